This design comes from an exercise in tuning for small area, a short achievable clock period and few clock cycles per item on the open sky130 flow, not from production work.
Where RTL was checked, it was by simulation tests only, not by an equivalence proof against the original.
Order is by start time. A run may have started before the one above it ended, and the first run may already hold edits.
Some runs may be left out. An edit can pass the tests and still lose a function that they never use.
No functional check of the RTL was part of runs 5 to 9 and 14 to 17.
No activity file was given, so power comes from the tool's default toggle rates.

File: flow/run.sh
#!/bin/bash
# synth_recipe.tcl (not shown) runs the flow's synth.tcl, then flattens the netlist and writes it again
# the make line also repeats each setting of config.mk as NAME=value (left out here)
make -C /OpenROAD-flow-scripts/flow DESIGN_CONFIG=/design/flow/config.mk WORK_HOME=/design/flow/orfs CLKGATE_MAP_FILE= SYNTH_SCRIPT=/design/flow/synth_recipe.tcl finish
File: flow/config.mk
export PLATFORM = sky130hd
export DESIGN_NAME = ad983x_core
export DESIGN_NICKNAME = ad983x_core
export VERILOG_FILES = /design/flow/design.v
export SDC_FILE = /design/flow/constraint.sdc
export NUM_CORES = 4
export LEC_CHECK = 0
export CAP_MARGIN = 20
export CORE_MARGIN = 2
export CORE_UTILIZATION = 40
export SLEW_MARGIN = 20
File: flow/constraint.sdc
create_clock -name core_clock -period 10.0 [get_ports {clk}]
set_input_delay 2.0000 -clock core_clock [delete_from_list [all_inputs] [get_ports {clk}]]
set_output_delay 2.0000 -clock core_clock [all_outputs]
set_load 0.01 [all_outputs]
File: flow/design.v
module ad983x_core #(
    parameter RST_HOLD = 8                  
) (
    input  wire        clk,
    input  wire        rst,                 
    input  wire        cmd_valid,
    output wire        cmd_ready,
    input  wire [63:0] cmd,
    output reg         res_valid,
    output reg  [3:0]  res_code,
    output reg  [7:0]  res_err,
    output wire        sel_n,
    output wire        rst_line,
    output wire        xfer_req,
    output wire [15:0] xfer_word,
    input  wire        xfer_ack,
    input  wire        xfer_fail,
    input  wire [7:0]  xfer_code
);
    localparam [3:0] R_OK        = 4'd0,
                     R_BAD_CH    = 4'd1,
                     R_BAD_SHAPE = 4'd2,
                     R_FREQ_OOR  = 4'd3,
                     R_XFER_ERR  = 4'd4,
                     R_ILLEGAL   = 4'd5,
                     R_NOT_INIT  = 4'd6,
                     R_BAD_REF   = 4'd7,
                     R_DESYNC    = 4'd8;
    localparam [3:0] OP_INIT = 4'h1, OP_FREQ = 4'h2, OP_FREQW = 4'h3,
                     OP_PHASE = 4'h4, OP_SIGN = 4'h5, OP_MODE = 4'h6,
                     OP_SLEEP = 4'h7, OP_WAVE = 4'h8, OP_RESET = 4'h9;
    localparam [15:0] B28       = 16'h2000;
    localparam [15:0] INIT_WORD = 16'h0100;
    localparam [15:0] SIGN_MASK = 16'h0038;
    localparam [15:0] MODE_MASK = 16'h0002;
    localparam [15:0] SLEEP_MASK= 16'h00C0;
    localparam [3:0] S_IDLE   = 4'd0,
                     S_DECODE = 4'd1,
                     S_DIV    = 4'd2,
                     S_DIVCHK = 4'd3,
                     S_RST    = 4'd4,
                     S_SEL    = 4'd5,
                     S_XFER   = 4'd6,
                     S_REL    = 4'd7,
                     S_DONE   = 4'd8;
    localparam DIV_N = 61;                  
    reg [3:0]  state;
    reg [63:0] cmd_r;
    reg        inited;
    reg        desync;
    reg [31:0] ref_hz;
    reg [15:0] shadow;
    reg [1:0]  word_idx;                    
    reg [1:0]  word_last;                   
    reg        xfer_failed;
    reg [7:0]  fail_code;
    reg [3:0]  hold_cnt;
    reg [DIV_N-1:0] quo;                    
    reg [32:0]      rem;
    reg [5:0]       div_cnt;
    wire [3:0]  op   = cmd_r[63:60];
    wire [7:0]  csel = cmd_r[59:52];
    wire [3:0]  rsv  = cmd_r[51:48];
    wire [47:0] data = cmd_r[47:0];
    reg well_formed;
    always @(*) begin
        case (op)
            OP_INIT:  well_formed = (csel == 8'd0) && (rsv == 4'd0) && (data[47:32] == 16'd0);
            OP_FREQ:  well_formed = (rsv == 4'd0);
            OP_FREQW: well_formed = (rsv == 4'd0);
            OP_PHASE: well_formed = (rsv == 4'd0) && (data[47:12] == 36'd0);
            OP_SIGN:  well_formed = (csel[7:2] == 6'd0) && (rsv == 4'd0) && (data == 48'd0);
            OP_MODE:  well_formed = (csel[7:1] == 7'd0) && (rsv == 4'd0) && (data == 48'd0);
            OP_SLEEP: well_formed = (csel[7:2] == 6'd0) && (rsv == 4'd0) && (data == 48'd0);
            OP_WAVE:  well_formed = (rsv == 4'd0) && (data == 48'd0);
            OP_RESET: well_formed = (csel == 8'd0) && (rsv == 4'd0) && (data == 48'd0);
            default:  well_formed = 1'b0;
        endcase
    end
    reg [15:0] sign_val;
    always @(*) begin
        case (csel[1:0])
            2'd0: sign_val = 16'h0000;
            2'd1: sign_val = 16'h0028;
            2'd2: sign_val = 16'h0020;
            default: sign_val = 16'h0038;
        endcase
    end
    wire [15:0] mode_val  = csel[0] ? 16'h0002 : 16'h0000;
    wire [15:0] sleep_val = {8'd0, csel[1], csel[0], 6'd0};
    reg  [15:0] wave_val;
    always @(*) begin
        case (csel[1:0])
            2'd0: wave_val = 16'h0000;
            2'd1: wave_val = 16'h0002;
            default: wave_val = 16'h0038;
        endcase
    end
    wire [27:0] fword    = quo[27:0];
    wire [15:0] freq_tag = csel[0] ? 16'h8000 : 16'h4000;
    wire [15:0] ph_tag   = csel[0] ? 16'hE000 : 16'hC000;
    reg [15:0] word;
    always @(*) begin
        case (op)
            OP_INIT:  word = INIT_WORD;
            OP_FREQ, OP_FREQW: begin
                case (word_idx)
                    2'd0: word = shadow | B28;
                    2'd1: word = freq_tag | {2'b00, fword[13:0]};
                    2'd2: word = freq_tag | {2'b00, fword[27:14]};
                    default: word = shadow;
                endcase
            end
            OP_PHASE: word = ph_tag | {4'd0, data[11:0]};
            default:  word = shadow;
        endcase
    end
    wire [33:0] rem_sh  = {rem, quo[DIV_N-1]};
    wire [33:0] divisor = {1'b0, ref_hz, 1'b0};
    wire [33:0] rem_sub = rem_sh - divisor;
    wire        q_bit   = (rem_sh >= divisor);
    assign cmd_ready = (state == S_IDLE);
    assign sel_n     = !((state == S_SEL) || (state == S_XFER));
    assign rst_line  = (state == S_RST);
    assign xfer_req  = (state == S_XFER);
    assign xfer_word = word;
    always @(posedge clk) begin
        if (rst) begin
            state       <= S_IDLE;
            inited      <= 1'b0;
            desync      <= 1'b0;
            res_valid   <= 1'b0;
            res_code    <= 4'd0;
            res_err     <= 8'd0;
            word_idx    <= 2'd0;
            word_last   <= 2'd0;
            xfer_failed <= 1'b0;
            fail_code   <= 8'd0;
            hold_cnt    <= 4'd0;
            div_cnt     <= 6'd0;
        end else begin
            res_valid <= 1'b0;
            case (state)
                S_IDLE: begin
                    if (cmd_valid) begin
                        cmd_r <= cmd;
                        state <= S_DECODE;
                    end
                end
                S_DECODE: begin
                    word_idx    <= 2'd0;
                    word_last   <= 2'd0;
                    xfer_failed <= 1'b0;
                    if (!well_formed)
                        begin res_valid <= 1'b1; res_code <= R_ILLEGAL; res_err <= 8'd0; state <= S_IDLE; end
                    else if (op == OP_INIT) begin
                        if (data[31:0] == 32'd0)
                            begin res_valid <= 1'b1; res_code <= R_BAD_REF; res_err <= 8'd0; state <= S_IDLE; end
                        else begin
                            hold_cnt <= 4'd0;
                            state    <= S_RST;
                        end
                    end
                    else if (!inited)
                        begin res_valid <= 1'b1; res_code <= R_NOT_INIT; res_err <= 8'd0; state <= S_IDLE; end
                    else if (desync)
                        begin res_valid <= 1'b1; res_code <= R_DESYNC; res_err <= 8'd0; state <= S_IDLE; end
                    else begin
                        case (op)
                            OP_FREQ: begin
                                if (csel > 8'd1)
                                    begin res_valid <= 1'b1; res_code <= R_BAD_CH; res_err <= 8'd0; state <= S_IDLE; end
                                else if (data[47])
                                    begin res_valid <= 1'b1; res_code <= R_FREQ_OOR; res_err <= 8'd0; state <= S_IDLE; end
                                else begin
                                    quo     <= {data[46:0], 13'd0} + {29'd0, ref_hz};
                                    rem     <= 33'd0;
                                    div_cnt <= 6'd0;
                                    state   <= S_DIV;
                                end
                            end
                            OP_FREQW: begin
                                if (csel > 8'd1)
                                    begin res_valid <= 1'b1; res_code <= R_BAD_CH; res_err <= 8'd0; state <= S_IDLE; end
                                else if (data[47:28] != 20'd0)
                                    begin res_valid <= 1'b1; res_code <= R_FREQ_OOR; res_err <= 8'd0; state <= S_IDLE; end
                                else begin
                                    quo       <= {33'd0, data[27:0]};
                                    word_last <= 2'd3;
                                    state     <= S_SEL;
                                end
                            end
                            OP_PHASE: begin
                                if (csel > 8'd1)
                                    begin res_valid <= 1'b1; res_code <= R_BAD_CH; res_err <= 8'd0; state <= S_IDLE; end
                                else
                                    state <= S_SEL;
                            end
                            OP_SIGN: begin
                                shadow <= (shadow & ~SIGN_MASK) | sign_val;
                                state  <= S_SEL;
                            end
                            OP_MODE: begin
                                shadow <= (shadow & ~MODE_MASK) | mode_val;
                                state  <= S_SEL;
                            end
                            OP_SLEEP: begin
                                shadow <= (shadow & ~SLEEP_MASK) | sleep_val;
                                state  <= S_SEL;
                            end
                            OP_WAVE: begin
                                if (csel > 8'd2)
                                    begin res_valid <= 1'b1; res_code <= R_BAD_SHAPE; res_err <= 8'd0; state <= S_IDLE; end
                                else begin
                                    shadow <= (shadow & ~(SIGN_MASK | MODE_MASK)) | wave_val;
                                    state  <= S_SEL;
                                end
                            end
                            default: begin      
                                hold_cnt <= 4'd0;
                                state    <= S_RST;
                            end
                        endcase
                    end
                end
                S_DIV: begin
                    if (q_bit)
                        rem <= rem_sub[32:0];
                    else
                        rem <= rem_sh[32:0];
                    quo     <= {quo[DIV_N-2:0], q_bit};
                    div_cnt <= div_cnt + 6'd1;
                    if (div_cnt == DIV_N - 1)
                        state <= S_DIVCHK;
                end
                S_DIVCHK: begin
                    if (quo[DIV_N-1:28] != 33'd0)
                        begin res_valid <= 1'b1; res_code <= R_FREQ_OOR; res_err <= 8'd0; state <= S_IDLE; end
                    else begin
                        word_last <= 2'd3;
                        state     <= S_SEL;
                    end
                end
                S_RST: begin
                    hold_cnt <= hold_cnt + 4'd1;
                    if (hold_cnt == RST_HOLD - 1)
                        state <= (op == OP_INIT) ? S_SEL : S_DONE;
                end
                S_SEL: state <= S_XFER;
                S_XFER: begin
                    if (xfer_ack) begin
                        if (xfer_fail) begin
                            xfer_failed <= 1'b1;
                            fail_code   <= xfer_code;
                        end
                        state <= S_REL;
                    end
                end
                S_REL: begin
                    if (xfer_failed || word_idx == word_last)
                        state <= S_DONE;
                    else begin
                        word_idx <= word_idx + 2'd1;
                        state    <= S_SEL;
                    end
                end
                S_DONE: begin
                    if (xfer_failed) begin
                        if (op == OP_INIT) begin
                            inited <= 1'b0;
                            desync <= 1'b0;
                        end else
                            desync <= 1'b1;
                        res_valid <= 1'b1;
                        res_code  <= R_XFER_ERR;
                        res_err   <= fail_code;
                        state     <= S_IDLE;
                    end else begin
                        if (op == OP_INIT) begin
                            ref_hz <= data[31:0];
                            shadow <= INIT_WORD;
                            inited <= 1'b1;
                            desync <= 1'b0;
                        end
                        begin res_valid <= 1'b1; res_code <= R_OK; res_err <= 8'd0; state <= S_IDLE; end
                    end
                end
                default: state <= S_IDLE;
            endcase
        end
    end
endmodule
==> flow_metrics.tcl, run 1 <==
set metrics [dict create \
    layout_commonest_cell "edfxtp_1" \
    initial_core_util 0.404 \
    drc 0 \
    synthToLayoutAreaGrowth_pct 18.3 \
    grt_max_degree 62 \
    critPathKind "register to output port" \
    cp_max_fo 16 \
    min_period_ns 5.16 \
    grt_pass1_vias 10700 \
    hold_viol 0 \
    worstPathArrival_ns 3.16 \
    status "complete, no violations" \
    drtAntennaViolNets 0 \
    htree_levels 1 \
    setup_tns_ns 0 \
    core_sq_mm 0.0344 \
    preCtsSetupSlack_ns 5.43 \
    peakVddDrop_mv 0.144 \
    finish.utilization 0.477 \
    final_area_sq_mm 0.0164 \
    clk_latency_ns 0.55 \
    regToRegStartpoint "ref_hz[13]" \
    met2_usage 0.350 \
    power_density_mw_per_mm2 176 \
    hold_path.class "register to register" \
    die_w_microns 190 \
    top_usage_layer "met2" \
    reg2regPathDepth 11 \
    synth_compound_area_frac 0.159 \
    setup_viol 0 \
    numCtsBuffers 28 \
    clk_path_buf_depth 3 \
    yosys_warnings 1 \
    setup_slack_ns 4.84 \
    clock.fmax_mhz 194 \
    grt_antenna_before_repair 0 \
    cts-root-buf "clkbuf_16" \
    routed_via_density 5.66 \
    rows 68 \
    tritoncts "done" \
    io_buffers 109 \
    synth-xor-area-share 0.0410 \
    use_met3 0.0272 \
    p_leak_nw 5.80 \
    grtUsageMet1 0.286 \
    period_share 0.516 \
    globalRouteTotalUtil 0.210 \
    power_mw 2.89 \
    synth_fp_nets 1513 \
    placed_area_sq_mm 0.0155 \
    synthesis.area_sq_mm 0.0139 \
    yosys.area_share.simple 0.172 \
    grt_pass1_wl_mm 60.0 \
    worstPathRequired_ns 8.00 \
    muxShareOfSynthArea 0.0340 \
    finalNetCount 1605 \
    diodes 0 \
    worstMarginPinSlew_ns 1.04 \
    cts_setup_buffers 0 \
    syn_inst 1377 \
    wl_per_cell_microns 19.5 \
    ioPinCount 110 \
    synth_ff_type "edfxtp_1" \
    clk_pin_slew_worst_paths_ns 0.06 \
    drv_cap 0 \
    min_from "res_code[1]" \
    hold_buffers 0 \
    skew_ns 0.0233 \
    startpoint "cmd_r[61]" \
    drtIter0Drc 837 \
    slew_headroom 0.303 \
    ctsResizeCount 0 \
    startpoint_type "register" \
    dp_hpwl_mm 27.6 \
    synthAdderAreaFrac 0.0543 \
    avgSynthCellArea_sq_um 10.1 \
    clkSinkCount 247 \
    gp_congestion 0.881 \
    drive_gt1_frac 0.0577 \
    layout_common_cells "edfxtp_1 (206), nor2_1 (143), nand2_1 (140)" \
    synth_comb_area_leader "simple AND/OR/NAND/NOR gates" \
    grt-ovfl-total 0 \
    dieArea_sq_mm 0.0362 \
    seq_area_frac_synth 0.505 \
    synth_async_sr_flop_share 0 \
    chipHeight_microns 190 \
    crit_path_end_kind "output port" \
    yosys_register_bits 247 \
    drv_slew 0 \
    whs_path_depth 2 \
    rsz0062_at_grt "false" \
    routed_wl_mm 38.0 \
    dr.pass1.iters 5 \
    synth_edf_count 206 \
    synth_cell_types 76 \
    vias 11000 \
]
-- flip-flops by register name, indices dropped and copies added, names as in the netlist, 2 cells and up --
register / count
res_code: 4
shadow: 16
rem: 33
fail_code: 8
word_idx: 2
res_err: 8
hold_cnt: 4
quo: 61
div_cnt: 6
ref_hz: 32
cmd_r: 64
state: 4
-- cell usage after synthesis (9+ instances only) --
cell type	n	area [sq um]
edfxtp_1	206	6190
nor2_1	144	541
nand2_1	141	529
a21oi_1	97	485
o21ai_0	78	390
inv_1	59	221
ha_1	57	713
clkbuf_1	50	188
mux2i_1	46	460
dfxtp_1	41	821
nand3_1	38	190
xnor2_1	38	333
nor3_1	33	165
xor2_1	27	236
nor4_1	26	163
o31ai_1	26	195
nand4_1	20	125
and3_1	17	106
a31oi_1	16	100
nor2b_1	16	100
a211oi_1	15	113
a21o_1	15	113
a221o_1	12	120
nand2b_1	11	68.8
o22ai_1	11	68.8
buf_2	9	45.0
o21a_1	9	67.6
-- worst paths after layout --
kind / to / slack (ns)
setup / recovery: xfer_word[1] / 4.84
hold reg to reg: res_code[1] / 0.46
hold / removal: res_code[1] / 0.46
setup reg to reg: rem[23] / 6.06
-- layout make-up --
class / instances / area [sq um]
inverter: 59 / 221
timing repair buffer: 125 / 1210
clock inverter: 8 / 83.8
tap: 455 / 569
sequential: 247 / 7010
fill: 3249 / 18000
clock buffer: 43 / 861
multi-input combinational: 1008 / 6450
-- report_power, final --
| group | internal (mW) | total (mW) | switching [mW] |
|---|---|---|---|
| registers | 1.22 | 1.32 | 0.0962 |
| clock network | 0.639 | 1.05 | 0.410 |
| logic | 0.214 | 0.526 | 0.312 |
-- critical path, cell delays in order (launching register included) --
cell,delay (ns)
edfxtp_1,0.66
nor3b_2,0.41
nand3b_1,0.50
o221ai_1,0.43
clkdlybuf4s50_1,0.60
-- metrics by stage --
stage	hold slack (ns)	cells
2_1_floorplan	0.442	1377
3_3_place_gp	0.447	1893
3_5_place_dp	0.455	1893
4_1_cts	0.464	1944
5_1_grt	0.479	1945
6_report	0.465	1945
-- kinds of logic (layout without fill, tap and decap cells) --
group	count (synthesis)	after routing
AND/OR/NAND/NOR	493	493
AO/OA/AOI/OAI	344	344
flip-flops	247	247
buffers and inverters	122	235
XOR/XNOR	65	65
adder cells (fa/ha/maj)	59	59
multiplexers	47	47
-- metal layers --
metal  wire length (microns)  vias to the layer above
met4                    1070                        0
met3                    1700                       60
met1                   17300                     5342
li1                        -                     5323
met5                       0                        -
met2                   17900                      277
Testbench counts, summed over its fixed seeds: cycles 145,035, commands 3,208.
==> run 2, diff against run 1 <==
==> flow/design.v (replaced) <==
module ad983x_core (
    input  wire        clk,
    input  wire        rst,                 
    input  wire        cmd_valid,
    output reg         cmd_ready,
    input  wire [63:0] cmd,
    output reg         res_valid,
    output reg  [3:0]  res_code,
    output reg  [7:0]  res_err,
    output reg         sel_n,
    output reg         rst_line,
    output reg         xfer_req,
    output reg  [15:0] xfer_word,
    input  wire        xfer_ack,
    input  wire        xfer_fail,
    input  wire [7:0]  xfer_code
);
    localparam [3:0] R_OK        = 4'd0,
                     R_BAD_CH    = 4'd1,
                     R_BAD_SHAPE = 4'd2,
                     R_FREQ_OOR  = 4'd3,
                     R_XFER_ERR  = 4'd4,
                     R_ILLEGAL   = 4'd5,
                     R_NOT_INIT  = 4'd6,
                     R_BAD_REF   = 4'd7,
                     R_DESYNC    = 4'd8;
    localparam [3:0] OP_INIT = 4'h1, OP_FREQ = 4'h2, OP_FREQW = 4'h3,
                     OP_PHASE = 4'h4, OP_SIGN = 4'h5, OP_MODE = 4'h6,
                     OP_SLEEP = 4'h7, OP_WAVE = 4'h8, OP_RESET = 4'h9;
    reg        inited;
    reg        desync;
    reg [31:0] ref_hz;
    reg [5:0]  shb;                         
    wire [15:0] shadow = {7'd0, 1'b1, shb[5:1], 1'b0, shb[0], 1'b0};
    reg        fw1;                         
    reg        gap;                         
    reg        rcnt_on;                     
    reg [2:0]  rcnt;
    reg        is_init;
    reg        nw4;                         
    reg [1:0]  widx;
    reg        ch;
    reg [31:0] rem;
    reg [29:0] sq;                          
    reg [4:0]  dcnt;                        
    reg        ovf;                         
    reg        seen0;                       
    reg        dspec;                       
    reg        duse;                        
    wire [3:0]  op   = cmd[63:60];
    wire [7:0]  csel = cmd[59:52];
    wire [3:0]  rsv  = cmd[51:48];
    wire [47:0] data = cmd[47:0];
    wire rsv0   = (rsv == 4'd0);
    wire d0     = (data == 48'd0);
    wire sel0   = (csel == 8'd0);
    wire sel_h6 = (csel[7:2] == 6'd0);
    wire sel_h7 = (csel[7:1] == 7'd0);
    reg well_formed;
    always @(*) begin
        case (op)
            OP_INIT:  well_formed = sel0 && rsv0 && (data[47:32] == 16'd0);
            OP_FREQ:  well_formed = rsv0;
            OP_FREQW: well_formed = rsv0;
            OP_PHASE: well_formed = rsv0 && (data[47:12] == 36'd0);
            OP_SIGN:  well_formed = sel_h6 && rsv0 && d0;
            OP_MODE:  well_formed = sel_h7 && rsv0 && d0;
            OP_SLEEP: well_formed = sel_h6 && rsv0 && d0;
            OP_WAVE:  well_formed = rsv0 && d0;
            OP_RESET: well_formed = sel0 && rsv0 && d0;
            default:  well_formed = 1'b0;
        endcase
    end
    reg        refuse;
    reg [3:0]  rcode;
    always @(*) begin
        refuse = 1'b1;
        rcode  = R_OK;
        if (!well_formed)
            rcode = R_ILLEGAL;
        else if (op == OP_INIT) begin
            if (data[31:0] == 32'd0) rcode = R_BAD_REF;
            else refuse = 1'b0;
        end
        else if (!inited) rcode = R_NOT_INIT;
        else if (desync)  rcode = R_DESYNC;
        else if ((op == OP_FREQ || op == OP_FREQW || op == OP_PHASE) && !sel_h7)
            rcode = R_BAD_CH;
        else if (op == OP_WAVE && (!sel_h6 || csel[1:0] == 2'd3))
            rcode = R_BAD_SHAPE;
        else if (op == OP_FREQ && data[47])
            rcode = R_FREQ_OOR;
        else if (op == OP_FREQW && data[47:28] != 20'd0)
            rcode = R_FREQ_OOR;
        else
            refuse = 1'b0;
    end
    reg [5:0] shb_new;
    always @(*) begin
        shb_new = shb;
        case (op)
            OP_SIGN: case (csel[1:0])
                2'd0: shb_new[3:1] = 3'b000;
                2'd1: shb_new[3:1] = 3'b101;
                2'd2: shb_new[3:1] = 3'b100;
                default: shb_new[3:1] = 3'b111;
            endcase
            OP_MODE:  shb_new[0] = csel[0];
            OP_SLEEP: shb_new[5:4] = csel[1:0];
            default: case (csel[1:0])       
                2'd0: begin shb_new[3:1] = 3'b000; shb_new[0] = 1'b0; end
                2'd1: begin shb_new[3:1] = 3'b000; shb_new[0] = 1'b1; end
                default: begin shb_new[3:1] = 3'b111; shb_new[0] = 1'b0; end
            endcase
        endcase
    end
    wire [15:0] sh_new = {7'd0, 1'b1, shb_new[5:1], 1'b0, shb_new[0], 1'b0};
    wire accept = cmd_valid && cmd_ready;
    wire exec   = accept && !refuse;
    wire        dload   = cmd_valid && !dspec && !duse && (cmd_ready || op == OP_FREQ);
    wire        ddone   = (dcnt == 5'd30);
    wire [32:0] t       = {rem, sq[29]};
    wire [33:0] diff    = {1'b0, t} - {2'b00, ref_hz};
    wire        ge      = !diff[33];
    wire [27:0] fword   = sq[28:1] + {27'd0, sq[0]};
    wire [15:0] ftag    = ch ? 16'h8000 : 16'h4000;
    always @(posedge clk) begin
        if (dload) begin
            rem  <= {2'b00, cmd[46:17]};
            if (op == OP_FREQW) begin
                sq   <= {1'b0, cmd[27:0], 1'b0};
                dcnt <= 5'd30;
            end else begin
                sq   <= {cmd[16:0], 13'd0};
                dcnt <= 5'd0;
            end
            ovf   <= 1'b0;
            seen0 <= 1'b0;
        end else if (!ddone) begin
            rem  <= ge ? diff[31:0] : t[31:0];
            sq   <= {sq[28:0], ge};
            dcnt <= dcnt + 5'd1;
            if (dcnt == 5'd0) ovf <= ge;
            else if (!ge) seen0 <= 1'b1;
        end
    end
    always @(posedge clk) begin
        res_err <= (xfer_req && xfer_ack && xfer_fail) ? xfer_code : 8'd0;
        if (rst) begin
            cmd_ready <= 1'b1;
            res_valid <= 1'b0;
            res_code  <= R_OK;
            sel_n     <= 1'b1;
            rst_line  <= 1'b0;
            xfer_req  <= 1'b0;
            inited    <= 1'b0;
            desync    <= 1'b0;
            fw1       <= 1'b0;
            gap       <= 1'b0;
            rcnt_on   <= 1'b0;
            dspec     <= 1'b0;
            duse      <= 1'b0;
        end else begin
            res_valid <= 1'b0;
            if (dload && !cmd_ready)
                dspec <= 1'b1;
            if (accept) begin
                dspec     <= 1'b0;
                res_valid <= refuse;
                res_code  <= rcode;
                cmd_ready <= refuse;
                widx      <= 2'd0;
                ch        <= csel[0];
                is_init   <= (op == OP_INIT);
                nw4       <= (op == OP_FREQ) || (op == OP_FREQW);
                rcnt      <= 3'd0;
                if (!refuse) begin
                    case (op)
                        OP_INIT: begin
                            ref_hz   <= data[31:0];
                            shb      <= 6'd0;
                            inited   <= 1'b1;
                            desync   <= 1'b0;
                            rst_line <= 1'b1;
                            rcnt_on  <= 1'b1;
                            xfer_word <= 16'h0100;
                        end
                        OP_RESET: begin
                            rst_line <= 1'b1;
                            rcnt_on  <= 1'b1;
                        end
                        OP_FREQ: begin
                            duse      <= 1'b1;
                            fw1       <= 1'b1;
                            xfer_word <= shadow | 16'h2000;
                        end
                        OP_FREQW: begin
                            duse      <= 1'b1;
                            sel_n     <= 1'b0;
                            xfer_req  <= 1'b1;
                            xfer_word <= shadow | 16'h2000;
                        end
                        OP_PHASE: begin
                            sel_n     <= 1'b0;
                            xfer_req  <= 1'b1;
                            xfer_word <= (csel[0] ? 16'hE000 : 16'hC000) | {4'd0, data[11:0]};
                        end
                        default: begin      
                            shb       <= shb_new;
                            sel_n     <= 1'b0;
                            xfer_req  <= 1'b1;
                            xfer_word <= sh_new;
                        end
                    endcase
                end
            end
            if (rcnt_on) begin
                rcnt <= rcnt + 3'd1;
                if (rcnt == 3'd7) begin
                    rcnt_on  <= 1'b0;
                    rst_line <= 1'b0;
                    if (is_init) begin
                        sel_n    <= 1'b0;
                        xfer_req <= 1'b1;
                    end else begin
                        res_valid <= 1'b1;
                        res_code  <= R_OK;
                        cmd_ready <= 1'b1;
                    end
                end
            end
            if (fw1) begin
                if (ovf || (ddone && !seen0)) begin
                    fw1       <= 1'b0;
                    duse      <= 1'b0;
                    res_valid <= 1'b1;
                    res_code  <= R_FREQ_OOR;
                    cmd_ready <= 1'b1;
                end else if (seen0) begin
                    fw1      <= 1'b0;
                    sel_n    <= 1'b0;
                    xfer_req <= 1'b1;
                end
            end
            if (xfer_req && xfer_ack) begin
                sel_n    <= 1'b1;
                xfer_req <= 1'b0;
                if (xfer_fail) begin
                    duse      <= 1'b0;
                    res_valid <= 1'b1;
                    res_code  <= R_XFER_ERR;
                    cmd_ready <= 1'b1;
                    if (is_init) inited <= 1'b0;
                    else         desync <= 1'b1;
                end else if (!nw4 || widx == 2'd3) begin
                    res_valid <= 1'b1;
                    res_code  <= R_OK;
                    cmd_ready <= 1'b1;
                end else begin
                    gap  <= 1'b1;
                    widx <= widx + 2'd1;
                end
            end
            if (gap) begin
                case (widx)
                    2'd1: if (ddone) begin
                        gap       <= 1'b0;
                        sel_n     <= 1'b0;
                        xfer_req  <= 1'b1;
                        xfer_word <= ftag | {2'b00, fword[13:0]};
                    end
                    2'd2: begin
                        gap       <= 1'b0;
                        duse      <= 1'b0;
                        sel_n     <= 1'b0;
                        xfer_req  <= 1'b1;
                        xfer_word <= ftag | {2'b00, fword[27:14]};
                    end
                    default: begin
                        gap       <= 1'b0;
                        sel_n     <= 1'b0;
                        xfer_req  <= 1'b1;
                        xfer_word <= shadow;
                    end
                endcase
            end
        end
    end
endmodule
==> flow_metrics.tcl, run 2 <==
set metrics [dict create \
    yosysTopAreaCell "edfxtp_1" \
    reg.largest.list "ref_hz (32), rem (32), sq (30)" \
    synth_async_sr_flop_share 0 \
    final_area_sq_mm 0.0117 \
    maxUsedRoutingLayer "met4" \
    skew_ns 0.0177 \
    synth.most_common_cell "nand2_1" \
    drt-met1-wl_mm 14.3 \
    clk_latency_ns 0.43 \
    synth_ff_type "edfxtp_1" \
    htree_levels 4 \
    seq_area_frac_synth 0.449 \
    power_mw 2.35 \
    hold_end "res_code[3]" \
    hold_viol 0 \
    layout_commonest_cell "nand2_1" \
    initial_core_util 0.404 \
    avgSynthCellArea_sq_um 8.92 \
    rsz0062_at_grt "false" \
    tritoncts "done" \
    min_from "res_code[3]" \
    p_seq_frac 0.370 \
    synth_fp_nets 1213 \
    clk_pin_slew_worst_paths_ns 0.07 \
    globalRouteTotalUtil 0.234 \
    numCtsBuffers 17 \
    dr.pass1.iters 6 \
    clkSinkCount 155 \
    peakVddDrop_mv 0.105 \
    grt_pass1_wl_mm 46.6 \
    syn_inst 1093 \
    critPathKind "primary input to register" \
    hold_buffers 0 \
    crit_path_end_kind "register" \
    ys_top_cells_by_count "nand2_1 (150), edfxtp_1 (127), nor2_1 (124)" \
    grt_max_degree 79 \
    grt_pass1_vias 8239 \
    preCtsSetupSlack_ns 3.51 \
    switching_power_uw 833 \
    synth_cell_types 67 \
    dr_wl_met3_mm 2.00 \
    routed_wl_mm 30.0 \
    io_buffers 109 \
    synthTopCellsByArea "edfxtp_1 (39%), nand2_1 (5.8%), dfxtp_1 (5.8%)" \
    pwr-share-clk 0.280 \
    startpoint_type "primary input" \
    dieArea_sq_mm 0.0256 \
    crit_family "simple AND/OR/NAND/NOR gates" \
    rows 57 \
    synthToLayoutAreaGrowth_pct 20.0 \
    setup_viol 0 \
    yosys_register_bits 155 \
    internal_power_mw 1.52 \
    reg2regPathDepth 11 \
    drtIter0Drc 820 \
    swShare 0.355 \
    placed_area_sq_mm 0.0111 \
    multi_input_area_sq_mm 0.00495 \
    cp_cell_sequence "clkdlybuf4s50_1, nor3b_2, a22o_1, a311oi_1, o311a_1, a211o_1, nor2_1, nand2_1, nor3_1" \
    diodes 0 \
    power_density_mw_per_mm2 201 \
    die_w_microns 160 \
    r2r_setup_slack_ns 6.08 \
    setup_slack_ns 3.84 \
    synth_edf_count 127 \
    slew_headroom 0.333 \
    wl_per_cell_microns 19.8 \
    path_buf_inv 1 \
    whs_path_depth 2 \
    critPathMaxStageDelay_ns 1.01 \
    min_period_ns 6.16 \
    cts_setup_buffers 0 \
    synth_top_area_frac 0.391 \
    layout_common_cells "nand2_1 (149), edfxtp_1 (127), nor2_1 (122)" \
    ioPinCount 110 \
    ctsResizeCount 0 \
    cp_max_fo 21 \
    finalNetCount 1297 \
    seqCellArea_sq_mm 0.00437 \
    drc 0 \
    grt-ovfl-total 0 \
    drv_slew 0 \
    core_sq_mm 0.0241 \
    regToRegStartpoint "rem[3]" \
    fillers 2343 \
    worstPathRequired_ns 10.05 \
    gp_congestion 0.909 \
    cts-root-buf "clkbuf_16" \
    crit_path_top_delay_cell "clkdlybuf4s50_1" \
    drtAntennaViolNets 0 \
    yosys_warnings 1 \
    setup_tns_ns 0 \
    grt_antenna_before_repair 0 \
    synthesis.area_sq_mm 0.00975 \
    period_share 0.616 \
    clk_path_buf_depth 2 \
    worstMarginPinSlew_ns 1.00 \
    clock.fmax_mhz 162 \
    p_leak_nw 4.48 \
    dp_hpwl_mm 21.3 \
    hold_path.class "register to register" \
    vias 8716 \
    worstPathArrival_ns 6.21 \
    holdWs_ns 0.476 \
    wl_met2_mm 13.3 \
    drv_cap 0 \
    routed_via_density 5.76 \
    pwr-share-comb 0.350 \
    chipHeight_microns 160 \
    status "complete, no violations" \
    reg2reg_to "rem[1]" \
    drive_gt1_frac 0.0496 \
]
run 2: cell types whose count changed after synthesis, moves of 10 or more:
cell,before,now
a22oi_1,1,11
nor4_1,26,14
mux2i_1,46,3
xor2_1,27,16
dfxtp_1,41,28
nor2_1,144,124
o21ai_0,78,43
edfxtp_1,206,127
o31ai_1,26,1
and2_1,6,16
a31oi_1,16,29
ha_1,57,42
nor3_1,33,13
run 2: cell families after synthesis:
| group | share of synthesized area |
|---|---|
| buffers and inverters | 0.0444 |
| flip-flops | 0.449 |
| AND/OR/NAND/NOR | 0.215 |
| AO/OA/AOI/OAI | 0.185 |
| XOR/XNOR | 0.0458 |
| multiplexers | 0.00539 |
| adder cells (fa/ha/maj) | 0.0560 |
run 2: how the worst max path moves through the flow:
stage	startpoint	endpoint	slack [ns]	cells past startpoint
after global placement	cmd[60]	shb[1]	3.73	9
after floorplan	cmd[31]	ref_hz[0]	4.37	9
final	cmd[60]	shb[0]	3.84	9
after global routing	cmd[60]	shb[3]	3.54	10
after CTS	cmd[60]	shb[0]	3.89	9
after detailed placement	cmd[60]	shb[2]	3.51	9
run 2: layout make-up:
class | count | share of cell area
Tap cell | 324 | 0.0347
Clock inverter | 13 | 0.0107
Clock buffer | 19 | 0.0397
Multi-Input combinational cell | 825 | 0.423
Sequential cell | 155 | 0.374
Timing Repair Buffer | 116 | 0.0978
Inverter | 62 | 0.0199
run 2: worst register-to-register path, stage by stage (launching register included):
cell and delay (ns):
edfxtp_1 0.43, ha_1 0.38, o211ai_1 0.13, a211oi_1 0.40
o21ai_0 0.23, a21oi_1 0.31, o2111ai_1 0.22, a311oi_1 0.43
or3_1 0.46, buf_4 0.37, nor3_1 0.10, a311oi_1 0.28
run 2: stage by stage:
| step | util | cells |
|---|---|---|
| after floorplan | - | 1093 |
| after global placement | 0.461 | 1482 |
| after detailed placement | 0.461 | 1482 |
| after CTS | 0.485 | 1514 |
| after global routing | 0.485 | 1514 |
| final | 0.485 | 1514 |
run 2: metal layers:
layer  vias to the layer above  track usage
li1                       4149            -
met4                         0       0.0598
met5                         -            0
met2                       333        0.356
met3                        38       0.0455
met1                      4196        0.341
run 2: power by group through the flow:
stage | clock (mW) | sequential, mW | combinational (mW)
finish | 0.658 | 0.870 | 0.821
global route | 0.694 | 0.879 | 0.916
CTS | 0.668 | 0.869 | 0.815
detailed placement | 0 | 0.880 | 0.808
global placement | 0 | 0.880 | 0.803
floorplan | 0 | 0.858 | 0.605
Testbench counts for the RTL of run 2, summed over its fixed seeds: cycles 68,817, commands 3,208.
==> run 3, diff against run 2 <==
--- a/flow/config.mk
+++ b/flow/config.mk
@@ -6,6 +6,8 @@
 export NUM_CORES = 4
 export LEC_CHECK = 0
+export ABC_CLOCK_PERIOD_IN_PS = 3000
 export CAP_MARGIN = 20
 export CORE_MARGIN = 2
 export CORE_UTILIZATION = 40
+export SETUP_SLACK_MARGIN = 5
 export SLEW_MARGIN = 20
==> flow_metrics.tcl, run 3 <==
set metrics [dict create \
    critPathKind "primary input to register" \
    switching_power_uw 849 \
    clkSinkCount 155 \
    setup_viol 0 \
    hold_path.class "register to register" \
    p_seq_frac 0.373 \
    globalRouteTotalUtil 0.234 \
    ys_top_cells_by_count "nand2_1 (150), edfxtp_1 (127), nor2_1 (124)" \
    rows 57 \
    layout_commonest_cell "nand2_1" \
    fillers 2367 \
    cp_max_fo 11 \
    grt-ovfl-total 0 \
    synth_cell_types 67 \
    clock.fmax_mhz 205 \
    clk_path_buf_depth 2 \
    drv_slew 0 \
    startpoint_type "primary input" \
    htree_levels 4 \
    hold_viol 0 \
    yosys_register_bits 155 \
    startpoint "cmd[31]" \
    clk_pin_slew_worst_paths_ns 0.07 \
    grt_pass1_vias 8123 \
    vias 8752 \
    synthTopCellsByArea "edfxtp_1 (39%), nand2_1 (5.8%), dfxtp_1 (5.8%)" \
    crit_path_end_kind "register" \
    setup_slack_ns 5.12 \
    wl_per_cell_microns 19.8 \
    pwr-share-comb 0.354 \
    peakVddDrop_mv 0.120 \
    synth_top_area_frac 0.391 \
    period_share 0.488 \
    slew_headroom 0.353 \
    rsz0062_at_grt "false" \
    clk_latency_ns 0.43 \
    layout_common_cells "nand2_1 (148), edfxtp_1 (127), nor2_1 (122)" \
    setup_tns_ns 0 \
    final_area_sq_mm 0.0118 \
    crit_path_end "xfer_word[10]" \
    yosysTopAreaCell "edfxtp_1" \
    finalNetCount 1304 \
    syn_inst 1093 \
    dieArea_sq_mm 0.0256 \
    synth_edf_count 127 \
    reg2regPathDepth 11 \
    p_leak_nw 4.53 \
    reg.largest.list "ref_hz (32), rem (32), sq (30)" \
    seqCellArea_sq_mm 0.00437 \
    drv_cap 0 \
    tritoncts "done" \
    dp_hpwl_mm 21.3 \
    synth_ff_type "edfxtp_1" \
    synth_fp_nets 1213 \
    core_sq_mm 0.0241 \
    routed_wl_mm 30.1 \
    synthToLayoutAreaGrowth_pct 21.3 \
    grt_pass1_wl_mm 46.6 \
    dr.pass1.iters 6 \
    io_buffers 109 \
    internal_power_mw 1.48 \
    drtAntennaViolNets 0 \
    seq_area_frac_synth 0.449 \
    synth_async_sr_flop_share 0 \
    grt_max_degree 79 \
    avgSynthCellArea_sq_um 8.92 \
    synthesis.area_sq_mm 0.00975 \
    initial_core_util 0.404 \
    routed_via_density 5.75 \
    multi_input_area_sq_mm 0.00503 \
    finish.utilization 0.491 \
    worstPathRequired_ns 10.29 \
    r2r_setup_slack_ns 6.14 \
    numCtsBuffers 17 \
    pwr-share-clk 0.273 \
    ioPinCount 110 \
    power_density_mw_per_mm2 197 \
    min_period_ns 4.88 \
    worstMarginPinSlew_ns 0.969 \
    drc 0 \
    swShare 0.365 \
    skew_ns 0.0105 \
    worstPathArrival_ns 5.16 \
    chipHeight_microns 160 \
    placed_area_sq_mm 0.0111 \
    drive_gt1_frac 0.0635 \
    cts-root-buf "clkbuf_16" \
    synth.most_common_cell "nand2_1" \
    drtIter0Drc 777 \
    preCtsSetupSlack_ns 3.81 \
    reg2reg_to "rem[1]" \
    die_w_microns 160 \
    diodes 0 \
    status "complete, no violations" \
    regToRegStartpoint "rem[3]" \
    grt_antenna_before_repair 0 \
    yosys_warnings 1 \
    gp_congestion 0.912 \
]
## run 3: cell count changes in the layout (fill, tap and decap cells not counted), moves of 2 or more
| cell | previous run | this run |
|---|---|---|
| buf_4 | 7 | 12 |
| inv_8 | 1 | 5 |
| clkdlybuf4s50_1 | 109 | 106 |
| nor3_4 | 0 | 3 |
| clkdlybuf4s15_2 | 0 | 2 |
| inv_4 | 2 | 0 |
| nor2_4 | 0 | 2 |
| nor3_2 | 3 | 1 |
## run 3: worst min-delay path by stage
| stage | end | startpoint | slack, ns | cells past startpoint |
|---|---|---|---|---|
| floorplan | duse | duse | 0.44 | 2 |
| global placement | sel_n | sel_n | 0.46 | 1 |
| detailed placement | sel_n | sel_n | 0.46 | 1 |
| CTS | duse | duse | 0.48 | 2 |
| global route | sel_n | sel_n | 0.50 | 1 |
| finish | duse | duse | 0.48 | 2 |
## run 3: metrics by stage
step                total power [mW]  cells  hold slack [ns]
finish                          2.33   1521            0.476
global route                    2.47   1521            0.502
CTS                             2.33   1520            0.478
detailed placement              1.69   1482            0.455
global placement                1.68   1482            0.460
floorplan                       1.46   1093            0.438
## run 3: critical path, cell delays in order
cell and delay (ns):
clkdlybuf4s50_1 0.46, or4_4 0.57, nor2_1 0.10, nand4_1 0.09
buf_4 0.18, o311a_1 0.34, a211o_4 0.36, nor2_1 0.09
buf_4 0.21, nand3_2 0.14, nor4_4 0.23, buf_4 0.21
a221o_1 0.17
## run 3: what timing repair did
item,CTS,global route
gates cloned,1,0
hold buffers,0,0
endpoints found under the setup margin,118,50
pin swaps,5,1
gates resized for setup,16,6
hold endpoints to repair,0,0
setup buffers,5,1
## run 3: power by group through the flow
stage	clock network, mW	registers (mW)	logic, mW
6_report	0.636	0.868	0.823
5_1_grt	0.673	0.879	0.923
4_1_cts	0.648	0.867	0.813
3_5_place_dp	0	0.879	0.807
3_3_place_gp	0	0.878	0.804
2_1_floorplan	0	0.858	0.606
## run 3: final cells by class
type / count / share of cell area
Multi-Input combinational cell: 826 / 0.426
Clock inverter: 15 / 0.0124
Tap cell: 324 / 0.0343
Clock buffer: 17 / 0.0360
Sequential cell: 155 / 0.370
Inverter: 62 / 0.0197
Timing Repair Buffer: 122 / 0.102
## run 3: kinds of logic (layout without fill, tap and decap cells)
group,after synthesis,count (layout),share of synthesized area
AO/OA/AOI/OAI,281,281,0.185
XOR/XNOR,51,51,0.0458
adder cells (fa/ha/maj),43,43,0.0560
buffers and inverters,113,216,0.0444
flip-flops,155,155,0.449
multiplexers,5,5,0.00539
AND/OR/NAND/NOR,445,446,0.215
## run 3: layer usage
metal / wire [microns] / track usage / up-vias / part of all wire
li1: - / - / 4170 / -
met2: 13000 / 0.345 / 401 / 0.43
met3: 2750 / 0.0517 / 35 / 0.092
met4: 560 / 0.0672 / 0 / 0.019
met5: 0 / 0 / - / 0
met1: 13700 / 0.345 / 4146 / 0.46
==> run 4, diff against run 3 <==
--- a/flow/config.mk
+++ b/flow/config.mk
@@ -6,5 +6,4 @@
 export NUM_CORES = 4
 export LEC_CHECK = 0
-export ABC_CLOCK_PERIOD_IN_PS = 3000
 export CAP_MARGIN = 20
 export CORE_MARGIN = 2
==> flow_metrics.tcl, run 4 <==
set metrics [dict create \
    worstPathRequired_ns 10.29 \
    whs_path_depth 2 \
    crit_top_cell "buf_4" \
    synth_fp_nets 1213 \
    setup_viol 0 \
    synthAdderAreaFrac 0.0560 \
    setup_tns_ns 0 \
    initial_core_util 0.404 \
    ys_top_cells_by_count "nand2_1 (150), edfxtp_1 (127), nor2_1 (124)" \
    grt_pass1_vias 8123 \
    place_inst 1482 \
    die_w_microns 160 \
    synth_edf_count 127 \
    final_area_sq_mm 0.0118 \
    globalRouteTotalUtil 0.234 \
    rows 57 \
    ioPinCount 110 \
    synth_top_area_frac 0.391 \
    clk_latency_ns 0.43 \
    worstMarginPinSlew_ns 0.969 \
    critPathKind "primary input to register" \
    drc 0 \
    min_period_ns 4.88 \
    reg.largest.list "ref_hz (32), rem (32), sq (30)" \
    routed_via_density 5.75 \
    dieArea_sq_mm 0.0256 \
    chipHeight_microns 160 \
    synth_comb_area_leader "simple AND/OR/NAND/NOR gates" \
    grt_antenna_before_repair 0 \
    yosys_warnings 1 \
    drv_cap 0 \
    setup_slack_ns 5.12 \
    synth_cell_types 67 \
    final_cells 1521 \
    synth-xor-area-share 0.0458 \
    hold_path.class "register to register" \
    yosysTopAreaCell "edfxtp_1" \
    preCtsSetupSlack_ns 3.81 \
    worstPathArrival_ns 5.16 \
    muxShareOfSynthArea 0.00539 \
    rsz0062_at_grt "false" \
    syn_inst 1093 \
    gp_congestion 0.912 \
    grt_pass1_wl_mm 46.6 \
    critPathMaxStageDelay_ns 0.57 \
    layout_commonest_cell "nand2_1" \
    seq_area_frac_synth 0.449 \
    startpoint "cmd[31]" \
    period_share 0.488 \
    synth_ff_type "edfxtp_1" \
    synthesis.area_sq_mm 0.00975 \
    hold_viol 0 \
    synth_compound_area_frac 0.185 \
    skew_ns 0.0105 \
    drive_gt1_frac 0.0635 \
    clock.fmax_mhz 205 \
    cp_cell_sequence "clkdlybuf4s50_1, or4_4, nor2_1, nand4_1, buf_4, o311a_1, a211o_4, nor2_1, buf_4, nand3_2, nor4_4, buf_4, a221o_1" \
    regToRegStartpoint "rem[3]" \
    cp_max_fo 11 \
    drtAntennaViolNets 0 \
    peakVddDrop_mv 0.120 \
    reg2regPathDepth 11 \
    crit_path_top_delay_cell "or4_4" \
    r2r_setup_slack_ns 6.14 \
    dr.pass1.iters 6 \
    fillers 2367 \
    reg2reg_to "rem[1]" \
    yosys_register_bits 155 \
    routed_wl_mm 30.1 \
    diodes 0 \
    core_sq_mm 0.0241 \
    drtIter0Drc 777 \
    startpoint_type "primary input" \
    htree_levels 4 \
    grt_max_degree 79 \
    io_buffers 109 \
    holdWs_ns 0.476 \
    vias 8752 \
    status "complete, no violations" \
    finalNetCount 1304 \
    yosys.area_share.simple 0.215 \
    clk_path_buf_depth 2 \
    crit_path_end "xfer_word[10]" \
    placed_area_sq_mm 0.0111 \
    layout_common_cells "nand2_1 (148), edfxtp_1 (127), nor2_1 (122)" \
    synthToLayoutAreaGrowth_pct 21.3 \
    synth_async_sr_flop_share 0 \
    clk_pin_slew_worst_paths_ns 0.07 \
    synthTopCellsByArea "edfxtp_1 (39%), nand2_1 (5.8%), dfxtp_1 (5.8%)" \
    slew_headroom 0.353 \
    p_leak_nw 4.53 \
    clkSinkCount 155 \
    cts-root-buf "clkbuf_16" \
    synth.most_common_cell "nand2_1" \
    crit_path_end_kind "register" \
    drv_slew 0 \
    grt-ovfl-total 0 \
    dp_hpwl_mm 21.3 \
    tritoncts "done" \
    power_density_mw_per_mm2 197 \
    numCtsBuffers 17 \
    wl_per_cell_microns 19.8 \
    avgSynthCellArea_sq_um 8.92 \
]
[run 4: cell counts after synthesis]
No cell type changed its count.
[run 4: cell type report]
type	count	area (sq um)	share of cell area
Clock buffer	17	425	0.0360
Clock inverter	15	146	0.0124
Inverter	62	233	0.0197
Multi-Input combinational cell	826	5030	0.426
Sequential cell	155	4370	0.370
Tap cell	324	405	0.0343
Timing Repair Buffer	122	1210	0.102
[run 4: logic make-up after synthesis]
| logic type | Yosys count |
|---|---|
| compound gates | 281 |
| xor+xnor | 51 |
| fa+ha+maj | 43 |
| buf+inv | 113 |
| flops | 155 |
| mux | 5 |
| simple gates | 445 |
[run 4: worst min path at each step]
stage	startpoint	end	slack, ns
finish	duse	duse	0.48
global route	sel_n	sel_n	0.50
CTS	duse	duse	0.48
detailed placement	sel_n	sel_n	0.46
global placement	sel_n	sel_n	0.46
floorplan	duse	duse	0.44
[run 4: stage by stage]
stage          total power [mW]   util
6_report                   2.33  0.491
5_1_grt                    2.47  0.491
4_1_cts                    2.33  0.489
3_5_place_dp               1.69  0.461
3_3_place_gp               1.68  0.461
2_1_floorplan              1.46      -
[run 4: worst max-delay path, delay by kind of cell]
family,cells,cell delay [ns]
and+or+nand+nor,6,1.22
buffers and inverters,4,1.06
AOI/OAI and AO/OA,3,0.87
[run 4: routing by layer]
layer  vias up  wire length, microns  GRT usage
li1       4170                     -          -
met1      4146                 13700      0.345
met2       401                 13000      0.345
met3        35                  2750     0.0517
met4         0                   560     0.0672
met5         -                     0          0
[run 4: report_power, final]
| part | leakage [nW] | switching (mW) | internal, mW |
|---|---|---|---|
| clock | 0.282 | 0.303 | 0.332 |
| combinational | 2.74 | 0.481 | 0.342 |
| sequential | 1.51 | 0.0646 | 0.804 |
| total | 4.53 | 0.849 | 1.48 |
[run 4: repair_timing]
item	in CTS	in global routing
gates resized for setup	16	6
setup endpoints to repair	118	50
setup buffers	5	1
hold buffers	0	0
pin swaps	5	1
gates cloned	1	0
hold endpoints to repair	0	0
==> run 5, diff against run 4 <==
--- a/flow/design.v
+++ b/flow/design.v
@@ -3,5 +3,5 @@
     input  wire        rst,                 
     input  wire        cmd_valid,
-    output reg         cmd_ready,
+    output reg         cmd_ready,           
     input  wire [63:0] cmd,
     output reg         res_valid,
@@ -48,8 +48,11 @@
     reg        dspec;                       
     reg        duse;                        
-    wire [3:0]  op   = cmd[63:60];
-    wire [7:0]  csel = cmd[59:52];
-    wire [3:0]  rsv  = cmd[51:48];
-    wire [47:0] data = cmd[47:0];
+    reg [63:0] cmd_r;
+    reg        pv;                          
+    reg        idle;                        
+    wire [3:0]  op   = cmd_r[63:60];
+    wire [7:0]  csel = cmd_r[59:52];
+    wire [3:0]  rsv  = cmd_r[51:48];
+    wire [47:0] data = cmd_r[47:0];
     wire rsv0   = (rsv == 4'd0);
     wire d0     = (data == 48'd0);
@@ -118,5 +121,5 @@
     wire accept = cmd_valid && cmd_ready;
     wire exec   = accept && !refuse;
-    wire        dload   = cmd_valid && !dspec && !duse && (cmd_ready || op == OP_FREQ);
+    wire        dload   = pv && !dspec && !duse && (cmd_ready || op == OP_FREQ);
     wire        ddone   = (dcnt == 5'd30);
     wire [32:0] t       = {rem, sq[29]};
@@ -127,10 +130,10 @@
     always @(posedge clk) begin
         if (dload) begin
-            rem  <= {2'b00, cmd[46:17]};
+            rem  <= {2'b00, data[46:17]};
             if (op == OP_FREQW) begin
-                sq   <= {1'b0, cmd[27:0], 1'b0};
+                sq   <= {1'b0, data[27:0], 1'b0};
                 dcnt <= 5'd30;
             end else begin
-                sq   <= {cmd[16:0], 13'd0};
+                sq   <= {data[16:0], 13'd0};
                 dcnt <= 5'd0;
             end
@@ -146,7 +149,28 @@
     end
     always @(posedge clk) begin
+        cmd_r <= cmd;
+    end
+    reg idle_nx;
+    always @(*) begin
+        idle_nx = idle;
+        if (accept) idle_nx = refuse;
+        if (rcnt_on && rcnt == 3'd7 && !is_init) idle_nx = 1'b1;
+        if (fw1 && (ovf || (ddone && !seen0))) idle_nx = 1'b1;
+        if (xfer_req && xfer_ack && (xfer_fail || !nw4 || widx == 2'd3)) idle_nx = 1'b1;
+    end
+    always @(posedge clk) begin
+        if (rst) begin
+            pv        <= 1'b0;
+            cmd_ready <= 1'b0;
+            idle      <= 1'b1;
+        end else begin
+            pv        <= cmd_valid && !accept;
+            cmd_ready <= idle_nx && cmd_valid && !accept;
+            idle      <= idle_nx;
+        end
+    end
+    always @(posedge clk) begin
         res_err <= (xfer_req && xfer_ack && xfer_fail) ? xfer_code : 8'd0;
         if (rst) begin
-            cmd_ready <= 1'b1;
             res_valid <= 1'b0;
             res_code  <= R_OK;
@@ -169,5 +193,4 @@
                 res_valid <= refuse;
                 res_code  <= rcode;
-                cmd_ready <= refuse;
                 widx      <= 2'd0;
                 ch        <= csel[0];
@@ -226,5 +249,4 @@
                         res_valid <= 1'b1;
                         res_code  <= R_OK;
-                        cmd_ready <= 1'b1;
                     end
                 end
@@ -236,5 +258,4 @@
                     res_valid <= 1'b1;
                     res_code  <= R_FREQ_OOR;
-                    cmd_ready <= 1'b1;
                 end else if (seen0) begin
                     fw1      <= 1'b0;
@@ -250,5 +271,4 @@
                     res_valid <= 1'b1;
                     res_code  <= R_XFER_ERR;
-                    cmd_ready <= 1'b1;
                     if (is_init) inited <= 1'b0;
                     else         desync <= 1'b1;
@@ -256,5 +276,4 @@
                     res_valid <= 1'b1;
                     res_code  <= R_OK;
-                    cmd_ready <= 1'b1;
                 end else begin
                     gap  <= 1'b1;
==> flow_metrics.tcl, run 5 <==
set metrics [dict create \
    grt-ovfl-total 0 \
    globalRouteTotalUtil 0.205 \
    clk_latency_ns 0.55 \
    drv_cap 0 \
    skew_ns 0.0314 \
    crit_path_top_delay_cell "inv_1" \
    power_density_mw_per_mm2 262 \
    diodes 0 \
    yosys_register_bits 221 \
    synth_top_area_frac 0.340 \
    clock.fmax_mhz 242 \
    placed_area_sq_mm 0.0126 \
    dp_hpwl_mm 20.9 \
    synth_cell_types 73 \
    critPathMaxStageDelay_ns 0.82 \
    worstPathRequired_ns 10.17 \
    peakVddDrop_mv 0.138 \
    ctsResizeCount 0 \
    hold_viol 0 \
    clk_pin_slew_worst_paths_ns 0.06 \
    worstPathArrival_ns 4.29 \
    clkSinkCount 221 \
    ys_top_cells_by_count "edfxtp_1 (127), nand2_1 (120), nor2_1 (109)" \
    worstMarginPinSlew_ns 0.973 \
    yosysTopAreaCell "edfxtp_1" \
    die_w_microns 172 \
    syn_inst 1143 \
    ioPinCount 110 \
    synth_ff_type "edfxtp_1" \
    core_sq_mm 0.0277 \
    holdWs_ns 0.465 \
    cts-root-buf "clkbuf_16" \
    largest_register_ffs 64 \
    final_cells 1631 \
    rows 61 \
    grt_antenna_before_repair 0 \
    drtIter0Drc 773 \
    numCtsBuffers 26 \
    clk_path_buf_depth 3 \
    drive_gt1_frac 0.0551 \
    hold_path.class "register to register" \
    setup_slack_ns 5.88 \
    place_inst 1584 \
    htree_levels 1 \
    seq_area_frac_synth 0.507 \
    setup_viol 0 \
    avgSynthCellArea_sq_um 9.82 \
    startpoint_type "primary input" \
    grt_max_degree 75 \
    crit_family "buffers and inverters" \
    synth_fp_nets 1263 \
    reg.largest.list "cmd_r (64), ref_hz (32), rem (32)" \
    path_buf_inv 3 \
    setup_tns_ns 0 \
    wl_per_cell_microns 18.5 \
    routed_wl_mm 30.2 \
    chipHeight_microns 172 \
    finalNetCount 1354 \
    period_share 0.412 \
    min_period_ns 4.12 \
    slew_headroom 0.351 \
    cp_max_fo 32 \
    cp_cell_sequence "clkdlybuf4s50_1, inv_1, and3_1, buf_4" \
    p_leak_nw 5.22 \
    finish.utilization 0.488 \
    synth_edf_count 127 \
    synthToLayoutAreaGrowth_pct 20.5 \
    rsz0062_at_grt "false" \
    layout_commonest_cell "edfxtp_1" \
    routed_via_density 5.47 \
    hold_buffers 0 \
    r2r_setup_slack_ns 6.20 \
    dieArea_sq_mm 0.0294 \
    crit_path_end_kind "register" \
    synth.most_common_cell "edfxtp_1" \
    drtAntennaViolNets 0 \
    grt_pass1_vias 8447 \
    grt_pass1_wl_mm 47.2 \
    io_buffers 109 \
    critPathKind "primary input to register" \
    power_mw 3.55 \
    cts_setup_buffers 0 \
    gp_congestion 0.843 \
    synthesis.area_sq_mm 0.0112 \
    tritoncts "done" \
    drc 0 \
    synth_async_sr_flop_share 0 \
    final_area_sq_mm 0.0135 \
    synthTopCellsByArea "edfxtp_1 (34%), dfxtp_1 (17%), ha_1 (4.7%)" \
    dr.pass1.iters 5 \
    vias 8928 \
    yosys_warnings 1 \
    drv_slew 0 \
    status "complete, no violations" \
    initial_core_util 0.405 \
    top_register "cmd_r" \
    preCtsSetupSlack_ns 5.35 \
    layout_common_cells "edfxtp_1 (127), nand2_1 (119), nor2_1 (109), clkdlybuf4s50_1 (109), dfxtp_1 (94)" \
]
[run 5: logic make-up after synthesis]
logic type | count (synthesis) | share of synthesized area
compound gates | 293 | 0.171
xor+xnor | 52 | 0.0406
fa+ha+maj | 43 | 0.0486
buf+inv | 109 | 0.0392
flops | 221 | 0.507
mux | 22 | 0.0196
simple gates | 403 | 0.173
[run 5: area by class of cell]
type	count	area (sq um)
fill	2592	14200
sequential	221	5700
multi-input combinational	813	5090
timing repair buffer	117	1150
clock buffer	34	733
tap	378	473
inverter	55	206
clock inverter	13	176
[run 5: power by group]
part / switching [mW] / total [mW] / internal (mW)
Clock: 0.385 / 1.00 / 0.620
Combinational: 0.619 / 1.16 / 0.537
Sequential: 0.168 / 1.39 / 1.22
[run 5: path summary, 6_finish.rpt]
check / from / to / depth (start not counted)
setup reg to reg: cmd_r[60] / ref_hz[29] / 8
hold / removal: sel_n / sel_n / 1
hold reg to reg: sel_n / sel_n / 1
setup / recovery: rst / ref_hz[29] / 4
[run 5: metal layers]
metal	vias to the layer above	GRT usage	wire, microns
met5	-	0	0
met4	0	0.0578	764
met3	57	0.0336	1620
met2	248	0.322	13500
met1	4261	0.292	14300
li1	4362	-	-
==> run 6, diff against run 5 <==
==> flow/flow/run.sh (new file) <==
#!/bin/bash
# Standard layout, with timing repair aiming further below the clock period.
set -euo pipefail
export SETUP_SLACK_MARGIN=6.5
bash standard.sh > standard_flow.log 2>&1
==> flow/standard.sh (new file) <==
#!/bin/bash
# synth_recipe.tcl (not shown) runs the flow's synth.tcl, then flattens the netlist and writes it again
# the make line also repeats each setting of config.mk as NAME=value (left out here)
make -C /OpenROAD-flow-scripts/flow DESIGN_CONFIG=/design/flow/config.mk WORK_HOME=/design/flow/orfs CLKGATE_MAP_FILE= SYNTH_SCRIPT=/design/flow/synth_recipe.tcl "${@:-finish}"
--- a/flow/config.mk
+++ b/flow/config.mk
@@ -9,4 +9,3 @@
 export CORE_MARGIN = 2
 export CORE_UTILIZATION = 40
-export SETUP_SLACK_MARGIN = 5
 export SLEW_MARGIN = 20
removed: flow/run.sh
==> flow_metrics.tcl, run 6 <==
set metrics [dict create \
    critPathMaxStageDelay_ns 0.51 \
    synth_async_sr_flop_share 0 \
    crit_path_end_kind "register" \
    seq_area_frac_synth 0.507 \
    synth_compound_area_frac 0.171 \
    ioPinCount 110 \
    htree_levels 1 \
    synth_edf_count 127 \
    die_w_microns 172 \
    yosys.area_share.simple 0.173 \
    wl_per_cell_microns 19.3 \
    synthesis.area_sq_mm 0.0112 \
    min_from "sel_n" \
    min_period_ns 3.51 \
    vias 9110 \
    yosys_warnings 1 \
    rsz0062_at_grt "true" \
    grt_antenna_before_repair 0 \
    drtIter0Drc 713 \
    worstPathArrival_ns 3.81 \
    gp_congestion 0.866 \
    tritoncts "done" \
    drc 0 \
    core_sq_mm 0.0277 \
    cp_max_fo 15 \
    pwr-share-clk 0.277 \
    chipHeight_microns 172 \
    crit_path_top_delay_cell "clkdlybuf4s50_1" \
    swShare 0.340 \
    worstMarginPinSlew_ns 0.962 \
    multi_input_area_sq_mm 0.00514 \
    preCtsSetupSlack_ns 5.32 \
    initial_core_util 0.405 \
    p_leak_nw 5.40 \
    reg2regPathDepth 11 \
    rows 61 \
    drv_slew 0 \
    synth_top_area_frac 0.340 \
    dr.pass1.iters 7 \
    avgSynthCellArea_sq_um 9.82 \
    numCtsBuffers 27 \
    dieArea_sq_mm 0.0294 \
    internal_power_mw 2.40 \
    power_density_mw_per_mm2 264 \
    grt_max_degree 75 \
    period_share 0.351 \
    setup_viol 0 \
    hold_path.class "register to register" \
    routed_wl_mm 31.8 \
    fillers 2579 \
    finish.utilization 0.496 \
    routed_via_density 5.55 \
    synthTopCellsByArea "edfxtp_1 (34%), dfxtp_1 (17%), ha_1 (4.7%)" \
    synth_ff_type "edfxtp_1" \
    yosysTopAreaCell "edfxtp_1" \
    setup_tns_ns 0 \
    dp_hpwl_mm 21.1 \
    setup_slack_ns 6.49 \
    regToRegStartpoint "rem[19]" \
    hold_buffers 0 \
    clkSinkCount 221 \
    grt_pass1_wl_mm 48.3 \
    top_register "cmd_r" \
    synth-xor-area-share 0.0406 \
    diodes 0 \
    pwr-share-comb 0.343 \
    io_buffers 109 \
    reg.largest.list "cmd_r (64), ref_hz (32), rem (32)" \
    clk_pin_slew_worst_paths_ns 0.06 \
    finalNetCount 1363 \
    cts-root-buf "clkbuf_16" \
    grt_pass1_vias 8748 \
    path_buf_inv 2 \
    seqCellArea_sq_mm 0.00570 \
    synth_cell_types 73 \
    ys_top_cells_by_count "edfxtp_1 (127), nand2_1 (120), nor2_1 (109)" \
    crit_family "buffers and inverters" \
    critPathKind "primary input to register" \
    worstPathRequired_ns 10.30 \
    layout_common_cells "edfxtp_1 (127), nand2_1 (118), nor2_1 (108)" \
    drtAntennaViolNets 0 \
    grt-ovfl-total 0 \
    layout_commonest_cell "edfxtp_1" \
    clk_latency_ns 0.56 \
    p_seq_frac 0.381 \
    globalRouteTotalUtil 0.211 \
    yosys_register_bits 221 \
    drv_cap 0 \
    status "complete, no violations" \
    hold_viol 0 \
    startpoint "cmd_valid" \
    synth.most_common_cell "edfxtp_1" \
    clk_path_buf_depth 3 \
    synth_fp_nets 1263 \
    largest_register_ffs 64 \
    peakVddDrop_mv 0.159 \
    syn_inst 1143 \
    drive_gt1_frac 0.0759 \
    whs_path_depth 1 \
    holdWs_ns 0.469 \
    slew_headroom 0.359 \
    synth_comb_area_leader "simple AND/OR/NAND/NOR gates" \
    cp.depth 7 \
    synthToLayoutAreaGrowth_pct 22.5 \
    muxShareOfSynthArea 0.0196 \
    skew_ns 0.0214 \
    switching_power_mw 1.23 \
    cp_cell_sequence "clkdlybuf4s50_1, nand2_2, nor3_4, buf_6, nand2_4, a222oi_1, a211oi_1" \
    synthAdderAreaFrac 0.0486 \
    startpoint_type "primary input" \
    clock.fmax_mhz 285 \
]
## run 6: metal layers
| metal | track usage | vias up | share of wire |
|---|---|---|---|
| li1 | - | 4398 | - |
| met5 | 0 | - | 0 |
| met3 | 0.0345 | 55 | 0.068 |
| met2 | 0.340 | 327 | 0.46 |
| met4 | 0.0531 | 0 | 0.024 |
| met1 | 0.297 | 4330 | 0.45 |
## run 6: stage by stage
step           std cells  instance area [sq um]  total power [mW]
3_5_place_dp        1582                  12600              2.55
2_1_floorplan       1143                  11200              2.27
4_1_cts             1639                  13600              3.58
6_report            1642                  13700              3.64
3_3_place_gp        1582                  12600              2.53
5_1_grt             1642                  13700              3.86
## run 6: power groups by stage
stage	registers (mW)	logic, mW	clock network, mW
floorplan	1.34	0.931	0
global placement	1.39	1.14	0
finish	1.38	1.25	1.01
detailed placement	1.40	1.16	0
global route	1.41	1.39	1.07
CTS	1.38	1.17	1.03
## run 6: logic make-up (layout without fill, tap and decap cells)
group                    count (synthesis)  in the layout
flip-flops                             221            221
AO/OA/AOI/OAI                          293            293
multiplexers                            22             22
AND/OR/NAND/NOR                        403            404
adder cells (fa/ha/maj)                 43             43
buffers and inverters                  109            229
XOR/XNOR                                52             52
## run 6: what timing repair did
action                     CTS  global route
setup endpoints to repair   89            98
pin swaps                    1             1
setup buffers                5             1
gates cloned                 2             2
resized for setup           20            20
## run 6: final timing paths
check / slack [ns] / to
worst min-delay path: 0.47 / sel_n
worst max-delay path: 6.49 / xfer_word[6]
worst min register to register: 0.47 / sel_n
worst max register to register: 6.68 / rem[17]
## run 6: final cells by class
type | count | share of cell area
Inverter | 55 | 0.0153
Timing Repair inverter | 1 | 0.000364
Clock inverter | 13 | 0.00919
Tap cell | 378 | 0.0344
Timing Repair Buffer | 123 | 0.0926
Sequential cell | 221 | 0.415
Clock buffer | 37 | 0.0594
Multi-Input combinational cell | 814 | 0.374
==> run 7, diff against run 6 <==
--- a/flow/design.v
+++ b/flow/design.v
@@ -1,7 +1,9 @@
-module ad983x_core (
+module ad983x_core #(
+    parameter NSTEP = 1                     
+) (
     input  wire        clk,
     input  wire        rst,                 
     input  wire        cmd_valid,
-    output reg         cmd_ready,           
+    output reg         cmd_ready,
     input  wire [63:0] cmd,
     output reg         res_valid,
@@ -33,4 +35,15 @@
     reg [5:0]  shb;                         
     wire [15:0] shadow = {7'd0, 1'b1, shb[5:1], 1'b0, shb[0], 1'b0};
+    reg [3:0]  op;
+    reg [1:0]  csel;                        
+    reg        sel_hz;                      
+    reg        rsv0;
+    reg        z_hi;                        
+    reg        z_mh;                        
+    reg        z_ml;                        
+    reg        z_lo;                        
+    reg        neg;                         
+    reg        pv;                          
+    reg        idle;                        
     reg        fw1;                         
     reg        gap;                         
@@ -41,5 +54,5 @@
     reg [1:0]  widx;
     reg        ch;
-    reg [31:0] rem;
+    reg [32:0] rem;                         
     reg [29:0] sq;                          
     reg [4:0]  dcnt;                        
@@ -48,26 +61,28 @@
     reg        dspec;                       
     reg        duse;                        
-    reg [63:0] cmd_r;
-    reg        pv;                          
-    reg        idle;                        
-    wire [3:0]  op   = cmd_r[63:60];
-    wire [7:0]  csel = cmd_r[59:52];
-    wire [3:0]  rsv  = cmd_r[51:48];
-    wire [47:0] data = cmd_r[47:0];
-    wire rsv0   = (rsv == 4'd0);
-    wire d0     = (data == 48'd0);
-    wire sel0   = (csel == 8'd0);
-    wire sel_h6 = (csel[7:2] == 6'd0);
-    wire sel_h7 = (csel[7:1] == 7'd0);
+    always @(posedge clk) begin
+        op     <= cmd[63:60];
+        csel   <= cmd[53:52];
+        sel_hz <= (cmd[59:54] == 6'd0);
+        rsv0   <= (cmd[51:48] == 4'd0);
+        z_hi   <= (cmd[47:32] == 16'd0);
+        z_mh   <= (cmd[31:28] == 4'd0);
+        z_ml   <= (cmd[27:12] == 16'd0);
+        z_lo   <= (cmd[11:0] == 12'd0);
+        neg    <= cmd[47];
+    end
+    wire sel0   = sel_hz && (csel == 2'd0);
+    wire sel_h7 = sel_hz && !csel[1];
+    wire d0     = z_hi && z_mh && z_ml && z_lo;
     reg well_formed;
     always @(*) begin
         case (op)
-            OP_INIT:  well_formed = sel0 && rsv0 && (data[47:32] == 16'd0);
+            OP_INIT:  well_formed = sel0 && rsv0 && z_hi;
             OP_FREQ:  well_formed = rsv0;
             OP_FREQW: well_formed = rsv0;
-            OP_PHASE: well_formed = rsv0 && (data[47:12] == 36'd0);
-            OP_SIGN:  well_formed = sel_h6 && rsv0 && d0;
+            OP_PHASE: well_formed = rsv0 && z_hi && z_mh && z_ml;
+            OP_SIGN:  well_formed = sel_hz && rsv0 && d0;
             OP_MODE:  well_formed = sel_h7 && rsv0 && d0;
-            OP_SLEEP: well_formed = sel_h6 && rsv0 && d0;
+            OP_SLEEP: well_formed = sel_hz && rsv0 && d0;
             OP_WAVE:  well_formed = rsv0 && d0;
             OP_RESET: well_formed = sel0 && rsv0 && d0;
@@ -83,5 +98,5 @@
             rcode = R_ILLEGAL;
         else if (op == OP_INIT) begin
-            if (data[31:0] == 32'd0) rcode = R_BAD_REF;
+            if (z_mh && z_ml && z_lo) rcode = R_BAD_REF;
             else refuse = 1'b0;
         end
@@ -90,9 +105,9 @@
         else if ((op == OP_FREQ || op == OP_FREQW || op == OP_PHASE) && !sel_h7)
             rcode = R_BAD_CH;
-        else if (op == OP_WAVE && (!sel_h6 || csel[1:0] == 2'd3))
+        else if (op == OP_WAVE && (!sel_hz || csel == 2'd3))
             rcode = R_BAD_SHAPE;
-        else if (op == OP_FREQ && data[47])
+        else if (op == OP_FREQ && neg)
             rcode = R_FREQ_OOR;
-        else if (op == OP_FREQW && data[47:28] != 20'd0)
+        else if (op == OP_FREQW && !(z_hi && z_mh))
             rcode = R_FREQ_OOR;
         else
@@ -103,5 +118,5 @@
         shb_new = shb;
         case (op)
-            OP_SIGN: case (csel[1:0])
+            OP_SIGN: case (csel)
                 2'd0: shb_new[3:1] = 3'b000;
                 2'd1: shb_new[3:1] = 3'b101;
@@ -110,6 +125,6 @@
             endcase
             OP_MODE:  shb_new[0] = csel[0];
-            OP_SLEEP: shb_new[5:4] = csel[1:0];
-            default: case (csel[1:0])       
+            OP_SLEEP: shb_new[5:4] = csel;
+            default: case (csel)            
                 2'd0: begin shb_new[3:1] = 3'b000; shb_new[0] = 1'b0; end
                 2'd1: begin shb_new[3:1] = 3'b000; shb_new[0] = 1'b1; end
@@ -121,19 +136,31 @@
     wire accept = cmd_valid && cmd_ready;
     wire exec   = accept && !refuse;
-    wire        dload   = pv && !dspec && !duse && (cmd_ready || op == OP_FREQ);
-    wire        ddone   = (dcnt == 5'd30);
-    wire [32:0] t       = {rem, sq[29]};
-    wire [33:0] diff    = {1'b0, t} - {2'b00, ref_hz};
-    wire        ge      = !diff[33];
-    wire [27:0] fword   = sq[28:1] + {27'd0, sq[0]};
-    wire [15:0] ftag    = ch ? 16'h8000 : 16'h4000;
+    wire dload = cmd_valid && pv && !dspec && !duse && (cmd_ready || op == OP_FREQ);
+    wire ddone = (dcnt == 5'd30);
+    reg [32:0] rs [0:NSTEP];
+    reg [29:0] qs [0:NSTEP];
+    reg [33:0] tt;
+    integer k;
+    always @(*) begin
+        rs[0] = rem;
+        qs[0] = sq;
+        for (k = 0; k < NSTEP; k = k + 1) begin
+            tt = {rs[k], qs[k][29]};
+            if (rs[k][32]) tt = tt + {2'b00, ref_hz};
+            else           tt = tt - {2'b00, ref_hz};
+            rs[k+1] = tt[32:0];
+            qs[k+1] = {qs[k][28:0], !tt[32]};
+        end
+    end
+    wire [27:0] fword = sq[28:1] + {27'd0, sq[0]};
+    wire [15:0] ftag  = ch ? 16'h8000 : 16'h4000;
     always @(posedge clk) begin
         if (dload) begin
-            rem  <= {2'b00, data[46:17]};
+            rem <= {3'b000, cmd[46:17]};
             if (op == OP_FREQW) begin
-                sq   <= {1'b0, data[27:0], 1'b0};
+                sq   <= {1'b0, cmd[27:0], 1'b0};
                 dcnt <= 5'd30;
             end else begin
-                sq   <= {data[16:0], 13'd0};
+                sq   <= {cmd[16:0], 13'd0};
                 dcnt <= 5'd0;
             end
@@ -141,14 +168,15 @@
             seen0 <= 1'b0;
         end else if (!ddone) begin
-            rem  <= ge ? diff[31:0] : t[31:0];
-            sq   <= {sq[28:0], ge};
-            dcnt <= dcnt + 5'd1;
-            if (dcnt == 5'd0) ovf <= ge;
-            else if (!ge) seen0 <= 1'b1;
+            rem  <= rs[NSTEP];
+            sq   <= qs[NSTEP];
+            dcnt <= dcnt + NSTEP;
+            if (dcnt == 5'd0) ovf <= qs[1][0];
+            if (NSTEP == 1) begin
+                if (dcnt != 5'd0 && !qs[1][0]) seen0 <= 1'b1;
+            end else begin
+                if ((dcnt != 5'd0 && !qs[NSTEP][1]) || !qs[NSTEP][0]) seen0 <= 1'b1;
+            end
         end
     end
-    always @(posedge clk) begin
-        cmd_r <= cmd;
-    end
     reg idle_nx;
     always @(*) begin
@@ -160,17 +188,9 @@
     end
     always @(posedge clk) begin
+        res_err <= (xfer_req && xfer_ack && xfer_fail) ? xfer_code : 8'd0;
         if (rst) begin
             pv        <= 1'b0;
             cmd_ready <= 1'b0;
             idle      <= 1'b1;
-        end else begin
-            pv        <= cmd_valid && !accept;
-            cmd_ready <= idle_nx && cmd_valid && !accept;
-            idle      <= idle_nx;
-        end
-    end
-    always @(posedge clk) begin
-        res_err <= (xfer_req && xfer_ack && xfer_fail) ? xfer_code : 8'd0;
-        if (rst) begin
             res_valid <= 1'b0;
             res_code  <= R_OK;
@@ -186,4 +206,7 @@
             duse      <= 1'b0;
         end else begin
+            pv        <= cmd_valid && !accept;
+            cmd_ready <= idle_nx && cmd_valid && !accept;
+            idle      <= idle_nx;
             res_valid <= 1'b0;
             if (dload && !cmd_ready)
@@ -201,10 +224,10 @@
                     case (op)
                         OP_INIT: begin
-                            ref_hz   <= data[31:0];
-                            shb      <= 6'd0;
-                            inited   <= 1'b1;
-                            desync   <= 1'b0;
-                            rst_line <= 1'b1;
-                            rcnt_on  <= 1'b1;
+                            ref_hz    <= cmd[31:0];
+                            shb       <= 6'd0;
+                            inited    <= 1'b1;
+                            desync    <= 1'b0;
+                            rst_line  <= 1'b1;
+                            rcnt_on   <= 1'b1;
                             xfer_word <= 16'h0100;
                         end
@@ -227,5 +250,5 @@
                             sel_n     <= 1'b0;
                             xfer_req  <= 1'b1;
-                            xfer_word <= (csel[0] ? 16'hE000 : 16'hC000) | {4'd0, data[11:0]};
+                            xfer_word <= {2'b11, csel[0], 1'b0, cmd[11:0]};
                         end
                         default: begin      
==> flow/flow/run.sh (replaced) <==
#!/bin/bash
# Standard layout, with timing repair aiming further below the clock period.
set -euo pipefail
export SETUP_SLACK_MARGIN=7
bash standard.sh > standard_flow.log 2>&1
==> flow_metrics.tcl, run 7 <==
set metrics [dict create \
    grt_pass1_vias 9355 \
    startpoint "ref_hz[8]" \
    finish.utilization 0.546 \
    clk_latency_ns 0.44 \
    fillers 2258 \
    setup_tns_ns 0 \
    rows 59 \
    wl_per_cell_microns 20.1 \
    yosysTopAreaCell "edfxtp_1" \
    drv_cap 0 \
    min_period_ns 4.17 \
    htree_levels 4 \
    chipHeight_microns 166 \
    core_sq_mm 0.0259 \
    p_leak_nw 5.41 \
    synth_cell_types 78 \
    crit_family "simple AND/OR/NAND/NOR gates" \
    critPathKind "register to register" \
    crit_top_cell "or4b_4" \
    crit_path_end_kind "register" \
    worstPathRequired_ns 10.32 \
    synth_async_sr_flop_share 0 \
    r2r_setup_slack_ns 5.83 \
    avgSynthCellArea_sq_um 9.36 \
    gp_congestion 0.918 \
    synthToLayoutAreaGrowth_pct 34.7 \
    top_register "rem" \
    final_cells 1666 \
    grt_antenna_before_repair 0 \
    hold_viol 0 \
    tritoncts "done" \
    routed_via_density 5.79 \
    crit_path_top_delay_cell "or4_4" \
    drv_slew 0 \
    period_share 0.417 \
    synthTopCellsByArea "edfxtp_1 (36%), dfxtp_1 (8.4%), ha_1 (5.1%)" \
    setup_viol 0 \
    skew_ns 0.0168 \
    regToRegStartpoint "ref_hz[8]" \
    yosys_register_bits 171 \
    io_buffers 109 \
    grt-ovfl-total 0 \
    drtAntennaViolNets 0 \
    layout_common_cells "edfxtp_1 (127), nand2_1 (126), nor2_1 (92)" \
    slew_headroom 0.513 \
    drive_gt1_frac 0.260 \
    globalRouteTotalUtil 0.238 \
    vias 9648 \
    synth_ff_type "edfxtp_1" \
    initial_core_util 0.406 \
    yosys_warnings 3 \
    dp_hpwl_mm 22.5 \
    worstMarginPinSlew_ns 0.724 \
    numCtsBuffers 17 \
    peakVddDrop_mv 0.160 \
    diodes 0 \
    largest_register_ffs 33 \
    synth.most_common_cell "nand2_1" \
    dr.pass1.iters 7 \
    cp_max_fo 6 \
    layout_commonest_cell "edfxtp_1" \
    cp_cell_sequence "or4_4, nor4_4, and3b_2, buf_4, a21oi_1, xnor2_1, ha_1, nand2_1, or4b_4, a2111oi_4, o21ai_1, or4b_4, o21ai_4, xnor2_2, o41ai_2" \
    cts-root-buf "clkbuf_16" \
    reg2regPathDepth 15 \
    rsz0062_at_grt "true" \
    synth_edf_count 127 \
    power_density_mw_per_mm2 300 \
    path_buf_inv 1 \
    clk_path_buf_depth 2 \
    synth_fp_nets 1244 \
    place_inst 1518 \
    die_w_microns 166 \
    reg.largest.list "rem (33), ref_hz (32), sq (30)" \
    startpoint_type "register" \
    critPathMaxStageDelay_ns 0.58 \
    drc 0 \
    grt_max_degree 86 \
    synth_top_area_frac 0.363 \
    drtIter0Drc 667 \
    dieArea_sq_mm 0.0276 \
    ioPinCount 110 \
    status "complete, no violations" \
    seq_area_frac_synth 0.447 \
    ys_top_cells_by_count "nand2_1 (133), edfxtp_1 (127), nor2_1 (99)" \
    finalNetCount 1439 \
    synthesis.area_sq_mm 0.0105 \
    clock.fmax_mhz 240 \
    worstPathArrival_ns 4.49 \
    crit_path_end "seen0" \
    clkSinkCount 171 \
    reg2reg_to "seen0" \
    hold_path.class "register to register" \
    routed_wl_mm 33.4 \
    cp.depth 15 \
    clk_pin_slew_worst_paths_ns 0.07 \
    grt_pass1_wl_mm 51.7 \
    syn_inst 1123 \
]
## run 7: changes by cell type in the layout (fill, tap and decap cells not counted), sizes merged, moves of 18 or more
cell,previous run,this run
buf,12,151
clkdlybuf4s50,89,70
dfxtp,94,44
inv,56,31
mux2i,22,4
xor2,17,43
## run 7: worst register-to-register path, cell delays in order (launching register included)
cell and delay (ns):
edfxtp_1 0.39, or4_4 0.58, nor4_4 0.19, and3b_2 0.29, buf_4 0.13, a21oi_1 0.07, xnor2_1 0.18, ha_1 0.41
nand2_1 0.15, or4b_4 0.56, a2111oi_4 0.25, o21ai_1 0.12, or4b_4 0.24, o21ai_4 0.07, xnor2_2 0.16, o41ai_2 0.25
## run 7: per-stage QoR
step	power (mW)	hold slack [ns]	area, sq um	setup WS, ns
after global placement	2.97	0.466	12100	5.62
after CTS	4.02	0.475	13700	5.81
after global routing	4.52	0.496	14200	5.68
after floorplan	2.59	0.406	10900	6.05
after detailed placement	2.99	0.477	12100	5.58
final	4.24	0.466	14200	5.83
## run 7: logic make-up (layout without fill, tap and decap cells)
group	count (synthesis)	count (layout)	share of synthesized area
compound gates	312	312	0.192
xor+xnor	85	85	0.0716
fa+ha+maj	44	44	0.0531
buf+inv	85	292	0.0320
flops	171	171	0.447
mux	6	6	0.00595
simple gates	420	421	0.199
## run 7: layout make-up
class                   count  area [sq um]  area share
flip-flops and latches    171          4710       0.333
repair inverters            1          7.51    0.000530
clock inverters            11           101     0.00716
well taps                 335           419      0.0296
inverters                  27           105     0.00743
clock buffers              21           482      0.0340
repair buffers            232          2050       0.145
multi-input cells         868          6280       0.444
## run 7: layer usage
layer	vias up	global-route usage	wire length (microns)
met2	378	0.388	15600
li1	4575	-	-
met5	-	0	0
met4	0	0.0775	834
met1	4635	0.322	14800
met3	60	0.0419	2200
## run 7: report_power, final
group          switching, mW  internal (mW)  total (mW)
clock                  0.308          0.354       0.662
combinational           1.22           1.16        2.38
sequential             0.158           1.04        1.20
## run 7: worst min path at each step
stage | startpoint | to | depth (start not counted)
after global routing | idle | idle | 2
final | res_code[3] | res_code[3] | 2
after global placement | dspec | dspec | 2
after floorplan | csel[0] | ch | 0
after CTS | idle | idle | 2
after detailed placement | dspec | dspec | 2
## run 7: repair_timing
action / 4_1_cts / 5_1_grt
gates resized for setup: 213 / 83
setup buffers: 82 / 30
pin swaps: 63 / 58
cloned: 4 / 0
endpoints found under the setup margin: 256 / 187
hold buffers: 0 / 0
==> run 8, diff against run 7 <==
--- a/flow/design.v
+++ b/flow/design.v
@@ -1,4 +1,4 @@
 module ad983x_core #(
-    parameter NSTEP = 1                     
+    parameter NSTEP = 2                     
 ) (
     input  wire        clk,
==> flow/flow/run.sh (replaced) <==
#!/bin/bash
# Standard layout, with timing repair aiming further below the clock period.
set -euo pipefail
export SETUP_SLACK_MARGIN=6.5
bash standard.sh > standard_flow.log 2>&1
==> flow_metrics.tcl, run 8 <==
set metrics [dict create \
    maxUsedRoutingLayer "met4" \
    layout_common_cells "nor2_1 (157), nand2_1 (148), edfxtp_1 (126)" \
    die_w_microns 182 \
    drive_gt1_frac 0.191 \
    critPathKind "register to register" \
    grt_pass1_vias 11200 \
    top_register "rem" \
    grt_antenna_before_repair 0 \
    synthesis.area_sq_mm 0.0126 \
    setup_viol 0 \
    clkSinkCount 170 \
    drtAntennaViolNets 0 \
    ioPinCount 110 \
    syn_inst 1445 \
    skew_ns 0.0310 \
    min_from "idle" \
    dr.pass1.iters 5 \
    htree_levels 4 \
    hold_end "idle" \
    reg.largest.list "rem (33), ref_hz (32), sq (30)" \
    synthToLayoutAreaGrowth_pct 30.3 \
    reg2reg_to "sq[0]" \
    grt_pass1_wl_mm 62.7 \
    seq_area_frac_synth 0.369 \
    crit_family "simple AND/OR/NAND/NOR gates" \
    cp_max_fo 9 \
    rows 65 \
    clk_pin_slew_worst_paths_ns 0.07 \
    cts-root-buf "clkbuf_16" \
    yosysTopAreaCell "edfxtp_1" \
    min_period_ns 6.59 \
    crit_path_end_kind "register" \
    reg2regPathDepth 32 \
    clk_path_buf_depth 2 \
    wl_per_cell_microns 20.7 \
    grt_max_degree 78 \
    path_buf_inv 3 \
    io_buffers 109 \
    clock.fmax_mhz 152 \
    startpoint_type "register" \
    synth_edf_count 126 \
    rsz0062_at_grt "true" \
    synth_top_area_frac 0.300 \
    core_sq_mm 0.0313 \
    layout_commonest_cell "nor2_1" \
    initial_core_util 0.403 \
    largest_register_ffs 33 \
    drt-met1-wl_mm 18.1 \
    worstMarginPinSlew_ns 1.14 \
    drv_cap 0 \
    synth_ff_type "edfxtp_1" \
    gp_congestion 0.910 \
    avgSynthCellArea_sq_um 8.74 \
    ys_top_cells_by_count "nor2_1 (167), nand2_1 (157), edfxtp_1 (126)" \
    vias 11900 \
    worstPathArrival_ns 6.77 \
    status "complete, no violations" \
    diodes 0 \
    synth_fp_nets 1598 \
    grt-ovfl-total 0 \
    period_share 0.659 \
    wl_met2_mm 20.2 \
    hold_path.class "register to register" \
    dp_hpwl_mm 28.8 \
    regToRegStartpoint "ref_hz[1]" \
    synth_cell_types 90 \
    finalNetCount 1763 \
    numCtsBuffers 17 \
    setup_tns_ns 0 \
    crit_path_top_delay_cell "edfxtp_1" \
    clk_latency_ns 0.46 \
    whs_path_depth 2 \
    r2r_setup_slack_ns 3.41 \
    routed_via_density 5.87 \
    yosys_register_bits 170 \
    yosys_warnings 3 \
    cp.depth 32 \
    drc 0 \
    worstPathRequired_ns 10.18 \
    synth_async_sr_flop_share 0 \
    globalRouteTotalUtil 0.244 \
    chipHeight_microns 182 \
    critPathMaxStageDelay_ns 0.42 \
    dieArea_sq_mm 0.0330 \
    drv_slew 0 \
    slew_headroom 0.242 \
    drtIter0Drc 1068 \
    routed_wl_mm 41.8 \
    synthTopCellsByArea "edfxtp_1 (30%), ha_1 (7.3%), dfxtp_1 (7.0%)" \
    dr_wl_met3_mm 2.60 \
    synth.most_common_cell "nor2_1" \
    tritoncts "done" \
    hold_viol 0 \
]
run 8: cell types whose count changed after synthesis, moves of 8 or more:
cell and delta:
nor2_2 +26, inv_1 +19, or3_1 +8, ha_1 +31, nor2_1 +68, nor3_1 +8
a21oi_1 +18, o22ai_1 -8, o21ai_0 +11, nand2_1 +24, nand3_1 +17, clkbuf_1 -9
o21bai_1 +8, xor2_1 +45
run 8: worst max path at each step:
stage | start | end | slack, ns
2_1_floorplan | ref_hz[0] | sq[0] | 3.93
3_3_place_gp | ref_hz[0] | rem[27] | 2.24
3_5_place_dp | ref_hz[0] | rem[27] | 2.16
4_1_cts | ref_hz[1] | rem[31] | 3.65
5_1_grt | ref_hz[1] | rem[29] | 3.17
6_report | ref_hz[1] | sq[0] | 3.41
run 8: repair_timing:
| item | CTS | global route |
|---|---|---|
| cloned | 5 | 1 |
| pin swaps | 49 | 46 |
| setup buffers | 55 | 23 |
| hold buffers | 0 | 0 |
| gates resized for setup | 99 | 76 |
| setup endpoints to repair | 185 | 157 |
run 8: cell type report:
type | count | area (sq um)
fillers | 2843 | 14800
multi-input cells | 1177 | 8620
flip-flops and latches | 170 | 4670
repair buffers | 196 | 1860
clock buffers | 22 | 507
well taps | 402 | 503
inverters | 47 | 180
clock inverters | 10 | 120
repair inverters | 1 | 5.00
run 8: worst register-to-register path, delay by kind of cell (launching register included):
kind                       cells  cell delay [ns]
adders and majority gates      3             0.83
AOI/OAI and AO/OA              5             1.07
and+or+nand+nor               19             3.19
xor gates and xnor gates       2             0.33
DFF                            1             0.42
buffers and inverters          3             0.46
run 8: cell families after synthesis:
group                    Yosys count  share of synthesized area
AO/OA/AOI/OAI                    366                      0.192
flip-flops                       170                      0.369
AND/OR/NAND/NOR                  588                      0.227
buffers and inverters            101                     0.0331
adder cells (fa/ha/maj)           76                     0.0765
multiplexers                       8                    0.00674
XOR/XNOR                         136                     0.0954
run 8: metal layers:
layer  GRT usage  vias to the layer above
met2       0.406                      460
met3      0.0407                       64
li1            -                     5620
met4      0.0706                        0
met5           0                        -
met1       0.325                     5743
run 8: metrics by stage:
step                      area, sq um  instances  hold slack [ns]  utilization  setup slack (ns)
after floorplan                 12900       1445            0.429            -              3.93
after global placement          14300       1909            0.449        0.456              2.24
after detailed placement        14300       1909            0.473        0.456              2.16
after CTS                       15900       2001            0.491        0.507              3.65
after global routing            16500       2025            0.513        0.526              3.17
final                           16500       2025            0.482        0.526              3.41
Power of run 8 is not shown: default switching activity piles up to over one toggle a cycle in this logic, so the estimate is an artifact.
==> run 9, diff against run 8 <==
--- a/flow/design.v
+++ b/flow/design.v
@@ -136,9 +136,10 @@
     wire accept = cmd_valid && cmd_ready;
     wire exec   = accept && !refuse;
-    wire dload = cmd_valid && pv && !dspec && !duse && (cmd_ready || op == OP_FREQ);
+    wire dload = cmd_valid && !dspec && !duse && (cmd_ready || cmd[63:60] == OP_FREQ);
+    wire dfmtw = cmd_ready && op == OP_FREQW;
     wire ddone = (dcnt == 5'd30);
     reg [32:0] rs [0:NSTEP];
     reg [29:0] qs [0:NSTEP];
-    reg [33:0] tt;
+    reg [34:0] tt;
     integer k;
     always @(*) begin
@@ -146,9 +147,8 @@
         qs[0] = sq;
         for (k = 0; k < NSTEP; k = k + 1) begin
-            tt = {rs[k], qs[k][29]};
-            if (rs[k][32]) tt = tt + {2'b00, ref_hz};
-            else           tt = tt - {2'b00, ref_hz};
-            rs[k+1] = tt[32:0];
-            qs[k+1] = {qs[k][28:0], !tt[32]};
+            tt = {rs[k], qs[k][29], 1'b1}
+               + {{2'b00, ref_hz} ^ {34{!rs[k][32]}}, !rs[k][32]};
+            rs[k+1] = tt[33:1];
+            qs[k+1] = {qs[k][28:0], !tt[33]};
         end
     end
@@ -156,7 +156,7 @@
     wire [15:0] ftag  = ch ? 16'h8000 : 16'h4000;
     always @(posedge clk) begin
+        rem <= dload ? {3'b000, cmd[46:17]} : rs[NSTEP];
         if (dload) begin
-            rem <= {3'b000, cmd[46:17]};
-            if (op == OP_FREQW) begin
+            if (dfmtw) begin
                 sq   <= {1'b0, cmd[27:0], 1'b0};
                 dcnt <= 5'd30;
@@ -168,5 +168,4 @@
             seen0 <= 1'b0;
         end else if (!ddone) begin
-            rem  <= rs[NSTEP];
             sq   <= qs[NSTEP];
             dcnt <= dcnt + NSTEP;
@@ -210,5 +209,5 @@
             idle      <= idle_nx;
             res_valid <= 1'b0;
-            if (dload && !cmd_ready)
+            if (dload && !accept)
                 dspec <= 1'b1;
             if (accept) begin
==> flow/flow/run.sh (replaced) <==
#!/bin/bash
# Standard layout, with timing repair aiming further below the clock period
# and plain buffers on the ports.
set -euo pipefail
export SETUP_SLACK_MARGIN=6.0
export BUFFER_PORTS_ARGS="-buffer_cell sky130_fd_sc_hd__buf_1"
bash standard.sh > standard_flow.log 2>&1
--- a/flow/config.mk
+++ b/flow/config.mk
@@ -8,4 +8,5 @@
 export CAP_MARGIN = 20
 export CORE_MARGIN = 2
-export CORE_UTILIZATION = 40
+export CORE_UTILIZATION = 55
+export CTS_BUF_LIST = sky130_fd_sc_hd__clkbuf_4 sky130_fd_sc_hd__clkbuf_8
 export SLEW_MARGIN = 20
==> flow_metrics.tcl, run 9 <==
set metrics [dict create \
    io_buffers 109 \
    startpoint_type "register" \
    yosysTopAreaCell "edfxtp_1" \
    seq_area_frac_synth 0.372 \
    synthTopCellsByArea "edfxtp_1 (25%), dfxtp_1 (13%), xnor2_1 (9.3%)" \
    synth_ff_type "edfxtp_1" \
    initial_core_util 0.557 \
    synth.most_common_cell "xnor2_1" \
    diodes 0 \
    layout_commonest_cell "buf_1" \
    synth_cell_types 76 \
    skew_ns 0.0204 \
    tritoncts "done" \
    chipHeight_microns 150 \
    ys_top_cells_by_count "xnor2_1 (124), nand2_1 (106), a21oi_1 (96), edfxtp_1 (96), nor2_1 (88)" \
    synthesis.area_sq_mm 0.0117 \
    synth_fp_nets 1434 \
    setup_viol 0 \
    vias 11200 \
    ioPinCount 110 \
    hold_path.class "register to register" \
    top_register "rem" \
    drc 0 \
    yosys.area_share.simple 0.161 \
    synth-xor-area-share 0.113 \
    drv_slew 0 \
    critPathKind "register to register" \
    die_w_microns 150 \
    htree_levels 4 \
    globalRouteTotalUtil 0.333 \
    grt-ovfl-total 0 \
    hold_buffers 0 \
    core_sq_mm 0.0210 \
    drt-met1-wl_mm 15.8 \
    numCtsBuffers 17 \
    slew_headroom 0.413 \
    grt_antenna_before_repair 0 \
    reg.largest.list "rem (33), ref_hz (32), sq (30)" \
    clk_pin_slew_worst_paths_ns 0.10 \
    period_share 0.526 \
    synthToLayoutAreaGrowth_pct 27.0 \
    synth_async_sr_flop_share 0 \
    drtAntennaViolNets 0 \
    worstMarginPinSlew_ns 0.881 \
    synth_edf_count 96 \
    wl_per_cell_microns 21.9 \
    rows 53 \
    rsz0062_at_grt "true" \
    drive_gt1_frac 0.220 \
    drv_cap 0 \
    synth_comb_area_leader "compound AO/OA/AOI/OAI gates" \
    finalNetCount 1628 \
    dieArea_sq_mm 0.0224 \
    wl_met2_mm 18.4 \
    drtIter0Drc 855 \
    r2r_setup_slack_ns 4.74 \
    grt_pass1_wl_mm 57.2 \
    worstPathRequired_ns 10.21 \
    gp_congestion 0.905 \
    yosys_warnings 3 \
    worstPathArrival_ns 5.46 \
    maxUsedRoutingLayer "met4" \
    cts-root-buf "clkbuf_8" \
    dr_wl_met3_mm 2.57 \
    largest_register_ffs 33 \
    routed_wl_mm 38.7 \
    grt_pass1_vias 10500 \
    cp_max_fo 8 \
    muxShareOfSynthArea 0.0183 \
    avgSynthCellArea_sq_um 9.09 \
    grt_max_degree 81 \
    clk_latency_ns 0.48 \
    clk_path_buf_depth 2 \
    synth_compound_area_frac 0.226 \
    layout_common_cells "buf_1 (109), buf_4 (102), nand2_1 (101)" \
    hold_viol 0 \
    crit_path_end_kind "register" \
    fillers 1600 \
    synthAdderAreaFrac 0.0782 \
    clock.fmax_mhz 190 \
    dp_hpwl_mm 25.1 \
    dr.pass1.iters 5 \
    setup_tns_ns 0 \
    min_period_ns 5.26 \
    synth_top_area_frac 0.247 \
    syn_inst 1284 \
    yosys_register_bits 169 \
    status "complete, no violations" \
    routed_via_density 6.33 \
    clkSinkCount 169 \
]
[run 9: changes by cell type after synthesis, sizes merged, moves of 18 or more]
| cell | change |
|---|---|
| nor2 | -105 |
| edfxtp | -30 |
| xor2 | -62 |
| nand2 | -51 |
| a21o | +20 |
| nand3 | -18 |
| o21ai | +20 |
| dfxtp | +29 |
| xnor2 | +77 |
[run 9: final timing paths]
check | from | endpoint | depth (start not counted)
max | rem[32] | sq[0] | 25
max reg2reg | rem[32] | sq[0] | 25
min reg2reg | rst_line | rst_line | 2
min | rst_line | rst_line | 2
[run 9: what timing repair did]
item                                    CTS  global route
endpoints found under the setup margin   87           113
gates resized for setup                 118            71
setup buffers                            95            14
gates cloned                              7             0
pin swaps                                99            61
[run 9: per-layer routing]
metal  GRT usage  vias up
met5           0        -
met4       0.140        0
met3      0.0534      133
met2       0.550      525
met1       0.435     5385
li1            -     5144
[run 9: cells by family after synthesis]
logic type | after synthesis
compound gates | 399
xor+xnor | 150
fa+ha+maj | 73
buf+inv | 95
flops | 169
mux | 21
simple gates | 377
[run 9: worst max-delay path, stage by stage, from the launching register on]
cell and delay (ns):
dfxtp_4 0.50, buf_12 0.14, buf_16 0.15, xnor2_2 0.11, ha_4 0.28, nand4_1 0.22
a211oi_2 0.26, a221oi_2 0.10, o211a_1 0.30, and3_4 0.22, or2_4 0.29, buf_12 0.18
xnor2_4 0.17, ha_4 0.23, a21o_1 0.20, a21o_1 0.17, a21oi_2 0.14, o21ai_1 0.09
o21ai_1 0.14, o211ai_1 0.14, buf_4 0.17, a21oi_4 0.25, a21oi_2 0.09, o22a_1 0.22
xnor2_2 0.15, nor2_1 0.06
[run 9: area by class of cell]
class / count / area [sq um] / area share
sequential: 169 / 4350 / 0.293
timing repair buffer: 233 / 1600 / 0.108
tap: 275 / 344 / 0.0232
clock inverter: 13 / 109 / 0.00734
clock buffer: 19 / 249 / 0.0168
inverter: 36 / 135 / 0.00911
multi-input combinational: 1021 / 8050 / 0.543
[run 9: metrics by stage]
step           utilization  instance area, sq um  hold WS, ns  instances  setup slack (ns)
6_report             0.708                 14800        0.488       1766              4.74
3_5_place_dp         0.592                 12400        0.463       1618              3.88
4_1_cts              0.682                 14300        0.487       1752              4.91
2_1_floorplan            -                 11900        0.406       1284              5.09
3_3_place_gp         0.592                 12400        0.453       1618              3.99
5_1_grt              0.708                 14800        0.513       1766              4.57
Power of run 9 is left out for the same reason.
==> run 10, diff against run 9 <==
--- a/flow/design.v
+++ b/flow/design.v
@@ -1,4 +1,4 @@
 module ad983x_core #(
-    parameter NSTEP = 2                     
+    parameter NSTEP = 1                     
 ) (
     input  wire        clk,
==> flow/flow/run.sh (replaced) <==
#!/bin/bash
# Standard layout, with timing repair aiming further below the clock period
# and plain buffers on the ports.
set -euo pipefail
export SETUP_SLACK_MARGIN=6.5
export BUFFER_PORTS_ARGS="-buffer_cell sky130_fd_sc_hd__buf_1"
bash standard.sh > standard_flow.log 2>&1
==> flow_metrics.tcl, run 10 <==
set metrics [dict create \
    layout_common_cells "buf_1 (109), nand2_1 (108), nor2_1 (97), edfxtp_1 (97), dfxtp_1 (68)" \
    worstMarginPinSlew_ns 0.836 \
    reg.largest.list "rem (33), ref_hz (32), sq (30)" \
    setup_slack_ns 6.56 \
    largest_register_ffs 33 \
    drive_gt1_frac 0.0712 \
    grt_pass1_wl_mm 43.9 \
    synthesis.area_sq_mm 0.0101 \
    tritoncts "done" \
    dr.pass1.iters 5 \
    synth_top_area_frac 0.289 \
    period_share 0.344 \
    clk_latency_ns 0.47 \
    gp_congestion 0.936 \
    grt-ovfl-total 0 \
    finish.utilization 0.620 \
    rows 49 \
    synth_async_sr_flop_share 0 \
    slew_headroom 0.437 \
    hold_end "sel_n" \
    critPathKind "primary input to register" \
    cp_max_fo 13 \
    io_buffers 109 \
    skew_ns 0.0153 \
    worstPathRequired_ns 10.23 \
    ys_top_cells_by_count "nand2_1 (111), nor2_1 (98), edfxtp_1 (97)" \
    peakVddDrop_mv 0.222 \
    grt_max_degree 78 \
    internal_power_mw 1.91 \
    syn_inst 1086 \
    synth_edf_count 97 \
    clk_pin_slew_worst_paths_ns 0.11 \
    yosys_register_bits 170 \
    layout_commonest_cell "buf_1" \
    seq_area_frac_synth 0.434 \
    synthTopCellsByArea "edfxtp_1 (29%), dfxtp_1 (14%), xnor2_1 (5.3%)" \
    avgSynthCellArea_sq_um 9.28 \
    finalNetCount 1285 \
    synth_fp_nets 1205 \
    dieArea_sq_mm 0.0194 \
    diodes 0 \
    pwr-share-clk 0.147 \
    switching_power_mw 1.43 \
    hold_path.class "register to register" \
    numCtsBuffers 17 \
    yosys.area_share.simple 0.214 \
    swShare 0.429 \
    vias 8703 \
    ioPinCount 110 \
    synth.most_common_cell "nand2_1" \
    drv_cap 0 \
    preCtsSetupSlack_ns 5.86 \
    reg2reg_to "xfer_word[10]" \
    min_from "sel_n" \
    wl_per_cell_microns 20.0 \
    drtIter0Drc 704 \
    pwr-share-comb 0.531 \
    r2r_setup_slack_ns 6.67 \
    synthToLayoutAreaGrowth_pct 10.5 \
    synth_ff_type "edfxtp_1" \
    synth_compound_area_frac 0.187 \
    synth_comb_area_leader "simple AND/OR/NAND/NOR gates" \
    top_register "rem" \
    crit_path_end_kind "register" \
    synth_cell_types 80 \
    core_sq_mm 0.0180 \
    rsz0062_at_grt "false" \
    htree_levels 4 \
    drc 0 \
    power_density_mw_per_mm2 300 \
    globalRouteTotalUtil 0.287 \
    clock.fmax_mhz 291 \
    initial_core_util 0.561 \
    startpoint_type "primary input" \
    synthAdderAreaFrac 0.0521 \
    clk_path_buf_depth 2 \
    clkSinkCount 170 \
    p_leak_nw 4.10 \
    yosys_warnings 3 \
    regToRegStartpoint "op[1]" \
    reg2regPathDepth 10 \
    whs_path_depth 2 \
    synth-xor-area-share 0.0756 \
    grt_pass1_vias 7929 \
    routed_wl_mm 28.1 \
    min_period_ns 3.44 \
    setup_tns_ns 0 \
    hold_viol 0 \
    dp_hpwl_mm 20.4 \
    die_w_microns 139 \
    p_seq_frac 0.322 \
    chipHeight_microns 139 \
    routed_via_density 6.18 \
    drv_slew 0 \
    muxShareOfSynthArea 0.00509 \
    status "complete, no violations" \
    grt_antenna_before_repair 0 \
    cts-root-buf "clkbuf_8" \
    drtAntennaViolNets 0 \
    setup_viol 0 \
    yosysTopAreaCell "edfxtp_1" \
    worstPathArrival_ns 3.67 \
]
## run 10: cell types whose count changed in the layout (fill, tap and decap cells not counted), sizes merged, moves of 14 or more
cell	change
a21o	-28
a21oi	-35
a31oi	+21
buf	-116
ha	-31
inv	-17
mux2i	-14
nand3	+15
o21ai	-44
xnor2	-63
## run 10: power groups by stage
stage / clock network [mW] / logic, mW / registers, mW
after global placement: 0 / 1.69 / 1.09
after CTS: 0.497 / 1.73 / 1.07
after global routing: 0.522 / 1.97 / 1.10
final: 0.491 / 1.77 / 1.08
after floorplan: 0 / 1.38 / 1.04
after detailed placement: 0 / 1.72 / 1.09
## run 10: stage by stage
step / total power, mW / hold WS [ns] / std cells / area [sq um]
CTS: 3.30 / 0.490 / 1406 / 11100
global placement: 2.78 / 0.461 / 1372 / 10600
global route: 3.59 / 0.504 / 1408 / 11100
floorplan: 2.42 / 0.406 / 1086 / 10100
detailed placement: 2.80 / 0.473 / 1372 / 10600
finish: 3.34 / 0.484 / 1408 / 11100
## run 10: kinds of logic after synthesis
logic type,after synthesis
compound gates,280
buf+inv,78
fa+ha+maj,42
flops,170
xor+xnor,87
mux,5
simple gates,424
## run 10: area by class of cell
cell class	count	area (sq um)
clock buffers	18	248
clock inverters	14	150
fillers	1640	6830
inverters	21	83.8
multi-input cells	839	5490
flip-flops and latches	170	4380
well taps	229	287
repair buffers	117	493
## run 10: critical path: stages
cell and delay, ns:
buf_1 0.21, nand2_2 0.21, nor4_4 0.45, o21ai_4 0.21, and2b_4 0.24, a221o_1 0.34
## run 10: what timing repair did
action	CTS	global route
resized for setup	8	13
gates cloned	1	0
setup endpoints to repair	53	55
hold buffers	0	0
pin swaps	2	1
setup buffers	1	2
## run 10: metal layers
layer | global-route usage | part of all wire | up-vias
li1 | - | - | 4201
met5 | 0 | 0 | -
met4 | 0.0574 | 0.012 | 0
met3 | 0.0451 | 0.069 | 28
met1 | 0.422 | 0.46 | 4150
met2 | 0.452 | 0.46 | 324
## run 10: worst max-delay path by stage
| stage | startpoint | endpoint | slack, ns | cells past startpoint |
|---|---|---|---|---|
| 4_1_cts | rem[32] | seen0 | 6.45 | 11 |
| 5_1_grt | cmd_valid | xfer_word[10] | 6.51 | 6 |
| 3_3_place_gp | cmd_valid | ref_hz[3] | 5.93 | 5 |
| 3_5_place_dp | cmd_valid | ref_hz[3] | 5.86 | 5 |
| 2_1_floorplan | cmd_valid | ref_hz[0] | 6.51 | 4 |
| 6_report | cmd_valid | xfer_word[10] | 6.56 | 6 |
Testbench counts for the RTL of run 10, summed over its fixed seeds: cycles 69,016, commands 3,208.
==> run 11, diff against run 10 <==
==> flow/flow/run.sh (replaced) <==
#!/bin/bash
# Standard layout, with timing repair aiming further below the clock period
# and plain buffers on the ports.
set -euo pipefail
export SETUP_SLACK_MARGIN=7.0
export BUFFER_PORTS_ARGS="-buffer_cell sky130_fd_sc_hd__buf_1"
bash standard.sh > standard_flow.log 2>&1
--- a/flow/config.mk
+++ b/flow/config.mk
@@ -8,5 +8,5 @@
 export CAP_MARGIN = 20
 export CORE_MARGIN = 2
-export CORE_UTILIZATION = 55
+export CORE_UTILIZATION = 65
 export CTS_BUF_LIST = sky130_fd_sc_hd__clkbuf_4 sky130_fd_sc_hd__clkbuf_8
 export SLEW_MARGIN = 20
==> flow_metrics.tcl, run 11 <==
set metrics [dict create \
    status "complete, no violations" \
    synth_fp_nets 1205 \
    drv_cap 0 \
    reg2reg_to "rem[29]" \
    cp_cell_sequence "buf_1" \
    worstPathRequired_ns 8.00 \
    setup_tns_ns 0 \
    tritoncts "done" \
    clkSinkCount 170 \
    crit_path_top_delay_cell "edfxtp_1" \
    clk_path_buf_depth 2 \
    avgSynthCellArea_sq_um 9.28 \
    crit_path_end_kind "output port" \
    clk_latency_ns 0.50 \
    whs_path_depth 2 \
    dieArea_sq_mm 0.0165 \
    drtIter0Drc 1366 \
    synth_ff_type "edfxtp_1" \
    grt-ovfl-total 0 \
    routed_via_density 6.74 \
    dr.pass1.iters 7 \
    syn_inst 1086 \
    synth_compound_area_frac 0.187 \
    grt_pass1_wl_mm 44.3 \
    peakVddDrop_mv 0.256 \
    gp_congestion 0.904 \
    synthTopCellsByArea "edfxtp_1 (29%), dfxtp_1 (14%), xnor2_1 (5.3%)" \
    synthesis.area_sq_mm 0.0101 \
    setup_viol 0 \
    layout_common_cells "nand2_1 (101), edfxtp_1 (97), nor2_1 (92)" \
    wl_per_cell_microns 22.5 \
    critPathKind "register to output port" \
    grt_pass1_vias 8263 \
    yosys_register_bits 170 \
    power_density_mw_per_mm2 317 \
    synth-xor-area-share 0.0756 \
    io_buffers 109 \
    die_w_microns 129 \
    synthToLayoutAreaGrowth_pct 22.8 \
    numCtsBuffers 17 \
    slew_headroom 0.252 \
    rsz0062_at_grt "true" \
    path_buf_inv 1 \
    yosysTopAreaCell "edfxtp_1" \
    hold_end "sel_n" \
    setup_slack_ns 6.91 \
    synth.most_common_cell "nand2_1" \
    startpoint_type "register" \
    yosys_warnings 3 \
    routed_wl_mm 32.0 \
    place_inst 1330 \
    synthAdderAreaFrac 0.0521 \
    muxShareOfSynthArea 0.00509 \
    regToRegStartpoint "rem[32]" \
    reg.largest.list "rem (33), ref_hz (32), sq (30)" \
    synth_cell_types 80 \
    core_sq_mm 0.0152 \
    period_share 0.309 \
    drive_gt1_frac 0.186 \
    min_from "sel_n" \
    initial_core_util 0.663 \
    diodes 0 \
    layout_commonest_cell "nand2_1" \
    synth_async_sr_flop_share 0 \
    drv_slew 0 \
    globalRouteTotalUtil 0.350 \
    worstMarginPinSlew_ns 1.12 \
    vias 9599 \
    seq_area_frac_synth 0.434 \
    rows 45 \
    hold_path.class "register to register" \
    finalNetCount 1343 \
    synth_edf_count 97 \
    clk_pin_slew_worst_paths_ns 0.10 \
    skew_ns 0.0182 \
    dp_hpwl_mm 18.9 \
    crit_family "flip-flops" \
    chipHeight_microns 129 \
    r2r_setup_slack_ns 7.00 \
    reg2regPathDepth 12 \
    hold_viol 0 \
    ys_top_cells_by_count "nand2_1 (111), nor2_1 (98), edfxtp_1 (97)" \
    clock.fmax_mhz 324 \
    grt_antenna_before_repair 0 \
    p_leak_nw 4.70 \
    cp_max_fo 2 \
    largest_register_ffs 33 \
    htree_levels 4 \
    drc 0 \
    worstPathArrival_ns 1.09 \
    final_cells 1425 \
    min_period_ns 3.09 \
    synth_top_area_frac 0.289 \
    critPathMaxStageDelay_ns 0.44 \
    drtAntennaViolNets 0 \
    preCtsSetupSlack_ns 5.90 \
    cts-root-buf "clkbuf_8" \
    top_register "rem" \
    synth_comb_area_leader "simple AND/OR/NAND/NOR gates" \
    yosys.area_share.simple 0.214 \
    grt_max_degree 66 \
    ioPinCount 110 \
]
==> run 11: cell counts after synthesis <==
No cell type changed its count.
==> run 11: through the flow <==
stage	total power, mW	utilization	hold slack, ns	instance area, sq um
2_1_floorplan	2.43	-	0.406	10300
3_3_place_gp	2.76	0.695	0.464	10600
3_5_place_dp	2.79	0.695	0.465	10600
4_1_cts	3.51	0.760	0.483	11600
5_1_grt	4.12	0.814	0.496	12400
6_report	3.92	0.814	0.476	12400
==> run 11: cell type report <==
| type | count | area (sq um) |
|---|---|---|
| timing repair inverter | 1 | 7.51 |
| tap | 188 | 235 |
| clock buffer | 19 | 255 |
| multi-input combinational | 840 | 5940 |
| inverter | 21 | 87.6 |
| timing repair buffer | 173 | 1230 |
| fill | 984 | 2820 |
| clock inverter | 13 | 223 |
| sequential | 170 | 4400 |
==> run 11: report_power, final <==
group          internal (mW)  switching, mW  total (mW)
Combinational          0.991           1.24        2.23
Sequential             0.942          0.141        1.08
Clock                  0.315          0.290       0.605
Total                   2.25           1.67        3.92
==> run 11: worst register-to-register path, delay by kind of cell, from the launching register on <==
kind | cells | cell delay (ns)
adder cells (fa/ha/maj) | 1 | 0.43
buffers and inverters | 2 | 0.33
XOR/XNOR | 1 | 0.31
flip-flops | 1 | 0.38
AND/OR/NAND/NOR | 2 | 0.34
AO/OA/AOI/OAI | 6 | 1.11
==> run 11: logic make-up after synthesis <==
group | Yosys count
buffers and inverters | 78
and+or+nand+nor | 424
AOI/OAI and AO/OA | 280
xor gates and xnor gates | 87
adders and majority gates | 42
DFF | 170
muxes | 5
==> run 11: metal layers <==
| layer | global-route usage | vias to the layer above | part of all wire |
|---|---|---|---|
| met1 | 0.491 | 4586 | 0.41 |
| li1 | - | 4318 | - |
| met4 | 0.129 | 0 | 0.038 |
| met5 | 0 | - | 0 |
| met2 | 0.537 | 597 | 0.45 |
| met3 | 0.0769 | 98 | 0.10 |
==> run 11: what timing repair did <==
item                                    CTS  global route
hold buffers                              0             0
pin swaps                                 9            24
gates cloned                              5             7
hold endpoints to repair                  0             0
resized for setup                        54           117
endpoints found under the setup margin  198           151
setup buffers                            25            26
==> run 11: worst max path at each step <==
stage                     depth (start not counted)  slack [ns]            to          from
after global placement                            4        5.93     ref_hz[2]           rst
after floorplan                                   5        6.53       dcnt[0]       cmd[61]
after global routing                              1        6.89  xfer_word[8]  xfer_word[8]
after detailed placement                          4        5.90     ref_hz[2]           rst
final                                             1        6.91  xfer_word[5]  xfer_word[5]
after CTS                                         7        6.91       rem[31]       cmd[60]
==> run 12, diff against run 11 <==
--- a/flow/design.v
+++ b/flow/design.v
@@ -1,5 +1,3 @@
-module ad983x_core #(
-    parameter NSTEP = 1                     
-) (
+module ad983x_core (
     input  wire        clk,
     input  wire        rst,                 
@@ -45,5 +43,4 @@
     reg        neg;                         
     reg        pv;                          
-    reg        idle;                        
     reg        fw1;                         
     reg        gap;                         
@@ -54,4 +51,5 @@
     reg [1:0]  widx;
     reg        ch;
+    reg [13:0] whi;                         
     reg [32:0] rem;                         
     reg [29:0] sq;                          
@@ -139,22 +137,11 @@
     wire dfmtw = cmd_ready && op == OP_FREQW;
     wire ddone = (dcnt == 5'd30);
-    reg [32:0] rs [0:NSTEP];
-    reg [29:0] qs [0:NSTEP];
-    reg [34:0] tt;
-    integer k;
-    always @(*) begin
-        rs[0] = rem;
-        qs[0] = sq;
-        for (k = 0; k < NSTEP; k = k + 1) begin
-            tt = {rs[k], qs[k][29], 1'b1}
-               + {{2'b00, ref_hz} ^ {34{!rs[k][32]}}, !rs[k][32]};
-            rs[k+1] = tt[33:1];
-            qs[k+1] = {qs[k][28:0], !tt[33]};
-        end
-    end
+    wire [34:0] tt    = {rem, sq[29], 1'b1} + {{2'b00, ref_hz} ^ {34{!rem[32]}}, !rem[32]};
+    wire [32:0] rem_n = tt[33:1];
+    wire        qbit  = !tt[33];
     wire [27:0] fword = sq[28:1] + {27'd0, sq[0]};
     wire [15:0] ftag  = ch ? 16'h8000 : 16'h4000;
     always @(posedge clk) begin
-        rem <= dload ? {3'b000, cmd[46:17]} : rs[NSTEP];
+        rem <= dload ? {3'b000, cmd[46:17]} : rem_n;
         if (dload) begin
             if (dfmtw) begin
@@ -168,15 +155,12 @@
             seen0 <= 1'b0;
         end else if (!ddone) begin
-            sq   <= qs[NSTEP];
-            dcnt <= dcnt + NSTEP;
-            if (dcnt == 5'd0) ovf <= qs[1][0];
-            if (NSTEP == 1) begin
-                if (dcnt != 5'd0 && !qs[1][0]) seen0 <= 1'b1;
-            end else begin
-                if ((dcnt != 5'd0 && !qs[NSTEP][1]) || !qs[NSTEP][0]) seen0 <= 1'b1;
-            end
+            sq   <= {sq[28:0], qbit};
+            dcnt <= dcnt + 5'd1;
+            if (dcnt == 5'd0) ovf <= qbit;
+            else if (!qbit)   seen0 <= 1'b1;
         end
     end
-    reg idle_nx;
+    wire idle = !(rcnt_on || fw1 || xfer_req || gap);
+    reg  idle_nx;
     always @(*) begin
         idle_nx = idle;
@@ -191,5 +175,4 @@
             pv        <= 1'b0;
             cmd_ready <= 1'b0;
-            idle      <= 1'b1;
             res_valid <= 1'b0;
             res_code  <= R_OK;
@@ -207,5 +190,4 @@
             pv        <= cmd_valid && !accept;
             cmd_ready <= idle_nx && cmd_valid && !accept;
-            idle      <= idle_nx;
             res_valid <= 1'b0;
             if (dload && !accept)
@@ -307,4 +289,6 @@
                     2'd1: if (ddone) begin
                         gap       <= 1'b0;
+                        duse      <= 1'b0;
+                        whi       <= fword[27:14];
                         sel_n     <= 1'b0;
                         xfer_req  <= 1'b1;
@@ -313,8 +297,7 @@
                     2'd2: begin
                         gap       <= 1'b0;
-                        duse      <= 1'b0;
                         sel_n     <= 1'b0;
                         xfer_req  <= 1'b1;
-                        xfer_word <= ftag | {2'b00, fword[27:14]};
+                        xfer_word <= ftag | {2'b00, whi};
                     end
                     default: begin
==> flow/flow/run.sh (replaced) <==
#!/bin/bash
# Standard layout, with timing repair aiming further below the clock period
# and plain buffers on the ports.
set -euo pipefail
export SETUP_SLACK_MARGIN=6.5
export BUFFER_PORTS_ARGS="-buffer_cell sky130_fd_sc_hd__buf_1"
bash standard.sh > standard_flow.log 2>&1
==> flow_metrics.tcl, run 12 <==
set metrics [dict create \
    dr.pass1.iters 5 \
    clock.fmax_mhz 302 \
    hold_viol 0 \
    setup_viol 0 \
    globalRouteTotalUtil 0.321 \
    synthTopCellsByArea "edfxtp_1 (32%), dfxtp_1 (14%), ha_1 (5.1%)" \
    routed_wl_mm 27.1 \
    cp_cell_sequence "buf_1, nor3b_2, o21ai_4, buf_4, nand2_8" \
    drtAntennaViolNets 0 \
    largest_register_ffs 33 \
    pwr-share-clk 0.148 \
    diodes 0 \
    status "complete, no violations" \
    worstPathRequired_ns 10.15 \
    grt_max_degree 86 \
    startpoint_type "primary input" \
    synth_cell_types 78 \
    synthToLayoutAreaGrowth_pct 9.27 \
    core_sq_mm 0.0157 \
    reg.largest.list "rem (33), ref_hz (32), sq (30)" \
    crit_family "buffers and inverters" \
    syn_inst 1051 \
    routed_via_density 6.36 \
    top_register "rem" \
    period_share 0.332 \
    grt_pass1_vias 7731 \
    hold_path.class "register to register" \
    synth_edf_count 111 \
    clk_latency_ns 0.49 \
    tritoncts "done" \
    yosys_register_bits 183 \
    vias 8652 \
    drv_cap 0 \
    cts-root-buf "clkbuf_8" \
    finalNetCount 1251 \
    fillers 1287 \
    chipHeight_microns 130 \
    initial_core_util 0.660 \
    switching_power_mw 1.32 \
    power_mw 3.23 \
    slew_headroom 0.397 \
    synth_fp_nets 1170 \
    min_period_ns 3.32 \
    dp_hpwl_mm 19.3 \
    rows 46 \
    die_w_microns 130 \
    dieArea_sq_mm 0.0170 \
    multi_input_area_sq_mm 0.00534 \
    avgSynthCellArea_sq_um 9.86 \
    layout_common_cells "edfxtp_1 (111), buf_1 (109), nand2_1 (90)" \
    worstPathArrival_ns 3.46 \
    setup_tns_ns 0 \
    crit_path_top_delay_cell "buf_4" \
    clk_path_buf_depth 2 \
    cp_max_fo 85 \
    power_density_mw_per_mm2 285 \
    numCtsBuffers 17 \
    layout_commonest_cell "edfxtp_1" \
    p_leak_nw 4.15 \
    grt_antenna_before_repair 0 \
    worstMarginPinSlew_ns 0.897 \
    wl_per_cell_microns 19.9 \
    drv_slew 0 \
    htree_levels 4 \
    p_seq_frac 0.352 \
    yosysTopAreaCell "edfxtp_1" \
    peakVddDrop_mv 0.191 \
    synth.most_common_cell "edfxtp_1" \
    holdWs_ns 0.489 \
    ys_top_cells_by_count "edfxtp_1 (111), nand2_1 (91), nor2_1 (83)" \
    ioPinCount 110 \
    clk_pin_slew_worst_paths_ns 0.10 \
    skew_ns 0.0108 \
    hold_buffers 0 \
    drc 0 \
    clkSinkCount 183 \
    path_buf_inv 2 \
    swShare 0.408 \
    synth_ff_type "edfxtp_1" \
    io_buffers 109 \
    internal_power_mw 1.91 \
    pwr-share-comb 0.499 \
    synth_top_area_frac 0.322 \
    grt-ovfl-total 0 \
    crit_path_end_kind "register" \
    synthesis.area_sq_mm 0.0104 \
    gp_congestion 0.922 \
    synth_async_sr_flop_share 0 \
    drive_gt1_frac 0.0681 \
    seqCellArea_sq_mm 0.00478 \
    critPathMaxStageDelay_ns 0.67 \
    yosys_warnings 1 \
    critPathKind "primary input to register" \
    drtIter0Drc 785 \
    seq_area_frac_synth 0.461 \
    grt_pass1_wl_mm 41.4 \
    rsz0062_at_grt "true" \
]
-- run 12: final timing paths --
path	start	to	slack, ns	cells past startpoint
min	sel_n	sel_n	0.49	2
max reg2reg	rem[32]	sq[0]	6.70	9
max	cmd_valid	sq[28]	6.68	5
min reg2reg	sel_n	sel_n	0.49	2
-- run 12: logic make-up (layout without fill, tap and decap cells) --
logic type      after synthesis  in the layout  share of synthesized area
simple gates                355            355                      0.174
compound gates              290            290                      0.194
flops                       183            183                      0.461
xor+xnor                     80             80                     0.0676
buf+inv                      80            174                     0.0325
fa+ha+maj                    42             42                     0.0507
mux                          21             21                     0.0205
-- run 12: timing repair --
action,CTS,global route
resized for setup,3,9
setup buffers,0,1
setup endpoints to repair,19,107
-- run 12: metrics by stage --
step                setup WS [ns]  instance area, sq um  instances   util
floorplan                    6.17                 10400       1051      -
global placement             6.12                 10900       1328  0.694
detailed placement           5.98                 10900       1328  0.694
CTS                          6.50                 11300       1360  0.717
global route                 6.43                 11300       1361  0.721
finish                       6.68                 11300       1361  0.721
-- run 12: worst reg2reg max path, stage by stage (launching register included) --
cell       delay, ns
dfxtp_4         0.60
xnor2_1         0.15
ha_1            0.22
or2_2           0.31
a2111oi_1       0.62
a211oi_1        0.26
o211ai_1        0.29
a31oi_1         0.20
xnor2_1         0.30
nor2_1          0.08
-- run 12: layout make-up --
cell class,instances,share of cell area
clock buffer,17,0.0207
clock inverter,15,0.0112
inverter,27,0.00895
multi-input combinational,788,0.471
sequential,183,0.422
tap,216,0.0239
timing repair buffer,115,0.0419
-- run 12: layer usage --
metal,GRT usage,vias to the layer above,part of all wire
li1,-,4076,-
met1,0.452,4109,0.44
met2,0.501,413,0.46
met3,0.0693,54,0.081
met4,0.0987,0,0.023
met5,0,-,0
-- run 12: power groups by stage --
stage / clock (mW) / combinational (mW) / sequential (mW)
3_3_place_gp: 0 / 1.50 / 1.16
3_5_place_dp: 0 / 1.54 / 1.16
6_report: 0.479 / 1.61 / 1.14
4_1_cts: 0.481 / 1.56 / 1.15
2_1_floorplan: 0 / 1.27 / 1.08
5_1_grt: 0.508 / 1.78 / 1.15
Testbench counts for the RTL of run 12, summed over its fixed seeds: cycles 65,231, commands 3,208.
==> run 13, diff against run 12 <==
==> flow/flow/run.sh (replaced) <==
#!/bin/bash
# Standard layout, with timing repair aiming further below the clock period
# and plain buffers on the ports.
set -euo pipefail
export SETUP_SLACK_MARGIN=7.0
export BUFFER_PORTS_ARGS="-buffer_cell sky130_fd_sc_hd__buf_1"
bash standard.sh > standard_flow.log 2>&1
==> flow_metrics.tcl, run 13 <==
set metrics [dict create \
    status "complete, no violations" \
    drc 0 \
    synth_top_area_frac 0.322 \
    dp_hpwl_mm 19.1 \
    synth_ff_type "edfxtp_1" \
    worstPathArrival_ns 1.07 \
    seq_area_frac_synth 0.461 \
    chipHeight_microns 130 \
    min_period_ns 3.07 \
    largest_register_ffs 33 \
    grt_pass1_vias 7718 \
    peakVddDrop_mv 0.202 \
    die_w_microns 130 \
    synth_compound_area_frac 0.194 \
    power_density_mw_per_mm2 283 \
    numCtsBuffers 17 \
    globalRouteTotalUtil 0.318 \
    min_from "sel_n" \
    synth_fp_nets 1170 \
    regToRegStartpoint "rem[32]" \
    vias 8772 \
    worstPathRequired_ns 8.00 \
    hold_viol 0 \
    ys_top_cells_by_count "edfxtp_1 (111), nand2_1 (91), nor2_1 (83)" \
    skew_ns 0.0130 \
    critPathKind "register to output port" \
    yosys_register_bits 183 \
    io_buffers 109 \
    rsz0062_at_grt "true" \
    hold_buffers 0 \
    switching_power_mw 1.36 \
    routed_wl_mm 27.2 \
    htree_levels 4 \
    crit_path_end_kind "output port" \
    rows 46 \
    path_buf_inv 1 \
    hold_end "sel_n" \
    period_share 0.307 \
    drtAntennaViolNets 0 \
    yosysTopAreaCell "edfxtp_1" \
    routed_via_density 6.30 \
    layout_common_cells "edfxtp_1 (111), nand2_1 (90), buf_1 (84)" \
    place_inst 1327 \
    internal_power_mw 2.00 \
    drv_cap 0 \
    initial_core_util 0.660 \
    p_leak_nw 4.43 \
    hold_path.class "register to register" \
    crit_path_top_delay_cell "edfxtp_1" \
    reg2regPathDepth 12 \
    finish.utilization 0.755 \
    synthAdderAreaFrac 0.0507 \
    final_cells 1393 \
    synthTopCellsByArea "edfxtp_1 (32%), dfxtp_1 (14%), ha_1 (5.1%)" \
    drtIter0Drc 862 \
    fillers 1132 \
    diodes 0 \
    grt_max_degree 86 \
    clock.fmax_mhz 326 \
    synth_async_sr_flop_share 0 \
    power_mw 3.35 \
    clk_path_buf_depth 2 \
    critPathMaxStageDelay_ns 0.44 \
    cp_max_fo 2 \
    dr.pass1.iters 9 \
    top_register "rem" \
    core_sq_mm 0.0157 \
    wl_per_cell_microns 19.5 \
    synth_cell_types 78 \
    swShare 0.404 \
    synth_edf_count 111 \
    worstMarginPinSlew_ns 0.941 \
    clkSinkCount 183 \
    reg2reg_to "sq[0]" \
    synth-xor-area-share 0.0676 \
    clk_latency_ns 0.48 \
    grt-ovfl-total 0 \
    cp_cell_sequence "clkbuf_2" \
    holdWs_ns 0.468 \
    grt_antenna_before_repair 0 \
    synthesis.area_sq_mm 0.0104 \
    dieArea_sq_mm 0.0170 \
    gp_congestion 0.903 \
    startpoint_type "register" \
    slew_headroom 0.368 \
    cts-root-buf "clkbuf_8" \
    setup_tns_ns 0 \
    reg.largest.list "rem (33), ref_hz (32), sq (30)" \
    r2r_setup_slack_ns 7.01 \
    drv_slew 0 \
    finalNetCount 1283 \
    crit_family "flip-flops" \
    synth_comb_area_leader "compound AO/OA/AOI/OAI gates" \
    pwr-share-comb 0.519 \
    clk_pin_slew_worst_paths_ns 0.10 \
    yosys.area_share.simple 0.174 \
    drive_gt1_frac 0.142 \
    p_seq_frac 0.333 \
    setup_viol 0 \
    avgSynthCellArea_sq_um 9.86 \
    layout_commonest_cell "edfxtp_1" \
    synthToLayoutAreaGrowth_pct 14.5 \
    seqCellArea_sq_mm 0.00480 \
    grt_pass1_wl_mm 40.7 \
    multi_input_area_sq_mm 0.00552 \
    ioPinCount 110 \
    whs_path_depth 2 \
    pwr-share-clk 0.148 \
    syn_inst 1051 \
    yosys_warnings 1 \
    tritoncts "done" \
    muxShareOfSynthArea 0.0205 \
    synth.most_common_cell "edfxtp_1" \
]
==> run 13: how the worst max path moves through the flow <==
stage / startpoint / end / cells after the start
2_1_floorplan: cmd_valid / ref_hz[0] / 6
3_3_place_gp: cmd_valid / shb[4] / 4
3_5_place_dp: cmd_valid / shb[4] / 4
4_1_cts: rem[32] / sq[0] / 11
5_1_grt: xfer_word[9] / xfer_word[9] / 1
6_report: xfer_word[9] / xfer_word[9] / 1
==> run 13: power groups by stage <==
stage	combinational [mW]	clock (mW)	sequential [mW]
floorplan	1.28	0	1.08
global placement	1.49	0	1.16
detailed placement	1.53	0	1.16
CTS	1.64	0.500	1.11
global route	1.92	0.527	1.13
finish	1.74	0.497	1.12
==> run 13: logic make-up (layout without fill, tap and decap cells) <==
kind of cell / Yosys count / after routing
flops: 183 / 183
buf+inv: 80 / 204
fa+ha+maj: 42 / 42
compound gates: 290 / 290
xor+xnor: 80 / 80
mux: 21 / 21
simple gates: 355 / 357
==> run 13: repair_timing <==
item	4_1_cts	5_1_grt
gates resized for setup	37	47
endpoints found under the setup margin	191	126
gates cloned	1	2
setup buffers	20	11
pin swaps	4	8
==> run 13: area by class of cell <==
| class | instances | area share |
|---|---|---|
| flip-flops and latches | 183 | 0.405 |
| clock inverters | 14 | 0.0117 |
| well taps | 216 | 0.0228 |
| inverters | 27 | 0.00886 |
| clock buffers | 18 | 0.0209 |
| repair inverters | 1 | 0.000633 |
| repair buffers | 144 | 0.0653 |
| multi-input cells | 790 | 0.465 |
==> run 13: layer usage <==
layer | share of wire | GRT usage | vias to the layer above
li1 | - | - | 4138
met5 | 0 | 0 | -
met4 | 0.027 | 0.116 | 0
met3 | 0.092 | 0.0476 | 61
met1 | 0.43 | 0.453 | 4097
met2 | 0.45 | 0.496 | 476
==> run 13: through the flow <==
stage,cell area (sq um),setup slack [ns]
3_3_place_gp,10900,6.15
6_report,11900,6.93
2_1_floorplan,10500,6.17
3_5_place_dp,10900,6.04
4_1_cts,11600,6.92
5_1_grt,11900,6.89
==> run 14, diff against run 13 <==
--- a/flow/design.v
+++ b/flow/design.v
@@ -202,4 +202,10 @@
                 nw4       <= (op == OP_FREQ) || (op == OP_FREQW);
                 rcnt      <= 3'd0;
+                case (op)
+                    OP_INIT:            xfer_word <= 16'h0100;
+                    OP_FREQ, OP_FREQW:  xfer_word <= shadow | 16'h2000;
+                    OP_PHASE:           xfer_word <= {2'b11, csel[0], 1'b0, cmd[11:0]};
+                    default:            xfer_word <= sh_new;
+                endcase
                 if (!refuse) begin
                     case (op)
@@ -211,5 +217,4 @@
                             rst_line  <= 1'b1;
                             rcnt_on   <= 1'b1;
-                            xfer_word <= 16'h0100;
                         end
                         OP_RESET: begin
@@ -220,5 +225,4 @@
                             duse      <= 1'b1;
                             fw1       <= 1'b1;
-                            xfer_word <= shadow | 16'h2000;
                         end
                         OP_FREQW: begin
@@ -226,10 +230,8 @@
                             sel_n     <= 1'b0;
                             xfer_req  <= 1'b1;
-                            xfer_word <= shadow | 16'h2000;
                         end
                         OP_PHASE: begin
                             sel_n     <= 1'b0;
                             xfer_req  <= 1'b1;
-                            xfer_word <= {2'b11, csel[0], 1'b0, cmd[11:0]};
                         end
                         default: begin      
@@ -237,5 +239,4 @@
                             sel_n     <= 1'b0;
                             xfer_req  <= 1'b1;
-                            xfer_word <= sh_new;
                         end
                     endcase
==> flow/flow/run.sh (replaced) <==
#!/bin/bash
# Standard layout, with timing repair aiming further below the clock period
# and plain buffers on the ports.
set -euo pipefail
export SETUP_SLACK_MARGIN=7.5
export BUFFER_PORTS_ARGS="-buffer_cell sky130_fd_sc_hd__buf_1"
bash standard.sh > standard_flow.log 2>&1
==> flow_metrics.tcl, run 14 <==
set metrics [dict create \
    status "aborted with a tool error" \
    stop_stage "5_1_grt" \
    firstError "[ERROR GRT-0232] Routing congestion too high. Check the congestion heatmap in the GUI." \
    clkSinkCount 183 \
    yosys_warnings 1 \
    grt_max_degree 24 \
    synth_async_sr_flop_share 0 \
    synth_fp_nets 1183 \
    synthesis.area_sq_mm 0.0103 \
    cts-root-buf "clkbuf_8" \
    htree_levels 4 \
    synth_edf_count 111 \
    gp_congestion 0.882 \
    ys_top_cells_by_count "edfxtp_1 (111), nand2_1 (104), a21oi_1 (90)" \
    die_w_microns 130 \
    worstEpCategory "output port" \
    rows 45 \
    seq_area_frac_synth 0.464 \
    dp_hpwl_mm 19.2 \
    grt-worst-endpoint "xfer_word[4]" \
    synth_ff_type "edfxtp_1" \
    grt-ovfl-total 184 \
    ioPinCount 110 \
    synth_cell_types 80 \
    synthTopCellsByArea "edfxtp_1 (32%), dfxtp_1 (14%), xnor2_1 (5.3%)" \
    synth.most_common_cell "edfxtp_1" \
    yosys_register_bits 183 \
    globalRouteTotalUtil 0.795 \
    yosysTopAreaCell "edfxtp_1" \
    chipHeight_microns 130 \
    io_buffers 109 \
    avgSynthCellArea_sq_um 9.67 \
    synth_top_area_frac 0.324 \
    numCtsBuffers 17 \
    syn_inst 1064 \
    initial_core_util 0.672 \
    clk_path_buf_depth 2 \
]
## run 14: changes by cell type after synthesis, sizes merged, moves of 4 or more
cell | before | now
nand3 | 32 | 36
a221o | 12 | 5
nand2 | 91 | 104
o31ai | 12 | 7
nand2b | 19 | 8
o21ai | 58 | 77
a21oi | 61 | 91
a21boi | 6 | 1
and3 | 19 | 27
o21a | 16 | 7
o2111ai | 5 | 1
or2 | 7 | 3
and2 | 26 | 19
## run 14: cell families after synthesis
kind of cell             after synthesis  share of synthesized area
AND/OR/NAND/NOR                      359                      0.171
AO/OA/AOI/OAI                        302                      0.192
flip-flops                           183                      0.464
XOR/XNOR                              81                     0.0690
buffers and inverters                 77                     0.0327
adder cells (fa/ha/maj)               42                     0.0511
multiplexers                          20                     0.0196
## run 14: worst max path at each step
| stage | to | slack [ns] | cells past startpoint | start |
|---|---|---|---|---|
| 3_5_place_dp | rem[13] | 5.54 | 9 | cmd_valid |
| 4_1_cts | xfer_word[4] | 6.92 | 1 | xfer_word[4] |
| 2_1_floorplan | ref_hz[0] | 6.71 | 3 | rst |
| 3_3_place_gp | ref_hz[7] | 5.62 | 4 | rst |
## run 14: what timing repair did
item / in CTS
endpoints found under the setup margin: 246
pin swaps: 78
resized for setup: 244
gates cloned: 23
hold buffers: 0
setup buffers: 94
## run 14: routing by layer
| layer | overflow | track usage |
|---|---|---|
| met1 | 2 | 0.797 |
| met2 | 103 | 0.961 |
| met3 | 0 | 0.626 |
| met4 | 79 | 0.860 |
| met5 | 0 | 0.115 |
## run 14: metrics by stage
stage | instance area [sq um] | cells | util | hold slack [ns] | worst slack (ns)
after floorplan | 10700 | 1064 | - | 0.449 | 6.71
after global placement | 11000 | 1337 | 0.717 | 0.464 | 5.62
after detailed placement | 11000 | 1337 | 0.717 | 0.460 | 5.54
after CTS | 13500 | 1486 | 0.884 | 0.480 | 6.92
==> run 15, diff against run 14 <==
--- a/flow/design.v
+++ b/flow/design.v
@@ -134,7 +134,8 @@
     wire accept = cmd_valid && cmd_ready;
     wire exec   = accept && !refuse;
-    wire dload = cmd_valid && !dspec && !duse && (cmd_ready || cmd[63:60] == OP_FREQ);
-    wire dfmtw = cmd_ready && op == OP_FREQW;
     wire ddone = (dcnt == 5'd30);
+    wire dfree = !duse || (gap && widx == 2'd1 && ddone);
+    wire dload = cmd_valid && !dspec && dfree && (cmd_ready || cmd[63:60] == OP_FREQ);
+    wire dfmtw = cmd_ready && op == OP_FREQW;
     wire [34:0] tt    = {rem, sq[29], 1'b1} + {{2'b00, ref_hz} ^ {34{!rem[32]}}, !rem[32]};
     wire [32:0] rem_n = tt[33:1];
==> flow/flow/run.sh (replaced) <==
#!/bin/bash
# Standard layout, with timing repair aiming further below the clock period
# and plain buffers on the ports.
set -euo pipefail
export SETUP_SLACK_MARGIN=7.0
export BUFFER_PORTS_ARGS="-buffer_cell sky130_fd_sc_hd__buf_1"
bash standard.sh > standard_flow.log 2>&1
==> flow_metrics.tcl, run 15 <==
set metrics [dict create \
    chipHeight_microns 130 \
    finalNetCount 1338 \
    synthAdderAreaFrac 0.0512 \
    wl_per_cell_microns 22.0 \
    cp_max_fo 6 \
    setup_slack_ns 6.90 \
    slew_headroom 0.476 \
    swShare 0.426 \
    cp_cell_sequence "buf_6, nor4b_4, o211ai_1, a21o_4, buf_12, buf_16, nand2_1, nand2_1" \
    p_seq_frac 0.320 \
    drtIter0Drc 1287 \
    tritoncts "done" \
    synthToLayoutAreaGrowth_pct 22.0 \
    setup_tns_ns 0 \
    ys_top_cells_by_count "nand2_1 (118), edfxtp_1 (111), nor2_1 (95)" \
    preCtsSetupSlack_ns 5.84 \
    worstPathRequired_ns 10.26 \
    grt_antenna_before_repair 0 \
    synth_fp_nets 1209 \
    yosys_register_bits 183 \
    peakVddDrop_mv 0.287 \
    critPathMaxStageDelay_ns 0.31 \
    routed_via_density 6.61 \
    synth_async_sr_flop_share 0 \
    ioPinCount 110 \
    synth_edf_count 111 \
    grt_pass1_wl_mm 46.3 \
    critPathKind "primary input to register" \
    min_period_ns 3.10 \
    crit_path_top_delay_cell "a21o_4" \
    clk_latency_ns 0.50 \
    grt_max_degree 51 \
    pwr-share-comb 0.536 \
    synthTopCellsByArea "edfxtp_1 (32%), dfxtp_1 (14%), xnor2_1 (5.6%)" \
    synth_compound_area_frac 0.182 \
    largest_register_ffs 33 \
    dr.pass1.iters 8 \
    path_buf_inv 3 \
    finish.utilization 0.818 \
    worstPathArrival_ns 3.36 \
    min_from "rst_line" \
    yosysTopAreaCell "edfxtp_1" \
    drive_gt1_frac 0.183 \
    drv_slew 0 \
    diodes 0 \
    initial_core_util 0.670 \
    crit_top_cell "nand2_1" \
    synth_cell_types 68 \
    period_share 0.310 \
    skew_ns 0.0201 \
    hold_path.class "register to register" \
    grt-ovfl-total 0 \
    clk_path_buf_depth 2 \
    yosys_warnings 1 \
    hold_end "rst_line" \
    synth_top_area_frac 0.325 \
    synth_comb_area_leader "compound AO/OA/AOI/OAI gates" \
    layout_common_cells "edfxtp_1 (111), nand2_1 (86), nor2_1 (83)" \
    gp_congestion 0.949 \
    placed_area_sq_mm 0.0109 \
    status "complete, no violations" \
    crit_path_end_kind "register" \
    rows 45 \
    drtAntennaViolNets 0 \
    hold_viol 0 \
    muxShareOfSynthArea 0.0167 \
    core_sq_mm 0.0153 \
    clk_pin_slew_worst_paths_ns 0.10 \
    p_leak_nw 4.69 \
    routed_wl_mm 31.7 \
    crit_family "compound AO/OA/AOI/OAI gates" \
    rsz0062_at_grt "true" \
    reg2reg_to "rem[15]" \
    internal_power_mw 2.10 \
    cts-root-buf "clkbuf_8" \
    regToRegStartpoint "rem[32]" \
    io_buffers 109 \
    synthesis.area_sq_mm 0.0103 \
    numCtsBuffers 17 \
    yosys.area_share.simple 0.177 \
    startpoint_type "primary input" \
    synth-xor-area-share 0.0751 \
    fillers 954 \
    top_register "rem" \
    htree_levels 4 \
    dieArea_sq_mm 0.0168 \
    switching_power_mw 1.56 \
    reg2regPathDepth 11 \
    worstMarginPinSlew_ns 0.775 \
    setup_viol 0 \
    drc 0 \
    synth.most_common_cell "nand2_1" \
    hold_buffers 0 \
    clock.fmax_mhz 323 \
    clkSinkCount 183 \
    syn_inst 1090 \
    r2r_setup_slack_ns 7.01 \
    synth_ff_type "edfxtp_1" \
    pwr-share-clk 0.144 \
    grt_pass1_vias 8630 \
    dp_hpwl_mm 19.4 \
    layout_commonest_cell "edfxtp_1" \
    globalRouteTotalUtil 0.362 \
    seq_area_frac_synth 0.465 \
    vias 9533 \
    final_area_sq_mm 0.0125 \
    avgSynthCellArea_sq_um 9.42 \
    reg.largest.list "rem (33), ref_hz (32), sq (30)" \
    whs_path_depth 1 \
    drv_cap 0 \
    startpoint "cmd[63]" \
    die_w_microns 130 \
    power_density_mw_per_mm2 292 \
]
run 15: how the worst max path moves through the flow:
stage	endpoint	slack (ns)	depth (start not counted)
finish	sq[5]	6.90	8
global route	sq[5]	6.88	8
CTS	sq[23]	6.92	7
detailed placement	sq[28]	5.84	6
global placement	sq[28]	5.87	6
floorplan	dcnt[0]	6.53	7
run 15: through the flow:
stage          total power [mW]  hold WS, ns  cells
2_1_floorplan              2.46        0.435   1090
3_3_place_gp               2.79        0.468   1359
3_5_place_dp               2.82        0.471   1359
4_1_cts                    3.44        0.483   1429
5_1_grt                    3.89        0.526   1443
6_report                   3.66        0.501   1443
run 15: cells by family after synthesis:
| family | Yosys count |
|---|---|
| flip-flops | 183 |
| AO/OA/AOI/OAI | 292 |
| XOR/XNOR | 88 |
| AND/OR/NAND/NOR | 380 |
| adder cells (fa/ha/maj) | 42 |
| multiplexers | 17 |
| buffers and inverters | 88 |
run 15: metal layers:
metal  share of wire  track usage  routed length [microns]
met5               0            0                        0
met4           0.037        0.131                     1190
met3            0.12       0.0789                     3650
met2            0.45        0.556                    14200
met1            0.40        0.509                    12600
run 15: area by class of cell:
cell class                 count  area (sq um)  area share
clock buffer                  22           297      0.0237
tap                          211           264      0.0211
sequential                   183          4790       0.383
timing repair buffer         157          1190      0.0951
timing repair inverter         1          5.00    0.000400
clock inverter                10           109     0.00869
inverter                      32           124     0.00989
multi-input combinational    827          5740       0.458
run 15: worst reg2reg max path, stage by stage, from the launching register on:
cell	delay, ns
dfxtp_4	0.38
buf_12	0.15
xnor2_1	0.14
ha_1	0.36
nand2_1	0.14
o311ai_4	0.35
a31oi_4	0.17
o21ai_0	0.47
nor2_1	0.16
o21ai_0	0.22
xor2_1	0.09
mux2_2	0.26
run 15: what timing repair did:
item	in CTS	in global routing
pin swaps	6	23
gates cloned	13	9
resized for setup	74	113
setup buffers	25	5
endpoints found under the setup margin	166	176
run 15: power groups by stage:
stage	clock network [mW]	logic, mW	registers [mW]
floorplan	0	1.35	1.11
global placement	0	1.61	1.18
detailed placement	0	1.64	1.18
CTS	0.520	1.78	1.14
global route	0.552	2.16	1.18
finish	0.527	1.96	1.17
==> run 16, diff against run 15 <==
==> flow/flow/run.sh (replaced) <==
#!/bin/bash
# Standard layout, with timing repair aiming further below the clock period
# and plain buffers on the ports.
set -euo pipefail
export SETUP_SLACK_MARGIN=7.2
export BUFFER_PORTS_ARGS="-buffer_cell sky130_fd_sc_hd__buf_1"
bash standard.sh > standard_flow.log 2>&1
--- a/flow/config.mk
+++ b/flow/config.mk
@@ -8,5 +8,5 @@
 export CAP_MARGIN = 20
 export CORE_MARGIN = 2
-export CORE_UTILIZATION = 65
+export CORE_UTILIZATION = 60
 export CTS_BUF_LIST = sky130_fd_sc_hd__clkbuf_4 sky130_fd_sc_hd__clkbuf_8
 export SLEW_MARGIN = 20
==> flow_metrics.tcl, run 16 <==
set metrics [dict create \
    skew_ns 0.0193 \
    regToRegStartpoint "rem[32]" \
    slew_headroom 0.347 \
    pwr-share-clk 0.132 \
    rsz0062_at_grt "true" \
    clkSinkCount 183 \
    setup_tns_ns 0 \
    top_register "rem" \
    clk_latency_ns 0.52 \
    p_seq_frac 0.291 \
    period_share 0.331 \
    dr.pass1.iters 9 \
    pwr-share-comb 0.577 \
    startpoint_type "register" \
    crit_path_end "rem[8]" \
    synth_fp_nets 1209 \
    crit_family "compound AO/OA/AOI/OAI gates" \
    worstPathRequired_ns 10.44 \
    hold_path.class "register to register" \
    yosys_warnings 1 \
    dp_hpwl_mm 19.8 \
    cp_max_fo 9 \
    drtIter0Drc 1455 \
    layout_commonest_cell "edfxtp_1" \
    seq_area_frac_synth 0.465 \
    drive_gt1_frac 0.293 \
    critPathMaxStageDelay_ns 0.47 \
    synth_cell_types 68 \
    globalRouteTotalUtil 0.383 \
    diodes 0 \
    p_leak_nw 5.26 \
    layout_common_cells "edfxtp_1 (111), nand2_1 (76), buf_1 (72)" \
    hold_viol 0 \
    routed_via_density 6.88 \
    reg.largest.list "rem (33), ref_hz (32), sq (30)" \
    synth_ff_type "edfxtp_1" \
    swShare 0.446 \
    rows 47 \
    finalNetCount 1396 \
    status "complete, no violations" \
    vias 10400 \
    numCtsBuffers 17 \
    path_buf_inv 1 \
    clock.fmax_mhz 302 \
    whs_path_depth 2 \
    drv_slew 0 \
    wl_per_cell_microns 25.2 \
    cp.depth 11 \
    gp_congestion 0.930 \
    r2r_setup_slack_ns 6.69 \
    grt_antenna_before_repair 0 \
    synthesis.area_sq_mm 0.0103 \
    drv_cap 0 \
    grt-ovfl-total 0 \
    power_density_mw_per_mm2 292 \
    min_period_ns 3.31 \
    hold_buffers 0 \
    tritoncts "done" \
    critPathKind "register to register" \
    fillers 955 \
    avgSynthCellArea_sq_um 9.42 \
    reg2reg_to "rem[8]" \
    startpoint "rem[32]" \
    initial_core_util 0.617 \
    grt_pass1_wl_mm 52.1 \
    grt_max_degree 32 \
    largest_register_ffs 33 \
    setup_slack_ns 6.69 \
    synth_async_sr_flop_share 0 \
    synthToLayoutAreaGrowth_pct 35.1 \
    grt_pass1_vias 9134 \
    drc 0 \
    clk_path_buf_depth 2 \
    htree_levels 4 \
    clk_pin_slew_worst_paths_ns 0.11 \
    worstMarginPinSlew_ns 0.967 \
    yosysTopAreaCell "edfxtp_1" \
    reg2regPathDepth 11 \
    synth_edf_count 111 \
    ioPinCount 110 \
    dieArea_sq_mm 0.0182 \
    ys_top_cells_by_count "nand2_1 (118), edfxtp_1 (111), nor2_1 (95)" \
    synth.most_common_cell "nand2_1" \
    core_sq_mm 0.0166 \
    preCtsSetupSlack_ns 5.77 \
    crit_path_end_kind "register" \
    crit_path_top_delay_cell "a21oi_1" \
    peakVddDrop_mv 0.261 \
    chipHeight_microns 135 \
    synth_top_area_frac 0.325 \
    worstPathArrival_ns 3.75 \
    drtAntennaViolNets 0 \
    cts-root-buf "clkbuf_8" \
    routed_wl_mm 38.1 \
    yosys_register_bits 183 \
    internal_power_mw 2.24 \
    io_buffers 109 \
    setup_viol 0 \
    switching_power_mw 1.81 \
    cp_cell_sequence "buf_12, xnor2_1, ha_1, a21o_1, a21oi_1, a21oi_1, o21ai_0, a21boi_0, o21a_1, o21a_1, o31ai_2" \
    synthTopCellsByArea "edfxtp_1 (32%), dfxtp_1 (14%), xnor2_1 (5.6%)" \
    syn_inst 1090 \
    die_w_microns 135 \
]
run 16: area by class of cell:
cell class              instances  area, sq um  area share
well taps                     220          275      0.0199
repair buffers                215         2040       0.147
clock buffers                  18          248      0.0179
flip-flops and latches        183         4800       0.346
repair inverters                1         7.51    0.000541
multi-input cells             827         6220       0.448
clock inverters                14          153      0.0110
inverters                      32          124     0.00893
run 16: kinds of logic after synthesis:
| logic type | after synthesis | share of synthesized area |
|---|---|---|
| AO/OA/AOI/OAI | 292 | 0.182 |
| XOR/XNOR | 88 | 0.0751 |
| adder cells (fa/ha/maj) | 42 | 0.0512 |
| buffers and inverters | 88 | 0.0324 |
| flip-flops | 183 | 0.465 |
| multiplexers | 17 | 0.0167 |
| AND/OR/NAND/NOR | 380 | 0.177 |
run 16: repair_timing:
item,4_1_cts,5_1_grt
cloned,25,6
setup buffers,53,25
endpoints found under the setup margin,208,196
gates resized for setup,215,125
pin swaps,40,43
run 16: worst min-delay path: cells and delay by family (launching register included):
| kind | cells | cell delay, ns |
|---|---|---|
| DFF | 1 | 0.34 |
| AOI/OAI and AO/OA | 1 | 0.06 |
| and+or+nand+nor | 1 | 0.06 |
run 16: through the flow:
stage               instances  total power, mW  area, sq um  hold slack (ns)  utilization
finish                   1510             4.05        13900            0.499        0.833
global route             1510             4.23        13900            0.512        0.833
CTS                      1479             3.62        13100            0.499        0.785
detailed placement       1369             2.82        11000            0.484        0.659
global placement         1369             2.80        11000            0.469        0.659
floorplan                1090             2.47        10600            0.435            -
run 16: power by group through the flow:
stage / registers [mW] / logic, mW / clock network, mW
6_report: 1.18 / 2.34 / 0.534
5_1_grt: 1.18 / 2.49 / 0.554
4_1_cts: 1.15 / 1.95 / 0.522
3_5_place_dp: 1.19 / 1.63 / 0
3_3_place_gp: 1.19 / 1.61 / 0
2_1_floorplan: 1.11 / 1.36 / 0
run 16: worst min path at each step:
stage	from	endpoint
after floorplan	dspec	dspec
after global placement	sel_n	sel_n
after detailed placement	sel_n	sel_n
after CTS	sel_n	sel_n
after global routing	sel_n	sel_n
final	sel_n	sel_n
run 16: routing by layer:
layer,global-route usage,share of wire
met1,0.524,0.37
met2,0.587,0.45
met3,0.0965,0.12
met4,0.149,0.056
met5,0,0.0010
==> run 17, diff against run 16 <==
--- a/flow/design.v
+++ b/flow/design.v
@@ -136,5 +136,5 @@
     wire ddone = (dcnt == 5'd30);
     wire dfree = !duse || (gap && widx == 2'd1 && ddone);
-    wire dload = cmd_valid && !dspec && dfree && (cmd_ready || cmd[63:60] == OP_FREQ);
+    wire dload = pv && !dspec && dfree && (cmd_ready || op == OP_FREQ);
     wire dfmtw = cmd_ready && op == OP_FREQW;
     wire [34:0] tt    = {rem, sq[29], 1'b1} + {{2'b00, ref_hz} ^ {34{!rem[32]}}, !rem[32]};
@@ -192,6 +192,14 @@
             cmd_ready <= idle_nx && cmd_valid && !accept;
             res_valid <= 1'b0;
-            if (dload && !accept)
+            if (dload && cmd_valid && !accept)
                 dspec <= 1'b1;
+            if (cmd_ready) begin
+                case (op)
+                    OP_INIT:            xfer_word <= 16'h0100;
+                    OP_FREQ, OP_FREQW:  xfer_word <= shadow | 16'h2000;
+                    OP_PHASE:           xfer_word <= {2'b11, csel[0], 1'b0, cmd[11:0]};
+                    default:            xfer_word <= sh_new;
+                endcase
+            end
             if (accept) begin
                 dspec     <= 1'b0;
@@ -203,10 +211,4 @@
                 nw4       <= (op == OP_FREQ) || (op == OP_FREQW);
                 rcnt      <= 3'd0;
-                case (op)
-                    OP_INIT:            xfer_word <= 16'h0100;
-                    OP_FREQ, OP_FREQW:  xfer_word <= shadow | 16'h2000;
-                    OP_PHASE:           xfer_word <= {2'b11, csel[0], 1'b0, cmd[11:0]};
-                    default:            xfer_word <= sh_new;
-                endcase
                 if (!refuse) begin
                     case (op)
==> flow/flow/run.sh (replaced) <==
#!/bin/bash
# Standard layout, with timing repair aiming further below the clock period
# and plain buffers on the ports.
set -euo pipefail
export SETUP_SLACK_MARGIN=7.0
export BUFFER_PORTS_ARGS="-buffer_cell sky130_fd_sc_hd__buf_1"
bash standard.sh > standard_flow.log 2>&1
--- a/flow/config.mk
+++ b/flow/config.mk
@@ -8,5 +8,5 @@
 export CAP_MARGIN = 20
 export CORE_MARGIN = 2
-export CORE_UTILIZATION = 60
+export CORE_UTILIZATION = 65
 export CTS_BUF_LIST = sky130_fd_sc_hd__clkbuf_4 sky130_fd_sc_hd__clkbuf_8
 export SLEW_MARGIN = 20
==> flow_metrics.tcl, run 17 <==
set metrics [dict create \
    rsz0062_at_grt "true" \
    hold_viol 0 \
    worstPathRequired_ns 8.00 \
    status "complete, no violations" \
    synthToLayoutAreaGrowth_pct 16.5 \
    globalRouteTotalUtil 0.328 \
    reg2reg_to "rem[23]" \
    die_w_microns 131 \
    dp_hpwl_mm 19.1 \
    final_cells 1426 \
    routed_wl_mm 28.6 \
    critPathKind "register to output port" \
    clock.fmax_mhz 325 \
    muxShareOfSynthArea 0.0203 \
    drtAntennaViolNets 0 \
    yosys_register_bits 184 \
    top_register "rem" \
    fillers 1129 \
    yosys.area_share.simple 0.176 \
    layout_common_cells "nand2_1 (125), edfxtp_1 (111), buf_1 (81)" \
    dieArea_sq_mm 0.0170 \
    seq_area_frac_synth 0.461 \
    largest_register_ffs 33 \
    yosys_warnings 1 \
    drive_gt1_frac 0.145 \
    yosysTopAreaCell "edfxtp_1" \
    dr_wl_met3_mm 2.35 \
    drv_cap 0 \
    clk_latency_ns 0.49 \
    vias 9087 \
    syn_inst 1078 \
    clk_path_buf_depth 2 \
    p_leak_nw 4.57 \
    chipHeight_microns 131 \
    hold_end "res_code[3]" \
    path_buf_inv 1 \
    ioPinCount 110 \
    layout_commonest_cell "nand2_1" \
    skew_ns 0.0211 \
    cp_cell_sequence "buf_1" \
    core_sq_mm 0.0158 \
    synth_async_sr_flop_share 0 \
    crit_path_end_kind "output port" \
    finish.utilization 0.769 \
    drt-met1-wl_mm 12.3 \
    diodes 0 \
    synth-xor-area-share 0.0690 \
    tritoncts "done" \
    ys_top_cells_by_count "nand2_1 (127), edfxtp_1 (111), nor2_1 (84)" \
    dr.pass1.iters 6 \
    grt-ovfl-total 0 \
    startpoint "xfer_word[0]" \
    peakVddDrop_mv 0.252 \
    grt_max_degree 97 \
    worstPathArrival_ns 1.08 \
    slew_headroom 0.291 \
    crit_path_top_delay_cell "edfxtp_1" \
    pwr-share-clk 0.142 \
    htree_levels 4 \
    setup_tns_ns 0 \
    wl_met2_mm 13.4 \
    grt_pass1_wl_mm 42.4 \
    drv_slew 0 \
    hold_path.class "register to register" \
    initial_core_util 0.660 \
    synth_compound_area_frac 0.186 \
    whs_path_depth 2 \
    numCtsBuffers 17 \
    startpoint_type "register" \
    switching_power_mw 1.54 \
    synth_ff_type "edfxtp_1" \
    min_from "res_code[3]" \
    cts-root-buf "clkbuf_8" \
    place_inst 1351 \
    drtIter0Drc 843 \
    avgSynthCellArea_sq_um 9.65 \
    reg2regPathDepth 11 \
    swShare 0.415 \
    worstMarginPinSlew_ns 1.06 \
    hold_buffers 0 \
    synth_edf_count 111 \
    internal_power_mw 2.17 \
    power_density_mw_per_mm2 306 \
    crit_family "flip-flops" \
    pwr-share-comb 0.545 \
    synth_fp_nets 1197 \
    clkSinkCount 184 \
    synthAdderAreaFrac 0.0505 \
    setup_viol 0 \
    wl_per_cell_microns 20.1 \
    period_share 0.308 \
    routed_via_density 6.37 \
    synthesis.area_sq_mm 0.0104 \
    synth_cell_types 79 \
    p_seq_frac 0.313 \
    regToRegStartpoint "rem[32]" \
    maxUsedRoutingLayer "met4" \
    cp_max_fo 2 \
    grt_pass1_vias 7977 \
    io_buffers 109 \
    r2r_setup_slack_ns 6.99 \
    min_period_ns 3.08 \
    rows 46 \
    synth.most_common_cell "nand2_1" \
    gp_congestion 0.950 \
    synth_comb_area_leader "compound AO/OA/AOI/OAI gates" \
    synth_top_area_frac 0.320 \
    clk_pin_slew_worst_paths_ns 0.11 \
    grt_antenna_before_repair 0 \
    finalNetCount 1316 \
    synthTopCellsByArea "edfxtp_1 (32%), dfxtp_1 (14%), xnor2_1 (5.2%)" \
    reg.largest.list "rem (33), ref_hz (32), sq (30)" \
    critPathMaxStageDelay_ns 0.44 \
    drc 0 \
]
## run 17: kinds of logic after synthesis
kind of cell,Yosys count
adder cells (fa/ha/maj),42
AO/OA/AOI/OAI,286
multiplexers,21
buffers and inverters,84
XOR/XNOR,82
AND/OR/NAND/NOR,379
flip-flops,184
## run 17: metal layers
metal / vias up / GRT usage
met5: - / 0
met4: 0 / 0.0832
met3: 53 / 0.0529
met2: 472 / 0.527
met1: 4332 / 0.470
li1: 4230 / -
## run 17: power groups by stage
stage	sequential, mW	combinational, mW	clock [mW]
after floorplan	1.13	1.36	0
after global placement	1.19	1.61	0
after detailed placement	1.20	1.65	0
after CTS	1.16	1.76	0.529
after global routing	1.18	2.22	0.558
final	1.16	2.02	0.527
## run 17: worst max path at each step
stage                          endpoint  slack, ns  depth (start not counted)
after floorplan               ref_hz[0]       6.47                          4
after global placement        ref_hz[0]       5.94                          5
after detailed placement      ref_hz[2]       5.87                          5
after CTS                  xfer_word[7]       6.93                          1
after global routing      xfer_word[12]       6.90                          1
final                      xfer_word[0]       6.92                          1
## run 17: area by class of cell
class / instances / area [sq um] / area share
clock buffers: 21 / 270 / 0.0223
clock inverters: 11 / 130 / 0.0107
inverters: 26 / 97.6 / 0.00805
multi-input cells: 811 / 5590 / 0.461
flip-flops and latches: 184 / 4810 / 0.397
well taps: 216 / 270 / 0.0223
repair buffers: 157 / 946 / 0.0780
## run 17: worst reg2reg max path: cells and delay by family (launching register included)
| kind | cells | cell delay, ns |
|---|---|---|
| xor+xnor | 2 | 0.35 |
| compound gates | 6 | 1.53 |
| buf+inv | 1 | 0.15 |
| mux | 1 | 0.26 |
| fa+ha+maj | 1 | 0.25 |
| flops | 1 | 0.37 |
## run 17: timing repair
| item | 4_1_cts | 5_1_grt |
|---|---|---|
| pin swaps | 6 | 20 |
| endpoints found under the setup margin | 159 | 150 |
| cloned | 2 | 1 |
| resized for setup | 35 | 71 |
| setup buffers | 21 | 19 |
## run 17: stage by stage
stage,hold slack [ns],instance area (sq um),setup slack (ns),total power [mW]
after detailed placement,0.456,10900,5.87,2.84
after CTS,0.475,11700,6.93,3.45
after global routing,0.493,12100,6.90,3.95
final,0.466,12100,6.92,3.71
after floorplan,0.407,10500,6.47,2.49
after global placement,0.455,10900,5.94,2.80
==> run 18, diff against run 17 <==
--- a/flow/design.v
+++ b/flow/design.v
@@ -194,12 +194,4 @@
             if (dload && cmd_valid && !accept)
                 dspec <= 1'b1;
-            if (cmd_ready) begin
-                case (op)
-                    OP_INIT:            xfer_word <= 16'h0100;
-                    OP_FREQ, OP_FREQW:  xfer_word <= shadow | 16'h2000;
-                    OP_PHASE:           xfer_word <= {2'b11, csel[0], 1'b0, cmd[11:0]};
-                    default:            xfer_word <= sh_new;
-                endcase
-            end
             if (accept) begin
                 dspec     <= 1'b0;
@@ -211,4 +203,10 @@
                 nw4       <= (op == OP_FREQ) || (op == OP_FREQW);
                 rcnt      <= 3'd0;
+                case (op)
+                    OP_INIT:            xfer_word <= 16'h0100;
+                    OP_FREQ, OP_FREQW:  xfer_word <= shadow | 16'h2000;
+                    OP_PHASE:           xfer_word <= {2'b11, csel[0], 1'b0, cmd[11:0]};
+                    default:            xfer_word <= sh_new;
+                endcase
                 if (!refuse) begin
                     case (op)
==> flow_metrics.tcl, run 18 <==
set metrics [dict create \
    path_buf_inv 1 \
    dp_hpwl_mm 19.5 \
    synthesis.area_sq_mm 0.0102 \
    core_sq_mm 0.0153 \
    io_buffers 109 \
    routed_wl_mm 29.3 \
    period_share 0.307 \
    clk_latency_ns 0.47 \
    ys_top_cells_by_count "nand2_1 (121), edfxtp_1 (111), nor2_1 (81)" \
    pwr-share-comb 0.538 \
    gp_congestion 0.948 \
    synthTopCellsByArea "edfxtp_1 (33%), dfxtp_1 (14%), xnor2_1 (5.7%)" \
    seqCellArea_sq_mm 0.00481 \
    largest_register_ffs 33 \
    startpoint_type "register" \
    power_mw 3.57 \
    syn_inst 1068 \
    die_w_microns 130 \
    holdWs_ns 0.473 \
    htree_levels 4 \
    synth_edf_count 111 \
    layout_commonest_cell "nand2_1" \
    yosys_register_bits 184 \
    fillers 1116 \
    worstMarginPinSlew_ns 0.784 \
    clkSinkCount 184 \
    critPathMaxStageDelay_ns 0.44 \
    dr.pass1.iters 7 \
    cp_cell_sequence "clkbuf_2" \
    grt_pass1_wl_mm 44.3 \
    status "complete, no violations" \
    drv_slew 0 \
    hold_path.class "register to register" \
    cts-root-buf "clkbuf_8" \
    dieArea_sq_mm 0.0168 \
    synth_fp_nets 1187 \
    slew_headroom 0.475 \
    rows 45 \
    clock.fmax_mhz 326 \
    worstPathRequired_ns 8.00 \
    synth_async_sr_flop_share 0 \
    synth_cell_types 67 \
    chipHeight_microns 130 \
    seq_area_frac_synth 0.468 \
    reg.largest.list "rem (33), ref_hz (32), sq (30)" \
    synth_ff_type "edfxtp_1" \
    diodes 0 \
    drv_cap 0 \
    synth_top_area_frac 0.325 \
    drive_gt1_frac 0.127 \
    swShare 0.416 \
    initial_core_util 0.669 \
    setup_viol 0 \
    tritoncts "done" \
    drtAntennaViolNets 0 \
    wl_met2_mm 13.5 \
    hold_viol 0 \
    internal_power_mw 2.09 \
    pwr-share-clk 0.138 \
    top_register "rem" \
    avgSynthCellArea_sq_um 9.59 \
    drt-met1-wl_mm 12.0 \
    crit_path_end_kind "output port" \
    maxUsedRoutingLayer "met4" \
    min_period_ns 3.07 \
    p_leak_nw 4.44 \
    clk_path_buf_depth 2 \
    p_seq_frac 0.324 \
    clk_pin_slew_worst_paths_ns 0.10 \
    switching_power_mw 1.49 \
    grt_pass1_vias 8177 \
    vias 9012 \
    layout_common_cells "nand2_1 (119), edfxtp_1 (111), buf_1 (87)" \
    setup_tns_ns 0 \
    skew_ns 0.0162 \
    grt_antenna_before_repair 0 \
    synthToLayoutAreaGrowth_pct 15.1 \
    dr_wl_met3_mm 2.90 \
    synth.most_common_cell "nand2_1" \
    grt_max_degree 85 \
    numCtsBuffers 17 \
    crit_family "flip-flops" \
    hold_buffers 0 \
    peakVddDrop_mv 0.249 \
    worstPathArrival_ns 1.07 \
    cp_max_fo 3 \
    ioPinCount 110 \
    drtIter0Drc 1165 \
    power_density_mw_per_mm2 303 \
    globalRouteTotalUtil 0.349 \
    rsz0062_at_grt "true" \
    yosys_warnings 1 \
    yosysTopAreaCell "edfxtp_1" \
    crit_path_top_delay_cell "edfxtp_1" \
    grt-ovfl-total 0 \
    wl_per_cell_microns 20.8 \
    routed_via_density 6.39 \
    drc 0 \
    multi_input_area_sq_mm 0.00544 \
    critPathKind "register to output port" \
    finalNetCount 1306 \
]
## run 18: changes by cell type after synthesis, sizes merged, moves of 6 or more
cell / change
clkbuf: -19
o21ai: +12
inv: +10
buf: +9
nand3: -7
o211ai: -7
xor2: -7
a221oi: +6
and3: +6
nand2: -6
nand4: +6
## run 18: cell type report
type                    instances  share of cell area
multi-input cells             803               0.462
flip-flops and latches        184               0.408
clock inverters                11             0.00839
inverters                      36              0.0115
clock buffers                  21              0.0229
well taps                     211              0.0224
repair buffers                145              0.0649
## run 18: path summary, 6_finish.rpt
kind	start	to	slack (ns)	depth (start not counted)
hold reg to reg	rst_line	rst_line	0.47	2
hold / removal	rst_line	rst_line	0.47	2
setup reg to reg	rem[32]	rem[21]	7.02	11
setup / recovery	xfer_word[12]	xfer_word[12]	6.93	1
## run 18: timing repair
item	in CTS	in global routing
resized for setup	36	57
setup buffers	21	9
pin swaps	11	11
setup endpoints to repair	182	92
cloned	3	1
## run 18: metal layers
metal | vias to the layer above | global-route usage
li1 | 4203 | -
met1 | 4168 | 0.481
met2 | 556 | 0.563
met3 | 85 | 0.0636
met4 | 0 | 0.115
met5 | - | 0
## run 18: cells by family after synthesis
family          share of synthesized area
mux                                0.0167
simple gates                        0.175
fa+ha+maj                          0.0513
flops                               0.468
buf+inv                            0.0325
xor+xnor                           0.0684
compound gates                      0.188
## run 18: power by group through the flow
stage	clock network (mW)	registers (mW)	logic, mW
final	0.493	1.16	1.92
after global routing	0.517	1.17	2.11
after CTS	0.491	1.15	1.75
after detailed placement	0	1.17	1.61
after global placement	0	1.17	1.58
after floorplan	0	1.12	1.29
## run 18: per-stage QoR
stage / util / cells / area [sq um] / setup slack [ns]
2_1_floorplan: - / 1068 / 10300 / 6.57
3_3_place_gp: 0.706 / 1345 / 10800 / 6.17
3_5_place_dp: 0.706 / 1345 / 10800 / 6.09
4_1_cts: 0.752 / 1401 / 11500 / 6.92
5_1_grt: 0.770 / 1411 / 11800 / 6.88
6_report: 0.770 / 1411 / 11800 / 6.93
Testbench counts for the RTL of run 18, summed over its fixed seeds: cycles 64,969, commands 3,208.
==> run 19, diff against run 18 <==
--- a/flow/config.mk
+++ b/flow/config.mk
@@ -6,7 +6,7 @@
 export NUM_CORES = 4
 export LEC_CHECK = 0
-export CAP_MARGIN = 20
+export CAP_MARGIN = 5
 export CORE_MARGIN = 2
 export CORE_UTILIZATION = 65
 export CTS_BUF_LIST = sky130_fd_sc_hd__clkbuf_4 sky130_fd_sc_hd__clkbuf_8
-export SLEW_MARGIN = 20
+export SLEW_MARGIN = 5
==> flow_metrics.tcl, run 19 <==
set metrics [dict create \
    dieArea_sq_mm 0.0168 \
    regToRegStartpoint "rem[32]" \
    status "complete, no violations" \
    setup_slack_ns 6.92 \
    rsz0062_at_grt "true" \
    min_period_ns 3.08 \
    hold_path.class "register to register" \
    synth_cell_types 67 \
    power_density_mw_per_mm2 305 \
    final_cells 1412 \
    clkSinkCount 184 \
    ioPinCount 110 \
    preCtsSetupSlack_ns 6.09 \
    rows 45 \
    critPathKind "register to output port" \
    tritoncts "done" \
    drive_gt1_frac 0.130 \
    cp_max_fo 3 \
    r2r_setup_slack_ns 6.99 \
    largest_register_ffs 33 \
    htree_levels 4 \
    wl_per_cell_microns 20.8 \
    reg2regPathDepth 11 \
    reg2reg_to "rem[21]" \
    whs_path_depth 2 \
    synth_fp_nets 1187 \
    routed_wl_mm 29.4 \
    synth_edf_count 111 \
    finalNetCount 1307 \
    grt-ovfl-total 0 \
    globalRouteTotalUtil 0.349 \
    clk_pin_slew_worst_paths_ns 0.10 \
    synth_async_sr_flop_share 0 \
    setup_tns_ns 0 \
    gp_congestion 0.948 \
    clk_latency_ns 0.48 \
    seq_area_frac_synth 0.468 \
    drc 0 \
    synthTopCellsByArea "edfxtp_1 (33%), dfxtp_1 (14%), xnor2_1 (5.7%)" \
    yosys_register_bits 184 \
    clk_path_buf_depth 2 \
    period_share 0.308 \
    crit_path_end_kind "output port" \
    hold_viol 0 \
    setup_viol 0 \
    grt_pass1_wl_mm 44.3 \
    worstPathRequired_ns 8.00 \
    clock.fmax_mhz 325 \
    layout_commonest_cell "nand2_1" \
    worstMarginPinSlew_ns 1.32 \
    die_w_microns 130 \
    dr.pass1.iters 6 \
    synth_top_area_frac 0.325 \
    routed_via_density 6.39 \
    ys_top_cells_by_count "nand2_1 (121), edfxtp_1 (111), nor2_1 (81)" \
    synthToLayoutAreaGrowth_pct 15.7 \
    drtAntennaViolNets 0 \
    grt_antenna_before_repair 0 \
    io_buffers 109 \
    drv_cap 0 \
    cts-root-buf "clkbuf_8" \
    reg.largest.list "rem (33), ref_hz (32), sq (30)" \
    vias 9029 \
    initial_core_util 0.669 \
    layout_common_cells "nand2_1 (120), edfxtp_1 (111), buf_1 (87)" \
    avgSynthCellArea_sq_um 9.59 \
    yosysTopAreaCell "edfxtp_1" \
    syn_inst 1068 \
    min_from "rst_line" \
    synth_ff_type "edfxtp_1" \
    path_buf_inv 1 \
    grt_pass1_vias 8177 \
    chipHeight_microns 130 \
    peakVddDrop_mv 0.264 \
    drv_slew 0 \
    p_leak_nw 4.46 \
    yosys_warnings 1 \
    synth.most_common_cell "nand2_1" \
    cp_cell_sequence "clkbuf_2" \
    grt_max_degree 85 \
    hold_end "rst_line" \
    critPathMaxStageDelay_ns 0.44 \
    drtIter0Drc 1139 \
    crit_family "flip-flops" \
    finish.utilization 0.773 \
    synthesis.area_sq_mm 0.0102 \
    slew_headroom 0.116 \
    place_inst 1345 \
    dp_hpwl_mm 19.5 \
    core_sq_mm 0.0153 \
    top_register "rem" \
    diodes 0 \
    crit_path_top_delay_cell "edfxtp_1" \
    skew_ns 0.0147 \
    worstPathArrival_ns 1.08 \
    startpoint_type "register" \
    numCtsBuffers 17 \
]
run 19: changes by cell type in the layout (fill, tap and decap cells not counted):
cell,delta
nand2_1,+1
buf_4,+1
o2111ai_2,-1
nand2_2,-1
o2111ai_4,+1
ha_2,+1
xnor2_2,+2
xnor2_1,-2
o21a_4,+1
nor2b_2,-1
ha_4,+1
nor2b_4,+1
ha_1,-2
o21a_2,-1
run 19: what timing repair did:
action / CTS / global route
cloned: 3 / 1
gates resized for setup: 36 / 66
setup buffers: 21 / 10
hold buffers: 0 / 0
pin swaps: 11 / 12
endpoints found under the setup margin: 182 / 105
run 19: worst max-delay path by stage:
stage | to | slack (ns) | startpoint | cells past startpoint
floorplan | ref_hz[0] | 6.57 | cmd_valid | 4
global placement | ref_hz[0] | 6.17 | cmd_valid | 4
global route | xfer_word[12] | 6.88 | xfer_word[12] | 1
detailed placement | ref_hz[2] | 6.09 | cmd_valid | 4
finish | xfer_word[12] | 6.92 | xfer_word[12] | 1
CTS | xfer_word[12] | 6.92 | xfer_word[12] | 1
run 19: per-layer routing:
metal	vias up	global-route usage	wire, microns
met5	-	0	0
met4	0	0.115	891
met3	84	0.0636	2730
met2	536	0.563	13600
met1	4203	0.481	12200
li1	4206	-	-
run 19: tightest hold or removal path, cell delays in order (launching register included):
cell and delay (ns):
dfxtp_1 0.32, inv_1 0.05, a221oi_1 0.06
run 19: cell type report:
class / instances / area [sq um]
well taps: 211 / 264
multi-input cells: 803 / 5490
clock inverters: 11 / 98.8
fillers: 1100 / 3470
clock buffers: 21 / 270
inverters: 36 / 135
flip-flops and latches: 184 / 4810
repair buffers: 146 / 772
run 19: metrics by stage:
stage	hold WS [ns]	area (sq um)	total power [mW]
2_1_floorplan	0.482	10300	2.41
3_3_place_gp	0.456	10800	2.74
3_5_place_dp	0.460	10800	2.78
4_1_cts	0.474	11500	3.39
5_1_grt	0.497	11800	3.84
6_report	0.473	11800	3.61
run 19: cells by family (layout without fill, tap and decap cells):
group           after synthesis  in the layout  share of synthesized area
flops                       184            184                      0.468
buf+inv                      84            214                     0.0325
simple gates                369            371                      0.175
fa+ha+maj                    42             42                     0.0513
mux                          17             17                     0.0167
xor+xnor                     80             80                     0.0684
compound gates              292            293                      0.188
run 19: power by group:
part | switching [mW] | internal, mW | leakage (nW) | total (mW)
logic | 1.09 | 0.870 | 2.57 | 1.96
registers | 0.136 | 1.02 | 1.69 | 1.16
clock network | 0.279 | 0.213 | 0.199 | 0.492
total | 1.50 | 2.11 | 4.46 | 3.61
==> run 20, diff against run 19 <==
==> flow/flow/run.sh (replaced) <==
#!/bin/bash
# Standard layout, with timing repair aiming further below the clock period
# and plain buffers on the ports.
set -euo pipefail
export SETUP_SLACK_MARGIN=6.8
export BUFFER_PORTS_ARGS="-buffer_cell sky130_fd_sc_hd__buf_1"
bash standard.sh > standard_flow.log 2>&1
--- a/flow/config.mk
+++ b/flow/config.mk
@@ -6,7 +6,7 @@
 export NUM_CORES = 4
 export LEC_CHECK = 0
-export CAP_MARGIN = 5
+export CAP_MARGIN = 20
 export CORE_MARGIN = 2
 export CORE_UTILIZATION = 65
 export CTS_BUF_LIST = sky130_fd_sc_hd__clkbuf_4 sky130_fd_sc_hd__clkbuf_8
-export SLEW_MARGIN = 5
+export SLEW_MARGIN = 20
==> flow_metrics.tcl, run 20 <==
set metrics [dict create \
    chipHeight_microns 130 \
    dr.pass1.iters 7 \
    synth_cell_types 67 \
    seq_area_frac_synth 0.468 \
    routed_wl_mm 27.7 \
    yosysTopAreaCell "edfxtp_1" \
    p_leak_nw 4.27 \
    skew_ns 0.0145 \
    synth_edf_count 111 \
    grt_antenna_before_repair 0 \
    hold_path.class "register to register" \
    drc 0 \
    avgSynthCellArea_sq_um 9.59 \
    cts-root-buf "clkbuf_8" \
    crit_path_end_kind "register" \
    layout_commonest_cell "nand2_1" \
    hold_buffers 0 \
    fillers 1158 \
    numCtsBuffers 17 \
    layout_common_cells "nand2_1 (120), edfxtp_1 (111), buf_1 (109)" \
    dp_hpwl_mm 19.7 \
    htree_levels 4 \
    synth.most_common_cell "nand2_1" \
    yosys_register_bits 184 \
    ys_top_cells_by_count "nand2_1 (121), edfxtp_1 (111), nor2_1 (81)" \
    cp_cell_sequence "buf_1, and2_4, nand4_4, a2111oi_4" \
    synthesis.area_sq_mm 0.0102 \
    globalRouteTotalUtil 0.333 \
    dieArea_sq_mm 0.0168 \
    clk_latency_ns 0.47 \
    power_mw 3.40 \
    clk_path_buf_depth 2 \
    core_sq_mm 0.0153 \
    finalNetCount 1289 \
    synth_ff_type "edfxtp_1" \
    status "complete, no violations" \
    synth_async_sr_flop_share 0 \
    rsz0062_at_grt "true" \
    vias 8845 \
    grt_pass1_vias 8003 \
    critPathKind "primary input to register" \
    yosys_warnings 1 \
    worstMarginPinSlew_ns 0.820 \
    setup_tns_ns 0 \
    critPathMaxStageDelay_ns 0.47 \
    synth_fp_nets 1187 \
    synth_top_area_frac 0.325 \
    power_density_mw_per_mm2 297 \
    drtAntennaViolNets 0 \
    synthToLayoutAreaGrowth_pct 11.9 \
    grt-ovfl-total 0 \
    drive_gt1_frac 0.0659 \
    clkSinkCount 184 \
    crit_path_top_delay_cell "a2111oi_4" \
    worstPathArrival_ns 3.21 \
    diodes 0 \
    min_period_ns 3.11 \
    syn_inst 1068 \
    reg.largest.list "rem (33), ref_hz (32), sq (30)" \
    period_share 0.311 \
    routed_via_density 6.35 \
    grt_max_degree 85 \
    top_register "rem" \
    die_w_microns 130 \
    synthTopCellsByArea "edfxtp_1 (33%), dfxtp_1 (14%), xnor2_1 (5.7%)" \
    setup_viol 0 \
    cp_max_fo 21 \
    gp_congestion 1.01 \
    clk_pin_slew_worst_paths_ns 0.09 \
    clock.fmax_mhz 321 \
    tritoncts "done" \
    worstPathRequired_ns 10.10 \
    grt_pass1_wl_mm 42.5 \
    drv_slew 0 \
    peakVddDrop_mv 0.202 \
    hold_viol 0 \
    startpoint_type "primary input" \
    largest_register_ffs 33 \
    initial_core_util 0.669 \
    slew_headroom 0.453 \
    wl_per_cell_microns 19.9 \
    io_buffers 109 \
    rows 45 \
    drv_cap 0 \
    ioPinCount 110 \
    drtIter0Drc 1102 \
]
==> run 20: cell counts after synthesis <==
Identical to the previous run, type by type.
==> run 20: worst max-delay path: cells and delay by family <==
| kind | cells | cell delay (ns) |
|---|---|---|
| AND/OR/NAND/NOR | 2 | 0.55 |
| AO/OA/AOI/OAI | 1 | 0.47 |
| buffers and inverters | 1 | 0.19 |
==> run 20: worst paths after layout <==
path                   from  endpoint  slack [ns]  cells after the start
setup / recovery  cmd_valid    shb[0]        6.89                      4
setup reg to reg    rem[32]   rem[25]        6.90                     11
hold reg to reg    rst_line  rst_line        0.48                      2
hold / removal     rst_line  rst_line        0.48                      2
==> run 20: logic make-up after synthesis <==
logic type	synth area share
flops	0.468
compound gates	0.188
mux	0.0167
buf+inv	0.0325
fa+ha+maj	0.0513
xor+xnor	0.0684
simple gates	0.175
==> run 20: final cells by class <==
| class | instances | area [sq um] | share of cell area |
|---|---|---|---|
| Clock buffer | 19 | 249 | 0.0217 |
| Clock inverter | 13 | 148 | 0.0129 |
| Inverter | 36 | 135 | 0.0118 |
| Multi-Input combinational cell | 801 | 5230 | 0.456 |
| Sequential cell | 184 | 4800 | 0.419 |
| Tap cell | 211 | 264 | 0.0230 |
| Timing Repair Buffer | 130 | 636 | 0.0555 |
==> run 20: metrics by stage <==
stage	hold slack, ns	setup slack [ns]	utilization	instance area (sq um)	instances
global placement	0.456	6.17	0.706	10800	1345
CTS	0.476	6.79	0.738	11300	1383
detailed placement	0.460	6.08	0.706	10800	1345
finish	0.475	6.89	0.748	11500	1394
floorplan	0.482	6.57	-	10300	1068
global route	0.493	6.75	0.748	11500	1394
==> run 20: layer usage <==
| metal | vias up | global-route usage | part of all wire |
|---|---|---|---|
| met5 | - | 0 | 0 |
| met3 | 59 | 0.0611 | 0.092 |
| met1 | 4138 | 0.458 | 0.42 |
| li1 | 4171 | - | - |
| met4 | 0 | 0.111 | 0.026 |
| met2 | 477 | 0.538 | 0.47 |
==> run 20: where the power goes <==
| group | total (mW) | internal [mW] | switching, mW |
|---|---|---|---|
| registers | 1.16 | 1.02 | 0.139 |
| clock network | 0.510 | 0.231 | 0.279 |
| logic | 1.73 | 0.753 | 0.979 |
==> run 20: timing repair <==
item,CTS,global route
pin swaps,3,3
setup buffers,5,10
resized for setup,8,11
gates cloned,1,0
setup endpoints to repair,142,80
==> run 21, diff against run 20 <==
==> flow/flow/run.sh (replaced) <==
#!/bin/bash
# Standard layout, with timing repair aiming further below the clock period
# and plain buffers on the ports.
set -euo pipefail
export SETUP_SLACK_MARGIN=7.0
export BUFFER_PORTS_ARGS="-buffer_cell sky130_fd_sc_hd__buf_1"
bash standard.sh > standard_flow.log 2>&1
--- a/flow/config.mk
+++ b/flow/config.mk
@@ -8,5 +8,5 @@
 export CAP_MARGIN = 20
 export CORE_MARGIN = 2
-export CORE_UTILIZATION = 65
+export CORE_UTILIZATION = 72
 export CTS_BUF_LIST = sky130_fd_sc_hd__clkbuf_4 sky130_fd_sc_hd__clkbuf_8
 export SLEW_MARGIN = 20
==> flow_metrics.tcl, run 21 <==
set metrics [dict create \
    status "complete, no violations" \
    cp_max_fo 7 \
    worstPathRequired_ns 10.38 \
    slew_headroom 0.477 \
    ys_top_cells_by_count "nand2_1 (121), edfxtp_1 (111), nor2_1 (81)" \
    setup_viol 0 \
    grt_pass1_vias 8256 \
    wl_per_cell_microns 21.9 \
    swShare 0.426 \
    synth_top_area_frac 0.325 \
    drtAntennaViolNets 0 \
    gp_congestion 0.936 \
    regToRegStartpoint "rem[32]" \
    grt_antenna_before_repair 0 \
    synthesis.area_sq_mm 0.0102 \
    crit_path_end_kind "register" \
    reg2reg_to "rem[23]" \
    clk_pin_slew_worst_paths_ns 0.10 \
    drtIter0Drc 1196 \
    pwr-share-comb 0.539 \
    synth_fp_nets 1187 \
    startpoint_type "register" \
    clock.fmax_mhz 313 \
    rows 43 \
    p_seq_frac 0.313 \
    synth_async_sr_flop_share 0 \
    p_leak_nw 4.50 \
    r2r_setup_slack_ns 6.81 \
    dieArea_sq_mm 0.0152 \
    drv_slew 0 \
    largest_register_ffs 33 \
    synthTopCellsByArea "edfxtp_1 (33%), dfxtp_1 (14%), xnor2_1 (5.7%)" \
    hold_viol 0 \
    startpoint "rem[32]" \
    final_area_sq_mm 0.0119 \
    syn_inst 1068 \
    chipHeight_microns 123 \
    ioPinCount 110 \
    power_mw 3.74 \
    min_period_ns 3.19 \
    critPathKind "register to register" \
    grt-ovfl-total 0 \
    reg.largest.list "rem (33), ref_hz (32), sq (30)" \
    drc 0 \
    setup_tns_ns 0 \
    clkSinkCount 184 \
    yosys_warnings 1 \
    period_share 0.319 \
    grt_pass1_wl_mm 43.7 \
    cts-root-buf "clkbuf_8" \
    tritoncts "done" \
    dp_hpwl_mm 19.0 \
    grt_max_degree 85 \
    drv_cap 0 \
    setup_slack_ns 6.81 \
    pwr-share-clk 0.148 \
    layout_commonest_cell "nand2_1" \
    diodes 0 \
    htree_levels 4 \
    globalRouteTotalUtil 0.383 \
    top_register "rem" \
    synth_cell_types 67 \
    synthToLayoutAreaGrowth_pct 16.2 \
    preCtsSetupSlack_ns 6.06 \
    finalNetCount 1313 \
    placed_area_sq_mm 0.0108 \
    routed_wl_mm 30.4 \
    clk_path_buf_depth 2 \
    synth_edf_count 111 \
    clk_latency_ns 0.49 \
    routed_via_density 6.85 \
    synth_ff_type "edfxtp_1" \
    hold_path.class "register to register" \
    finish.utilization 0.858 \
    vias 9503 \
    peakVddDrop_mv 0.275 \
    rsz0062_at_grt "true" \
    layout_common_cells "nand2_1 (120), edfxtp_1 (111), buf_1 (82)" \
    drive_gt1_frac 0.140 \
    io_buffers 109 \
    power_density_mw_per_mm2 314 \
    avgSynthCellArea_sq_um 9.59 \
    initial_core_util 0.738 \
    switching_power_mw 1.59 \
    crit_path_end "rem[23]" \
    yosysTopAreaCell "edfxtp_1" \
    numCtsBuffers 17 \
    seq_area_frac_synth 0.468 \
    internal_power_mw 2.15 \
    worstPathArrival_ns 3.57 \
    skew_ns 0.0139 \
    core_sq_mm 0.0139 \
    fillers 748 \
    die_w_microns 123 \
    reg2regPathDepth 11 \
    yosys_register_bits 184 \
    dr.pass1.iters 10 \
    worstMarginPinSlew_ns 0.783 \
    synth.most_common_cell "nand2_1" \
]
-- run 21: cell counts after synthesis --
No cell type changed its count.
-- run 21: routing by layer --
| layer | GRT usage | vias up | share of wire |
|---|---|---|---|
| met3 | 0.101 | 135 | 0.13 |
| met1 | 0.510 | 4396 | 0.37 |
| met5 | 0 | - | 0 |
| met2 | 0.609 | 756 | 0.46 |
| met4 | 0.131 | 0 | 0.045 |
| li1 | - | 4216 | - |
-- run 21: kinds of logic (layout without fill, tap and decap cells) --
kind of cell	Yosys count	after routing	synth area share
adder cells (fa/ha/maj)	42	42	0.0513
multiplexers	17	17	0.0167
buffers and inverters	84	220	0.0325
flip-flops	184	184	0.468
XOR/XNOR	80	80	0.0684
AO/OA/AOI/OAI	292	293	0.188
AND/OR/NAND/NOR	369	371	0.175
-- run 21: worst min-delay path by stage --
stage,from,end,cells past startpoint
final,sel_n,sel_n,2
after global routing,sel_n,sel_n,2
after CTS,sel_n,sel_n,2
after detailed placement,sel_n,sel_n,2
after global placement,rst_line,rst_line,2
after floorplan,seen0,seen0,2
-- run 21: stage by stage --
| step | cells | hold slack (ns) |
|---|---|---|
| after floorplan | 1068 | 0.482 |
| after global placement | 1313 | 0.450 |
| after detailed placement | 1313 | 0.472 |
| after CTS | 1374 | 0.480 |
| after global routing | 1387 | 0.498 |
| final | 1387 | 0.476 |
-- run 21: timing repair --
action,4_1_cts,5_1_grt
cloned,2,1
hold buffers,0,0
gates resized for setup,25,74
pin swaps,8,17
setup endpoints to repair,184,111
setup buffers,27,12
-- run 21: critical path, cell delays in order (launching register included) --
cell	delay [ns]
dfxtp_4	0.40
buf_4	0.17
xnor2_1	0.14
ha_1	0.35
nand2_1	0.22
o311ai_4	0.41
and3_4	0.28
o2111a_2	0.31
o2111ai_4	0.17
a31oi_2	0.25
nor3_1	0.08
o31ai_1	0.28
-- run 21: final cells by class --
class,instances,area [sq um],area share
clock inverters,14,189,0.0159
clock buffers,18,241,0.0203
well taps,180,225,0.0189
flip-flops and latches,184,4810,0.404
inverters,36,135,0.0114
multi-input cells,803,5500,0.462
repair buffers,152,806,0.0677
-- run 21: power by group through the flow --
stage | combinational [mW] | clock [mW] | sequential [mW]
after floorplan | 1.29 | 0 | 1.12
after global placement | 1.54 | 0 | 1.19
after detailed placement | 1.59 | 0 | 1.20
after CTS | 1.73 | 0.546 | 1.16
after global routing | 2.17 | 0.577 | 1.18
final | 2.02 | 0.553 | 1.17

-- static timing again, ports no longer ideal --
In the flow no input, the clock included, has a driving cell. The finished layouts below were timed again as built, in two steps.
Step 1, drivers: a clkbuf_16 drives clk and a buf_2 each remaining input, both assumed.
Step 2, shift: input delay + t, output delay - t, t = (earliest + latest rising clock arrival at the registers) / 2. This alone moves slack from input paths to output paths.
Three values: ideal ports, drivers, drivers and shift; two values: the first two.
run | t (ns) | setup slack, ns | hold slack, ns | pins driven straight from the clock port
run 1 | 0.593 | 4.841 / 4.789 / 5.382 | 0.465 / 0.465 / 0.465 | 1
run 2 | 0.471 | 3.841 / 3.866 / 3.395 | 0.476 / 0.476 / 0.476 | 1
run 3 | 0.468 | 5.125 / 5.139 / 4.672 | 0.476 / 0.476 / 0.476 | 1
run 4 | 0.468 | 5.125 / 5.139 / 4.672 | 0.476 / 0.476 / 0.476 | 1
run 5 | 0.581 | 5.875 / 5.903 / 5.322 | 0.465 / 0.465 / 0.465 | 1
run 6 | 0.595 | 6.492 / 6.513 / 5.918 | 0.469 / 0.469 / 0.469 | 1
run 7 | 0.479 | 5.832 / 5.832 / 5.832 | 0.466 / 0.466 / 0.466 | 1
run 8 | 0.497 | 3.410 / 3.410 / 3.410 | 0.482 / 0.482 / 0.482 | 1
run 9 | 0.516 | 4.745 / 4.745 / 4.745 | 0.488 / 0.488 / 0.488 | 1
run 10 | 0.507 | 6.560 / 6.570 / 6.063 | 0.484 / 0.484 / 0.484 | 1
run 11 | 0.530 | 6.911 / 6.869 / 6.485 | 0.476 / 0.476 / 0.476 | 1
run 12 | 0.526 | 6.684 / 6.703 / 6.177 | 0.489 / 0.489 / 0.489 | 1
run 13 | 0.514 | 6.929 / 6.887 / 6.520 | 0.468 / 0.468 / 0.468 | 1
run 15 | 0.530 | 6.901 / 6.888 / 6.378 | 0.501 / 0.501 / 0.501 | 1
run 16 | 0.553 | 6.690 / 6.690 / 6.299 | 0.499 / 0.499 / 0.499 | 1
run 17 | 0.520 | 6.922 / 6.880 / 6.410 | 0.466 / 0.466 / 0.466 | 1
run 18 | 0.506 | 6.931 / 6.889 / 6.575 | 0.473 / 0.473 / 0.473 | 1
run 19 | 0.512 | 6.923 / 6.880 / 6.577 | 0.473 / 0.473 / 0.473 | 1
run 20 | 0.504 | 6.889 / 6.857 / 6.404 | 0.475 / 0.475 / 0.475 | 1
run 21 | 0.517 | 6.806 / 6.806 / 6.492 | 0.476 / 0.476 / 0.476 | 1
After both steps every run listed still meets setup and hold. For run 6, which loses most, drivers alone change the setup slack by +0.021 ns; drivers and shift together by -0.574 ns.
